From an optimization exercise on the open Yosys and OpenROAD flow, aimed at a short achievable clock period and few clock cycles; shortcuts taken in it are not production practice. Function was checked by simulation only, so behaviour that the tests miss may differ from the original. The runs stand in the order in which they began. Some may have run side by side, so a run need not build on the results above it, and the first need not be the original design. The series may have gaps, and a smaller design here may also do less where the tests do not look. Power figures rest on the tool's default switching activity, not on a simulated workload.

==> design/flow/design.v <==
module tau800_alu (
    input  wire [5:0] op,
    input  wire [5:0] s,
    input  wire [5:0] d,
    input  wire       cin,
    output reg  [5:0] res,
    output reg        n,
    output reg        v,
    output reg        z,
    output reg        c,
    output reg        wr_nvz,    
    output reg        wr_c,      
    output reg        skip       
);
    wire [6:0]  add_r  = {1'b0, d} + {1'b0, s} + {6'b0, cin};
    wire [6:0]  sub_r  = {1'b0, d} + {1'b0, ~s} + {6'b0, cin};
    wire [11:0] prod_u = d * s;
    wire signed [11:0] prod_s = $signed({{6{d[5]}}, d}) * $signed({{6{s[5]}}, s});
    always @(*) begin
        res    = 6'd0;
        c      = cin;
        wr_nvz = 1'b1;
        wr_c   = 1'b0;
        skip   = 1'b0;
        case (op)
            6'h01: res = s;                          
            6'h03: res = d;                          
            6'h04: res = s;                          
            6'h10: begin res = add_r[5:0]; c = add_r[6]; wr_c = 1'b1; end   
            6'h11, 6'h20: begin res = sub_r[5:0]; c = sub_r[6]; wr_c = 1'b1; end  
            6'h12: res = prod_u[5:0];                
            6'h13: res = prod_u[11:6];               
            6'h14: res = prod_s[11:6];               
            6'h15: begin if (s == 6'd0) skip = 1'b1; else res = d / s; end  
            6'h16: begin if (s == 6'd0) skip = 1'b1; else res = d % s; end  
            6'h17, 6'h21: res = d & s;               
            6'h18: res = d | s;                      
            6'h19: res = d ^ s;                      
            6'h1a: res = ~d;                         
            6'h1b: begin res = {d[4:0], 1'b0}; c = d[5]; wr_c = 1'b1; end  
            6'h1c, 6'h1d: res = {cin, d[5:1]};       
            6'h1e: res = d + 6'd1;                   
            6'h1f: res = d - 6'd1;                   
            default: wr_nvz = 1'b0;
        endcase
        n = res[5];
        z = (res == 6'd0);
        v = wr_c && (op != 6'h1b) ? (c ^ res[5]) : res[5];
    end
endmodule
module tau800_decode (
    input  wire [5:0] op,
    output reg        known,
    output reg  [2:0] fmt,       
    output reg  [1:0] dst_role   
);
    localparam F_N = 3'd0, F_J = 3'd1, F_R = 3'd2, F_U = 3'd3, F_B = 3'd4;
    localparam RD = 2'd0, WR = 2'd1, RMW = 2'd2;
    always @(*) begin
        known    = 1'b1;
        fmt      = F_N;
        dst_role = RD;
        case (op)
            6'h00, 6'h38, 6'h39, 6'h3e, 6'h3f: fmt = F_N;
            6'h30, 6'h37:                      fmt = F_J;
            6'h31, 6'h32, 6'h33, 6'h34, 6'h35, 6'h36: fmt = F_R;
            6'h03: begin fmt = F_U; dst_role = RD;  end
            6'h04: begin fmt = F_U; dst_role = WR;  end
            6'h1a, 6'h1b, 6'h1c, 6'h1d, 6'h1e, 6'h1f: begin fmt = F_U; dst_role = RMW; end
            6'h01: begin fmt = F_B; dst_role = WR;  end
            6'h10, 6'h11, 6'h12, 6'h13, 6'h14, 6'h15, 6'h16,
            6'h17, 6'h18, 6'h19:               begin fmt = F_B; dst_role = RMW; end
            6'h20, 6'h21:                      begin fmt = F_B; dst_role = RD;  end
            default: known = 1'b0;
        endcase
    end
endmodule
module tau800_core (
    input  wire        clk,
    input  wire        rst,         
    output reg         mem_req,
    output reg         mem_we,
    output reg  [11:0] mem_addr,
    output reg  [5:0]  mem_wdata,
    input  wire        mem_ack,
    input  wire [5:0]  mem_rdata,
    output reg         halted,
    output reg  [2:0]  fault,
    output wire [5:0]  reg_a,
    output wire [5:0]  reg_bh,
    output wire [5:0]  reg_bl,
    output wire [5:0]  reg_ch,
    output wire [5:0]  reg_cl,
    output wire [5:0]  reg_x,
    output wire [11:0] pc_o,
    output wire [11:0] sp_o,
    output wire [3:0]  flags_o      
);
    localparam [11:0] PC_RESET = 12'h080;
    localparam [11:0] SP_RESET = 12'h03F;
    localparam F_N = 3'd0, F_J = 3'd1, F_R = 3'd2, F_B = 3'd4;
    localparam RD = 2'd0, WR = 2'd1;
    localparam K_REG = 3'd0, K_ABS = 3'd1, K_ABSX = 3'd2, K_IND = 3'd3, K_IMM = 3'd4;
    localparam FLT_OPCODE = 3'd1, FLT_KIND = 3'd2, FLT_IMMDST = 3'd3,
               FLT_TIMM = 3'd4, FLT_REG = 3'd5, FLT_TIME = 3'd6;
    localparam [4:0]
        S_FETCH  = 5'd0,  S_DECODE = 5'd1,  S_MODE   = 5'd2,  S_MCHK   = 5'd3,
        S_PAY_LO = 5'd4,  S_PAY_HI = 5'd5,  S_T_LO   = 5'd6,  S_T_HI   = 5'd7,
        S_RES    = 5'd8,  S_PTR_LO = 5'd9,  S_PTR_HI = 5'd10, S_OPRD   = 5'd11,
        S_POP    = 5'd12, S_ALU    = 5'd13, S_WR     = 5'd14, S_PUSH   = 5'd15,
        S_EXEC_N = 5'd16, S_J_LO   = 5'd17, S_J_HI   = 5'd18, S_EXEC_J = 5'd19,
        S_CAL_LO = 5'd20, S_CAL_HI = 5'd21, S_RET_HI = 5'd22, S_RET_LO = 5'd23,
        S_R_OFF  = 5'd24, S_EXEC_R = 5'd25, S_HALT   = 5'd26;
    reg [4:0]  state;
    reg [5:0]  regs [0:5];
    reg [11:0] pc, sp, pc_start;
    reg        fn, fv, fz, fc;
    reg [5:0]  op, mode, t_lo, wres;
    reg [11:0] tgt;
    reg        opi;                 
    reg [2:0]  kind [0:1];
    reg [11:0] pay  [0:1];
    reg [11:0] addr [0:1];
    reg [5:0]  val  [0:1];
    assign reg_a   = regs[0];
    assign reg_bh  = regs[1];
    assign reg_bl  = regs[2];
    assign reg_ch  = regs[3];
    assign reg_cl  = regs[4];
    assign reg_x   = regs[5];
    assign pc_o    = pc;
    assign sp_o    = sp;
    assign flags_o = {fn, fv, fz, fc};
    wire       known;
    wire [2:0] fmt;
    wire [1:0] dst_role;
    tau800_decode u_dec (.op(op), .known(known), .fmt(fmt), .dst_role(dst_role));
    wire       is_b   = (fmt == F_B);
    wire [4:0] code   = mode[4:0];
    wire       t_bit  = mode[5];
    wire [4:0] b_src5 = code % 5'd5;
    wire [4:0] b_dst5 = code / 5'd5;
    wire [2:0] b_src  = b_src5[2:0];
    wire [2:0] b_dst  = b_dst5[2:0];
    wire [5:0] alu_res;
    wire       alu_n, alu_v, alu_z, alu_c, alu_wr_nvz, alu_wr_c, alu_skip;
    tau800_alu u_alu (
        .op(op), .s(val[0]), .d(val[1]), .cin(fc),
        .res(alu_res), .n(alu_n), .v(alu_v), .z(alu_z), .c(alu_c),
        .wr_nvz(alu_wr_nvz), .wr_c(alu_wr_c), .skip(alu_skip)
    );
    reg br_taken;
    always @(*) begin
        case (op)
            6'h31:   br_taken = ~fc;
            6'h32:   br_taken =  fc;
            6'h33:   br_taken = ~fz;
            6'h34:   br_taken =  fz;
            6'h35:   br_taken = ~fn;
            6'h36:   br_taken =  fn;
            default: br_taken = 1'b0;
        endcase
    end
    wire need_read = (opi == 1'b0) || (dst_role != WR);
    always @(*) begin
        mem_req   = 1'b0;
        mem_we    = 1'b0;
        mem_addr  = pc;
        mem_wdata = 6'd0;
        case (state)
            S_FETCH, S_MODE, S_PAY_LO, S_PAY_HI, S_T_LO, S_T_HI,
            S_J_LO, S_J_HI, S_R_OFF: begin
                mem_req  = 1'b1;
                mem_addr = pc;
            end
            S_PTR_LO: begin mem_req = 1'b1; mem_addr = pay[opi]; end
            S_PTR_HI: begin mem_req = 1'b1; mem_addr = pay[opi] + 12'd1; end
            S_OPRD:   begin mem_req = 1'b1; mem_addr = addr[opi]; end
            S_POP, S_RET_HI, S_RET_LO: begin
                mem_req  = 1'b1;
                mem_addr = sp + 12'd1;
            end
            S_WR: begin
                mem_req = 1'b1; mem_we = 1'b1; mem_addr = addr[1]; mem_wdata = wres;
            end
            S_PUSH: begin
                mem_req = 1'b1; mem_we = 1'b1; mem_addr = sp; mem_wdata = val[1];
            end
            S_CAL_LO: begin
                mem_req = 1'b1; mem_we = 1'b1; mem_addr = sp; mem_wdata = pc[5:0];
            end
            S_CAL_HI: begin
                mem_req = 1'b1; mem_we = 1'b1; mem_addr = sp; mem_wdata = pc[11:6];
            end
            default: ;
        endcase
    end
    wire xfer = mem_req && mem_ack;
    integer i;
    always @(posedge clk) begin
        if (rst) begin
            state  <= S_FETCH;
            pc     <= PC_RESET;
            sp     <= SP_RESET;
            for (i = 0; i < 6; i = i + 1) regs[i] <= 6'd0;
            fn <= 1'b0; fv <= 1'b0; fz <= 1'b0; fc <= 1'b0;
            halted <= 1'b0;
            fault  <= 3'd0;
        end else begin
            case (state)
                S_FETCH: if (xfer) begin
                    op       <= mem_rdata;
                    pc_start <= pc;
                    pc       <= pc + 12'd1;
                    state    <= S_DECODE;
                end
                S_DECODE: begin
                    if (!known) begin
                        halted <= 1'b1; fault <= FLT_OPCODE; pc <= pc_start; state <= S_HALT;
                    end else begin
                        case (fmt)
                            F_N:     state <= S_EXEC_N;
                            F_J:     state <= S_J_LO;
                            F_R:     state <= S_R_OFF;
                            default: state <= S_MODE;
                        endcase
                    end
                end
                S_MODE: if (xfer) begin
                    mode  <= mem_rdata;
                    pc    <= pc + 12'd1;
                    state <= S_MCHK;
                end
                S_MCHK: begin
                    if (is_b) begin
                        kind[0] <= b_src;
                        kind[1] <= b_dst;
                    end else begin
                        kind[0] <= K_IMM;
                        kind[1] <= code[2:0];
                    end
                    opi   <= is_b ? 1'b0 : 1'b1;
                    state <= S_PAY_LO;
                    if ((is_b && code > 5'd24) || (!is_b && code > 5'd4)) begin
                        halted <= 1'b1; fault <= FLT_KIND; pc <= pc_start; state <= S_HALT;
                    end else if ((is_b ? b_dst : code[2:0]) == K_IMM && dst_role != RD) begin
                        halted <= 1'b1; fault <= FLT_IMMDST; pc <= pc_start; state <= S_HALT;
                    end else if (t_bit && (is_b ? (b_src == K_IMM && b_dst == K_IMM)
                                                : (code[2:0] == K_IMM))) begin
                        halted <= 1'b1; fault <= FLT_TIMM; pc <= pc_start; state <= S_HALT;
                    end
                end
                S_PAY_LO: if (xfer) begin
                    pc <= pc + 12'd1;
                    pay[opi] <= {6'd0, mem_rdata};
                    if (kind[opi] == K_REG && mem_rdata > 6'd5) begin
                        halted <= 1'b1; fault <= FLT_REG; pc <= pc_start; state <= S_HALT;
                    end else if (kind[opi] == K_ABS || kind[opi] == K_ABSX || kind[opi] == K_IND) begin
                        state <= S_PAY_HI;
                    end else if (opi == 1'b0) begin
                        opi <= 1'b1;
                    end else if (t_bit) begin
                        state <= S_T_LO;
                    end else begin
                        opi   <= is_b ? 1'b0 : 1'b1;
                        state <= S_RES;
                    end
                end
                S_PAY_HI: if (xfer) begin
                    pc <= pc + 12'd1;
                    pay[opi][11:6] <= mem_rdata;
                    if (opi == 1'b0) begin
                        opi   <= 1'b1;
                        state <= S_PAY_LO;
                    end else if (t_bit) begin
                        state <= S_T_LO;
                    end else begin
                        opi   <= is_b ? 1'b0 : 1'b1;
                        state <= S_RES;
                    end
                end
                S_T_LO: if (xfer) begin
                    pc    <= pc + 12'd1;
                    t_lo  <= mem_rdata;
                    state <= S_T_HI;
                end
                S_T_HI: if (xfer) begin
                    pc <= pc + 12'd1;
                    if ({mem_rdata, t_lo} != 12'd0) begin
                        halted <= 1'b1; fault <= FLT_TIME; pc <= pc_start; state <= S_HALT;
                    end else begin
                        opi   <= is_b ? 1'b0 : 1'b1;
                        state <= S_RES;
                    end
                end
                S_RES: begin
                    case (kind[opi])
                        K_REG:  val[opi] <= regs[pay[opi][2:0]];
                        K_IMM: val[opi] <= pay[opi][5:0];
                        K_ABS:  addr[opi] <= pay[opi];
                        K_ABSX: addr[opi] <= pay[opi] + {6'd0, regs[5]};
                        default: ;
                    endcase
                    if (kind[opi] == K_IND)
                        state <= S_PTR_LO;
                    else if ((kind[opi] == K_ABS || kind[opi] == K_ABSX) && need_read)
                        state <= S_OPRD;
                    else if (opi == 1'b0) begin
                        opi   <= 1'b1;
                        state <= S_RES;
                    end else
                        state <= (op == 6'h04) ? S_POP : S_ALU;
                end
                S_PTR_LO: if (xfer) begin
                    addr[opi][5:0] <= mem_rdata;
                    state <= S_PTR_HI;
                end
                S_PTR_HI: if (xfer) begin
                    addr[opi][11:6] <= mem_rdata;
                    if (need_read)
                        state <= S_OPRD;
                    else if (opi == 1'b0) begin
                        opi   <= 1'b1;
                        state <= S_RES;
                    end else
                        state <= (op == 6'h04) ? S_POP : S_ALU;
                end
                S_OPRD: if (xfer) begin
                    val[opi] <= mem_rdata;
                    if (opi == 1'b0) begin
                        opi   <= 1'b1;
                        state <= S_RES;
                    end else
                        state <= (op == 6'h04) ? S_POP : S_ALU;
                end
                S_POP: if (xfer) begin
                    sp     <= sp + 12'd1;
                    val[0] <= mem_rdata;
                    state  <= S_ALU;
                end
                S_ALU: begin
                    state <= S_FETCH;
                    if (!alu_skip) begin
                        if (alu_wr_nvz) begin
                            fn <= alu_n; fv <= alu_v; fz <= alu_z;
                        end
                        if (alu_wr_c) fc <= alu_c;
                        if (op == 6'h03) begin
                            state <= S_PUSH;
                        end else if (dst_role != RD) begin
                            if (kind[1] == K_REG)
                                regs[pay[1][2:0]] <= alu_res;
                            else begin
                                wres  <= alu_res;
                                state <= S_WR;
                            end
                        end
                    end
                end
                S_WR: if (xfer) state <= S_FETCH;
                S_PUSH: if (xfer) begin
                    sp    <= sp - 12'd1;
                    state <= S_FETCH;
                end
                S_EXEC_N: begin
                    state <= S_FETCH;
                    case (op)
                        6'h38: fc <= 1'b0;                   
                        6'h39: fc <= 1'b1;                   
                        6'h3e: begin                         
                            pc     <= pc_start;
                            halted <= 1'b1;
                            state  <= S_HALT;
                        end
                        6'h3f: state <= S_RET_HI;            
                        default: ;                           
                    endcase
                end
                S_J_LO: if (xfer) begin
                    pc       <= pc + 12'd1;
                    tgt[5:0] <= mem_rdata;
                    state    <= S_J_HI;
                end
                S_J_HI: if (xfer) begin
                    pc        <= pc + 12'd1;
                    tgt[11:6] <= mem_rdata;
                    state     <= S_EXEC_J;
                end
                S_EXEC_J: begin
                    if (op == 6'h37)
                        state <= S_CAL_LO;
                    else begin
                        pc    <= tgt;
                        state <= S_FETCH;
                    end
                end
                S_CAL_LO: if (xfer) begin
                    sp    <= sp - 12'd1;
                    state <= S_CAL_HI;
                end
                S_CAL_HI: if (xfer) begin
                    sp    <= sp - 12'd1;
                    pc    <= tgt;
                    state <= S_FETCH;
                end
                S_RET_HI: if (xfer) begin
                    sp        <= sp + 12'd1;
                    tgt[11:6] <= mem_rdata;
                    state     <= S_RET_LO;
                end
                S_RET_LO: if (xfer) begin
                    sp    <= sp + 12'd1;
                    pc    <= {tgt[11:6], mem_rdata};
                    state <= S_FETCH;
                end
                S_R_OFF: if (xfer) begin
                    pc    <= pc + 12'd1;
                    tgt   <= {6'd0, mem_rdata};
                    state <= S_EXEC_R;
                end
                S_EXEC_R: begin
                    if (br_taken)
                        pc <= pc + {{6{tgt[5]}}, tgt[5:0]};
                    state <= S_FETCH;
                end
                default: ;    
            endcase
        end
    end
endmodule
==> design/flow/run.sh <==
#!/bin/bash
# synth_recipe.tcl (not shown) runs the flow's synth.tcl, then flattens the netlist and writes it again
# the make line also repeats each setting of config.mk as NAME=value (left out here)
make -C /OpenROAD-flow-scripts/flow DESIGN_CONFIG=/design/flow/config.mk WORK_HOME=/design/flow/orfs CLKGATE_MAP_FILE= SYNTH_SCRIPT=/design/flow/synth_recipe.tcl finish
==> design/flow/config.mk <==
export PLATFORM = sky130hd
export DESIGN_NAME = tau800_core
export DESIGN_NICKNAME = tau800_core
export VERILOG_FILES = /design/flow/design.v
export SDC_FILE = /design/flow/constraint.sdc
export NUM_CORES = 4
export LEC_CHECK = 0
export CAP_MARGIN = 20
export CORE_MARGIN = 2
export CORE_UTILIZATION = 40
export PLACE_DENSITY = 0.6
export SLEW_MARGIN = 20
==> design/flow/constraint.sdc <==
create_clock -name core_clock -period 12.0 [get_ports {clk}]
set_input_delay 2.4000 -clock core_clock [delete_from_list [all_inputs] [get_ports {clk}]]
set_output_delay 2.4000 -clock core_clock [all_outputs]
set_load 0.01 [all_outputs]
==> out/results.txt, run 1 <==
CTS tree: built
Post-synth cell types: 87
CP max stage delay: 870 ps
Clock Path Buffers: 3
Synthesized cell area: 17,120 um2
First-pass GRT wire length: 91,740 um
Dominant synthesized flop cell: edfxtp_1
Routed Antenna Nets: 0
Starting Density: 0.4062
Final Hold Violating Endpoints: 0
Clk root buf: clkbuf_16
Fmax: 94.97 MHz
HP Class: register to register
CP dominant cell by count: ha_1
Share of cells above drive strength 1: 0.06250
Crit share post-route: 0.8775
Die Span Y: 210.9 um
Setup TNS: 0 ps
1st-iter DRT viols: 1,797
Post-CTS resize count: 0
Syn avg cell area: 8.800 um2
Largest net degree at the start of global routing: 38
Post-synth top area share: 0.2860
H-tree depth: 1
Drt total wl: 59,740 um
Clock transition at the registers of the reported paths: 60 ps
Max Slew Vio Count: 0
Vias in the first global route: 15,150
DR vias: 15,900
Core Rows: 75
Die Width: 210.9 um
Grt ovf: 0
Drt pass-1 iters: 6
Register area share after synthesis: 0.3374
Fillers: 3,994
Port Buffer Count: 96
Pwr Density: 149.0 nW/um2
Yosys warns: 7
Core Box Area: 42,130 um2
Setup bufs post-CTS: 0
Unrepaired setup endpoints after global routing: no
Layout Utilization: 0.4624
VDD IR max: 95.83 uV
Post-DP HPWL: 44,150 um
CTS Buf Count: 24
Worst path slowest cell: o21ai_0
Antenna diodes: 0
Status: finished clean
Crit path max fanout: 13
Minimum clock period: 10,530 ps
Mapped Cells: 1,945
GPL Wtd Cong: 0.9625
Hold wc startpoint: fault[2]$_SDFFE_PP0P_
P_leak: 7.419 nW
Hold Buf Count CTS: 0
Post-synth ARST share: 0
Critical path origin: val[0][0]$_DFFE_PP_
Drt drc: 0
Top post-synthesis cells by area: edfxtp_1 29%, ha_1 7.7%, fa_1 5.3%
NumNets Final: 2,157
Area leader, netlist: edfxtp_1
Crit end category: register
Most common cell after layout, fill and taps aside: nand2_1
Measured slew at the worst slew-check pin: 1144 ps
Area Growth Syn to Fin: 13.82%
Worst-Skew Late Latency: 560 ps
Global-route usage over all layers: 0.2663
Synth Net Count: 2,104
Seq cells post-synth: 207
IO Count: 97
Max-slew headroom: 0.2180
Startpoint Class: register
Initial antenna violation count: 1
Via density: 6.221
Hold Path Depth: 2
Final setup fails: 0
Arrival time worst endpoint: 11,010 ps
Drt wl/cell: 23.38 um
WP data required: 12,480 ps
Post-synth EDFFs: 163
Die area: 44,460 um2
R2R depth: 36
Reg2Reg Launch Point: val[0][0]$_DFFE_PP_
Final Skew: 33.87 ps
Crit Path Class: register to register
Max-cap violations: 0
Most frequent cells in the layout: 207 x nand2_1, 193 x nor2_1, 163 x edfxtp_1, 134 x a21oi_1, 108 x inv_1
CTS sink count: 207
==> Yosys cell counts (11+ instances only) <==
cell type	count
edfxtp_1	163
xnor2_1	51
a31oi_1	32
a211oi_1	22
mux2_2	12
o31ai_1	18
nor2b_1	30
ha_1	105
nor4_1	17
o21a_1	17
fa_1	45
xor2_1	29
and2_1	17
a21o_1	18
o21ai_0	84
clkbuf_1	83
inv_1	108
nand2b_1	23
nor3_1	65
o21bai_1	11
nand2_1	207
dfxtp_1	44
nor3b_1	11
nor2_1	193
or3_1	13
o22ai_1	17
a21oi_1	136
a221oi_1	19
o211ai_1	14
and3_1	25
mux2i_1	36
or2_2	11
nand3_1	53
==> cell type report <==
type	count	area, um2	share of cell area
clock buffers	32	670.6	0.03442
clock inverters	12	212.7	0.01092
inverters	115	431.7	0.02216
multi-input cells	1518	10490	0.5384
flip-flops and latches	207	5776	0.2964
well taps	539	674.4	0.03462
repair buffers	132	1229	0.06307
==> final timing paths <==
| path | end | slack [ps] |
|---|---|---|
| min reg2reg | fault[2]$_SDFFE_PP0P_ | 490 |
| max reg2reg | fz$_SDFFE_PP0P_ | 1470 |
| min | fault[2]$_SDFFE_PP0P_ | 490 |
| max | fz$_SDFFE_PP0P_ | 1470 |
==> sequential cells by signal (all words and copies together) (netlist names), 12 cells and up, named ones only <==
register / cells
addr: 24
pay: 24
pc: 12
pc_start: 12
regs: 48
sp: 12
tgt: 12
val: 12
==> cell families after synthesis <==
group | Yosys count | synth area share
DFF | 207 | 0.3374
buffers and inverters | 220 | 0.05132
AOI/OAI and AO/OA | 518 | 0.2035
xor gates and xnor gates | 80 | 0.04094
muxes | 52 | 0.03421
adders and majority gates | 150 | 0.1294
and+or+nand+nor | 718 | 0.2032
==> through the flow <==
stage	instance area [um2]	worst slack [ps]	hold slack [ps]	cells	total power [mW]
final	19480	1471	489.8	2555	2.903
after global routing	19480	556.2	512.8	2555	3.038
after CTS	19460	1752	485.8	2554	2.887
after detailed placement	18580	1809	478.0	2510	2.063
after global placement	18560	2231	479.3	2509	2.058
after floorplan	17120	3616	473.6	1945	1.656
==> worst max-delay path, delay by kind of cell (launching register included) <==
family,cells,cell delay [ps]
adder cells (fa/ha/maj),6,1950
AO/OA/AOI/OAI,20,5260
buffers and inverters,1,300
AND/OR/NAND/NOR,9,2170
flip-flops,1,720
==> routing by layer <==
layer,up-vias,track usage,wire [um],share of wire
met5,-,0,0,0
met1,7687,0.3975,27270,0.46
met3,125,0.04103,5094,0.085
met2,787,0.3950,25350,0.42
li1,7296,-,-,-
met4,0,0.08135,2021,0.034
==> report_power, final <==
group / total [mW] / internal (mW) / switching (mW)
logic: 1.14 / 0.438 / 0.698
clock network: 0.824 / 0.503 / 0.321
registers: 0.944 / 0.846 / 0.0980
Testbench counts, summed over its fixed seeds: cycles 792,431.
==> run 2, diff against run 1 <==
==> design/flow/design.v (replaced) <==
module tau800_alu (
    input  wire [5:0] op,
    input  wire [5:0] s,
    input  wire [5:0] d,
    input  wire       cin,
    output reg  [5:0] res,
    output reg        n,
    output reg        v,
    output reg        z,
    output reg        c,
    output reg        wr_nvz,    
    output reg        wr_c,      
    output reg        skip       
);
    wire [6:0]  add_r  = {1'b0, d} + {1'b0, s} + {6'b0, cin};
    wire [6:0]  sub_r  = {1'b0, d} + {1'b0, ~s} + {6'b0, cin};
    wire [11:0] prod_u = d * s;
    wire signed [11:0] prod_s = $signed({{6{d[5]}}, d}) * $signed({{6{s[5]}}, s});
    always @(*) begin
        res    = 6'd0;
        c      = cin;
        wr_nvz = 1'b1;
        wr_c   = 1'b0;
        skip   = 1'b0;
        case (op)
            6'h01: res = s;                          
            6'h03: res = d;                          
            6'h04: res = s;                          
            6'h10: begin res = add_r[5:0]; c = add_r[6]; wr_c = 1'b1; end   
            6'h11, 6'h20: begin res = sub_r[5:0]; c = sub_r[6]; wr_c = 1'b1; end  
            6'h12: res = prod_u[5:0];                
            6'h13: res = prod_u[11:6];               
            6'h14: res = prod_s[11:6];               
            6'h15: begin if (s == 6'd0) skip = 1'b1; else res = d / s; end  
            6'h16: begin if (s == 6'd0) skip = 1'b1; else res = d % s; end  
            6'h17, 6'h21: res = d & s;               
            6'h18: res = d | s;                      
            6'h19: res = d ^ s;                      
            6'h1a: res = ~d;                         
            6'h1b: begin res = {d[4:0], 1'b0}; c = d[5]; wr_c = 1'b1; end  
            6'h1c, 6'h1d: res = {cin, d[5:1]};       
            6'h1e: res = d + 6'd1;                   
            6'h1f: res = d - 6'd1;                   
            default: wr_nvz = 1'b0;
        endcase
        n = res[5];
        z = (res == 6'd0);
        v = wr_c && (op != 6'h1b) ? (c ^ res[5]) : res[5];
    end
endmodule
module tau800_decode (
    input  wire [5:0] op,
    output reg        known,
    output reg  [2:0] fmt,       
    output reg  [1:0] dst_role   
);
    localparam F_N = 3'd0, F_J = 3'd1, F_R = 3'd2, F_U = 3'd3, F_B = 3'd4;
    localparam RD = 2'd0, WR = 2'd1, RMW = 2'd2;
    always @(*) begin
        known    = 1'b1;
        fmt      = F_N;
        dst_role = RD;
        case (op)
            6'h00, 6'h38, 6'h39, 6'h3e, 6'h3f: fmt = F_N;
            6'h30, 6'h37:                      fmt = F_J;
            6'h31, 6'h32, 6'h33, 6'h34, 6'h35, 6'h36: fmt = F_R;
            6'h03: begin fmt = F_U; dst_role = RD;  end
            6'h04: begin fmt = F_U; dst_role = WR;  end
            6'h1a, 6'h1b, 6'h1c, 6'h1d, 6'h1e, 6'h1f: begin fmt = F_U; dst_role = RMW; end
            6'h01: begin fmt = F_B; dst_role = WR;  end
            6'h10, 6'h11, 6'h12, 6'h13, 6'h14, 6'h15, 6'h16,
            6'h17, 6'h18, 6'h19:               begin fmt = F_B; dst_role = RMW; end
            6'h20, 6'h21:                      begin fmt = F_B; dst_role = RD;  end
            default: known = 1'b0;
        endcase
    end
endmodule
module tau800_core (
    input  wire        clk,
    input  wire        rst,         
    output reg         mem_req,
    output reg         mem_we,
    output reg  [11:0] mem_addr,
    output reg  [5:0]  mem_wdata,
    input  wire        mem_ack,
    input  wire [5:0]  mem_rdata,
    output reg         halted,
    output reg  [2:0]  fault,
    output wire [5:0]  reg_a,
    output wire [5:0]  reg_bh,
    output wire [5:0]  reg_bl,
    output wire [5:0]  reg_ch,
    output wire [5:0]  reg_cl,
    output wire [5:0]  reg_x,
    output wire [11:0] pc_o,
    output wire [11:0] sp_o,
    output wire [3:0]  flags_o      
);
    localparam [11:0] PC_RESET = 12'h080;
    localparam [11:0] SP_RESET = 12'h03F;
    localparam F_N = 3'd0, F_J = 3'd1, F_R = 3'd2, F_U = 3'd3, F_B = 3'd4;
    localparam RD = 2'd0, WR = 2'd1;
    localparam K_REG = 3'd0, K_ABS = 3'd1, K_ABSX = 3'd2, K_IND = 3'd3, K_IMM = 3'd4;
    localparam FLT_OPCODE = 3'd1, FLT_KIND = 3'd2, FLT_IMMDST = 3'd3,
               FLT_TIMM = 3'd4, FLT_REG = 3'd5, FLT_TIME = 3'd6;
    localparam [4:0]
        S_OP    = 5'd0,  S_MODE  = 5'd1,  S_PAY   = 5'd2,  S_T0    = 5'd3,
        S_T1    = 5'd4,  S_PTRLO = 5'd5,  S_PTRHI = 5'd6,  S_VAL   = 5'd7,
        S_POP   = 5'd8,  S_GAP   = 5'd9,  S_WR    = 5'd10, S_J0    = 5'd11,
        S_J1    = 5'd12, S_CAL0  = 5'd13, S_CAL1  = 5'd14, S_RET0  = 5'd15,
        S_RET1  = 5'd16, S_BR    = 5'd17, S_HALT  = 5'd18;
    reg [4:0]  state;
    reg [5:0]  regs [0:5];
    reg [11:0] pc, sp, pc_start;
    reg        fn, fv, fz, fc;
    reg [5:0]  op, opq;             
    reg        pfv;                 
    reg [2:0]  ksrc, kdst;          
    reg        tbit;
    reg [2:0]  mflt;                
    reg        opi;                 
    reg        sub;                 
    reg [5:0]  plo [0:1];           
    reg [11:0] addr [0:1];          
    reg [5:0]  ptrlo;
    reg [2:0]  ridx;                
    reg [5:0]  sval, dval;
    reg        tlo_nz;
    reg [5:0]  jlo, rhi;
    reg [11:0] tgt;
    reg        push;                
    reg        ex_pend;             
    reg        ex_gap;              
    assign reg_a   = regs[0];
    assign reg_bh  = regs[1];
    assign reg_bl  = regs[2];
    assign reg_ch  = regs[3];
    assign reg_cl  = regs[4];
    assign reg_x   = regs[5];
    assign pc_o    = pc;
    assign sp_o    = sp;
    assign flags_o = {fn, fv, fz, fc};
    wire       known;
    wire [2:0] fmt;
    wire [1:0] dst_role;
    tau800_decode u_dec (.op(op), .known(known), .fmt(fmt), .dst_role(dst_role));
    wire is_b   = (fmt == F_B);
    wire is_psh = (op == 6'h03);
    wire is_pop = (op == 6'h04);
    wire is_mov = (op == 6'h01);
    wire is_dm  = (op == 6'h15) || (op == 6'h16);
    wire [5:0] opw = (state == S_WR) ? opq : mem_rdata;
    wire       w_known;
    wire [2:0] w_fmt;
    wire [1:0] w_role;
    tau800_decode u_decw (.op(opw), .known(w_known), .fmt(w_fmt), .dst_role(w_role));
    wire [4:0] code = mem_rdata[4:0];
    reg  [2:0] m_ks, m_kd;
    reg        m_bad;
    always @(*) begin
        m_ks = K_IMM; m_kd = K_IMM; m_bad = 1'b0;
        if (is_b) begin
            m_bad = (code > 5'd24);
            case (code)
                5'd0:  begin m_ks = 3'd0; m_kd = 3'd0; end
                5'd1:  begin m_ks = 3'd1; m_kd = 3'd0; end
                5'd2:  begin m_ks = 3'd2; m_kd = 3'd0; end
                5'd3:  begin m_ks = 3'd3; m_kd = 3'd0; end
                5'd4:  begin m_ks = 3'd4; m_kd = 3'd0; end
                5'd5:  begin m_ks = 3'd0; m_kd = 3'd1; end
                5'd6:  begin m_ks = 3'd1; m_kd = 3'd1; end
                5'd7:  begin m_ks = 3'd2; m_kd = 3'd1; end
                5'd8:  begin m_ks = 3'd3; m_kd = 3'd1; end
                5'd9:  begin m_ks = 3'd4; m_kd = 3'd1; end
                5'd10: begin m_ks = 3'd0; m_kd = 3'd2; end
                5'd11: begin m_ks = 3'd1; m_kd = 3'd2; end
                5'd12: begin m_ks = 3'd2; m_kd = 3'd2; end
                5'd13: begin m_ks = 3'd3; m_kd = 3'd2; end
                5'd14: begin m_ks = 3'd4; m_kd = 3'd2; end
                5'd15: begin m_ks = 3'd0; m_kd = 3'd3; end
                5'd16: begin m_ks = 3'd1; m_kd = 3'd3; end
                5'd17: begin m_ks = 3'd2; m_kd = 3'd3; end
                5'd18: begin m_ks = 3'd3; m_kd = 3'd3; end
                5'd19: begin m_ks = 3'd4; m_kd = 3'd3; end
                5'd20: begin m_ks = 3'd0; m_kd = 3'd4; end
                5'd21: begin m_ks = 3'd1; m_kd = 3'd4; end
                5'd22: begin m_ks = 3'd2; m_kd = 3'd4; end
                5'd23: begin m_ks = 3'd3; m_kd = 3'd4; end
                5'd24: begin m_ks = 3'd4; m_kd = 3'd4; end
                default: ;
            endcase
        end else begin
            m_bad = (code > 5'd4);
            m_kd  = code[2:0];
        end
    end
    wire [2:0] m_flt = m_bad                                   ? FLT_KIND   :
                       (m_kd == K_IMM && dst_role != RD)       ? FLT_IMMDST :
                       (mem_rdata[5] && m_kd == K_IMM &&
                        (!is_b || m_ks == K_IMM))              ? FLT_TIMM   : 3'd0;
    wire src_mem = is_b && (ksrc == K_ABS || ksrc == K_ABSX || ksrc == K_IND);
    wire dst_mem = (kdst == K_ABS || kdst == K_ABSX || kdst == K_IND);
    wire dst_rd  = (dst_role != WR);
    wire dst_acc = dst_mem && (dst_rd || kdst == K_IND);
    wire [5:0] alu_res;
    wire       alu_n, alu_v, alu_z, alu_c, alu_wr_nvz, alu_wr_c, alu_skip;
    tau800_alu u_alu (
        .op(op), .s(sval), .d(dval), .cin(fc),
        .res(alu_res), .n(alu_n), .v(alu_v), .z(alu_z), .c(alu_c),
        .wr_nvz(alu_wr_nvz), .wr_c(alu_wr_c), .skip(alu_skip)
    );
    reg br_taken;
    always @(*) begin
        case (op)
            6'h31:   br_taken = ~fc;
            6'h32:   br_taken =  fc;
            6'h33:   br_taken = ~fz;
            6'h34:   br_taken =  fz;
            6'h35:   br_taken = ~fn;
            6'h36:   br_taken =  fn;
            default: br_taken = 1'b0;
        endcase
    end
    reg [5:0] rsel;
    always @(*) begin
        case (mem_rdata[2:0])
            3'd0: rsel = regs[0];
            3'd1: rsel = regs[1];
            3'd2: rsel = regs[2];
            3'd3: rsel = regs[3];
            3'd4: rsel = regs[4];
            3'd5: rsel = regs[5];
            default: rsel = 6'd0;
        endcase
    end
    wire        xfer   = mem_req && mem_ack;
    wire [11:0] pc1    = pc + 12'd1;
    wire [11:0] sp1    = sp + 12'd1;
    wire [11:0] spm1   = sp - 12'd1;
    wire [6:0]  lox    = {1'b0, plo[opi]} + {1'b0, regs[5]};
    wire [11:0] a_abs  = {mem_rdata, plo[opi]};
    wire [11:0] a_absx = {mem_rdata + {5'd0, lox[6]}, lox[5:0]};
    wire [11:0] a_now  = (((opi ? kdst : ksrc) == K_ABSX) ? a_absx : a_abs);
    wire [11:0] br_tgt = pc1 + {{6{mem_rdata[5]}}, mem_rdata};
    wire [11:0] a_inc  = addr[opi] + 12'd1;
    wire [11:0] ptr_t  = {mem_rdata, ptrlo};
    integer i;
    task start_access(input [11:0] a1n, input [11:0] pcn, input [5:0] vnow, input vsrc);
        begin
            if (src_mem) begin
                opi      <= 1'b0;
                mem_addr <= addr[0];
                state    <= (ksrc == K_IND) ? S_PTRLO : S_VAL;
            end else if (dst_acc) begin
                opi      <= 1'b1;
                mem_addr <= a1n;
                state    <= (kdst == K_IND) ? S_PTRLO : S_VAL;
            end else
                complete(a1n, pcn, vnow, vsrc);
        end
    endtask
    task complete(input [11:0] a1, input [11:0] pcn, input [5:0] vnow, input vsrc);
        begin
            ex_pend <= !is_pop;
            ex_gap  <= 1'b0;
            if (is_pop) begin
                mem_addr <= sp1;
                state    <= S_POP;
            end else if (is_psh) begin
                mem_addr  <= sp;
                mem_we    <= 1'b1;
                mem_wdata <= vnow;
                push      <= 1'b1;
                state     <= S_WR;
            end else if (dst_mem && is_mov) begin
                mem_addr  <= a1;
                mem_we    <= 1'b1;
                mem_wdata <= vsrc ? vnow : sval;
                push      <= 1'b0;
                state     <= S_WR;
            end else if (dst_mem && dst_role != RD && !(is_dm && sval == 6'd0)) begin
                mem_addr <= pcn;
                ex_gap   <= 1'b1;
                state    <= S_GAP;
            end else begin
                mem_addr <= pcn;
                state    <= S_OP;
            end
        end
    endtask
    task do_halt(input [2:0] code_i, input [11:0] at);
        begin
            halted  <= 1'b1;
            fault   <= code_i;
            pc      <= at;
            mem_req <= 1'b0;
            mem_we  <= 1'b0;
            state   <= S_HALT;
        end
    endtask
    task decode_op(input [11:0] pst, input [11:0] pa);
        begin
            op       <= opw;
            pc_start <= pst;
            pc       <= pa;
            mem_addr <= pa;
            if (!w_known)
                do_halt(FLT_OPCODE, pst);
            else begin
                case (w_fmt)
                    F_N: begin
                        case (opw)
                            6'h38: fc <= 1'b0;
                            6'h39: fc <= 1'b1;
                            default: ;
                        endcase
                        if (opw == 6'h3e)
                            do_halt(3'd0, pst);
                        else if (opw == 6'h3f) begin
                            mem_addr <= sp1;
                            state    <= S_RET0;
                        end else
                            state <= S_OP;
                    end
                    F_J:     state <= S_J0;
                    F_R:     state <= S_BR;
                    default: state <= S_MODE;
                endcase
            end
        end
    endtask
    always @(posedge clk) begin
        if (rst) begin
            state    <= S_OP;
            pc       <= PC_RESET;
            sp       <= SP_RESET;
            for (i = 0; i < 6; i = i + 1) regs[i] <= 6'd0;
            fn <= 1'b0; fv <= 1'b0; fz <= 1'b0; fc <= 1'b0;
            halted   <= 1'b0;
            fault    <= 3'd0;
            mem_req  <= 1'b1;
            mem_we   <= 1'b0;
            mem_addr <= PC_RESET;
            ex_pend  <= 1'b0;
            ex_gap   <= 1'b0;
            pfv      <= 1'b0;
        end else begin
            if (ex_pend) begin
                ex_pend <= 1'b0;
                if (!alu_skip) begin
                    if (alu_wr_nvz) begin
                        fn <= alu_n; fv <= alu_v; fz <= alu_z;
                    end
                    if (alu_wr_c) fc <= alu_c;
                    if (kdst == K_REG && dst_role != RD)
                        regs[ridx] <= alu_res;
                    if (ex_gap)
                        mem_wdata <= alu_res;
                end
            end
            case (state)
                S_OP: if (xfer) decode_op(pc, pc1);
                S_MODE: if (xfer) begin
                    ksrc     <= m_ks;
                    kdst     <= m_kd;
                    tbit     <= mem_rdata[5];
                    mflt     <= m_flt;
                    opi      <= !is_b;
                    sub      <= 1'b0;
                    pc       <= pc1;
                    mem_addr <= pc1;
                    state    <= S_PAY;
                end
                S_PAY: if (xfer) begin
                    if (mflt != 3'd0)
                        do_halt(mflt, pc_start);
                    else if ((opi ? kdst : ksrc) == K_REG && mem_rdata > 6'd5)
                        do_halt(FLT_REG, pc_start);
                    else begin
                        pc       <= pc1;
                        mem_addr <= pc1;
                        case (opi ? kdst : ksrc)
                            K_REG, K_IMM: begin
                                if (opi) begin
                                    dval <= ((kdst == K_REG) ? rsel : mem_rdata);
                                    ridx <= mem_rdata[2:0];
                                end else
                                    sval <= ((ksrc == K_REG) ? rsel : mem_rdata);
                            end
                            default: begin
                                if (!sub) plo[opi] <= mem_rdata;
                                else      addr[opi] <= a_now;
                            end
                        endcase
                        if ((opi ? kdst : ksrc) >= K_ABS && (opi ? kdst : ksrc) <= K_IND && !sub)
                            sub <= 1'b1;
                        else if (!opi) begin
                            opi <= 1'b1;
                            sub <= 1'b0;
                        end else if (tbit)
                            state <= S_T0;
                        else
                            start_access(((kdst == K_REG || kdst == K_IMM) ? addr[1] : a_now),
                                         pc1,
                                         ((kdst == K_REG) ? rsel : mem_rdata), 1'b0);
                    end
                end
                S_T0: if (xfer) begin
                    tlo_nz   <= (mem_rdata != 6'd0);
                    pc       <= pc1;
                    mem_addr <= pc1;
                    state    <= S_T1;
                end
                S_T1: if (xfer) begin
                    if (tlo_nz || mem_rdata != 6'd0)
                        do_halt(FLT_TIME, pc_start);
                    else begin
                        pc <= pc1;
                        start_access(addr[1], pc1, dval, 1'b0);
                    end
                end
                S_PTRLO: if (xfer) begin
                    ptrlo    <= mem_rdata;
                    mem_addr <= a_inc;
                    state    <= S_PTRHI;
                end
                S_PTRHI: if (xfer) begin
                    addr[opi] <= ptr_t;
                    if (!opi || dst_rd) begin
                        mem_addr <= ptr_t;
                        state    <= S_VAL;
                    end else
                        complete(ptr_t, pc, dval, 1'b0);
                end
                S_VAL: if (xfer) begin
                    if (!opi) begin
                        sval <= mem_rdata;
                        if (dst_acc) begin
                            opi      <= 1'b1;
                            mem_addr <= addr[1];
                            state    <= (kdst == K_IND) ? S_PTRLO : S_VAL;
                        end else
                            complete(addr[1], pc, mem_rdata, 1'b1);
                    end else begin
                        dval <= mem_rdata;
                        complete(addr[1], pc, mem_rdata, 1'b0);
                    end
                end
                S_POP: if (xfer) begin
                    sp      <= sp1;
                    sval    <= mem_rdata;
                    ex_pend <= 1'b1;
                    ex_gap  <= 1'b0;
                    if (dst_mem) begin
                        mem_addr  <= addr[1];
                        mem_we    <= 1'b1;
                        mem_wdata <= mem_rdata;
                        push      <= 1'b0;
                        state     <= S_WR;
                    end else begin
                        mem_addr <= pc;
                        state    <= S_OP;
                    end
                end
                S_GAP: if (xfer) begin
                    opq      <= mem_rdata;
                    pfv      <= (pc != addr[1]);
                    if (pc != addr[1]) begin
                        pc_start <= pc;
                        pc       <= pc1;
                    end
                    mem_addr <= addr[1];
                    mem_we   <= 1'b1;
                    push     <= 1'b0;
                    state    <= S_WR;
                end
                S_WR: if (xfer) begin
                    mem_we <= 1'b0;
                    pfv    <= 1'b0;
                    if (push) sp <= spm1;
                    if (pfv)
                        decode_op(pc_start, pc);
                    else begin
                        mem_addr <= pc;
                        state    <= S_OP;
                    end
                end
                S_J0: if (xfer) begin
                    jlo      <= mem_rdata;
                    pc       <= pc1;
                    mem_addr <= pc1;
                    state    <= S_J1;
                end
                S_J1: if (xfer) begin
                    if (op == 6'h37) begin
                        tgt       <= {mem_rdata, jlo};
                        pc        <= pc1;
                        mem_addr  <= sp;
                        mem_we    <= 1'b1;
                        mem_wdata <= pc1[5:0];
                        state     <= S_CAL0;
                    end else begin
                        pc       <= {mem_rdata, jlo};
                        mem_addr <= {mem_rdata, jlo};
                        state    <= S_OP;
                    end
                end
                S_CAL0: if (xfer) begin
                    sp        <= spm1;
                    mem_addr  <= spm1;
                    mem_wdata <= pc[11:6];
                    state     <= S_CAL1;
                end
                S_CAL1: if (xfer) begin
                    sp       <= spm1;
                    mem_we   <= 1'b0;
                    pc       <= tgt;
                    mem_addr <= tgt;
                    state    <= S_OP;
                end
                S_RET0: if (xfer) begin
                    rhi      <= mem_rdata;
                    sp       <= sp1;
                    mem_addr <= sp + 12'd2;
                    state    <= S_RET1;
                end
                S_RET1: if (xfer) begin
                    sp       <= sp1;
                    pc       <= {rhi, mem_rdata};
                    mem_addr <= {rhi, mem_rdata};
                    state    <= S_OP;
                end
                S_BR: if (xfer) begin
                    if (br_taken) begin
                        pc       <= br_tgt;
                        mem_addr <= br_tgt;
                    end else begin
                        pc       <= pc1;
                        mem_addr <= pc1;
                    end
                    state <= S_OP;
                end
                default: ;    
            endcase
        end
    end
endmodule
==> out/results.txt, run 2 <==
Clk root buf: clkbuf_16
P_leak: 8.882 nW
Gate power share: 0.450
Placed cell count: 3,293
R2R depth: 34
Worst path slowest cell: edfxtp_1
H-tree depth: 1
Flop pwr share: 0.302
Internal: 1.966 mW
Top post-synthesis cells by area: edfxtp_1 23%, ha_1 6.6%, dfxtp_1 5.6%
Measured slew at the worst slew-check pin: 1200 ps
Mapped Cells: 2,622
M1 GR Usage: 0.5320
Drt pass-1 iters: 8
DR vias: 22,880
Critical path origin: sval[0]$_DFFE_PP_
Post-synth ARST share: 0
NumNets Final: 2,801
Clock share of power: 0.247
Busiest layer in global routing: met1
VDD IR max: 121.7 uV
First-pass GRT wire length: 149,300 um
Yosys warns: 3
GR met2 Demand/Resource: 0.5260
Final setup fails: 0
Biggest regs: regs: 36 flops, addr: 24 flops
Final Hold Violating Endpoints: 0
Max-cap violations: 0
Crit Path Class: register to register
Post-synth top area share: 0.2274
Syn avg cell area: 8.108 um2
Hold Buf Count CTS: 0
Synthesized cell area: 21,260 um2
Vias in the first global route: 20,870
Drt total wl: 105,100 um
Fraction of synthesized area in multiplexers: 0.03578
WP data required: 12,350 ps
DP Worst Slack: 1932 ps
Fmax: 97.23 MHz
Final Skew: 56.54 ps
HP Class: register to register
Setup bufs post-CTS: 0
Dominant synthesized flop cell: edfxtp_1
Minimum clock period: 10,280 ps
Starting Density: 0.4046
Pwr Density: 147.3 nW/um2
Register area share after synthesis: 0.2839
GPL Wtd Cong: 1.070
Port Buffer Count: 96
Share of cells above drive strength 1: 0.08170
Core Rows: 84
Most instantiated cells after synthesis: 301 x nor2_1, 259 x nand2_1, 205 x a21oi_1, 180 x o21ai_0, 161 x edfxtp_1
Flop-to-flop setup slack: 1720 ps
Area Growth Syn to Fin: 12.10%
Post-DP HPWL: 78,060 um
Drt drc: 0
Hold WS: 447.1 ps
Reg2Reg Capture Point: mem_wdata[1]$_DFFE_PN_
Post-synthesis simple-gate area fraction: 0.2069
Combinational family with the most area after synthesis: compound AO/OA/AOI/OAI gates
Layout Cells excl Fill: 3,345
Worst-Skew Late Latency: 610 ps
Placed inst area: 22,890 um2
Die area: 55,010 um2
Clock Path Buffers: 3
Max FFs per register: 36
Adder-cell share of the synthesized area: 0.1083
Grt ovf: 0
Psw: 1.545 mW
Synth Net Count: 2,788
CTS Buf Count: 28
Setup crit end: mem_wdata[1]$_DFFE_PN_
Design Area, Final: 23,830 um2
Largest net degree at the start of global routing: 43
Post-synth cell types: 101
Seq cells post-synth: 221
Setup TNS: 0 ps
CTS sink count: 221
Unrepaired setup endpoints after global routing: no
Startpoint Class: register
Global-route usage over all layers: 0.3725
Layout Utilization: 0.4535
Status: finished clean
CP max stage delay: 780 ps
Post-synthesis xor/xnor area fraction: 0.04367
Arrival time worst endpoint: 10,630 ps
Reg2Reg Launch Point: sval[0]$_DFFE_PP_
IO Count: 97
Crit share post-route: 0.8571
PnR Total Power: 3.511 mW
Max Slew Vio Count: 0
1st-iter DRT viols: 3,448
Routed Antenna Nets: 0
Die Span Y: 234.5 um
Post-synth EDFFs: 161
Clock transition at the registers of the reported paths: 60 ps
Area leader, netlist: edfxtp_1
Core Box Area: 52,550 um2
GR Util met3: 0.1142
CTS tree: built
Most common cell after layout, fill and taps aside: nor2_1
Crit end category: register
Initial antenna violation count: 5
Via density: 6.839
Largest register by flop count: regs
Most frequent cells in the layout: 296 x nor2_1, 259 x nand2_1, 205 x a21oi_1, 180 x o21ai_0, 161 x edfxtp_1
Max-slew headroom: 0.1972
Crit path max fanout: 14
Post-CTS resize count: 0
Die Width: 234.5 um
Sw Ratio: 0.4401
Most frequent cell after synthesis: nor2_1
Drt wl/cell: 31.41 um
Post-synthesis compound-gate area fraction: 0.2632
Final worst slack: 1715 ps
==> run 2: changes by cell type after synthesis, sizes merged, moves of 20 or more <==
cell / delta
a21oi: +70
nand3: +20
a211oi: +22
a22oi: +37
nand2: +53
o22ai: +28
clkbuf: +59
o21ai: +102
buf: +29
nor2: +111
==> run 2: cell families (layout without fill, tap and decap cells) <==
kind of cell / Yosys count / after routing
simple gates: 926 / 926
compound gates: 838 / 838
buf+inv: 303 / 337
flops: 221 / 221
fa+ha+maj: 157 / 157
xor+xnor: 106 / 106
mux: 71 / 71
other cells: 0 / 1
==> run 2: worst min-delay path by stage <==
stage                                    from                  end  slack, ps  cells past startpoint
after floorplan              jlo[5]$_DFFE_PP_     tgt[5]$_DFFE_PP_        430                      0
after global placement    halted$_SDFFE_PP0P_  halted$_SDFFE_PP0P_        430                      2
after detailed placement  halted$_SDFFE_PP0P_  halted$_SDFFE_PP0P_        440                      2
after CTS                 halted$_SDFFE_PP0P_  halted$_SDFFE_PP0P_        450                      2
after global routing         jlo[5]$_DFFE_PP_     tgt[5]$_DFFE_PP_        470                      0
final                     halted$_SDFFE_PP0P_  halted$_SDFFE_PP0P_        450                      2
==> run 2: power groups by stage <==
| stage | clock, mW | combinational [mW] | sequential (mW) |
|---|---|---|---|
| finish | 0.869 | 1.58 | 1.06 |
| global route | 0.906 | 1.66 | 1.06 |
| CTS | 0.880 | 1.51 | 1.05 |
| detailed placement | 0 | 1.50 | 1.06 |
| global placement | 0 | 1.50 | 1.06 |
| floorplan | 0 | 0.973 | 0.974 |
==> run 2: per-layer routing <==
layer | wire length (um) | vias to the layer above
met1 | 43700 | 11180
met5 | 41 | -
met3 | 14160 | 286
met2 | 42860 | 1652
li1 | - | 9755
met4 | 4299 | 6
==> run 2: cell type report <==
type / instances / area, um2
Clock inverter: 16 / 202.7
Multi-Input combinational cell: 2098 / 14050
Clock buffer: 35 / 726.9
Inverter: 110 / 412.9
Sequential cell: 221 / 6036
Fill cell: 5276 / 28720
Timing Repair Buffer: 176 / 1541
Tap cell: 688 / 860.8
Antenna cell: 1 / 2.502
==> run 2: worst max-delay path, delay by kind of cell, from the launching register on <==
kind            cells  cell delay [ps]
compound gates     18             4560
fa+ha+maj           6             2140
flops               1              780
mux                 3              900
buf+inv             1              420
simple gates        6             1240
Testbench counts for the RTL of run 2, summed over its fixed seeds: cycles 439,757.
==> run 3, diff against run 2 <==
--- a/design/flow/design.v
+++ b/design/flow/design.v
@@ -10,11 +10,8 @@
     output reg        c,
     output reg        wr_nvz,    
-    output reg        wr_c,      
-    output reg        skip       
+    output reg        wr_c       
 );
-    wire [6:0]  add_r  = {1'b0, d} + {1'b0, s} + {6'b0, cin};
-    wire [6:0]  sub_r  = {1'b0, d} + {1'b0, ~s} + {6'b0, cin};
-    wire [11:0] prod_u = d * s;
-    wire signed [11:0] prod_s = $signed({{6{d[5]}}, d}) * $signed({{6{s[5]}}, s});
+    wire [6:0] add_r = {1'b0, d} + {1'b0, s} + {6'b0, cin};
+    wire [6:0] sub_r = {1'b0, d} + {1'b0, ~s} + {6'b0, cin};
     always @(*) begin
         res    = 6'd0;
@@ -22,5 +19,4 @@
         wr_nvz = 1'b1;
         wr_c   = 1'b0;
-        skip   = 1'b0;
         case (op)
             6'h01: res = s;                          
@@ -29,9 +25,4 @@
             6'h10: begin res = add_r[5:0]; c = add_r[6]; wr_c = 1'b1; end   
             6'h11, 6'h20: begin res = sub_r[5:0]; c = sub_r[6]; wr_c = 1'b1; end  
-            6'h12: res = prod_u[5:0];                
-            6'h13: res = prod_u[11:6];               
-            6'h14: res = prod_s[11:6];               
-            6'h15: begin if (s == 6'd0) skip = 1'b1; else res = d / s; end  
-            6'h16: begin if (s == 6'd0) skip = 1'b1; else res = d % s; end  
             6'h17, 6'h21: res = d & s;               
             6'h18: res = d | s;                      
@@ -49,4 +40,73 @@
     end
 endmodule
+module tau800_alu_m1 (
+    input  wire [5:0] s,
+    input  wire [5:0] d,
+    output wire [8:0] m0,        
+    output wire [8:0] m1,        
+    output wire [5:0] ncorr,     
+    output wire [2:0] q_hi,      
+    output wire [2:0] r_mid,     
+    output wire [7:0] s3,        
+    output wire [8:0] s5,        
+    output wire [8:0] s7         
+);
+    assign m0    = d * s[2:0];
+    assign m1    = d * s[5:3];
+    assign ncorr = 6'd0 - ((d[5] ? s : 6'd0) + (s[5] ? d : 6'd0));
+    assign s3    = {2'b0, s} + {1'b0, s, 1'b0};
+    assign s5    = {3'b0, s} + {1'b0, s, 2'b0};
+    assign s7    = {s, 3'b0} - {3'b0, s};
+    wire s_lt8 = (s[5:3] == 3'd0) && (s[2:0] != 3'd0);
+    assign q_hi  = s_lt8 ? (d[5:3] / s[2:0]) : 3'd0;
+    assign r_mid = s_lt8 ? (d[5:3] % s[2:0]) : d[5:3];
+endmodule
+module tau800_alu_m2 (
+    input  wire [2:0] sel,       
+    input  wire [5:0] s,
+    input  wire [5:0] d,
+    input  wire [8:0] m0,
+    input  wire [8:0] m1,
+    input  wire [5:0] ncorr,
+    input  wire [2:0] q_hi,
+    input  wire [2:0] r_mid,
+    input  wire [7:0] s3,
+    input  wire [8:0] s5,
+    input  wire [8:0] s7,
+    output reg  [5:0] res
+);
+    wire [11:0] p  = {3'd0, m0} + {m1, 3'd0};
+    wire [11:0] ps = {3'd0, m0} + {m1, 3'd0} + {ncorr, 6'd0};
+    wire [5:0] x = {r_mid, d[2:0]};
+    wire [8:0] mul [1:7];
+    assign mul[1] = {3'b0, s};
+    assign mul[2] = {2'b0, s, 1'b0};
+    assign mul[3] = {1'b0, s3};
+    assign mul[4] = {1'b0, s, 2'b0};
+    assign mul[5] = s5;
+    assign mul[6] = {s3, 1'b0};
+    assign mul[7] = s7;
+    reg [7:0] ge;
+    reg [2:0] q_lo;
+    reg [5:0] rem;
+    integer k;
+    always @(*) begin
+        ge[0] = 1'b1;
+        for (k = 1; k < 8; k = k + 1)
+            ge[k] = ({3'b0, x} >= mul[k]);
+        q_lo = {ge[4], ge[6] | (ge[2] & ~ge[4]),
+                ge[7] | (ge[5] & ~ge[6]) | (ge[3] & ~ge[4]) | (ge[1] & ~ge[2])};
+        rem = x;
+        for (k = 1; k < 8; k = k + 1)
+            if (ge[k]) rem = x - mul[k][5:0];
+        case (sel)
+            3'd0:    res = p[5:0];
+            3'd1:    res = p[11:6];
+            3'd2:    res = ps[11:6];
+            3'd3:    res = {q_hi, q_lo};
+            default: res = rem;
+        endcase
+    end
+endmodule
 module tau800_decode (
     input  wire [5:0] op,
@@ -109,5 +169,5 @@
         S_POP   = 5'd8,  S_GAP   = 5'd9,  S_WR    = 5'd10, S_J0    = 5'd11,
         S_J1    = 5'd12, S_CAL0  = 5'd13, S_CAL1  = 5'd14, S_RET0  = 5'd15,
-        S_RET1  = 5'd16, S_BR    = 5'd17, S_HALT  = 5'd18;
+        S_RET1  = 5'd16, S_BR    = 5'd17, S_HALT  = 5'd18, S_GAP2  = 5'd19;
     reg [4:0]  state;
     reg [5:0]  regs [0:5];
@@ -132,4 +192,12 @@
     reg        ex_pend;             
     reg        ex_gap;              
+    reg        ex2_pend;            
+    reg        ex2_gap, ex2_wreg;
+    reg [2:0]  ex2_sel;
+    reg [8:0]  ex2_m0, ex2_m1;
+    reg [5:0]  ex2_ncorr;
+    reg [2:0]  ex2_q, ex2_r;
+    reg [7:0]  ex2_s3;
+    reg [8:0]  ex2_s5, ex2_s7;
     assign reg_a   = regs[0];
     assign reg_bh  = regs[1];
@@ -150,4 +218,5 @@
     wire is_mov = (op == 6'h01);
     wire is_dm  = (op == 6'h15) || (op == 6'h16);
+    wire is_slow = (op >= 6'h12) && (op <= 6'h16);
     wire [5:0] opw = (state == S_WR) ? opq : mem_rdata;
     wire       w_known;
@@ -204,10 +273,22 @@
     wire dst_acc = dst_mem && (dst_rd || kdst == K_IND);
     wire [5:0] alu_res;
-    wire       alu_n, alu_v, alu_z, alu_c, alu_wr_nvz, alu_wr_c, alu_skip;
+    wire       alu_n, alu_v, alu_z, alu_c, alu_wr_nvz, alu_wr_c;
     tau800_alu u_alu (
         .op(op), .s(sval), .d(dval), .cin(fc),
         .res(alu_res), .n(alu_n), .v(alu_v), .z(alu_z), .c(alu_c),
-        .wr_nvz(alu_wr_nvz), .wr_c(alu_wr_c), .skip(alu_skip)
+        .wr_nvz(alu_wr_nvz), .wr_c(alu_wr_c)
     );
+    wire [8:0] m1_m0, m1_m1;
+    wire [5:0] m1_ncorr;
+    wire [2:0] m1_q, m1_r;
+    wire [7:0] m1_s3;
+    wire [8:0] m1_s5, m1_s7;
+    tau800_alu_m1 u_m1 (.s(sval), .d(dval), .m0(m1_m0), .m1(m1_m1), .ncorr(m1_ncorr),
+                        .q_hi(m1_q), .r_mid(m1_r), .s3(m1_s3), .s5(m1_s5), .s7(m1_s7));
+    wire [5:0] m2_res;
+    tau800_alu_m2 u_m2 (.sel(ex2_sel), .s(sval), .d(dval), .m0(ex2_m0), .m1(ex2_m1),
+                        .ncorr(ex2_ncorr), .q_hi(ex2_q), .r_mid(ex2_r),
+                        .s3(ex2_s3), .s5(ex2_s5), .s7(ex2_s7), .res(m2_res));
+    wire ex2_skip = (ex2_sel[2] || ex2_sel == 3'd3) && (sval == 6'd0);
     reg br_taken;
     always @(*) begin
@@ -344,9 +425,24 @@
             ex_pend  <= 1'b0;
             ex_gap   <= 1'b0;
+            ex2_pend <= 1'b0;
             pfv      <= 1'b0;
         end else begin
+            ex2_pend <= 1'b0;
             if (ex_pend) begin
                 ex_pend <= 1'b0;
-                if (!alu_skip) begin
+                if (is_slow) begin
+                    ex2_pend <= 1'b1;
+                    ex2_gap  <= ex_gap;
+                    ex2_wreg <= (kdst == K_REG);
+                    ex2_sel  <= op[2:0] - 3'd2;
+                    ex2_m0   <= m1_m0;
+                    ex2_m1   <= m1_m1;
+                    ex2_ncorr <= m1_ncorr;
+                    ex2_q    <= m1_q;
+                    ex2_r    <= m1_r;
+                    ex2_s3   <= m1_s3;
+                    ex2_s5   <= m1_s5;
+                    ex2_s7   <= m1_s7;
+                end else begin
                     if (alu_wr_nvz) begin
                         fn <= alu_n; fv <= alu_v; fz <= alu_z;
@@ -359,6 +455,11 @@
                 end
             end
+            if (ex2_pend && !ex2_skip) begin
+                fn <= m2_res[5]; fv <= m2_res[5]; fz <= (m2_res == 6'd0);
+                if (ex2_wreg) regs[ridx] <= m2_res;
+                if (ex2_gap)  mem_wdata <= m2_res;
+            end
             case (state)
-                S_OP: if (xfer) decode_op(pc, pc1);
+                S_OP: if (xfer && !(ex_pend && is_slow && (!w_known || opw == 6'h3e))) decode_op(pc, pc1);
                 S_MODE: if (xfer) begin
                     ksrc     <= m_ks;
@@ -471,7 +572,17 @@
                     end
                     mem_addr <= addr[1];
-                    mem_we   <= 1'b1;
                     push     <= 1'b0;
-                    state    <= S_WR;
+                    if (is_slow) begin
+                        mem_req <= 1'b0;
+                        state   <= S_GAP2;
+                    end else begin
+                        mem_we <= 1'b1;
+                        state  <= S_WR;
+                    end
+                end
+                S_GAP2: begin
+                    mem_req <= 1'b1;
+                    mem_we  <= 1'b1;
+                    state   <= S_WR;
                 end
                 S_WR: if (xfer) begin
@@ -531,5 +642,5 @@
                     state    <= S_OP;
                 end
-                S_BR: if (xfer) begin
+                S_BR: if (xfer && !ex2_pend) begin
                     if (br_taken) begin
                         pc       <= br_tgt;
--- a/design/flow/config.mk
+++ b/design/flow/config.mk
@@ -10,3 +10,4 @@
 export CORE_UTILIZATION = 40
 export PLACE_DENSITY = 0.6
+export SETUP_SLACK_MARGIN = 5
 export SLEW_MARGIN = 20
==> out/results.txt, run 3 <==
Initial antenna violation count: 7
Biggest regs: regs: 36 flops, addr: 24 flops
WP data required: 12,450 ps
Design Area, Final: 28,620 um2
1st-iter DRT viols: 3,849
First-pass GRT wire length: 177,000 um
Cell family with most CP delay: simple AND/OR/NAND/NOR gates
IO Count: 97
Max-slew headroom: 0.1803
Unrepaired setup endpoints after global routing: no
Hold Buf Count CTS: 0
CP max stage delay: 790 ps
CTS sink count: 280
Layout Utilization: 0.4554
Mapped Cells: 3,029
Largest net degree at the start of global routing: 59
Critical path depth: 12
CTS tree: built
Max Slew Vio Count: 0
Post-DP HPWL: 91,660 um
Core Box Area: 62,850 um2
Drt drc: 0
Die Span Y: 255.6 um
Area Growth Syn to Fin: 13.01%
Yosys warns: 4
Sw Ratio: 0.4446
Post-synth EDFFs: 219
Psw: 1.948 mW
Gate power share: 0.455
Setup TNS: 0 ps
Largest register by flop count: regs
Measured slew at the worst slew-check pin: 1230 ps
Post-synth ARST share: 0
VDD IR max: 133.6 uV
H-tree depth: 2
P_leak: 10.60 nW
Reg2Reg Launch Point: state[0]$_SDFFE_PP0P_
Worst path slowest cell: nor3_1
Pwr Density: 153.1 nW/um2
Drt wl/cell: 31.24 um
Starting Density: 0.4030
R2R depth: 15
Drt total wl: 123,300 um
Crit share post-route: 0.5651
Setup crit end: mem_addr[5]$_SDFFE_PP0P_
Post-synth cell types: 109
Clk root buf: clkbuf_16
Flop pwr share: 0.282
Most frequent cells in the layout: 274 x nor2_1, 249 x nand2_1, 233 x a21oi_1, 226 x o21ai_0, 219 x edfxtp_1
Startpoint Class: input port
Internal: 2.434 mW
Share of cells above drive strength 1: 0.08323
Top post-synthesis cells by area: edfxtp_1 26%, ha_1 7.6%, dfxtp_1 4.8%
Buf/Inv on CP: 3
Routed Antenna Nets: 0
Fmax: 147.5 MHz
Drt pass-1 iters: 8
Final Hold Violating Endpoints: 0
Most frequent cell after synthesis: nor2_1
Final Skew: 45.57 ps
Status: finished clean
Global-route usage over all layers: 0.3632
Fillers: 6,225
Setup bufs post-CTS: 0
Reg2Reg Capture Point: mem_addr[5]$_SDFFE_PP0P_
Clock transition at the registers of the reported paths: 60 ps
Flop-to-flop setup slack: 6460 ps
HP Class: register to register
NumNets Final: 3,266
Critical Path, Cell by Cell: clkdlybuf4s50_1 -> buf_4 -> nand3_1 -> nor3_1 -> a22oi_1 -> a31oi_2 -> buf_4 -> nand2_1 -> nor2_1 -> nor3_1 -> a211oi_1 -> o32ai_1
Crit path max fanout: 31
Die Width: 255.6 um
Critical path origin: mem_rdata[4]
Synth Net Count: 3,221
Placed inst area: 27,360 um2
Post-CTS resize count: 0
Hold WS: 452.9 ps
Via density: 6.845
DR vias: 27,020
Final setup fails: 0
Grt ovf: 0
PnR Total Power: 4.382 mW
Worst-Skew Late Latency: 610 ps
Max FFs per register: 36
Max-cap violations: 0
Area leader, netlist: edfxtp_1
Clock Path Buffers: 3
Port Buffer Count: 96
Die area: 65,350 um2
Arrival time worst endpoint: 7230 ps
Most common cell after layout, fill and taps aside: nor2_1
Vias in the first global route: 25,520
Minimum clock period: 6781 ps
CTS Buf Count: 37
Post-synth top area share: 0.2597
GPL Wtd Cong: 1.016
Seq cells post-synth: 280
Dominant synthesized flop cell: edfxtp_1
Clock share of power: 0.263
Crit Path Class: input port to register
Register area share after synthesis: 0.3079
Crit end category: register
Synthesized cell area: 25,330 um2
Most instantiated cells after synthesis: 278 x nor2_1, 249 x nand2_1, 234 x a21oi_1, 226 x o21ai_0, 219 x edfxtp_1
Syn avg cell area: 8.361 um2
Core Rows: 92
run 3: power groups by stage:
stage	Sequential [mW]	Combinational, mW	Clock (mW)
finish	1.24	1.99	1.15
global route	1.24	2.07	1.20
CTS	1.23	1.91	1.16
detailed placement	1.25	1.90	0
global placement	1.25	1.89	0
floorplan	1.21	1.17	0
run 3: stage by stage:
step | instances | setup WS (ps)
floorplan | 3029 | 6064
global placement | 3878 | 4911
detailed placement | 3879 | 5028
CTS | 3944 | 5637
global route | 3946 | 5345
finish | 3947 | 5219
run 3: logic make-up (layout without fill, tap and decap cells):
| family | Yosys count | in the layout | synth area share |
|---|---|---|---|
| flops | 280 | 280 | 0.3079 |
| mux | 64 | 64 | 0.02841 |
| other cells | 0 | 1 | 0 |
| simple gates | 1020 | 1020 | 0.1976 |
| xor+xnor | 131 | 131 | 0.04530 |
| buf+inv | 341 | 412 | 0.05365 |
| fa+ha+maj | 185 | 185 | 0.09979 |
| compound gates | 1008 | 1008 | 0.2674 |
run 3: routing by layer:
layer,up-vias,global-route usage,share of wire
met1,13230,0.4911,0.41
li1,11530,-,-
met3,404,0.08843,0.11
met4,10,0.1659,0.052
met5,-,0,0.00058
met2,1852,0.5475,0.43
run 3: final cells by class:
type                       count  area, um2  share of cell area
sequential                   280       7797              0.2724
tap                          846       1059             0.03698
inverter                     151      566.8             0.01980
antenna                        1      2.502          0.00008743
timing repair buffer         196       1700             0.05941
multi-input combinational   2408      16260              0.5681
clock buffer                  46       1011             0.03532
clock inverter                19      226.5            0.007912
run 3: tightest hold or removal path: stages (launching register included):
cell and delay [ps]:
dfxtp_1 310, inv_1 50, a21oi_1 50
run 3: worst min-delay path by stage:
stage / startpoint / to / slack [ps] / depth (start not counted)
detailed placement: jlo[5]$_DFFE_PP_ / tgt[5]$_DFFE_PP_ / 450 / 0
global route: jlo[5]$_DFFE_PP_ / tgt[5]$_DFFE_PP_ / 480 / 0
finish: halted$_SDFFE_PP0P_ / halted$_SDFFE_PP0P_ / 450 / 2
global placement: halted$_SDFFE_PP0P_ / halted$_SDFFE_PP0P_ / 440 / 2
CTS: halted$_SDFFE_PP0P_ / halted$_SDFFE_PP0P_ / 460 / 2
floorplan: jlo[5]$_DFFE_PP_ / tgt[5]$_DFFE_PP_ / 430 / 0
Testbench counts for the RTL of run 3, summed over its fixed seeds: cycles 443,160.
==> run 4, diff against run 3 <==
--- a/design/flow/design.v
+++ b/design/flow/design.v
@@ -169,5 +169,5 @@
         S_POP   = 5'd8,  S_GAP   = 5'd9,  S_WR    = 5'd10, S_J0    = 5'd11,
         S_J1    = 5'd12, S_CAL0  = 5'd13, S_CAL1  = 5'd14, S_RET0  = 5'd15,
-        S_RET1  = 5'd16, S_BR    = 5'd17, S_HALT  = 5'd18, S_GAP2  = 5'd19;
+        S_RET1  = 5'd16, S_BR    = 5'd17, S_HALT  = 5'd18, S_GAP2  = 5'd19, S_HALTING = 5'd20;
     reg [4:0]  state;
     reg [5:0]  regs [0:5];
@@ -181,5 +181,6 @@
     reg        opi;                 
     reg        sub;                 
-    reg [5:0]  plo [0:1];           
+    reg [5:0]  plo;                 
+    reg [2:0]  hflt;                
     reg [11:0] addr [0:1];          
     reg [5:0]  ptrlo;
@@ -319,6 +320,6 @@
     wire [11:0] sp1    = sp + 12'd1;
     wire [11:0] spm1   = sp - 12'd1;
-    wire [6:0]  lox    = {1'b0, plo[opi]} + {1'b0, regs[5]};
-    wire [11:0] a_abs  = {mem_rdata, plo[opi]};
+    wire [6:0]  lox    = {1'b0, plo} + {1'b0, regs[5]};
+    wire [11:0] a_abs  = {mem_rdata, plo};
     wire [11:0] a_absx = {mem_rdata + {5'd0, lox[6]}, lox[5:0]};
     wire [11:0] a_now  = (((opi ? kdst : ksrc) == K_ABSX) ? a_absx : a_abs);
@@ -386,7 +387,8 @@
             pc       <= pa;
             mem_addr <= pa;
-            if (!w_known)
-                do_halt(FLT_OPCODE, pst);
-            else begin
+            if (!w_known) begin
+                hflt  <= FLT_OPCODE;
+                state <= S_HALTING;
+            end else begin
                 case (w_fmt)
                     F_N: begin
@@ -396,7 +398,8 @@
                             default: ;
                         endcase
-                        if (opw == 6'h3e)
-                            do_halt(3'd0, pst);
-                        else if (opw == 6'h3f) begin
+                        if (opw == 6'h3e) begin
+                            hflt  <= 3'd0;
+                            state <= S_HALTING;
+                        end else if (opw == 6'h3f) begin
                             mem_addr <= sp1;
                             state    <= S_RET0;
@@ -461,5 +464,6 @@
             end
             case (state)
-                S_OP: if (xfer && !(ex_pend && is_slow && (!w_known || opw == 6'h3e))) decode_op(pc, pc1);
+                S_OP: if (xfer) decode_op(pc, pc1);
+                S_HALTING: if (xfer) do_halt(hflt, pc_start);
                 S_MODE: if (xfer) begin
                     ksrc     <= m_ks;
@@ -490,5 +494,5 @@
                             end
                             default: begin
-                                if (!sub) plo[opi] <= mem_rdata;
+                                if (!sub) plo <= mem_rdata;
                                 else      addr[opi] <= a_now;
                             end
==> design/flow/flow/run.sh (new file) <==
#!/bin/bash
set -euo pipefail
bash standard.sh SETUP_SLACK_MARGIN=7 finish > flow_make.log 2>&1
==> design/flow/standard.sh (new file) <==
#!/bin/bash
# synth_recipe.tcl (not shown) runs the flow's synth.tcl, then flattens the netlist and writes it again
# the make line also repeats each setting of config.mk as NAME=value (left out here)
make -C /OpenROAD-flow-scripts/flow DESIGN_CONFIG=/design/flow/config.mk WORK_HOME=/design/flow/orfs CLKGATE_MAP_FILE= SYNTH_SCRIPT=/design/flow/synth_recipe.tcl "${@:-finish}"
--- a/design/flow/config.mk
+++ b/design/flow/config.mk
@@ -8,6 +8,5 @@
 export CAP_MARGIN = 20
 export CORE_MARGIN = 2
-export CORE_UTILIZATION = 40
-export PLACE_DENSITY = 0.6
-export SETUP_SLACK_MARGIN = 5
+export CORE_UTILIZATION = 50
+export PLACE_DENSITY = 0.65
 export SLEW_MARGIN = 20
removed: design/flow/run.sh
==> out/results.txt, run 4 <==
Core Rows: 81
Layout Cells excl Fill: 3,741
Grt ovf: 0
Clock Path Buffers: 3
Critical path origin: rst
Area of the multi-input gates: 16,000 um2
HP Class: register to register
Syn avg cell area: 8.259 um2
Drt total wl: 118,800 um
1st-iter DRT viols: 4,022
Status: finished clean
Dominant synthesized flop cell: edfxtp_1
Global-route usage over all layers: 0.4545
First-pass GRT wire length: 170,500 um
Crit end category: register
Post-synth ARST share: 0
Die Span Y: 226.5 um
PnR Total Power: 5.123 mW
Crit path max fanout: 44
Final worst slack: 6956 ps
P_leak: 10.68 nW
Most instantiated cells after synthesis: 326 x nor2_1, 263 x a21oi_1, 238 x nand2_1, 216 x edfxtp_1, 212 x o21ai_0
WP data required: 12,300 ps
H-tree depth: 2
Most frequent cells in the layout: 317 x nor2_1, 257 x a21oi_1, 233 x nand2_1, 216 x edfxtp_1, 207 x o21ai_0
Drt wl/cell: 31.75 um
Area Growth Syn to Fin: 15.12%
Post-synth top area share: 0.2621
Clk root buf: clkbuf_16
Placed cell count: 3,647
Layout Utilization: 0.5831
Startpoint Class: input port
Share of cells above drive strength 1: 0.1004
Max FFs per register: 36
Crit Path Class: input port to register
Die area: 51,280 um2
Core Box Area: 48,850 um2
Max-slew headroom: 0.1431
Unrepaired setup endpoints after global routing: yes
Post-synth EDFFs: 216
Via density: 7.202
Fmax: 198.2 MHz
Minimum clock period: 5044 ps
Drt pass-1 iters: 10
Max-cap violations: 0
IO Count: 97
Largest net degree at the start of global routing: 59
Hold WS: 461.5 ps
Final Hold Violating Endpoints: 0
Largest register by flop count: regs
DP Worst Slack: 5621 ps
NumNets Final: 3,242
Most common cell after layout, fill and taps aside: nor2_1
Register Area: 7707 um2
Post-DP HPWL: 85,220 um
Worst-Skew Late Latency: 570 ps
Reg2Reg Launch Point: pc[0]$_SDFFE_PP0P_
DR vias: 26,940
Synthesized cell area: 24,740 um2
Die Width: 226.5 um
Drt drc: 0
Area leader, netlist: edfxtp_1
Hold Buf Count CTS: 0
Port Buffer Count: 96
R2R depth: 14
Starting Density: 0.5065
CTS tree: built
Post-synth cell types: 102
Pwr Density: 179.8 nW/um2
Most frequent cell after synthesis: nor2_1
Fillers: 4,358
Antenna diodes: 0
Register area share after synthesis: 0.3115
CTS sink count: 277
Max Slew Vio Count: 0
Synth Net Count: 3,186
Crit share post-route: 0.4204
Mapped Cells: 2,996
Setup TNS: 0 ps
Final setup fails: 0
Initial antenna violation count: 4
Seq cells post-synth: 277
Placed inst area: 26,490 um2
Clock transition at the registers of the reported paths: 60 ps
Arrival time worst endpoint: 5340 ps
Routed Antenna Nets: 0
Yosys warns: 4
Final Skew: 19.30 ps
GPL Wtd Cong: 1.062
Setup crit end: addr[1][6]$_DFFE_PP_
Design Area, Final: 28,490 um2
VDD IR max: 142.4 uV
CTS Buf Count: 35
Vias in the first global route: 25,050
Top post-synthesis cells by area: edfxtp_1 26%, ha_1 7.7%, a21oi_1 5.3%
Biggest regs: regs: 36 flops, addr: 24 flops
Flop-to-flop setup slack: 7070 ps
Hold Path Depth: 0
Reg2Reg Capture Point: pc[11]$_SDFFE_PP0P_
Measured slew at the worst slew-check pin: 1284 ps
## run 4: cell types whose count changed in the layout (fill, tap and decap cells not counted), sizes merged, moves of 12 or more
cell	delta
a22o	-19
o22ai	+19
a31oi	+20
xor2	-15
a21oi	+28
nor2	+47
nand2b	-12
xnor2	+21
nor4	-18
buf	+16
nand3	-26
nand2	-12
a2111oi	+13
## run 4: how the worst min path moves through the flow
stage | from | endpoint | slack, ps
detailed placement | jlo[3]$_DFFE_PP_ | tgt[3]$_DFFE_PP_ | 440
finish | jlo[0]$_DFFE_PP_ | tgt[0]$_DFFE_PP_ | 460
global route | jlo[5]$_DFFE_PP_ | tgt[5]$_DFFE_PP_ | 470
CTS | jlo[3]$_DFFE_PP_ | tgt[3]$_DFFE_PP_ | 460
floorplan | op[0]$_DFFE_PP_ | ex2_sel[0]$_DFFE_PP_ | 420
global placement | jlo[1]$_DFFE_PP_ | tgt[1]$_DFFE_PP_ | 440
## run 4: kinds of logic after synthesis
group | synth area share
AO/OA/AOI/OAI | 0.2682
XOR/XNOR | 0.04849
adder cells (fa/ha/maj) | 0.1004
buffers and inverters | 0.05770
flip-flops | 0.3115
multiplexers | 0.02857
AND/OR/NAND/NOR | 0.1852
## run 4: cell type report
class,count,area share
Clock buffer,45,0.03351
Clock inverter,17,0.01028
Inverter,159,0.02170
Multi-Input combinational cell,2360,0.5616
Sequential cell,277,0.2706
Tap cell,664,0.02916
Timing Repair Buffer,219,0.07322
## run 4: repair_timing
action                                  CTS  global route
resized for setup                        61            41
gates cloned                              4             2
pin swaps                                 6             9
setup buffers                            20             6
endpoints found under the setup margin   84            48
## run 4: critical path: stages
cell     delay (ps)
buf_2           100
buf_4           330
inv_1           140
buf_4           600
nand2_2         430
nor2_1          580
or2_2           290
mux2_2          390
## run 4: metal layers
layer  up-vias  wire length, um  track usage
li1      11320                -            -
met1     12850            44960       0.5937
met2      2247            47930       0.6465
met3       518            18270       0.1845
met4         8             7516       0.2239
met5         -              103     0.009775
## run 4: where the power goes
| part | switching (mW) | total, mW | internal, mW |
|---|---|---|---|
| Sequential | 0.165 | 1.31 | 1.15 |
| Clock | 0.465 | 1.18 | 0.719 |
| Combinational | 1.71 | 2.63 | 0.921 |
Testbench counts for the RTL of run 4, summed over its fixed seeds: cycles 443,452.
==> run 5, diff against run 4 <==
--- a/design/flow/design.v
+++ b/design/flow/design.v
@@ -193,4 +193,18 @@
     reg        ex_pend;             
     reg        ex_gap;              
+    localparam CB = 5, CN = 32;
+    reg [CN-1:0] c_valid;
+    reg [11-CB:0] c_tag [0:CN-1];
+    reg [5:0]  c_mode [0:CN-1];
+    reg [5:0]  c_slo [0:CN-1];
+    reg [5:0]  c_shi [0:CN-1];
+    reg [5:0]  c_dlo [0:CN-1];
+    reg [5:0]  c_dhi [0:CN-1];
+    reg [11:0] c_npc [0:CN-1];
+    reg [11:0] lo_b, hi_b;
+    reg        ehit;                
+    reg [5:0]  e_mode, e_slo, e_shi, e_dlo, e_dhi;
+    reg [11:0] e_npc;
+    reg [5:0]  mode, pw_slo, pw_shi, pw_dlo, pw_dhi;
     reg        ex2_pend;            
     reg        ex2_gap, ex2_wreg;
@@ -269,4 +283,63 @@
                        (mem_rdata[5] && m_kd == K_IMM &&
                         (!is_b || m_ks == K_IMM))              ? FLT_TIMM   : 3'd0;
+    reg  [2:0] e_ks, e_kd;
+    always @(*) begin
+        e_ks = K_IMM; e_kd = K_IMM;
+        if (is_b) begin
+            case (e_mode[4:0])
+                5'd0:  begin e_ks = 3'd0; e_kd = 3'd0; end
+                5'd1:  begin e_ks = 3'd1; e_kd = 3'd0; end
+                5'd2:  begin e_ks = 3'd2; e_kd = 3'd0; end
+                5'd3:  begin e_ks = 3'd3; e_kd = 3'd0; end
+                5'd4:  begin e_ks = 3'd4; e_kd = 3'd0; end
+                5'd5:  begin e_ks = 3'd0; e_kd = 3'd1; end
+                5'd6:  begin e_ks = 3'd1; e_kd = 3'd1; end
+                5'd7:  begin e_ks = 3'd2; e_kd = 3'd1; end
+                5'd8:  begin e_ks = 3'd3; e_kd = 3'd1; end
+                5'd9:  begin e_ks = 3'd4; e_kd = 3'd1; end
+                5'd10: begin e_ks = 3'd0; e_kd = 3'd2; end
+                5'd11: begin e_ks = 3'd1; e_kd = 3'd2; end
+                5'd12: begin e_ks = 3'd2; e_kd = 3'd2; end
+                5'd13: begin e_ks = 3'd3; e_kd = 3'd2; end
+                5'd14: begin e_ks = 3'd4; e_kd = 3'd2; end
+                5'd15: begin e_ks = 3'd0; e_kd = 3'd3; end
+                5'd16: begin e_ks = 3'd1; e_kd = 3'd3; end
+                5'd17: begin e_ks = 3'd2; e_kd = 3'd3; end
+                5'd18: begin e_ks = 3'd3; e_kd = 3'd3; end
+                5'd19: begin e_ks = 3'd4; e_kd = 3'd3; end
+                5'd20: begin e_ks = 3'd0; e_kd = 3'd4; end
+                5'd21: begin e_ks = 3'd1; e_kd = 3'd4; end
+                5'd22: begin e_ks = 3'd2; e_kd = 3'd4; end
+                5'd23: begin e_ks = 3'd3; e_kd = 3'd4; end
+                default: begin e_ks = 3'd4; e_kd = 3'd4; end
+            endcase
+        end else
+            e_kd = e_mode[2:0];
+    end
+    reg [5:0] e_sr, e_dr;           
+    always @(*) begin
+        case (e_slo[2:0])
+            3'd0: e_sr = regs[0];
+            3'd1: e_sr = regs[1];
+            3'd2: e_sr = regs[2];
+            3'd3: e_sr = regs[3];
+            3'd4: e_sr = regs[4];
+            default: e_sr = regs[5];
+        endcase
+        case (e_dlo[2:0])
+            3'd0: e_dr = regs[0];
+            3'd1: e_dr = regs[1];
+            3'd2: e_dr = regs[2];
+            3'd3: e_dr = regs[3];
+            3'd4: e_dr = regs[4];
+            default: e_dr = regs[5];
+        endcase
+    end
+    wire [5:0]  e_sv = (e_ks == K_REG) ? e_sr : e_slo;
+    wire [5:0]  e_dv = (e_kd == K_REG) ? e_dr : e_dlo;
+    wire [11:0] e_a0 = {e_shi, e_slo} + ((e_ks == K_ABSX) ? {6'd0, regs[5]} : 12'd0);
+    wire [11:0] e_a1 = {e_dhi, e_dlo} + ((e_kd == K_ABSX) ? {6'd0, regs[5]} : 12'd0);
+    wire [CB-1:0] lidx  = pc[CB-1:0];
+    wire          l_hit = c_valid[lidx] && (c_tag[lidx] == pc[11:CB]);
     wire src_mem = is_b && (ksrc == K_ABS || ksrc == K_ABSX || ksrc == K_IND);
     wire dst_mem = (kdst == K_ABS || kdst == K_ABSX || kdst == K_IND);
@@ -328,19 +401,34 @@
     wire [11:0] ptr_t  = {mem_rdata, ptrlo};
     integer i;
-    task start_access(input [11:0] a1n, input [11:0] pcn, input [5:0] vnow, input vsrc);
-        begin
-            if (src_mem) begin
-                opi      <= 1'b0;
-                mem_addr <= addr[0];
-                state    <= (ksrc == K_IND) ? S_PTRLO : S_VAL;
-            end else if (dst_acc) begin
-                opi      <= 1'b1;
-                mem_addr <= a1n;
-                state    <= (kdst == K_IND) ? S_PTRLO : S_VAL;
-            end else
-                complete(a1n, pcn, vnow, vsrc);
+    wire wflush   = mem_req && mem_we && (mem_addr >= lo_b) && (mem_addr < hi_b);
+    wire        f_pay  = (state == S_PAY) && pl_last && !tbit;
+    wire        f_t1   = (state == S_T1);
+    wire        f_j1   = (state == S_J1);
+    wire        f_en   = f_pay || f_t1 || f_j1;
+    wire [CB-1:0] f_idx = pc_start[CB-1:0];
+    wire        f_ok   = xfer && (pc1 > pc_start) &&
+                         (f_pay ? !(mflt != 3'd0 || (kcur == K_REG && mem_rdata > 6'd5)) :
+                          f_t1  ? !(tlo_nz || mem_rdata != 6'd0) : 1'b1);
+    wire [5:0]  f_slo  = f_j1 ? jlo : pw_slo;
+    wire [5:0]  f_shi  = f_j1 ? mem_rdata : pw_shi;
+    wire [5:0]  f_dlo  = (f_pay && !sub) ? mem_rdata : pw_dlo;
+    wire [5:0]  f_dhi  = (f_pay && sub) ? mem_rdata : pw_dhi;
+    always @(posedge clk) begin
+        if (f_en) begin
+            c_tag[f_idx]  <= pc_start[11:CB];
+            c_mode[f_idx] <= mode;
+            c_slo[f_idx]  <= f_slo;
+            c_shi[f_idx]  <= f_shi;
+            c_dlo[f_idx]  <= f_dlo;
+            c_dhi[f_idx]  <= f_dhi;
+            c_npc[f_idx]  <= pc1;
         end
-    endtask
-    task complete(input [11:0] a1, input [11:0] pcn, input [5:0] vnow, input vsrc);
+    end
+    wire [2:0] kcur     = opi ? kdst : ksrc;
+    wire       kcur_mem = (kcur == K_ABS || kcur == K_ABSX || kcur == K_IND);
+    wire       pl_last  = (opi || !is_b) && (!kcur_mem || sub);
+    wire       need_src = src_mem;
+    wire       need_dst = dst_acc;
+    task go_complete(input dmem, input [11:0] a1, input [11:0] pcn);
         begin
             ex_pend <= !is_pop;
@@ -350,16 +438,12 @@
                 state    <= S_POP;
             end else if (is_psh) begin
-                mem_addr  <= sp;
-                mem_we    <= 1'b1;
-                mem_wdata <= vnow;
-                push      <= 1'b1;
-                state     <= S_WR;
-            end else if (dst_mem && is_mov) begin
-                mem_addr  <= a1;
-                mem_we    <= 1'b1;
-                mem_wdata <= vsrc ? vnow : sval;
-                push      <= 1'b0;
-                state     <= S_WR;
-            end else if (dst_mem && dst_role != RD && !(is_dm && sval == 6'd0)) begin
+                mem_addr <= sp;
+                mem_we   <= 1'b1;
+                state    <= S_WR;
+            end else if (dmem && is_mov) begin
+                mem_addr <= a1;
+                mem_we   <= 1'b1;
+                state    <= S_WR;
+            end else if (dmem && dst_role != RD && !(is_dm && sval == 6'd0)) begin
                 mem_addr <= pcn;
                 ex_gap   <= 1'b1;
@@ -371,39 +455,38 @@
         end
     endtask
-    task do_halt(input [2:0] code_i, input [11:0] at);
+    task go_access(input [2:0] ks, input [2:0] kd, input [11:0] a0, input [11:0] a1,
+                   input [11:0] pcn);
         begin
-            halted  <= 1'b1;
-            fault   <= code_i;
-            pc      <= at;
-            mem_req <= 1'b0;
-            mem_we  <= 1'b0;
-            state   <= S_HALT;
+            if (is_b && (ks == K_ABS || ks == K_ABSX || ks == K_IND)) begin
+                opi      <= 1'b0;
+                mem_addr <= a0;
+                state    <= (ks == K_IND) ? S_PTRLO : S_VAL;
+            end else if ((kd == K_ABS || kd == K_ABSX || kd == K_IND) && (dst_rd || kd == K_IND)) begin
+                opi      <= 1'b1;
+                mem_addr <= a1;
+                state    <= (kd == K_IND) ? S_PTRLO : S_VAL;
+            end else
+                go_complete(kd == K_ABS || kd == K_ABSX || kd == K_IND, a1, pcn);
         end
     endtask
-    task decode_op(input [11:0] pst, input [11:0] pa);
+    task decode_op(input [5:0] w, input wk, input [2:0] wf, input [11:0] pa);
         begin
-            op       <= opw;
-            pc_start <= pst;
             pc       <= pa;
-            mem_addr <= pa;
-            if (!w_known) begin
+            mem_addr <= (w == 6'h3f) ? sp1 : pa;
+            if (!wk) begin
                 hflt  <= FLT_OPCODE;
                 state <= S_HALTING;
             end else begin
-                case (w_fmt)
+                case (wf)
                     F_N: begin
-                        case (opw)
+                        case (w)
                             6'h38: fc <= 1'b0;
                             6'h39: fc <= 1'b1;
                             default: ;
                         endcase
-                        if (opw == 6'h3e) begin
-                            hflt  <= 3'd0;
-                            state <= S_HALTING;
-                        end else if (opw == 6'h3f) begin
-                            mem_addr <= sp1;
-                            state    <= S_RET0;
-                        end else
-                            state <= S_OP;
+                        hflt <= 3'd0;
+                        if (w == 6'h3e)      state <= S_HALTING;
+                        else if (w == 6'h3f) state <= S_RET0;
+                        else                 state <= S_OP;
                     end
                     F_J:     state <= S_J0;
@@ -430,21 +513,44 @@
             ex2_pend <= 1'b0;
             pfv      <= 1'b0;
+            c_valid  <= {CN{1'b0}};
+            lo_b     <= 12'hfff;
+            hi_b     <= 12'h000;
+            ehit     <= 1'b0;
         end else begin
+            if (state == S_OP || state == S_GAP) begin
+                ehit   <= l_hit;
+                e_mode <= c_mode[lidx];
+                e_slo  <= c_slo[lidx];
+                e_shi  <= c_shi[lidx];
+                e_dlo  <= c_dlo[lidx];
+                e_dhi  <= c_dhi[lidx];
+                e_npc  <= c_npc[lidx];
+            end
+            if (wflush) begin
+                c_valid <= {CN{1'b0}};
+                lo_b    <= 12'hfff;
+                hi_b    <= 12'h000;
+                ehit    <= 1'b0;
+            end else if (f_en) begin
+                c_valid[f_idx] <= f_ok;
+                if (pc_start < lo_b) lo_b <= pc_start;
+                if (pc1 > hi_b)      hi_b <= pc1;
+            end
             ex2_pend <= 1'b0;
             if (ex_pend) begin
                 ex_pend <= 1'b0;
                 if (is_slow) begin
-                    ex2_pend <= 1'b1;
-                    ex2_gap  <= ex_gap;
-                    ex2_wreg <= (kdst == K_REG);
-                    ex2_sel  <= op[2:0] - 3'd2;
-                    ex2_m0   <= m1_m0;
-                    ex2_m1   <= m1_m1;
+                    ex2_pend  <= 1'b1;
+                    ex2_gap   <= ex_gap;
+                    ex2_wreg  <= (kdst == K_REG);
+                    ex2_sel   <= op[2:0] - 3'd2;
+                    ex2_m0    <= m1_m0;
+                    ex2_m1    <= m1_m1;
                     ex2_ncorr <= m1_ncorr;
-                    ex2_q    <= m1_q;
-                    ex2_r    <= m1_r;
-                    ex2_s3   <= m1_s3;
-                    ex2_s5   <= m1_s5;
-                    ex2_s7   <= m1_s7;
+                    ex2_q     <= m1_q;
+                    ex2_r     <= m1_r;
+                    ex2_s3    <= m1_s3;
+                    ex2_s5    <= m1_s5;
+                    ex2_s7    <= m1_s7;
                 end else begin
                     if (alu_wr_nvz) begin
@@ -464,123 +570,169 @@
             end
             case (state)
-                S_OP: if (xfer) decode_op(pc, pc1);
-                S_HALTING: if (xfer) do_halt(hflt, pc_start);
-                S_MODE: if (xfer) begin
-                    ksrc     <= m_ks;
-                    kdst     <= m_kd;
-                    tbit     <= mem_rdata[5];
-                    mflt     <= m_flt;
-                    opi      <= !is_b;
-                    sub      <= 1'b0;
-                    pc       <= pc1;
-                    mem_addr <= pc1;
-                    state    <= S_PAY;
-                end
-                S_PAY: if (xfer) begin
-                    if (mflt != 3'd0)
-                        do_halt(mflt, pc_start);
-                    else if ((opi ? kdst : ksrc) == K_REG && mem_rdata > 6'd5)
-                        do_halt(FLT_REG, pc_start);
+                S_OP: begin
+                    op       <= mem_rdata;
+                    pc_start <= pc;
+                    if (xfer) decode_op(mem_rdata, w_known, w_fmt, pc1);
+                end
+                S_HALTING: if (xfer) begin
+                    halted  <= 1'b1;
+                    fault   <= hflt;
+                    pc      <= pc_start;
+                    mem_req <= 1'b0;
+                    mem_we  <= 1'b0;
+                    state   <= S_HALT;
+                end
+                S_MODE: if (ehit) begin
+                    ksrc      <= e_ks;
+                    kdst      <= e_kd;
+                    tbit      <= 1'b0;
+                    mflt      <= 3'd0;
+                    sval      <= e_sv;
+                    dval      <= e_dv;
+                    ridx      <= e_dlo[2:0];
+                    addr[0]   <= e_a0;
+                    addr[1]   <= e_a1;
+                    mem_wdata <= is_psh ? e_dv : e_sv;
+                    push      <= is_psh;
+                    if (xfer && !ex2_pend) begin
+                        pc <= e_npc;
+                        go_access(e_ks, e_kd, e_a0, e_a1, e_npc);
+                    end
+                end else begin
+                    mode <= mem_rdata;
+                    ksrc <= m_ks;
+                    kdst <= m_kd;
+                    tbit <= mem_rdata[5];
+                    mflt <= m_flt;
+                    opi  <= !is_b;
+                    sub  <= 1'b0;
+                    if (xfer) begin
+                        pc       <= pc1;
+                        mem_addr <= pc1;
+                        state    <= S_PAY;
+                    end
+                end
+                S_PAY: begin
+                    case ({opi, sub})
+                        2'b00:   pw_slo <= mem_rdata;
+                        2'b01:   pw_shi <= mem_rdata;
+                        2'b10:   pw_dlo <= mem_rdata;
+                        default: pw_dhi <= mem_rdata;
+                    endcase
+                    if (!sub) plo <= mem_rdata;
+                    else      addr[opi] <= a_now;
+                    if (!opi)
+                        sval <= (ksrc == K_REG) ? rsel : mem_rdata;
                     else begin
+                        dval <= (kdst == K_REG) ? rsel : mem_rdata;
+                        ridx <= mem_rdata[2:0];
+                    end
+                    mem_wdata <= is_psh ? ((kdst == K_REG) ? rsel : mem_rdata) : sval;
+                    push      <= is_psh;
+                    if (xfer) begin
                         pc       <= pc1;
                         mem_addr <= pc1;
-                        case (opi ? kdst : ksrc)
-                            K_REG, K_IMM: begin
-                                if (opi) begin
-                                    dval <= ((kdst == K_REG) ? rsel : mem_rdata);
-                                    ridx <= mem_rdata[2:0];
-                                end else
-                                    sval <= ((ksrc == K_REG) ? rsel : mem_rdata);
-                            end
-                            default: begin
-                                if (!sub) plo <= mem_rdata;
-                                else      addr[opi] <= a_now;
+                        if (mflt != 3'd0 || (kcur == K_REG && mem_rdata > 6'd5)) begin
+                            hflt  <= (mflt != 3'd0) ? mflt : FLT_REG;
+                            state <= S_HALTING;
+                        end else if (!pl_last) begin
+                            if (kcur_mem && !sub)
+                                sub <= 1'b1;
+                            else begin
+                                opi <= 1'b1;
+                                sub <= 1'b0;
                             end
-                        endcase
-                        if ((opi ? kdst : ksrc) >= K_ABS && (opi ? kdst : ksrc) <= K_IND && !sub)
-                            sub <= 1'b1;
-                        else if (!opi) begin
-                            opi <= 1'b1;
-                            sub <= 1'b0;
                         end else if (tbit)
                             state <= S_T0;
-                        else
-                            start_access(((kdst == K_REG || kdst == K_IMM) ? addr[1] : a_now),
-                                         pc1,
-                                         ((kdst == K_REG) ? rsel : mem_rdata), 1'b0);
+                        else begin
+                            go_access(ksrc, kdst, addr[0], a_now, pc1);
+                        end
                     end
                 end
-                S_T0: if (xfer) begin
-                    tlo_nz   <= (mem_rdata != 6'd0);
-                    pc       <= pc1;
-                    mem_addr <= pc1;
-                    state    <= S_T1;
-                end
-                S_T1: if (xfer) begin
-                    if (tlo_nz || mem_rdata != 6'd0)
-                        do_halt(FLT_TIME, pc_start);
-                    else begin
-                        pc <= pc1;
-                        start_access(addr[1], pc1, dval, 1'b0);
+                S_T0: begin
+                    tlo_nz <= (mem_rdata != 6'd0);
+                    if (xfer) begin
+                        pc       <= pc1;
+                        mem_addr <= pc1;
+                        state    <= S_T1;
+                    end
+                end
+                S_T1: begin
+                    mem_wdata <= is_psh ? dval : sval;
+                    if (xfer) begin
+                        pc       <= pc1;
+                        mem_addr <= pc1;
+                        if (tlo_nz || mem_rdata != 6'd0) begin
+                            hflt  <= FLT_TIME;
+                            state <= S_HALTING;
+                        end else begin
+                            go_access(ksrc, kdst, addr[0], addr[1], pc1);
+                        end
                     end
                 end
-                S_PTRLO: if (xfer) begin
-                    ptrlo    <= mem_rdata;
-                    mem_addr <= a_inc;
-                    state    <= S_PTRHI;
+                S_PTRLO: begin
+                    ptrlo <= mem_rdata;
+                    if (xfer) begin
+                        mem_addr <= a_inc;
+                        state    <= S_PTRHI;
+                    end
                 end
-                S_PTRHI: if (xfer) begin
+                S_PTRHI: begin
                     addr[opi] <= ptr_t;
-                    if (!opi || dst_rd) begin
-                        mem_addr <= ptr_t;
-                        state    <= S_VAL;
-                    end else
-                        complete(ptr_t, pc, dval, 1'b0);
-                end
-                S_VAL: if (xfer) begin
-                    if (!opi) begin
-                        sval <= mem_rdata;
-                        if (dst_acc) begin
+                    mem_wdata <= sval;
+                    if (xfer) begin
+                        if (!opi || dst_rd) begin
+                            mem_addr <= ptr_t;
+                            state    <= S_VAL;
+                        end else
+                            go_complete(1'b1, ptr_t, pc);
+                    end
+                end
+                S_VAL: begin
+                    if (!opi) sval <= mem_rdata;
+                    else      dval <= mem_rdata;
+                    mem_wdata <= mem_rdata;
+                    if (xfer) begin
+                        if (!opi && need_dst) begin
                             opi      <= 1'b1;
                             mem_addr <= addr[1];
                             state    <= (kdst == K_IND) ? S_PTRLO : S_VAL;
                         end else
-                            complete(addr[1], pc, mem_rdata, 1'b1);
-                    end else begin
-                        dval <= mem_rdata;
-                        complete(addr[1], pc, mem_rdata, 1'b0);
-                    end
-                end
-                S_POP: if (xfer) begin
-                    sp      <= sp1;
-                    sval    <= mem_rdata;
-                    ex_pend <= 1'b1;
-                    ex_gap  <= 1'b0;
-                    if (dst_mem) begin
-                        mem_addr  <= addr[1];
-                        mem_we    <= 1'b1;
-                        mem_wdata <= mem_rdata;
-                        push      <= 1'b0;
-                        state     <= S_WR;
-                    end else begin
-                        mem_addr <= pc;
-                        state    <= S_OP;
-                    end
-                end
-                S_GAP: if (xfer) begin
-                    opq      <= mem_rdata;
-                    pfv      <= (pc != addr[1]);
-                    if (pc != addr[1]) begin
-                        pc_start <= pc;
-                        pc       <= pc1;
+                            go_complete(dst_mem, addr[1], pc);
                     end
-                    mem_addr <= addr[1];
-                    push     <= 1'b0;
-                    if (is_slow) begin
-                        mem_req <= 1'b0;
-                        state   <= S_GAP2;
-                    end else begin
-                        mem_we <= 1'b1;
-                        state  <= S_WR;
+                end
+                S_POP: begin
+                    sval      <= mem_rdata;
+                    mem_wdata <= mem_rdata;
+                    push      <= 1'b0;
+                    if (xfer) begin
+                        sp      <= sp1;
+                        ex_pend <= 1'b1;
+                        ex_gap  <= 1'b0;
+                        if (dst_mem) begin
+                            mem_addr <= addr[1];
+                            mem_we   <= 1'b1;
+                            state    <= S_WR;
+                        end else begin
+                            mem_addr <= pc;
+                            state    <= S_OP;
+                        end
+                    end
+                end
+                S_GAP: begin
+                    opq  <= mem_rdata;
+                    pfv  <= (pc != addr[1]);
+                    push <= 1'b0;
+                    if (pc != addr[1]) pc_start <= pc;
+                    if (xfer) begin
+                        if (pc != addr[1]) pc <= pc1;
+                        mem_addr <= addr[1];
+                        if (is_slow) begin
+                            mem_req <= 1'b0;
+                            state   <= S_GAP2;
+                        end else begin
+                            mem_we <= 1'b1;
+                            state  <= S_WR;
+                        end
                     end
                 end
@@ -590,33 +742,57 @@
                     state   <= S_WR;
                 end
-                S_WR: if (xfer) begin
-                    mem_we <= 1'b0;
-                    pfv    <= 1'b0;
-                    if (push) sp <= spm1;
-                    if (pfv)
-                        decode_op(pc_start, pc);
-                    else begin
-                        mem_addr <= pc;
-                        state    <= S_OP;
+                S_WR: begin
+                    if (pfv) op <= opq;
+                    if (xfer) begin
+                        mem_we <= 1'b0;
+                        pfv    <= 1'b0;
+                        if (push) sp <= spm1;
+                        if (pfv)
+                            decode_op(opq, w_known, w_fmt, pc);
+                        else begin
+                            mem_addr <= pc;
+                            state    <= S_OP;
+                        end
                     end
                 end
-                S_J0: if (xfer) begin
-                    jlo      <= mem_rdata;
-                    pc       <= pc1;
-                    mem_addr <= pc1;
-                    state    <= S_J1;
-                end
-                S_J1: if (xfer) begin
-                    if (op == 6'h37) begin
-                        tgt       <= {mem_rdata, jlo};
-                        pc        <= pc1;
-                        mem_addr  <= sp;
-                        mem_we    <= 1'b1;
-                        mem_wdata <= pc1[5:0];
-                        state     <= S_CAL0;
-                    end else begin
-                        pc       <= {mem_rdata, jlo};
-                        mem_addr <= {mem_rdata, jlo};
-                        state    <= S_OP;
+                S_J0: if (ehit) begin
+                    tgt       <= {e_shi, e_slo};
+                    mem_wdata <= e_npc[5:0];
+                    if (xfer) begin
+                        if (op == 6'h37) begin
+                            pc       <= e_npc;
+                            mem_addr <= sp;
+                            mem_we   <= 1'b1;
+                            state    <= S_CAL0;
+                        end else begin
+                            pc       <= {e_shi, e_slo};
+                            mem_addr <= {e_shi, e_slo};
+                            state    <= S_OP;
+                        end
+                    end
+                end else begin
+                    pw_slo <= mem_rdata;
+                    jlo    <= mem_rdata;
+                    if (xfer) begin
+                        pc       <= pc1;
+                        mem_addr <= pc1;
+                        state    <= S_J1;
+                    end
+                end
+                S_J1: begin
+                    pw_shi    <= mem_rdata;
+                    tgt       <= {mem_rdata, jlo};
+                    mem_wdata <= pc1[5:0];
+                    if (xfer) begin
+                        if (op == 6'h37) begin
+                            pc       <= pc1;
+                            mem_addr <= sp;
+                            mem_we   <= 1'b1;
+                            state    <= S_CAL0;
+                        end else begin
+                            pc       <= {mem_rdata, jlo};
+                            mem_addr <= {mem_rdata, jlo};
+                            state    <= S_OP;
+                        end
                     end
                 end
@@ -634,9 +810,11 @@
                     state    <= S_OP;
                 end
-                S_RET0: if (xfer) begin
-                    rhi      <= mem_rdata;
-                    sp       <= sp1;
-                    mem_addr <= sp + 12'd2;
-                    state    <= S_RET1;
+                S_RET0: begin
+                    rhi <= mem_rdata;
+                    if (xfer) begin
+                        sp       <= sp1;
+                        mem_addr <= sp + 12'd2;
+                        state    <= S_RET1;
+                    end
                 end
                 S_RET1: if (xfer) begin
==> out/results.txt, run 5 <==
Register Area: 57,200 um2
Via density: 6.839
Clk root buf: clkbuf_16
Area leader, netlist: edfxtp_1
CTS tree: built
Crit end category: register
Max FFs per register: 384
Seq cells post-synth: 1,945
Final Skew: 27.46 ps
NumNets Final: 6,958
Crit share post-route: 0.4197
Worst-Skew Late Latency: 870 ps
Clock Path Buffers: 3
P_leak: 35.28 nW
VDD IR max: 174.4 uV
Syn avg cell area: 14.44 um2
Top post-synthesis cells by area: edfxtp_1 58%, mux4_2 12%, ha_1 3.1%
Port Buffer Count: 96
Most frequent cells in the layout: 1,822 x edfxtp_1, 494 x mux4_2, 435 x nand2_1, 398 x nor2_1, 322 x a21oi_1
Post-synth EDFFs: 1,822
Crit Path Class: input port to register
Grt ovf: 0
Drt pass-1 iters: 11
Status: finished clean
Most frequent cell after synthesis: edfxtp_1
CTS Buf Count: 195
Die area: 190,700 um2
Die Span Y: 436.7 um
Largest net degree at the start of global routing: 144
Post-synth top area share: 0.5845
Startpoint Class: input port
Core Rows: 158
Most common cell after layout, fill and taps aside: edfxtp_1
Core Box Area: 185,600 um2
Die Width: 436.7 um
Biggest regs: c_npc: 384 flops, c_tag: 224 flops
Crit path max fanout: 20
Global-route usage over all layers: 0.3492
WP data required: 12,730 ps
Worst path slowest cell: a222oi_1
Max Slew Vio Count: 0
Setup TNS: 0 ps
GPL Wtd Cong: 1.027
Most instantiated cells after synthesis: 1,822 x edfxtp_1, 494 x mux4_2, 448 x nand2_1, 439 x nor2_1, 327 x a21oi_1
Share of cells above drive strength 1: 0.1940
Pwr Density: 206.1 nW/um2
Starting Density: 0.5043
Drt drc: 0
DR vias: 63,810
Post-synth ARST share: 0
Cell family with most CP delay: compound AO/OA/AOI/OAI gates
Fillers: 14,390
Measured slew at the worst slew-check pin: 1182 ps
Largest register by flop count: c_npc
Max-cap violations: 0
Area Growth Syn to Fin: 13.17%
CTS sink count: 1,945
IO Count: 97
Initial antenna violation count: 10
Unrepaired setup endpoints after global routing: no
HP Class: register to register
Post-synth cell types: 107
Synthesized cell area: 93,610 um2
Buf/Inv on CP: 2
Max-slew headroom: 0.2064
Final Hold Violating Endpoints: 0
Synth Net Count: 6,756
Final worst slack: 6964 ps
PnR Total Power: 21.84 mW
Arrival time worst endpoint: 5760 ps
Layout Utilization: 0.5707
Final setup fails: 0
Area of the multi-input gates: 34,700 um2
Vias in the first global route: 60,950
CP max stage delay: 920 ps
Drt wl/cell: 36.19 um
Minimum clock period: 5036 ps
Routed Antenna Nets: 0
Reg2Reg Launch Point: e_mode[0]$_DFFE_PP_
1st-iter DRT viols: 9,748
Yosys warns: 4
Hold wc startpoint: c_valid[4]$_SDFFE_PP0P_
Dominant synthesized flop cell: edfxtp_1
Mapped Cells: 6,483
DP Worst Slack: 5524 ps
Clock transition at the registers of the reported paths: 60 ps
Fmax: 198.6 MHz
Critical path origin: mem_rdata[4]
Drt total wl: 337,600 um
First-pass GRT wire length: 470,300 um
Post-DP HPWL: 211,500 um
Register area share after synthesis: 0.6108
H-tree depth: 4
Critical Path, Cell by Cell: buf_2 -> buf_4 -> ha_1 -> o21a_1 -> o31a_1 -> a21oi_1 -> nand2_1 -> o21ai_0 -> a222oi_1 -> a32oi_1 -> mux2i_1 -> nor2_1
[run 5: final timing paths]
| path | slack [ps] | depth (start not counted) | to |
|---|---|---|---|
| max | 6960 | 12 | register |
| min | 470 | 2 | c_valid[4]$_SDFFE_PP0P_ |
| max reg2reg | 7130 | 18 | mem_addr[9]$_SDFFE_PP0P_ |
| min reg2reg | 470 | 2 | c_valid[4]$_SDFFE_PP0P_ |
[run 5: per-stage QoR]
step | cell area [um2] | cells | hold slack (ps)
CTS | 105500 | 9299 | 469.8
global placement | 98220 | 8896 | 458.6
floorplan | 93640 | 6483 | 433.4
finish | 105900 | 9330 | 471.4
global route | 105900 | 9329 | 492.5
detailed placement | 98300 | 8899 | 462.0
[run 5: layout make-up]
type,instances,area share
multi-input combinational,3945,0.3275
sequential,1945,0.5399
clock buffer,241,0.04927
antenna,3,0.00007086
tap,2480,0.02929
clock inverter,118,0.01402
timing repair buffer,392,0.03254
inverter,206,0.007346
[run 5: cells by family (layout without fill, tap and decap cells)]
family	after synthesis	in the layout	share of synthesized area
AO/OA/AOI/OAI	1358	1358	0.09762
XOR/XNOR	176	176	0.01647
adder cells (fa/ha/maj)	264	264	0.03777
buffers and inverters	596	957	0.02494
flip-flops	1945	1945	0.6108
multiplexers	653	653	0.1368
other	0	3	0
AND/OR/NAND/NOR	1491	1494	0.07560
[run 5: report_power, final]
group          total [mW]  internal, mW  switching, mW
Clock                6.40          3.71           2.69
Combinational        6.90          2.62           4.28
Sequential           8.54          8.05          0.486
Total                21.8          14.4           7.46
[run 5: layer usage]
metal / share of wire / routed length, um / up-vias / GRT usage
met3: 0.11 / 36470 / 932 / 0.07425
met5: 0.00016 / 54 / - / 0
met1: 0.38 / 129800 / 32520 / 0.4834
li1: - / - / 26140 / -
met4: 0.064 / 21640 / 8 / 0.1835
met2: 0.44 / 149700 / 4209 / 0.5219
[run 5: repair_timing]
| item | 4_1_cts | 5_1_grt |
|---|---|---|
| gates resized for setup | 21 | 24 |
| setup endpoints to repair | 1000 | 379 |
| cloned | 1 | 2 |
| setup buffers | 40 | 19 |
| pin swaps | 21 | 5 |
| hold buffers | 0 | 0 |
[run 5: tightest hold or removal path, stage by stage (launching register included)]
cell	delay [ps]
dfxtp_1	320
nand2_1	50
a21oi_1	50
Testbench counts for the RTL of run 5, summed over its fixed seeds: cycles 362,581.
==> run 6, diff against run 5 <==
--- a/design/flow/design.v
+++ b/design/flow/design.v
@@ -397,5 +397,9 @@
     wire [11:0] a_absx = {mem_rdata + {5'd0, lox[6]}, lox[5:0]};
     wire [11:0] a_now  = (((opi ? kdst : ksrc) == K_ABSX) ? a_absx : a_abs);
-    wire [11:0] br_tgt = pc1 + {{6{mem_rdata[5]}}, mem_rdata};
+    wire [6:0]  br_lo  = {1'b0, pc1[5:0]} + {1'b0, mem_rdata};
+    wire [5:0]  br_hp  = pc1[11:6] + 6'd1;
+    wire [5:0]  br_hm  = pc1[11:6] - 6'd1;
+    wire [5:0]  br_hi  = (br_lo[6] == mem_rdata[5]) ? pc1[11:6] : (br_lo[6] ? br_hp : br_hm);
+    wire [11:0] br_tgt = {br_hi, br_lo[5:0]};
     wire [11:0] a_inc  = addr[opi] + 12'd1;
     wire [11:0] ptr_t  = {mem_rdata, ptrlo};
@@ -498,342 +502,341 @@
     endtask
     always @(posedge clk) begin
-        if (rst) begin
-            state    <= S_OP;
-            pc       <= PC_RESET;
-            sp       <= SP_RESET;
-            for (i = 0; i < 6; i = i + 1) regs[i] <= 6'd0;
-            fn <= 1'b0; fv <= 1'b0; fz <= 1'b0; fc <= 1'b0;
-            halted   <= 1'b0;
-            fault    <= 3'd0;
-            mem_req  <= 1'b1;
-            mem_we   <= 1'b0;
-            mem_addr <= PC_RESET;
-            ex_pend  <= 1'b0;
-            ex_gap   <= 1'b0;
-            ex2_pend <= 1'b0;
-            pfv      <= 1'b0;
-            c_valid  <= {CN{1'b0}};
-            lo_b     <= 12'hfff;
-            hi_b     <= 12'h000;
-            ehit     <= 1'b0;
-        end else begin
-            if (state == S_OP || state == S_GAP) begin
-                ehit   <= l_hit;
-                e_mode <= c_mode[lidx];
-                e_slo  <= c_slo[lidx];
-                e_shi  <= c_shi[lidx];
-                e_dlo  <= c_dlo[lidx];
-                e_dhi  <= c_dhi[lidx];
-                e_npc  <= c_npc[lidx];
-            end
-            if (wflush) begin
-                c_valid <= {CN{1'b0}};
-                lo_b    <= 12'hfff;
-                hi_b    <= 12'h000;
-                ehit    <= 1'b0;
-            end else if (f_en) begin
-                c_valid[f_idx] <= f_ok;
-                if (pc_start < lo_b) lo_b <= pc_start;
-                if (pc1 > hi_b)      hi_b <= pc1;
+        if (state == S_OP || state == S_GAP) begin
+            ehit   <= l_hit;
+            e_mode <= c_mode[lidx];
+            e_slo  <= c_slo[lidx];
+            e_shi  <= c_shi[lidx];
+            e_dlo  <= c_dlo[lidx];
+            e_dhi  <= c_dhi[lidx];
+            e_npc  <= c_npc[lidx];
+        end
+        if (wflush) begin
+            c_valid <= {CN{1'b0}};
+            lo_b    <= 12'hfff;
+            hi_b    <= 12'h000;
+            ehit    <= 1'b0;
+        end else if (f_en) begin
+            c_valid[f_idx] <= f_ok;
+            if (pc_start < lo_b) lo_b <= pc_start;
+            if (pc1 > hi_b)      hi_b <= pc1;
+        end
+        ex2_pend <= 1'b0;
+        if (ex_pend) begin
+            ex_pend <= 1'b0;
+            if (is_slow) begin
+                ex2_pend  <= 1'b1;
+                ex2_gap   <= ex_gap;
+                ex2_wreg  <= (kdst == K_REG);
+                ex2_sel   <= op[2:0] - 3'd2;
+                ex2_m0    <= m1_m0;
+                ex2_m1    <= m1_m1;
+                ex2_ncorr <= m1_ncorr;
+                ex2_q     <= m1_q;
+                ex2_r     <= m1_r;
+                ex2_s3    <= m1_s3;
+                ex2_s5    <= m1_s5;
+                ex2_s7    <= m1_s7;
+            end else begin
+                if (alu_wr_nvz) begin
+                    fn <= alu_n; fv <= alu_v; fz <= alu_z;
+                end
+                if (alu_wr_c) fc <= alu_c;
+                if (kdst == K_REG && dst_role != RD)
+                    regs[ridx] <= alu_res;
+                if (ex_gap)
+                    mem_wdata <= alu_res;
             end
-            ex2_pend <= 1'b0;
-            if (ex_pend) begin
-                ex_pend <= 1'b0;
-                if (is_slow) begin
-                    ex2_pend  <= 1'b1;
-                    ex2_gap   <= ex_gap;
-                    ex2_wreg  <= (kdst == K_REG);
-                    ex2_sel   <= op[2:0] - 3'd2;
-                    ex2_m0    <= m1_m0;
-                    ex2_m1    <= m1_m1;
-                    ex2_ncorr <= m1_ncorr;
-                    ex2_q     <= m1_q;
-                    ex2_r     <= m1_r;
-                    ex2_s3    <= m1_s3;
-                    ex2_s5    <= m1_s5;
-                    ex2_s7    <= m1_s7;
-                end else begin
-                    if (alu_wr_nvz) begin
-                        fn <= alu_n; fv <= alu_v; fz <= alu_z;
-                    end
-                    if (alu_wr_c) fc <= alu_c;
-                    if (kdst == K_REG && dst_role != RD)
-                        regs[ridx] <= alu_res;
-                    if (ex_gap)
-                        mem_wdata <= alu_res;
-                end
-            end
-            if (ex2_pend && !ex2_skip) begin
-                fn <= m2_res[5]; fv <= m2_res[5]; fz <= (m2_res == 6'd0);
-                if (ex2_wreg) regs[ridx] <= m2_res;
-                if (ex2_gap)  mem_wdata <= m2_res;
-            end
-            case (state)
-                S_OP: begin
-                    op       <= mem_rdata;
-                    pc_start <= pc;
-                    if (xfer) decode_op(mem_rdata, w_known, w_fmt, pc1);
-                end
-                S_HALTING: if (xfer) begin
-                    halted  <= 1'b1;
-                    fault   <= hflt;
-                    pc      <= pc_start;
-                    mem_req <= 1'b0;
-                    mem_we  <= 1'b0;
-                    state   <= S_HALT;
-                end
-                S_MODE: if (ehit) begin
-                    ksrc      <= e_ks;
-                    kdst      <= e_kd;
-                    tbit      <= 1'b0;
-                    mflt      <= 3'd0;
-                    sval      <= e_sv;
-                    dval      <= e_dv;
-                    ridx      <= e_dlo[2:0];
-                    addr[0]   <= e_a0;
-                    addr[1]   <= e_a1;
-                    mem_wdata <= is_psh ? e_dv : e_sv;
-                    push      <= is_psh;
-                    if (xfer && !ex2_pend) begin
-                        pc <= e_npc;
-                        go_access(e_ks, e_kd, e_a0, e_a1, e_npc);
-                    end
-                end else begin
-                    mode <= mem_rdata;
-                    ksrc <= m_ks;
-                    kdst <= m_kd;
-                    tbit <= mem_rdata[5];
-                    mflt <= m_flt;
-                    opi  <= !is_b;
-                    sub  <= 1'b0;
-                    if (xfer) begin
-                        pc       <= pc1;
-                        mem_addr <= pc1;
-                        state    <= S_PAY;
-                    end
+        end
+        if (ex2_pend && !ex2_skip) begin
+            fn <= m2_res[5]; fv <= m2_res[5]; fz <= (m2_res == 6'd0);
+            if (ex2_wreg) regs[ridx] <= m2_res;
+            if (ex2_gap)  mem_wdata <= m2_res;
+        end
+        case (state)
+            S_OP: begin
+                op       <= mem_rdata;
+                pc_start <= pc;
+                if (xfer) decode_op(mem_rdata, w_known, w_fmt, pc1);
+            end
+            S_HALTING: if (xfer) begin
+                halted  <= 1'b1;
+                fault   <= hflt;
+                pc      <= pc_start;
+                mem_req <= 1'b0;
+                mem_we  <= 1'b0;
+                state   <= S_HALT;
+            end
+            S_MODE: if (ehit) begin
+                ksrc      <= e_ks;
+                kdst      <= e_kd;
+                tbit      <= 1'b0;
+                mflt      <= 3'd0;
+                sval      <= e_sv;
+                dval      <= e_dv;
+                ridx      <= e_dlo[2:0];
+                addr[0]   <= e_a0;
+                addr[1]   <= e_a1;
+                mem_wdata <= is_psh ? e_dv : e_sv;
+                push      <= is_psh;
+                if (xfer && !ex2_pend) begin
+                    pc <= e_npc;
+                    go_access(e_ks, e_kd, e_a0, e_a1, e_npc);
                 end
-                S_PAY: begin
-                    case ({opi, sub})
-                        2'b00:   pw_slo <= mem_rdata;
-                        2'b01:   pw_shi <= mem_rdata;
-                        2'b10:   pw_dlo <= mem_rdata;
-                        default: pw_dhi <= mem_rdata;
-                    endcase
-                    if (!sub) plo <= mem_rdata;
-                    else      addr[opi] <= a_now;
-                    if (!opi)
-                        sval <= (ksrc == K_REG) ? rsel : mem_rdata;
-                    else begin
-                        dval <= (kdst == K_REG) ? rsel : mem_rdata;
-                        ridx <= mem_rdata[2:0];
-                    end
-                    mem_wdata <= is_psh ? ((kdst == K_REG) ? rsel : mem_rdata) : sval;
-                    push      <= is_psh;
-                    if (xfer) begin
-                        pc       <= pc1;
-                        mem_addr <= pc1;
-                        if (mflt != 3'd0 || (kcur == K_REG && mem_rdata > 6'd5)) begin
-                            hflt  <= (mflt != 3'd0) ? mflt : FLT_REG;
-                            state <= S_HALTING;
-                        end else if (!pl_last) begin
-                            if (kcur_mem && !sub)
-                                sub <= 1'b1;
-                            else begin
-                                opi <= 1'b1;
-                                sub <= 1'b0;
-                            end
-                        end else if (tbit)
-                            state <= S_T0;
+            end else begin
+                mode <= mem_rdata;
+                ksrc <= m_ks;
+                kdst <= m_kd;
+                tbit <= mem_rdata[5];
+                mflt <= m_flt;
+                opi  <= !is_b;
+                sub  <= 1'b0;
+                if (xfer) begin
+                    pc       <= pc1;
+                    mem_addr <= pc1;
+                    state    <= S_PAY;
+                end
+            end
+            S_PAY: begin
+                case ({opi, sub})
+                    2'b00:   pw_slo <= mem_rdata;
+                    2'b01:   pw_shi <= mem_rdata;
+                    2'b10:   pw_dlo <= mem_rdata;
+                    default: pw_dhi <= mem_rdata;
+                endcase
+                if (!sub) plo <= mem_rdata;
+                else      addr[opi] <= a_now;
+                if (!opi)
+                    sval <= (ksrc == K_REG) ? rsel : mem_rdata;
+                else begin
+                    dval <= (kdst == K_REG) ? rsel : mem_rdata;
+                    ridx <= mem_rdata[2:0];
+                end
+                mem_wdata <= is_psh ? ((kdst == K_REG) ? rsel : mem_rdata) : sval;
+                push      <= is_psh;
+                if (xfer) begin
+                    pc       <= pc1;
+                    mem_addr <= pc1;
+                    if (mflt != 3'd0 || (kcur == K_REG && mem_rdata > 6'd5)) begin
+                        hflt  <= (mflt != 3'd0) ? mflt : FLT_REG;
+                        state <= S_HALTING;
+                    end else if (!pl_last) begin
+                        if (kcur_mem && !sub)
+                            sub <= 1'b1;
                         else begin
-                            go_access(ksrc, kdst, addr[0], a_now, pc1);
+                            opi <= 1'b1;
+                            sub <= 1'b0;
                         end
+                    end else if (tbit)
+                        state <= S_T0;
+                    else begin
+                        go_access(ksrc, kdst, addr[0], a_now, pc1);
                     end
                 end
-                S_T0: begin
-                    tlo_nz <= (mem_rdata != 6'd0);
-                    if (xfer) begin
-                        pc       <= pc1;
-                        mem_addr <= pc1;
-                        state    <= S_T1;
-                    end
-                end
-                S_T1: begin
-                    mem_wdata <= is_psh ? dval : sval;
-                    if (xfer) begin
-                        pc       <= pc1;
-                        mem_addr <= pc1;
-                        if (tlo_nz || mem_rdata != 6'd0) begin
-                            hflt  <= FLT_TIME;
-                            state <= S_HALTING;
-                        end else begin
-                            go_access(ksrc, kdst, addr[0], addr[1], pc1);
-                        end
-                    end
+            end
+            S_T0: begin
+                tlo_nz <= (mem_rdata != 6'd0);
+                if (xfer) begin
+                    pc       <= pc1;
+                    mem_addr <= pc1;
+                    state    <= S_T1;
                 end
-                S_PTRLO: begin
-                    ptrlo <= mem_rdata;
-                    if (xfer) begin
-                        mem_addr <= a_inc;
-                        state    <= S_PTRHI;
+            end
+            S_T1: begin
+                mem_wdata <= is_psh ? dval : sval;
+                if (xfer) begin
+                    pc       <= pc1;
+                    mem_addr <= pc1;
+                    if (tlo_nz || mem_rdata != 6'd0) begin
+                        hflt  <= FLT_TIME;
+                        state <= S_HALTING;
+                    end else begin
+                        go_access(ksrc, kdst, addr[0], addr[1], pc1);
                     end
                 end
-                S_PTRHI: begin
-                    addr[opi] <= ptr_t;
-                    mem_wdata <= sval;
-                    if (xfer) begin
-                        if (!opi || dst_rd) begin
-                            mem_addr <= ptr_t;
-                            state    <= S_VAL;
-                        end else
-                            go_complete(1'b1, ptr_t, pc);
-                    end
+            end
+            S_PTRLO: begin
+                ptrlo <= mem_rdata;
+                if (xfer) begin
+                    mem_addr <= a_inc;
+                    state    <= S_PTRHI;
                 end
-                S_VAL: begin
-                    if (!opi) sval <= mem_rdata;
-                    else      dval <= mem_rdata;
-                    mem_wdata <= mem_rdata;
-                    if (xfer) begin
-                        if (!opi && need_dst) begin
-                            opi      <= 1'b1;
-                            mem_addr <= addr[1];
-                            state    <= (kdst == K_IND) ? S_PTRLO : S_VAL;
-                        end else
-                            go_complete(dst_mem, addr[1], pc);
-                    end
+            end
+            S_PTRHI: begin
+                addr[opi] <= ptr_t;
+                mem_wdata <= sval;
+                if (xfer) begin
+                    if (!opi || dst_rd) begin
+                        mem_addr <= ptr_t;
+                        state    <= S_VAL;
+                    end else
+                        go_complete(1'b1, ptr_t, pc);
                 end
-                S_POP: begin
-                    sval      <= mem_rdata;
-                    mem_wdata <= mem_rdata;
-                    push      <= 1'b0;
-                    if (xfer) begin
-                        sp      <= sp1;
-                        ex_pend <= 1'b1;
-                        ex_gap  <= 1'b0;
-                        if (dst_mem) begin
-                            mem_addr <= addr[1];
-                            mem_we   <= 1'b1;
-                            state    <= S_WR;
-                        end else begin
-                            mem_addr <= pc;
-                            state    <= S_OP;
-                        end
-                    end
+            end
+            S_VAL: begin
+                if (!opi) sval <= mem_rdata;
+                else      dval <= mem_rdata;
+                mem_wdata <= mem_rdata;
+                if (xfer) begin
+                    if (!opi && need_dst) begin
+                        opi      <= 1'b1;
+                        mem_addr <= addr[1];
+                        state    <= (kdst == K_IND) ? S_PTRLO : S_VAL;
+                    end else
+                        go_complete(dst_mem, addr[1], pc);
                 end
-                S_GAP: begin
-                    opq  <= mem_rdata;
-                    pfv  <= (pc != addr[1]);
-                    push <= 1'b0;
-                    if (pc != addr[1]) pc_start <= pc;
-                    if (xfer) begin
-                        if (pc != addr[1]) pc <= pc1;
+            end
+            S_POP: begin
+                sval      <= mem_rdata;
+                mem_wdata <= mem_rdata;
+                push      <= 1'b0;
+                if (xfer) begin
+                    sp      <= sp1;
+                    ex_pend <= 1'b1;
+                    ex_gap  <= 1'b0;
+                    if (dst_mem) begin
                         mem_addr <= addr[1];
-                        if (is_slow) begin
-                            mem_req <= 1'b0;
-                            state   <= S_GAP2;
-                        end else begin
-                            mem_we <= 1'b1;
-                            state  <= S_WR;
-                        end
+                        mem_we   <= 1'b1;
+                        state    <= S_WR;
+                    end else begin
+                        mem_addr <= pc;
+                        state    <= S_OP;
                     end
                 end
-                S_GAP2: begin
-                    mem_req <= 1'b1;
-                    mem_we  <= 1'b1;
-                    state   <= S_WR;
-                end
-                S_WR: begin
-                    if (pfv) op <= opq;
-                    if (xfer) begin
-                        mem_we <= 1'b0;
-                        pfv    <= 1'b0;
-                        if (push) sp <= spm1;
-                        if (pfv)
-                            decode_op(opq, w_known, w_fmt, pc);
-                        else begin
-                            mem_addr <= pc;
-                            state    <= S_OP;
-                        end
+            end
+            S_GAP: begin
+                opq  <= mem_rdata;
+                pfv  <= (pc != addr[1]);
+                push <= 1'b0;
+                if (pc != addr[1]) pc_start <= pc;
+                if (xfer) begin
+                    if (pc != addr[1]) pc <= pc1;
+                    mem_addr <= addr[1];
+                    if (is_slow) begin
+                        mem_req <= 1'b0;
+                        state   <= S_GAP2;
+                    end else begin
+                        mem_we <= 1'b1;
+                        state  <= S_WR;
                     end
                 end
-                S_J0: if (ehit) begin
-                    tgt       <= {e_shi, e_slo};
-                    mem_wdata <= e_npc[5:0];
-                    if (xfer) begin
-                        if (op == 6'h37) begin
-                            pc       <= e_npc;
-                            mem_addr <= sp;
-                            mem_we   <= 1'b1;
-                            state    <= S_CAL0;
-                        end else begin
-                            pc       <= {e_shi, e_slo};
-                            mem_addr <= {e_shi, e_slo};
-                            state    <= S_OP;
-                        end
-                    end
-                end else begin
-                    pw_slo <= mem_rdata;
-                    jlo    <= mem_rdata;
-                    if (xfer) begin
-                        pc       <= pc1;
-                        mem_addr <= pc1;
-                        state    <= S_J1;
+            end
+            S_GAP2: begin
+                mem_req <= 1'b1;
+                mem_we  <= 1'b1;
+                state   <= S_WR;
+            end
+            S_WR: begin
+                if (pfv) op <= opq;
+                if (xfer) begin
+                    mem_we <= 1'b0;
+                    pfv    <= 1'b0;
+                    if (push) sp <= spm1;
+                    if (pfv)
+                        decode_op(opq, w_known, w_fmt, pc);
+                    else begin
+                        mem_addr <= pc;
+                        state    <= S_OP;
                     end
                 end
-                S_J1: begin
-                    pw_shi    <= mem_rdata;
-                    tgt       <= {mem_rdata, jlo};
-                    mem_wdata <= pc1[5:0];
-                    if (xfer) begin
-                        if (op == 6'h37) begin
-                            pc       <= pc1;
-                            mem_addr <= sp;
-                            mem_we   <= 1'b1;
-                            state    <= S_CAL0;
-                        end else begin
-                            pc       <= {mem_rdata, jlo};
-                            mem_addr <= {mem_rdata, jlo};
-                            state    <= S_OP;
-                        end
+            end
+            S_J0: if (ehit) begin
+                tgt       <= {e_shi, e_slo};
+                mem_wdata <= e_npc[5:0];
+                if (xfer) begin
+                    if (op == 6'h37) begin
+                        pc       <= e_npc;
+                        mem_addr <= sp;
+                        mem_we   <= 1'b1;
+                        state    <= S_CAL0;
+                    end else begin
+                        pc       <= {e_shi, e_slo};
+                        mem_addr <= {e_shi, e_slo};
+                        state    <= S_OP;
                     end
                 end
-                S_CAL0: if (xfer) begin
-                    sp        <= spm1;
-                    mem_addr  <= spm1;
-                    mem_wdata <= pc[11:6];
-                    state     <= S_CAL1;
-                end
-                S_CAL1: if (xfer) begin
-                    sp       <= spm1;
-                    mem_we   <= 1'b0;
-                    pc       <= tgt;
-                    mem_addr <= tgt;
-                    state    <= S_OP;
-                end
-                S_RET0: begin
-                    rhi <= mem_rdata;
-                    if (xfer) begin
-                        sp       <= sp1;
-                        mem_addr <= sp + 12'd2;
-                        state    <= S_RET1;
-                    end
+            end else begin
+                pw_slo <= mem_rdata;
+                jlo    <= mem_rdata;
+                if (xfer) begin
+                    pc       <= pc1;
+                    mem_addr <= pc1;
+                    state    <= S_J1;
                 end
-                S_RET1: if (xfer) begin
-                    sp       <= sp1;
-                    pc       <= {rhi, mem_rdata};
-                    mem_addr <= {rhi, mem_rdata};
-                    state    <= S_OP;
-                end
-                S_BR: if (xfer && !ex2_pend) begin
-                    if (br_taken) begin
-                        pc       <= br_tgt;
-                        mem_addr <= br_tgt;
-                    end else begin
+            end
+            S_J1: begin
+                pw_shi    <= mem_rdata;
+                tgt       <= {mem_rdata, jlo};
+                mem_wdata <= pc1[5:0];
+                if (xfer) begin
+                    if (op == 6'h37) begin
                         pc       <= pc1;
-                        mem_addr <= pc1;
+                        mem_addr <= sp;
+                        mem_we   <= 1'b1;
+                        state    <= S_CAL0;
+                    end else begin
+                        pc       <= {mem_rdata, jlo};
+                        mem_addr <= {mem_rdata, jlo};
+                        state    <= S_OP;
                     end
-                    state <= S_OP;
                 end
-                default: ;    
-            endcase
+            end
+            S_CAL0: if (xfer) begin
+                sp        <= spm1;
+                mem_addr  <= spm1;
+                mem_wdata <= pc[11:6];
+                state     <= S_CAL1;
+            end
+            S_CAL1: if (xfer) begin
+                sp       <= spm1;
+                mem_we   <= 1'b0;
+                pc       <= tgt;
+                mem_addr <= tgt;
+                state    <= S_OP;
+            end
+            S_RET0: begin
+                rhi <= mem_rdata;
+                if (xfer) begin
+                    sp       <= sp1;
+                    mem_addr <= sp + 12'd2;
+                    state    <= S_RET1;
+                end
+            end
+            S_RET1: if (xfer) begin
+                sp       <= sp1;
+                pc       <= {rhi, mem_rdata};
+                mem_addr <= {rhi, mem_rdata};
+                state    <= S_OP;
+            end
+            S_BR: if (xfer && !ex2_pend) begin
+                if (br_taken) begin
+                    pc       <= br_tgt;
+                    mem_addr <= br_tgt;
+                end else begin
+                    pc       <= pc1;
+                    mem_addr <= pc1;
+                end
+                state <= S_OP;
+            end
+            default: ;    
+        endcase
+        if (rst) begin
+            state    <= S_OP;
+            pc       <= PC_RESET;
+            sp       <= SP_RESET;
+            for (i = 0; i < 6; i = i + 1) regs[i] <= 6'd0;
+            fn <= 1'b0; fv <= 1'b0; fz <= 1'b0; fc <= 1'b0;
+            halted   <= 1'b0;
+            fault    <= 3'd0;
+            mem_req  <= 1'b1;
+            mem_we   <= 1'b0;
+            mem_addr <= PC_RESET;
+            ex_pend  <= 1'b0;
+            ex_gap   <= 1'b0;
+            ex2_pend <= 1'b0;
+            pfv      <= 1'b0;
+            c_valid  <= {CN{1'b0}};
+            lo_b     <= 12'hfff;
+            hi_b     <= 12'h000;
+            ehit     <= 1'b0;
         end
     end
==> design/flow/flow/run.sh (replaced) <==
#!/bin/bash
set -euo pipefail
bash standard.sh SETUP_SLACK_MARGIN=8.5 finish > flow_make.log 2>&1
==> out/results.txt, run 6 <==
Final setup fails: 0
Post-synth top area share: 0.5726
Clock transition at the registers of the reported paths: 70 ps
Crit path max fanout: 4
Syn avg cell area: 14.30 um2
H-tree depth: 4
Post-DP HPWL: 217,900 um
Busiest layer in global routing: met2
Most common cell after layout, fill and taps aside: edfxtp_1
DR vias: 67,600
Die Span Y: 436.1 um
Crit Path Class: input port to register
Max Slew Vio Count: 0
Measured slew at the worst slew-check pin: 1274 ps
Status: finished clean
Grt ovf: 0
NumNets Final: 7,414
Post-synth cell types: 106
Worst-Skew Late Latency: 880 ps
Setup TNS: 0 ps
Seq cells post-synth: 1,945
HP Class: register to register
Die area: 190,200 um2
Most instantiated cells after synthesis: 1,780 x edfxtp_1, 494 x mux4_2, 459 x nand2_1, 432 x nor2_1, 333 x a21oi_1
Post-synth EDFFs: 1,780
Share of cells above drive strength 1: 0.3234
Yosys warns: 4
Sw Ratio: 0.3792
1st-iter DRT viols: 10,100
WP data required: 12,740 ps
Via density: 6.901
Synthesized cell area: 93,350 um2
Synth Net Count: 6,803
Flop-to-flop setup slack: 7410 ps
Area Growth Syn to Fin: 22.58%
Mapped Cells: 6,530
Psw: 9.852 mW
Core Rows: 158
Most frequent cell after synthesis: edfxtp_1
Clock Path Buffers: 3
Routed Antenna Nets: 0
Unrepaired setup endpoints after global routing: yes
Minimum clock period: 4944 ps
Max-slew headroom: 0.1418
Core Box Area: 185,400 um2
Pwr Density: 227.1 nW/um2
GPL Wtd Cong: 1.054
Fillers: 13,970
Register area share after synthesis: 0.6080
Starting Density: 0.5034
Startpoint Class: input port
Global-route usage over all layers: 0.3784
CTS Buf Count: 197
Arrival time worst endpoint: 5690 ps
Clock share of power: 0.245
Vias in the first global route: 64,400
Top post-synthesis cells by area: edfxtp_1 57%, mux4_2 12%, dfxtp_1 3.5%
Most frequent cells in the layout: 1,780 x edfxtp_1, 494 x mux4_2, 463 x buf_4, 417 x nand2_1, 357 x nor2_1
Flop pwr share: 0.342
P_leak: 38.66 nW
Biggest regs: c_npc: 384 flops, c_tag: 224 flops
Drt drc: 0
Final Hold Violating Endpoints: 0
Largest register by flop count: c_npc
Clk root buf: clkbuf_16
Post-synth ARST share: 0
M1 GR Usage: 0.5136
Drt pass-1 iters: 9
Drt wl/cell: 37.48 um
Max-cap violations: 0
Crit end category: register
First-pass GRT wire length: 504,800 um
Largest net degree at the start of global routing: 129
VDD IR max: 152.9 uV
Area leader, netlist: edfxtp_1
Hold Buf Count CTS: 0
CTS sink count: 1,945
Fmax: 202.3 MHz
GR Util met3: 0.08982
Gate power share: 0.414
PnR Total Power: 25.98 mW
Port Buffer Count: 96
CTS tree: built
Final Skew: 92.90 ps
Max FFs per register: 384
Drt total wl: 367,200 um
Die Width: 436.1 um
Dominant synthesized flop cell: edfxtp_1
IO Count: 97
GR met2 Demand/Resource: 0.5747
Internal: 16.13 mW
Crit share post-route: 0.4120
Initial antenna violation count: 18
==> run 6: changes by cell type in the layout (fill, tap and decap cells not counted), sizes merged, moves of 14 or more <==
cell | previous run | this run
buf | 303 | 766
clkdlybuf4s50 | 89 | 3
dfxtp | 123 | 165
edfxtp | 1822 | 1780
mux2i | 85 | 110
a221oi | 54 | 37
bufbuf | 0 | 15
o21ai | 304 | 318
==> run 6: layer usage <==
layer | vias up | wire length (um)
li1 | 27170 | -
met1 | 34750 | 138500
met2 | 4576 | 164600
met3 | 1098 | 41430
met4 | 10 | 22500
met5 | - | 194
==> run 6: repair_timing <==
action / 4_1_cts / 5_1_grt
gates resized for setup: 1255 / 263
pin swaps: 208 / 183
setup endpoints to repair: 2484 / 1275
setup buffers: 332 / 114
cloned: 24 / 4
==> run 6: kinds of logic after synthesis <==
family          synth area share
mux                       0.1389
compound gates            0.1005
flops                     0.6080
simple gates             0.07427
xor+xnor                 0.01529
fa+ha+maj                0.03796
buf+inv                  0.02513
==> run 6: through the flow <==
stage	hold slack, ps	util	setup slack, ps	cell area (um2)	std cells
CTS	459.3	0.6043	7236	112100	9663
finish	458.1	0.6171	7056	114400	9796
floorplan	433.1	-	6756	94680	6530
global placement	441.1	0.5323	5546	98700	8939
global route	477.6	0.6170	6986	114400	9788
detailed placement	449.0	0.5326	5554	98760	8943
==> run 6: critical path, stage by stage <==
cell	delay [ps]
buf_12	100
buf_12	140
ha_4	160
inv_2	50
fa_2	200
nand2b_4	140
a21oi_4	60
o21a_1	210
nor2_4	210
ha_4	240
buf_4	150
a21oi_4	140
o311ai_4	130
buf_4	160
buf_6	100
buf_6	100
xor2_1	130
mux2i_1	180
o21ai_2	120
o32ai_2	310
mux2_4	200
nor2_2	30
==> run 6: cell type report <==
class                           count  area (um2)  share of cell area
Clock buffer                      240        5194             0.04539
Timing Repair inverter              1       6.256          0.00005467
Clock inverter                    124        1478             0.01291
Multi-Input combinational cell   3985       38110              0.3330
Antenna cell                       10       25.02           0.0002187
Tap cell                         2480        3103             0.02712
Inverter                          221       944.7            0.008255
Sequential cell                  1945       57040              0.4984
Timing Repair Buffer              790        8538             0.07461
==> run 6: path summary, 6_finish.rpt <==
| kind | startpoint | end | cells past startpoint |
|---|---|---|---|
| hold reg to reg | c_valid[4]$_SDFFE_PP0P_ | c_valid[4]$_SDFFE_PP0P_ | 2 |
| setup reg to reg | state[2]$_SDFFE_PP0P_ | mem_addr[7]$_SDFFE_PP1P_ | 13 |
| hold / removal | c_valid[4]$_SDFFE_PP0P_ | c_valid[4]$_SDFFE_PP0P_ | 2 |
| setup / recovery | mem_rdata[0] | pc[9]$_SDFFE_PP0P_ | 22 |
==> run 6: power by group through the flow <==
| stage | sequential (mW) | clock, mW | combinational [mW] |
|---|---|---|---|
| 6_report | 8.88 | 6.36 | 10.7 |
| 5_1_grt | 8.88 | 6.66 | 11.2 |
| 4_1_cts | 8.88 | 6.40 | 9.87 |
| 3_5_place_dp | 9.14 | 0 | 8.53 |
| 3_3_place_gp | 9.12 | 0 | 8.45 |
| 2_1_floorplan | 8.75 | 0 | 5.66 |
Testbench counts for the RTL of run 6, summed over its fixed seeds: cycles 362,581.
==> run 7, diff against run 6 <==
--- a/design/flow/design.v
+++ b/design/flow/design.v
@@ -169,5 +169,5 @@
         S_POP   = 5'd8,  S_GAP   = 5'd9,  S_WR    = 5'd10, S_J0    = 5'd11,
         S_J1    = 5'd12, S_CAL0  = 5'd13, S_CAL1  = 5'd14, S_RET0  = 5'd15,
-        S_RET1  = 5'd16, S_BR    = 5'd17, S_HALT  = 5'd18, S_GAP2  = 5'd19, S_HALTING = 5'd20;
+        S_RET1  = 5'd16, S_BR    = 5'd17, S_HALT  = 5'd18, S_GAP2  = 5'd19, S_HALTING = 5'd20, S_BRT = 5'd21;
     reg [4:0]  state;
     reg [5:0]  regs [0:5];
@@ -196,5 +196,6 @@
     reg [CN-1:0] c_valid;
     reg [11-CB:0] c_tag [0:CN-1];
-    reg [5:0]  c_mode [0:CN-1];
+    reg [2:0]  c_ks [0:CN-1];
+    reg [2:0]  c_kd [0:CN-1];
     reg [5:0]  c_slo [0:CN-1];
     reg [5:0]  c_shi [0:CN-1];
@@ -204,5 +205,6 @@
     reg [11:0] lo_b, hi_b;
     reg        ehit;                
-    reg [5:0]  e_mode, e_slo, e_shi, e_dlo, e_dhi;
+    reg [5:0]  e_slo, e_shi, e_dlo, e_dhi;
+    reg [2:0]  e_ks, e_kd;
     reg [11:0] e_npc;
     reg [5:0]  mode, pw_slo, pw_shi, pw_dlo, pw_dhi;
@@ -283,38 +285,4 @@
                        (mem_rdata[5] && m_kd == K_IMM &&
                         (!is_b || m_ks == K_IMM))              ? FLT_TIMM   : 3'd0;
-    reg  [2:0] e_ks, e_kd;
-    always @(*) begin
-        e_ks = K_IMM; e_kd = K_IMM;
-        if (is_b) begin
-            case (e_mode[4:0])
-                5'd0:  begin e_ks = 3'd0; e_kd = 3'd0; end
-                5'd1:  begin e_ks = 3'd1; e_kd = 3'd0; end
-                5'd2:  begin e_ks = 3'd2; e_kd = 3'd0; end
-                5'd3:  begin e_ks = 3'd3; e_kd = 3'd0; end
-                5'd4:  begin e_ks = 3'd4; e_kd = 3'd0; end
-                5'd5:  begin e_ks = 3'd0; e_kd = 3'd1; end
-                5'd6:  begin e_ks = 3'd1; e_kd = 3'd1; end
-                5'd7:  begin e_ks = 3'd2; e_kd = 3'd1; end
-                5'd8:  begin e_ks = 3'd3; e_kd = 3'd1; end
-                5'd9:  begin e_ks = 3'd4; e_kd = 3'd1; end
-                5'd10: begin e_ks = 3'd0; e_kd = 3'd2; end
-                5'd11: begin e_ks = 3'd1; e_kd = 3'd2; end
-                5'd12: begin e_ks = 3'd2; e_kd = 3'd2; end
-                5'd13: begin e_ks = 3'd3; e_kd = 3'd2; end
-                5'd14: begin e_ks = 3'd4; e_kd = 3'd2; end
-                5'd15: begin e_ks = 3'd0; e_kd = 3'd3; end
-                5'd16: begin e_ks = 3'd1; e_kd = 3'd3; end
-                5'd17: begin e_ks = 3'd2; e_kd = 3'd3; end
-                5'd18: begin e_ks = 3'd3; e_kd = 3'd3; end
-                5'd19: begin e_ks = 3'd4; e_kd = 3'd3; end
-                5'd20: begin e_ks = 3'd0; e_kd = 3'd4; end
-                5'd21: begin e_ks = 3'd1; e_kd = 3'd4; end
-                5'd22: begin e_ks = 3'd2; e_kd = 3'd4; end
-                5'd23: begin e_ks = 3'd3; e_kd = 3'd4; end
-                default: begin e_ks = 3'd4; e_kd = 3'd4; end
-            endcase
-        end else
-            e_kd = e_mode[2:0];
-    end
     reg [5:0] e_sr, e_dr;           
     always @(*) begin
@@ -397,9 +365,6 @@
     wire [11:0] a_absx = {mem_rdata + {5'd0, lox[6]}, lox[5:0]};
     wire [11:0] a_now  = (((opi ? kdst : ksrc) == K_ABSX) ? a_absx : a_abs);
-    wire [6:0]  br_lo  = {1'b0, pc1[5:0]} + {1'b0, mem_rdata};
-    wire [5:0]  br_hp  = pc1[11:6] + 6'd1;
-    wire [5:0]  br_hm  = pc1[11:6] - 6'd1;
-    wire [5:0]  br_hi  = (br_lo[6] == mem_rdata[5]) ? pc1[11:6] : (br_lo[6] ? br_hp : br_hm);
-    wire [11:0] br_tgt = {br_hi, br_lo[5:0]};
+    reg  [5:0]  brof;
+    wire [11:0] br_tgt = pc + {{6{brof[5]}}, brof};
     wire [11:0] a_inc  = addr[opi] + 12'd1;
     wire [11:0] ptr_t  = {mem_rdata, ptrlo};
@@ -411,7 +376,5 @@
     wire        f_en   = f_pay || f_t1 || f_j1;
     wire [CB-1:0] f_idx = pc_start[CB-1:0];
-    wire        f_ok   = xfer && (pc1 > pc_start) &&
-                         (f_pay ? !(mflt != 3'd0 || (kcur == K_REG && mem_rdata > 6'd5)) :
-                          f_t1  ? !(tlo_nz || mem_rdata != 6'd0) : 1'b1);
+    wire        f_ok   = (pc1 > pc_start);
     wire [5:0]  f_slo  = f_j1 ? jlo : pw_slo;
     wire [5:0]  f_shi  = f_j1 ? mem_rdata : pw_shi;
@@ -421,5 +384,6 @@
         if (f_en) begin
             c_tag[f_idx]  <= pc_start[11:CB];
-            c_mode[f_idx] <= mode;
+            c_ks[f_idx]   <= ksrc;
+            c_kd[f_idx]   <= kdst;
             c_slo[f_idx]  <= f_slo;
             c_shi[f_idx]  <= f_shi;
@@ -504,5 +468,6 @@
         if (state == S_OP || state == S_GAP) begin
             ehit   <= l_hit;
-            e_mode <= c_mode[lidx];
+            e_ks   <= c_ks[lidx];
+            e_kd   <= c_kd[lidx];
             e_slo  <= c_slo[lidx];
             e_shi  <= c_shi[lidx];
@@ -613,12 +578,10 @@
                 end
                 mem_wdata <= is_psh ? ((kdst == K_REG) ? rsel : mem_rdata) : sval;
+                hflt      <= (mflt != 3'd0) ? mflt : FLT_REG;
                 push      <= is_psh;
                 if (xfer) begin
                     pc       <= pc1;
                     mem_addr <= pc1;
-                    if (mflt != 3'd0 || (kcur == K_REG && mem_rdata > 6'd5)) begin
-                        hflt  <= (mflt != 3'd0) ? mflt : FLT_REG;
-                        state <= S_HALTING;
-                    end else if (!pl_last) begin
+                    if (!pl_last) begin
                         if (kcur_mem && !sub)
                             sub <= 1'b1;
@@ -629,6 +592,10 @@
                     end else if (tbit)
                         state <= S_T0;
-                    else begin
+                    else
                         go_access(ksrc, kdst, addr[0], a_now, pc1);
+                    if (mflt != 3'd0 || (kcur == K_REG && mem_rdata > 6'd5)) begin
+                        state   <= S_HALTING;
+                        mem_we  <= 1'b0;
+                        ex_pend <= 1'b0;
                     end
                 end
@@ -644,12 +611,12 @@
             S_T1: begin
                 mem_wdata <= is_psh ? dval : sval;
+                hflt      <= FLT_TIME;
                 if (xfer) begin
                     pc       <= pc1;
-                    mem_addr <= pc1;
+                    go_access(ksrc, kdst, addr[0], addr[1], pc1);
                     if (tlo_nz || mem_rdata != 6'd0) begin
-                        hflt  <= FLT_TIME;
-                        state <= S_HALTING;
-                    end else begin
-                        go_access(ksrc, kdst, addr[0], addr[1], pc1);
+                        state   <= S_HALTING;
+                        mem_we  <= 1'b0;
+                        ex_pend <= 1'b0;
                     end
                 end
@@ -808,13 +775,21 @@
                 state    <= S_OP;
             end
-            S_BR: if (xfer && !ex2_pend) begin
-                if (br_taken) begin
-                    pc       <= br_tgt;
-                    mem_addr <= br_tgt;
-                end else begin
+            S_BR: begin
+                brof <= mem_rdata;
+                if (xfer && !ex2_pend) begin
                     pc       <= pc1;
                     mem_addr <= pc1;
+                    if (br_taken) begin
+                        mem_req <= 1'b0;
+                        state   <= S_BRT;
+                    end else
+                        state <= S_OP;
                 end
-                state <= S_OP;
+            end
+            S_BRT: begin
+                pc       <= br_tgt;
+                mem_addr <= br_tgt;
+                mem_req  <= 1'b1;
+                state    <= S_OP;
             end
             default: ;    
==> out/results.txt, run 7 <==
Status: finished clean
Yosys warns: 4
Fillers: 13,970
Largest register by flop count: c_npc
Setup TNS: 0 ps
Die Span Y: 437.8 um
Placed inst area: 99,110 um2
Die Width: 437.8 um
Drt wl/cell: 35.58 um
Minimum clock period: 4040 ps
Most frequent cell after synthesis: edfxtp_1
Crit Path Class: input port to register
Core Rows: 159
DR vias: 66,250
Most instantiated cells after synthesis: 1,814 x edfxtp_1, 504 x mux4_2, 487 x nand2_1, 431 x nor2_1, 296 x a21oi_1
Synthesized cell area: 94,110 um2
Design Area, Final: 113,200 um2
First-pass GRT wire length: 473,600 um
P_leak: 38.34 nW
Largest net degree at the start of global routing: 84
Biggest regs: c_npc: 384 flops, c_tag: 224 flops
Drt pass-1 iters: 10
Initial antenna violation count: 16
Pwr Density: 229.2 nW/um2
Drt total wl: 344,600 um
Max Slew Vio Count: 0
Final Skew: 77.56 ps
Via density: 6.840
Startpoint Class: input port
Most common cell after layout, fill and taps aside: edfxtp_1
Final Hold Violating Endpoints: 0
Drt drc: 0
Hold WS: 456.0 ps
Starting Density: 0.5022
Seq cells post-synth: 1,979
Crit end category: register
1st-iter DRT viols: 10,680
H-tree depth: 4
R2R depth: 18
Die area: 191,700 um2
Hold Path Depth: 2
Arrival time worst endpoint: 4780 ps
Global-route usage over all layers: 0.3484
Vias in the first global route: 62,370
WP data required: 12,740 ps
Synth Net Count: 6,725
Area Growth Syn to Fin: 20.29%
Fmax: 247.5 MHz
Most frequent cells in the layout: 1,814 x edfxtp_1, 504 x mux4_2, 454 x nand2_1, 453 x buf_4, 372 x nor2_1
Post-synth EDFFs: 1,814
Port Buffer Count: 96
Area leader, netlist: edfxtp_1
Syn avg cell area: 14.57 um2
Core Box Area: 187,400 um2
Dominant synthesized flop cell: edfxtp_1
Share of cells above drive strength 1: 0.3041
Unrepaired setup endpoints after global routing: yes
Grt ovf: 0
CTS sink count: 1,979
HP Class: register to register
Clock transition at the registers of the reported paths: 60 ps
Post-synth top area share: 0.5788
Top post-synthesis cells by area: edfxtp_1 58%, mux4_2 12%, dfxtp_1 3.5%
Measured slew at the worst slew-check pin: 1160 ps
CTS tree: built
Worst-Skew Late Latency: 870 ps
Mapped Cells: 6,460
Post-synth ARST share: 0
Register area share after synthesis: 0.6139
Max FFs per register: 384
Post-synth cell types: 117
Clock Path Buffers: 3
GPL Wtd Cong: 1.040
Max-cap violations: 0
Post-DP HPWL: 199,500 um
Crit path max fanout: 4
Max-slew headroom: 0.2239
VDD IR max: 215.2 uV
NumNets Final: 7,292
Clk root buf: clkbuf_16
Final setup fails: 0
IO Count: 97
CTS Buf Count: 200
Crit share post-route: 0.3367
Routed Antenna Nets: 0
-- run 7: final timing paths --
path	from	to	slack (ps)
setup / recovery	mem_rdata[1]	state[3]$_SDFFE_PP0P_	7960
hold reg to reg	halted$_SDFFE_PP0P_	halted$_SDFFE_PP0P_	460
setup reg to reg	ex2_m0[4]$_DFFE_PP_	regs[2][5]$_SDFFE_PP0P_	8140
hold / removal	halted$_SDFFE_PP0P_	halted$_SDFFE_PP0P_	460
-- run 7: worst max-delay path: stages --
cell       delay [ps]
buf_12             80
buf_12            150
clkinv_16          70
ha_4              160
o31a_1            310
o31a_1            370
and3_4            220
a2111oi_4         210
buf_4             180
buf_6              90
o311a_1           160
nand3_2           100
o31a_1            260
-- run 7: final cells by class --
type                       instances  area [um2]  share of cell area
antenna                            5       12.51           0.0001105
clock buffer                     251        5278             0.04662
clock inverter                   109        1266             0.01119
inverter                         192       879.6            0.007770
multi-input combinational       3914       36910              0.3261
sequential                      1979       58060              0.5129
tap                             2495        3122             0.02758
timing repair buffer             734        7625             0.06736
timing repair inverter             6       42.54           0.0003758
-- run 7: what timing repair did --
item                                     CTS  global route
pin swaps                                115           161
setup buffers                            237           168
gates cloned                              20            17
endpoints found under the setup margin  2560          1261
hold buffers                               0             0
resized for setup                       1038           310
-- run 7: cells by family after synthesis --
kind of cell	Yosys count	synth area share
flip-flops	1979	0.6139
AND/OR/NAND/NOR	1484	0.07435
AO/OA/AOI/OAI	1335	0.09658
multiplexers	661	0.1383
buffers and inverters	577	0.02474
adder cells (fa/ha/maj)	257	0.03654
XOR/XNOR	167	0.01554
-- run 7: per-layer routing --
| layer | vias to the layer above | track usage | part of all wire |
|---|---|---|---|
| li1 | 26800 | - | - |
| met1 | 33660 | 0.4790 | 0.37 |
| met2 | 4704 | 0.5295 | 0.45 |
| met3 | 1071 | 0.07803 | 0.12 |
| met4 | 8 | 0.1664 | 0.059 |
| met5 | - | 0 | 0.00016 |
-- run 7: metrics by stage --
step / instances / power, mW / setup WS [ps] / utilization
after floorplan: 6460 / 14.91 / 7429 / -
after global placement: 8872 / 17.90 / 6270 / 0.5288
after detailed placement: 8874 / 18.02 / 6218 / 0.5289
after CTS: 9491 / 25.02 / 8071 / 0.5877
after global routing: 9681 / 26.78 / 7941 / 0.6040
final: 9685 / 25.95 / 7960 / 0.6040
-- run 7: power by group --
group	switching [mW]	internal, mW	leakage, nW
registers	0.565	8.54	17.8
clock network	2.75	3.54	3.17
logic	6.37	4.19	17.4
total	9.68	16.3	38.3
Testbench counts for the RTL of run 7, summed over its fixed seeds: cycles 369,219.
==> run 8, diff against run 7 <==
--- a/design/flow/design.v
+++ b/design/flow/design.v
@@ -193,5 +193,5 @@
     reg        ex_pend;             
     reg        ex_gap;              
-    localparam CB = 5, CN = 32;
+    localparam CB = 6, CN = 64;
     reg [CN-1:0] c_valid;
     reg [11-CB:0] c_tag [0:CN-1];
@@ -374,9 +374,10 @@
     wire        f_t1   = (state == S_T1);
     wire        f_j1   = (state == S_J1);
-    wire        f_en   = f_pay || f_t1 || f_j1;
+    wire        f_brt  = (state == S_BRT);    
+    wire        f_en   = f_pay || f_t1 || f_j1 || f_brt;
     wire [CB-1:0] f_idx = pc_start[CB-1:0];
     wire        f_ok   = (pc1 > pc_start);
-    wire [5:0]  f_slo  = f_j1 ? jlo : pw_slo;
-    wire [5:0]  f_shi  = f_j1 ? mem_rdata : pw_shi;
+    wire [5:0]  f_slo  = f_j1 ? jlo : f_brt ? br_tgt[5:0] : pw_slo;
+    wire [5:0]  f_shi  = f_j1 ? mem_rdata : f_brt ? br_tgt[11:6] : pw_shi;
     wire [5:0]  f_dlo  = (f_pay && !sub) ? mem_rdata : pw_dlo;
     wire [5:0]  f_dhi  = (f_pay && sub) ? mem_rdata : pw_dhi;
@@ -780,5 +781,9 @@
                     pc       <= pc1;
                     mem_addr <= pc1;
-                    if (br_taken) begin
+                    if (br_taken && ehit) begin
+                        pc       <= {e_shi, e_slo};
+                        mem_addr <= {e_shi, e_slo};
+                        state    <= S_OP;
+                    end else if (br_taken) begin
                         mem_req <= 1'b0;
                         state   <= S_BRT;
==> out/results.txt, run 8 <==
PnR Total Power: 40.94 mW
Area of the multi-input gates: 50,660 um2
Yosys warns: 4
Most frequent cell after synthesis: edfxtp_1
Max-slew headroom: 0.1182
GPL Wtd Cong: 1.007
Largest net degree at the start of global routing: 97
Drt wl/cell: 40.20 um
Final worst slack: 7762 ps
Syn avg cell area: 17.23 um2
Arrival time worst endpoint: 5090 ps
Global-route usage over all layers: 0.3538
Share of cells above drive strength 1: 0.3373
Max Slew Vio Count: 0
Area leader, netlist: edfxtp_1
Post-synth cell types: 90
Port Buffer Count: 96
Dominant synthesized flop cell: edfxtp_1
Post-synth EDFFs: 3,318
Status: finished clean
CP max stage delay: 510 ps
Starting Density: 0.5025
H-tree depth: 5
Via density: 6.942
Drt pass-1 iters: 10
Clock Path Buffers: 4
Synth Net Count: 9,104
Max-cap violations: 0
Unrepaired setup endpoints after global routing: yes
CTS tree: built
Largest register by flop count: c_npc
Post-synth top area share: 0.6544
Hold wc startpoint: c_valid[31]$_SDFFE_PP0P_
Final setup fails: 0
Post-synth ARST share: 0
Drt drc: 0
Routed Antenna Nets: 0
Area Growth Syn to Fin: 21.03%
Seq cells post-synth: 3,516
Core Rows: 202
IO Count: 97
Worst path slowest cell: or4_1
VDD IR max: 146.3 uV
Die Span Y: 555.8 um
Fmax: 236.0 MHz
CTS sink count: 3,516
Core Box Area: 303,000 um2
Hold Path Depth: 2
Reg2Reg Launch Point: ex2_m0[4]$_DFFE_PP_
Initial antenna violation count: 31
Critical Path, Cell by Cell: ha_1 -> a21o_1 -> a21oi_2 -> buf_4 -> buf_6 -> xnor2_4 -> ha_2 -> inv_2 -> fa_2 -> nor2b_4 -> nor3_2 -> a2111oi_2 -> a31oi_1 -> o21a_1 -> o31a_1 -> or4_1 -> or4b_1 -> a21oi_1
Clk root buf: clkbuf_16
Die Width: 555.8 um
Hold Path End: c_valid[31]$_SDFFE_PP0P_
Post-DP HPWL: 307,800 um
Pwr Density: 222.2 nW/um2
Grt ovf: 0
Reg2Reg Capture Point: fz$_SDFFE_PP0P_
Buf/Inv on CP: 3
Final Hold Violating Endpoints: 0
CTS Buf Count: 364
HP Class: register to register
DR vias: 97,350
Drt total wl: 563,700 um
Die area: 309,000 um2
Most frequent cells in the layout: 3,318 x edfxtp_1, 1,027 x mux4_2, 576 x buf_4, 492 x nand2_1, 392 x clkbuf_16
Worst-Skew Late Latency: 970 ps
Crit end category: register
Vias in the first global route: 92,940
Clock transition at the registers of the reported paths: 60 ps
Final Skew: 67.87 ps
First-pass GRT wire length: 754,900 um
Crit path max fanout: 3
Register area share after synthesis: 0.6804
WP data required: 12,860 ps
Crit Path Class: register to register
DP Worst Slack: 6041 ps
NumNets Final: 10,010
Flop-to-flop setup slack: 7760 ps
Register Area: 103,900 um2
Critical path depth: 18
Top post-synthesis cells by area: edfxtp_1 65%, mux4_2 15%, dfxtp_1 2.6%
Measured slew at the worst slew-check pin: 1309 ps
Mapped Cells: 8,836
Minimum clock period: 4238 ps
Cell family with most CP delay: compound AO/OA/AOI/OAI gates
1st-iter DRT viols: 15,450
Synthesized cell area: 152,300 um2
Fillers: 21,580
R2R depth: 18
Setup TNS: 0 ps
Most instantiated cells after synthesis: 3,318 x edfxtp_1, 1,027 x mux4_2, 551 x nand2_1, 484 x nor2_1, 374 x clkbuf_1
Max FFs per register: 768
P_leak: 60.44 nW
Crit share post-route: 0.3532
Most common cell after layout, fill and taps aside: edfxtp_1
Startpoint Class: register
==> run 8: how the worst max path moves through the flow <==
| stage | start | endpoint | slack, ps |
|---|---|---|---|
| 3_5_place_dp | mem_rdata[1] | state[0]$_SDFFE_PP0P_ | 6040 |
| 6_report | ex2_m0[4]$_DFFE_PP_ | fz$_SDFFE_PP0P_ | 7760 |
| 2_1_floorplan | kdst[2]$_DFFE_PP_ | c_dhi[15][0]$_DFFE_PP_ | 7340 |
| 4_1_cts | ex2_m1[0]$_DFFE_PP_ | fz$_SDFFE_PP0P_ | 7880 |
| 5_1_grt | ex2_m0[4]$_DFFE_PP_ | fz$_SDFFE_PP0P_ | 7560 |
| 3_3_place_gp | mem_rdata[1] | state[0]$_SDFFE_PP0P_ | 6140 |
==> run 8: repair_timing <==
| item | in CTS | in global routing |
|---|---|---|
| pin swaps | 164 | 175 |
| gates cloned | 60 | 36 |
| hold buffers | 0 | 0 |
| setup buffers | 357 | 188 |
| gates resized for setup | 1279 | 503 |
| setup endpoints to repair | 5026 | 3284 |
==> run 8: cell type report <==
cell class	count	share of cell area
inverter	192	0.004617
timing repair buffer	1028	0.06683
sequential	3516	0.5638
antenna	16	0.0002173
clock buffer	465	0.05200
tap	3978	0.02701
multi-input combinational	4635	0.2749
timing repair inverter	2	0.00009505
clock inverter	191	0.01052
==> run 8: cells by family after synthesis <==
| group | count (synthesis) | share of synthesized area |
|---|---|---|
| DFF | 3516 | 0.6804 |
| xor gates and xnor gates | 173 | 0.009951 |
| AOI/OAI and AO/OA | 1428 | 0.06073 |
| and+or+nand+nor | 1602 | 0.04804 |
| buffers and inverters | 707 | 0.01768 |
| adders and majority gates | 259 | 0.02281 |
| muxes | 1151 | 0.1604 |
==> run 8: tightest hold or removal path: cells and delay by family, from the launching register on <==
kind	cells	cell delay, ps
AO/OA/AOI/OAI	2	130
flip-flops	1	310
==> run 8: through the flow <==
step / hold WS, ps / cells / area [um2] / utilization
after floorplan: 424.4 / 8836 / 154400 / -
after global placement: 456.4 / 12710 / 160500 / 0.5295
after detailed placement: 466.2 / 12710 / 160600 / 0.5299
after CTS: 473.9 / 13780 / 179900 / 0.5936
after global routing: 499.7 / 14010 / 184300 / 0.6081
final: 477.5 / 14020 / 184300 / 0.6081
==> run 8: layer usage <==
| metal | up-vias | part of all wire | track usage |
|---|---|---|---|
| met5 | - | 0.00012 | 0 |
| met4 | 10 | 0.057 | 0.1583 |
| met3 | 1514 | 0.13 | 0.08848 |
| met2 | 7197 | 0.45 | 0.5389 |
| met1 | 50760 | 0.36 | 0.4847 |
| li1 | 37870 | - | - |
==> run 8: power by group <==
| group | internal, mW | leakage (nW) | switching, mW |
|---|---|---|---|
| registers | 14.7 | 31.7 | 0.629 |
| clock network | 6.17 | 5.60 | 4.91 |
| logic | 5.77 | 23.2 | 8.71 |
Testbench counts for the RTL of run 8, summed over its fixed seeds: cycles 358,497.
==> run 9, diff against run 8 <==
--- a/design/flow/design.v
+++ b/design/flow/design.v
@@ -193,5 +193,5 @@
     reg        ex_pend;             
     reg        ex_gap;              
-    localparam CB = 6, CN = 64;
+    localparam CB = 5, CN = 32;
     reg [CN-1:0] c_valid;
     reg [11-CB:0] c_tag [0:CN-1];
==> out/results.txt, run 9 <==
Area leader, netlist: edfxtp_1
Synth Net Count: 6,733
Hold Path Depth: 1
Crit share post-route: 0.3259
Yosys warns: 4
Crit end category: register
Max layer used: met5
Most instantiated cells after synthesis: 1,814 x edfxtp_1, 508 x mux4_2, 460 x nor2_1, 399 x nand2_1, 302 x a21oi_1
Drt wl/cell: 36.88 um
P_leak: 38.47 nW
Design Area, Final: 113,900 um2
Mapped Cells: 6,468
Flop-to-flop setup slack: 8090 ps
Initial antenna violation count: 10
Post-synth cell types: 105
CTS sink count: 1,979
Share of cells above drive strength 1: 0.3107
DR vias: 66,330
CTS tree: built
HP Class: register to register
VDD IR max: 173.9 uV
Area Growth Syn to Fin: 20.85%
Clock Path Buffers: 3
Core Rows: 159
Post-synth EDFFs: 1,814
Vias in the first global route: 63,050
Crit path max fanout: 6
Die area: 192,000 um2
Grt ovf: 0
Die Span Y: 438.2 um
Seq cells post-synth: 1,979
Post-DP HPWL: 209,700 um
Clock transition at the registers of the reported paths: 60 ps
Dominant synthesized flop cell: edfxtp_1
Status: finished clean
WL met3: 40,600 um
Reg2Reg Launch Point: ex2_m0[3]$_DFFE_PP_
Drt total wl: 356,900 um
Most common cell after layout, fill and taps aside: edfxtp_1
Largest net degree at the start of global routing: 144
Syn avg cell area: 14.57 um2
CTS Buf Count: 200
Fmax: 255.7 MHz
R2R depth: 17
H-tree depth: 4
Clk root buf: clkbuf_16
Via density: 6.855
Final setup fails: 0
NumNets Final: 7,271
Max Slew Vio Count: 0
Routed Antenna Nets: 0
Minimum clock period: 3911 ps
Hold Path End: lo_b[10]$_SDFFE_PP1P_
First-pass GRT wire length: 491,900 um
Setup TNS: 0 ps
GPL Wtd Cong: 1.024
Max-slew headroom: 0.1286
Startpoint Class: register
1st-iter DRT viols: 9,685
Worst path slowest cell: edfxtp_1
Post-synth ARST share: 0
Critical Path, Cell by Cell: ha_2 -> fa_2 -> a21o_1 -> a21oi_2 -> xor2_2 -> inv_2 -> ha_4 -> a21o_1 -> a311o_1 -> a21oi_2 -> xnor2_1 -> xor2_1 -> nand2_1 -> a31oi_4 -> mux2i_4 -> buf_12 -> a211oi_2
Biggest regs: c_npc: 384 flops, c_tag: 224 flops
Worst-Skew Late Latency: 860 ps
WP data required: 12,750 ps
Crit Path Class: register to register
Global-route usage over all layers: 0.3649
Die Width: 438.2 um
Fillers: 13,980
CP max stage delay: 390 ps
Starting Density: 0.5025
Most frequent cell after synthesis: edfxtp_1
Layout Utilization: 0.6072
Placed inst area: 99,600 um2
Arrival time worst endpoint: 4660 ps
Synthesized cell area: 94,260 um2
Top post-synthesis cells by area: edfxtp_1 58%, mux4_2 12%, dfxtp_1 3.5%
Drt pass-1 iters: 9
Drt drc: 0
Met2 routed WL: 159,800 um
Register area share after synthesis: 0.6129
Final Skew: 46.82 ps
Reg2Reg Capture Point: regs[0][5]$_SDFFE_PP0P_
Max FFs per register: 384
Hold wc startpoint: lo_b[10]$_SDFFE_PP1P_
Core Box Area: 187,600 um2
Max-cap violations: 0
Port Buffer Count: 96
M1 WL: 133,800 um
Most frequent cells in the layout: 1,814 x edfxtp_1, 508 x mux4_2, 440 x buf_4, 391 x nor2_1, 379 x nand2_1
Post-synth top area share: 0.5779
IO Count: 97
Measured slew at the worst slew-check pin: 1302 ps
Pwr Density: 218.5 nW/um2
Unrepaired setup endpoints after global routing: yes
Largest register by flop count: c_npc
Final Hold Violating Endpoints: 0
Hold Buf Count CTS: 0
## run 9: layout make-up
type	count	area (um2)	share of cell area
Clock buffer	240	5279	0.04634
Multi-Input combinational cell	3919	37620	0.3302
Timing Repair Buffer	712	7520	0.06601
Clock inverter	133	1348	0.01183
Sequential cell	1979	58090	0.5099
Inverter	192	915.9	0.008040
Timing Repair inverter	2	20.02	0.0001757
Antenna cell	4	10.01	0.00008787
Tap cell	2495	3122	0.02740
## run 9: what timing repair did
action	CTS	global route
setup buffers	273	110
cloned	28	9
resized for setup	1102	237
endpoints found under the setup margin	2628	1429
pin swaps	102	115
endpoints found under the hold margin	0	0
## run 9: critical path, delay by kind of cell (launching register included)
family,cells,cell delay [ps]
adder cells (fa/ha/maj),3,800
buffers and inverters,2,260
multiplexers,1,130
AO/OA/AOI/OAI,7,1600
flip-flops,1,390
AND/OR/NAND/NOR,1,130
XOR/XNOR,3,510
## run 9: metrics by stage
stage          std cells  hold WS [ps]  power (mW)  worst slack (ps)
2_1_floorplan       6468         430.8       14.04              7649
3_3_place_gp        8871         441.4       16.97              6275
3_5_place_dp        8872         450.1       17.04              6324
4_1_cts             9546         463.8       24.12              8099
5_1_grt             9673         475.6       25.67              7846
6_report            9676         462.7       24.90              8089
## run 9: where the power goes
part | switching (mW) | internal, mW
logic | 5.86 | 3.76
registers | 0.537 | 8.42
clock network | 2.72 | 3.60
## run 9: how the worst max path moves through the flow
stage	startpoint	end	slack [ps]	depth (start not counted)
finish	ex2_m0[3]$_DFFE_PP_	regs[0][5]$_SDFFE_PP0P_	8090	17
global route	ex2_m0[3]$_DFFE_PP_	regs[0][5]$_SDFFE_PP0P_	7850	17
CTS	regs[5][0]$_SDFFE_PP0P_	reg_x[0]	8100	2
detailed placement	mem_rdata[1]	state[0]$_SDFFE_PP0P_	6320	12
global placement	mem_rdata[1]	state[0]$_SDFFE_PP0P_	6280	12
floorplan	mem_rdata[4]	state[4]$_SDFFE_PP0P_	7650	11
## run 9: logic make-up (layout without fill, tap and decap cells)
family	count (synthesis)	in the layout	synth area share
other	0	4	0
AOI/OAI and AO/OA	1312	1317	0.09450
and+or+nand+nor	1469	1482	0.07396
muxes	694	694	0.1423
adders and majority gates	257	257	0.03648
DFF	1979	1979	0.6129
buffers and inverters	588	1279	0.02415
xor gates and xnor gates	169	169	0.01570
## run 9: routing by layer
layer	up-vias	track usage
li1	26850	-
met1	33880	0.4940
met2	4592	0.5557
met3	993	0.08671
met4	4	0.1814
met5	-	0
Testbench counts for the RTL of run 9, summed over its fixed seeds: cycles 367,383.

re-timing with driven ports:
Ports are ideal in the flow. The routed layouts listed here were re-timed in OpenROAD. Step 1 (the two cells are an assumption about what drives the block):
set clk [get_ports {clk}]
set_driving_cell -lib_cell sky130_fd_sc_hd__clkbuf_16 $clk
set_driving_cell -lib_cell sky130_fd_sc_hd__buf_2 [delete_from_list [all_inputs] $clk]
Step 2, shift: input delay + t, output delay - t, t = (earliest + latest rising clock arrival at the registers) / 2. This alone moves slack from input paths to output paths. a / b / c = ideal ports / drivers / drivers and shift; a / b = the first two.
| run | t (ns) | setup slack, ns | hold WS [ns] | worst slew at a driven data input, ns |
|---|---|---|---|---|
| run 1 | 0.603 | 1.471 / 1.471 / 1.471 | 0.490 / 0.490 / 0.490 | 0.03 |
| run 2 | 0.645 | 1.715 / 1.715 / 1.715 | 0.447 / 0.447 / 0.447 | 0.04 |
| run 3 | 0.655 | 5.219 / 5.261 / 4.606 | 0.453 / 0.453 / 0.453 | 0.04 |
| run 4 | 0.624 | 6.956 / 7.001 / 6.377 | 0.461 / 0.461 / 0.461 | 0.04 |
| run 5 | 0.942 | 6.964 / 6.995 / 6.084 | 0.471 / 0.471 / 0.471 | 0.04 |
| run 6 | 0.929 | 7.056 / 7.094 / 6.164 | 0.458 / 0.458 / 0.458 | 0.16 |
| run 7 | 0.912 | 7.960 / 7.958 / 7.046 | 0.456 / 0.456 / 0.456 | 0.08 |
| run 8 | 1.063 | 7.762 / 7.762 / 6.992 | 0.478 / 0.478 / 0.478 | 0.26 |
| run 9 | 0.931 | 8.089 / 8.061 / 7.193 | 0.463 / 0.463 / 0.463 | 0.07 |
After both steps every run listed still meets setup and hold. For run 7, which loses most, drivers alone change the setup slack by -0.002 ns; drivers and shift together by -0.914 ns.
